This design comes from an exercise in tuning for small area, a short achievable clock period and few clock cycles per item on the open sky130 flow, not from production work.
RTL that was checked went through simulation tests only; none was proved equivalent to the original.
Runs are listed by start time; runs that overlapped did not see each other's results, and the first one shown may already differ from the original design.
Not every run is shown, and edits may drop behaviour that the tests do not exercise.
No functional check of the RTL was part of runs 2 to 4.
Power is estimated from default activity; no workload was simulated.

===== flow/run.sh =====
#!/bin/bash
# synth_recipe.tcl (not shown) runs the flow's synth.tcl, then flattens the netlist and writes it again
# the make line also repeats each setting of config.mk as NAME=value (left out here)
make -C /OpenROAD-flow-scripts/flow DESIGN_CONFIG=/design/flow/config.mk WORK_HOME=/design/flow/orfs CLKGATE_MAP_FILE= SYNTH_SCRIPT=/design/flow/synth_recipe.tcl finish

===== flow/config.mk =====
export PLATFORM = sky130hd
export DESIGN_NAME = sana_envbank
export DESIGN_NICKNAME = sana_envbank
export VERILOG_FILES = /design/flow/design.v
export SDC_FILE = /design/flow/constraint.sdc
export NUM_CORES = 4
export LEC_CHECK = 0
export CAP_MARGIN = 20
export CORE_MARGIN = 2
export CORE_UTILIZATION = 40
export SLEW_MARGIN = 20
export SYNTH_HIERARCHICAL = 1
export SYNTH_MINIMUM_KEEP_SIZE = 0

===== flow/constraint.sdc =====
create_clock -name core_clock -period 19.0 [get_ports {clk}]
set_input_delay 3.8000 -clock core_clock [delete_from_list [all_inputs] [get_ports {clk}]]
set_output_delay 3.8000 -clock core_clock [all_outputs]
set_load 0.01 [all_outputs]

===== flow/design.v =====
module sana_fa (
    input  wire a,
    input  wire b,
    input  wire c,
    output wire s,
    output wire co
);
    assign s  = a ^ b ^ c;
    assign co = (a & b) | (a & c) | (b & c);
endmodule
module sana_ha (
    input  wire a,
    input  wire b,
    output wire s,
    output wire co
);
    assign s  = a ^ b;
    assign co = a & b;
endmodule
module sana_envbank (
    input  wire        clk,
    input  wire        rst,
    input  wire        in_valid,
    output wire        in_ready,
    input  wire [2:0]  in_op,
    input  wire [1:0]  in_unit,
    input  wire [79:0] in_data,
    output reg         out_valid,
    output reg  [8:0]  out_state,
    output wire [47:0] out_value,
    output reg         out_err
);
    localparam [2:0] ST_ATTACK = 3'd0, ST_DECAY = 3'd1, ST_SUSTAIN = 3'd2,
                     ST_RELEASE = 3'd3, ST_WAIT = 3'd4, ST_ECHO = 3'd5;
    localparam [2:0] V_HOLD = 3'd0, V_ZERO = 3'd1, V_ONE = 3'd2, V_S = 3'd3,
                     V_JOB = 3'd4, V_REL0 = 3'd5, V_RS = 3'd6;
    localparam [1:0] J_NONE = 2'd0, J_ATT = 2'd1, J_DEC = 2'd2, J_REL = 2'd3;
    localparam [15:0] ONE = 16'd32768;
    reg rst_q;
    reg in_ready_q;
    assign in_ready = in_ready_q;
    wire acc = in_valid & in_ready_q & ~rst;
    reg        c_valid;
    reg [2:0]  c_op;
    reg [1:0]  c_unit;
    reg [15:0] c_sus;
    always @(posedge clk) begin
        rst_q   <= rst;
        c_valid <= acc;
        c_op    <= in_op;
        c_unit  <= in_unit;
        c_sus   <= in_data[47:32];
    end
    wire c_unit_op = (c_op <= 3'd4);
    wire c_cyc_all = (c_op == 3'd5);
    wire c_bad     = (c_op == 3'd7) || (c_unit_op && c_unit == 2'd3);
    wire [15:0] p_a = (in_data[15:0]  == 16'd0) ? 16'd1 : in_data[15:0];
    wire [15:0] p_d = (in_data[31:16] == 16'd0) ? 16'd1 : in_data[31:16];
    wire [15:0] p_r = (in_data[63:48] == 16'd0) ? 16'd1 : in_data[63:48];
    wire [15:0] p_h = (in_data[79:64] == 16'd0) ? 16'd1 : in_data[79:64];
    wire [15:0] p_s = (c_sus > ONE) ? ONE : c_sus;
    reg  [8:0]  state;
    reg  [44:0] t;
    reg  [47:0] inc_a, inc_d, inc_r, inc_h;
    reg  [2:0]  pend;                
    wire        busy = |pend;        
    wire [2:0]  en, cyc, pj, newjob;
    genvar u;
    generate
        for (u = 0; u < 3; u = u + 1) begin : g_dec
            assign en[u]     = c_valid && (c_cyc_all || (c_unit_op && c_unit == u));
            assign cyc[u]    = en[u] && (c_cyc_all || c_op == 3'd3);
            assign pj[u]     = (state[3*u +: 3] == ST_ATTACK || state[3*u +: 3] == ST_DECAY ||
                                state[3*u +: 3] == ST_RELEASE) && (t[15*u +: 15] != 15'd0);
            assign newjob[u] = cyc[u] && pj[u];
        end
    endgenerate
    wire [2:0] cand = busy ? pend : newjob;
    wire [2:0] issue = {cand[2] & ~cand[1] & ~cand[0], cand[1] & ~cand[0], cand[0]};
    wire [2:0] exec = busy ? issue : (en & (~newjob | issue));
    wire [2:0] pend_n = cand & ~issue;
    wire [2:0] act_op = busy ? 3'd3 : (c_cyc_all ? 3'd3 : c_op);
    reg  [8:0]  n_state;
    reg  [44:0] n_t;
    reg  [8:0]  n_code;
    reg  [5:0]  n_job;
    wire [2:0]  n_pj;
    integer k;
    always @(*) begin
        for (k = 0; k < 3; k = k + 1) begin : st
            reg [15:0] inc;
            reg [16:0] t_sum;
            reg        t_done, t_zero;
            case (state[3*k +: 3])
                ST_ATTACK:  inc = inc_a[16*k +: 16];
                ST_DECAY:   inc = inc_d[16*k +: 16];
                ST_RELEASE: inc = inc_r[16*k +: 16];
                default:    inc = inc_h[16*k +: 16];
            endcase
            t_sum  = {2'b00, t[15*k +: 15]} + {1'b0, inc};
            t_done = t_sum[16] | t_sum[15];
            t_zero = (t[15*k +: 15] == 15'd0);
            n_state[3*k +: 3] = state[3*k +: 3];
            n_t[15*k +: 15]     = t[15*k +: 15];
            n_code[3*k +: 3]  = V_HOLD;
            n_job[2*k +: 2]   = J_NONE;
            if (exec[k]) begin
                case (act_op)
                    3'd0: begin      
                        if (state[3*k +: 3] != ST_RELEASE) begin
                            n_code[3*k +: 3] = V_ZERO;
                            n_t[15*k +: 15]    = 15'd0;
                        end
                        n_state[3*k +: 3] = ST_ATTACK;
                    end
                    3'd1: begin      
                        if (state[3*k +: 3] == ST_ATTACK || state[3*k +: 3] == ST_DECAY || state[3*k +: 3] == ST_SUSTAIN) begin
                            n_code[3*k +: 3]  = V_RS;
                            n_t[15*k +: 15]     = 15'd0;
                            n_state[3*k +: 3] = ST_RELEASE;
                        end
                    end
                    3'd2: begin      
                        n_code[3*k +: 3]  = V_ZERO;
                        n_t[15*k +: 15]     = 15'd0;
                        n_state[3*k +: 3] = ST_WAIT;
                    end
                    3'd3: begin      
                        case (state[3*k +: 3])
                            ST_ATTACK: begin
                                if (t_done) begin
                                    n_code[3*k +: 3]  = V_ONE;
                                    n_t[15*k +: 15]     = 15'd0;
                                    n_state[3*k +: 3] = ST_DECAY;
                                end else begin
                                    n_code[3*k +: 3]  = t_zero ? V_ZERO : V_JOB;
                                    n_job[2*k +: 2]   = t_zero ? J_NONE : J_ATT;
                                    n_t[15*k +: 15]     = t_sum[14:0];
                                end
                            end
                            ST_DECAY: begin
                                if (t_done) begin
                                    n_code[3*k +: 3]  = V_S;
                                    n_t[15*k +: 15]     = 15'd0;
                                    n_state[3*k +: 3] = ST_SUSTAIN;
                                end else begin
                                    n_code[3*k +: 3]  = t_zero ? V_ONE : V_JOB;
                                    n_job[2*k +: 2]   = t_zero ? J_NONE : J_DEC;
                                    n_t[15*k +: 15]     = t_sum[14:0];
                                end
                            end
                            ST_SUSTAIN: begin
                                n_code[3*k +: 3] = V_S;
                                n_t[15*k +: 15]    = 15'd0;
                            end
                            ST_RELEASE: begin
                                if (t_done) begin
                                    n_code[3*k +: 3]  = V_ZERO;
                                    n_t[15*k +: 15]     = 15'd0;
                                    n_state[3*k +: 3] = ST_WAIT;
                                end else begin
                                    n_code[3*k +: 3]  = t_zero ? V_REL0 : V_JOB;
                                    n_job[2*k +: 2]   = t_zero ? J_NONE : J_REL;
                                    n_t[15*k +: 15]     = t_sum[14:0];
                                end
                            end
                            ST_WAIT: begin
                                n_code[3*k +: 3] = V_ZERO;
                                if (t_done) begin
                                    n_t[15*k +: 15]     = 15'd0;
                                    n_state[3*k +: 3] = ST_ECHO;
                                end else begin
                                    n_t[15*k +: 15]     = t_sum[14:0];
                                end
                            end
                            default: begin
                                n_code[3*k +: 3] = V_ZERO;
                            end
                        endcase
                    end
                    default: ;       
                endcase
            end
        end
    end
    generate
        for (u = 0; u < 3; u = u + 1) begin : g_pj
            assign n_pj[u] = (n_state[3*u +: 3] == ST_ATTACK || n_state[3*u +: 3] == ST_DECAY ||
                              n_state[3*u +: 3] == ST_RELEASE) && (n_t[15*u +: 15] != 15'd0);
        end
    endgenerate
    wire [2:0] in_cyc;
    generate
        for (u = 0; u < 3; u = u + 1) begin : g_in
            assign in_cyc[u] = (in_op == 3'd5) || (in_op == 3'd3 && in_unit == u);
        end
    endgenerate
    wire [2:0] in_pj = in_cyc & n_pj;
    wire       in_multi = (in_pj[0] & in_pj[1]) | (in_pj[0] & in_pj[2]) | (in_pj[1] & in_pj[2]);
    always @(posedge clk) begin
        if (rst) begin
            pend       <= 3'd0;
            in_ready_q <= 1'b1;
        end else begin
            pend       <= pend_n;
            in_ready_q <= ~((pend_n[0] & pend_n[1]) | (pend_n[0] & pend_n[2]) | (pend_n[1] & pend_n[2])) &
                          ~(acc & in_multi);
        end
    end
    always @(posedge clk) begin
        for (k = 0; k < 3; k = k + 1) begin
            if (rst_q) begin
                state[3*k +: 3] <= ST_ECHO;
                t[15*k +: 15]   <= 15'd0;
            end else begin
                state[3*k +: 3] <= n_state[3*k +: 3];
                t[15*k +: 15]   <= n_t[15*k +: 15];
            end
            if (acc && in_op == 3'd4 && in_unit == k) begin
                inc_a[16*k +: 16] <= p_a;
                inc_d[16*k +: 16] <= p_d;
                inc_r[16*k +: 16] <= p_r;
                inc_h[16*k +: 16] <= p_h;
            end else if (rst_q) begin
                inc_a[16*k +: 16] <= ONE;
                inc_d[16*k +: 16] <= ONE;
                inc_r[16*k +: 16] <= ONE;
                inc_h[16*k +: 16] <= ONE;
            end
        end
    end
    reg        q_valid, q_resp, q_err, q_setp;
    reg [1:0]  q_sunit;
    reg [15:0] q_sdata;
    reg [8:0]  q_code, q_state;
    reg [1:0]  q_job, q_junit;
    reg [14:0] q_t;
    always @(posedge clk) begin
        if (rst) begin
            q_valid <= 1'b0;
        end else begin
            q_valid <= c_valid | busy;
        end
        q_resp  <= ~|pend_n;
        q_err   <= c_valid & c_bad;
        q_setp  <= c_valid & (c_op == 3'd4) & (c_unit != 2'd3);
        q_sunit <= c_unit;
        q_sdata <= p_s;
        q_code  <= n_code;
        q_state <= n_state;
        q_job   <= n_job[1:0] | n_job[3:2] | n_job[5:4];
        q_junit <= {issue[2], issue[1]};
        q_t     <= (t[14:0] & {15{issue[0]}}) | (t[29:15] & {15{issue[1]}}) | (t[44:30] & {15{issue[2]}});
    end
    wire [30:0] sq_ns, sq_nc;
    wire sqn1 = ~(~(q_t[1] & q_t[14]));
    wire sqn2, sqn3;
    sana_fa u_sqn2 (.a(~(q_t[0] & q_t[11])), .b(~(q_t[1] & q_t[10])), .c(1'b1), .s(sqn2), .co(sqn3));
    wire sqn4, sqn5;
    sana_fa u_sqn4 (.a(~(q_t[0] & q_t[12])), .b(~(q_t[1] & q_t[11])), .c(1'b1), .s(sqn4), .co(sqn5));
    wire sqn6, sqn7;
    sana_fa u_sqn6 (.a(~(q_t[0] & q_t[13])), .b(~(q_t[1] & q_t[12])), .c(~(q_t[2] & q_t[11])), .s(sqn6), .co(sqn7));
    wire sqn8, sqn9;
    sana_fa u_sqn8 (.a(~(q_t[3] & q_t[10])), .b(~(q_t[4] & q_t[9])), .c(1'b1), .s(sqn8), .co(sqn9));
    wire sqn10, sqn11;
    sana_fa u_sqn10 (.a(~(q_t[0] & q_t[14])), .b(~(q_t[1] & q_t[13])), .c(~(q_t[2] & q_t[12])), .s(sqn10), .co(sqn11));
    wire sqn12, sqn13;
    sana_fa u_sqn12 (.a(~(q_t[3] & q_t[11])), .b(~(q_t[4] & q_t[10])), .c(1'b1), .s(sqn12), .co(sqn13));
    wire sqn14, sqn15;
    sana_fa u_sqn14 (.a(sqn1), .b(~(q_t[2] & q_t[13])), .c(~(q_t[3] & q_t[12])), .s(sqn14), .co(sqn15));
    wire sqn16, sqn17;
    sana_fa u_sqn16 (.a(~(q_t[4] & q_t[11])), .b(~(q_t[5] & q_t[10])), .c(~(q_t[6] & q_t[9])), .s(sqn16), .co(sqn17));
    wire sqn18, sqn19;
    sana_fa u_sqn18 (.a(~(q_t[7] & q_t[8])), .b(~q_t[8]), .c(1'b1), .s(sqn18), .co(sqn19));
    wire sqn20, sqn21;
    sana_fa u_sqn20 (.a(~(q_t[1] & q_t[14])), .b(~(q_t[2] & q_t[14])), .c(~(q_t[3] & q_t[13])), .s(sqn20), .co(sqn21));
    wire sqn22, sqn23;
    sana_fa u_sqn22 (.a(~(q_t[4] & q_t[12])), .b(~(q_t[5] & q_t[11])), .c(~(q_t[6] & q_t[10])), .s(sqn22), .co(sqn23));
    wire sqn24, sqn25;
    sana_fa u_sqn24 (.a(~(q_t[7] & q_t[9])), .b(q_t[1]), .c(1'b1), .s(sqn24), .co(sqn25));
    wire sqn26, sqn27;
    sana_fa u_sqn26 (.a(~(q_t[3] & q_t[14])), .b(~(q_t[4] & q_t[13])), .c(~(q_t[5] & q_t[12])), .s(sqn26), .co(sqn27));
    wire sqn28, sqn29;
    sana_fa u_sqn28 (.a(~(q_t[6] & q_t[11])), .b(~(q_t[7] & q_t[10])), .c(~(q_t[8] & q_t[9])), .s(sqn28), .co(sqn29));
    wire sqn30, sqn31;
    sana_fa u_sqn30 (.a(~q_t[9]), .b(q_t[2]), .c(1'b1), .s(sqn30), .co(sqn31));
    wire sqn32, sqn33;
    sana_fa u_sqn32 (.a(~(q_t[4] & q_t[14])), .b(~(q_t[5] & q_t[13])), .c(~(q_t[6] & q_t[12])), .s(sqn32), .co(sqn33));
    wire sqn34, sqn35;
    sana_fa u_sqn34 (.a(~(q_t[7] & q_t[11])), .b(~(q_t[8] & q_t[10])), .c(1'b1), .s(sqn34), .co(sqn35));
    wire sqn36, sqn37;
    sana_fa u_sqn36 (.a(~(q_t[5] & q_t[14])), .b(~(q_t[6] & q_t[13])), .c(~(q_t[7] & q_t[12])), .s(sqn36), .co(sqn37));
    wire sqn38, sqn39;
    sana_fa u_sqn38 (.a(~(q_t[8] & q_t[11])), .b(~(q_t[9] & q_t[10])), .c(1'b1), .s(sqn38), .co(sqn39));
    wire sqn40, sqn41;
    sana_fa u_sqn40 (.a(~(q_t[6] & q_t[14])), .b(~(q_t[7] & q_t[13])), .c(1'b1), .s(sqn40), .co(sqn41));
    wire sqn42, sqn43;
    sana_fa u_sqn42 (.a(~(q_t[7] & q_t[14])), .b(~(q_t[8] & q_t[13])), .c(1'b1), .s(sqn42), .co(sqn43));
    wire sqn44, sqn45;
    sana_fa u_sqn44 (.a(~(q_t[0] & q_t[7])), .b(~(q_t[1] & q_t[6])), .c(1'b1), .s(sqn44), .co(sqn45));
    wire sqn46, sqn47;
    sana_fa u_sqn46 (.a(~(q_t[0] & q_t[8])), .b(~(q_t[1] & q_t[7])), .c(1'b1), .s(sqn46), .co(sqn47));
    wire sqn48, sqn49;
    sana_fa u_sqn48 (.a(~(q_t[0] & q_t[9])), .b(~(q_t[1] & q_t[8])), .c(~(q_t[2] & q_t[7])), .s(sqn48), .co(sqn49));
    wire sqn50, sqn51;
    sana_fa u_sqn50 (.a(~(q_t[3] & q_t[6])), .b(~(q_t[4] & q_t[5])), .c(1'b1), .s(sqn50), .co(sqn51));
    wire sqn52, sqn53;
    sana_fa u_sqn52 (.a(~(q_t[0] & q_t[10])), .b(~(q_t[1] & q_t[9])), .c(~(q_t[2] & q_t[8])), .s(sqn52), .co(sqn53));
    wire sqn54, sqn55;
    sana_fa u_sqn54 (.a(~(q_t[3] & q_t[7])), .b(~(q_t[4] & q_t[6])), .c(1'b1), .s(sqn54), .co(sqn55));
    wire sqn56, sqn57;
    sana_fa u_sqn56 (.a(~(q_t[2] & q_t[9])), .b(~(q_t[3] & q_t[8])), .c(~(q_t[4] & q_t[7])), .s(sqn56), .co(sqn57));
    wire sqn58, sqn59;
    sana_fa u_sqn58 (.a(~(q_t[5] & q_t[6])), .b(~q_t[6]), .c(sqn2), .s(sqn58), .co(sqn59));
    wire sqn60, sqn61;
    sana_fa u_sqn60 (.a(~(q_t[2] & q_t[10])), .b(~(q_t[3] & q_t[9])), .c(~(q_t[4] & q_t[8])), .s(sqn60), .co(sqn61));
    wire sqn62, sqn63;
    sana_fa u_sqn62 (.a(~(q_t[5] & q_t[7])), .b(sqn3), .c(sqn4), .s(sqn62), .co(sqn63));
    wire sqn64, sqn65;
    sana_fa u_sqn64 (.a(~(q_t[5] & q_t[8])), .b(~(q_t[6] & q_t[7])), .c(~q_t[7]), .s(sqn64), .co(sqn65));
    wire sqn66, sqn67;
    sana_fa u_sqn66 (.a(sqn5), .b(sqn6), .c(sqn8), .s(sqn66), .co(sqn67));
    wire sqn68, sqn69;
    sana_fa u_sqn68 (.a(~(q_t[5] & q_t[9])), .b(~(q_t[6] & q_t[8])), .c(sqn7), .s(sqn68), .co(sqn69));
    wire sqn70, sqn71;
    sana_fa u_sqn70 (.a(sqn9), .b(sqn10), .c(sqn12), .s(sqn70), .co(sqn71));
    wire sqn72, sqn73;
    sana_fa u_sqn72 (.a(q_t[0]), .b(sqn11), .c(sqn13), .s(sqn72), .co(sqn73));
    wire sqn74, sqn75;
    sana_fa u_sqn74 (.a(sqn14), .b(sqn16), .c(sqn18), .s(sqn74), .co(sqn75));
    wire sqn76, sqn77;
    sana_fa u_sqn76 (.a(sqn15), .b(sqn17), .c(sqn19), .s(sqn76), .co(sqn77));
    wire sqn78, sqn79;
    sana_fa u_sqn78 (.a(sqn20), .b(sqn22), .c(sqn24), .s(sqn78), .co(sqn79));
    wire sqn80, sqn81;
    sana_fa u_sqn80 (.a(sqn21), .b(sqn23), .c(sqn25), .s(sqn80), .co(sqn81));
    wire sqn82, sqn83;
    sana_fa u_sqn82 (.a(sqn26), .b(sqn28), .c(sqn30), .s(sqn82), .co(sqn83));
    wire sqn84, sqn85;
    sana_fa u_sqn84 (.a(q_t[3]), .b(sqn27), .c(sqn29), .s(sqn84), .co(sqn85));
    wire sqn86, sqn87;
    sana_fa u_sqn86 (.a(sqn31), .b(sqn32), .c(sqn34), .s(sqn86), .co(sqn87));
    wire sqn88, sqn89;
    sana_fa u_sqn88 (.a(~q_t[10]), .b(q_t[4]), .c(sqn33), .s(sqn88), .co(sqn89));
    wire sqn90, sqn91;
    sana_fa u_sqn90 (.a(sqn35), .b(sqn36), .c(sqn38), .s(sqn90), .co(sqn91));
    wire sqn92, sqn93;
    sana_fa u_sqn92 (.a(~(q_t[8] & q_t[12])), .b(~(q_t[9] & q_t[11])), .c(q_t[5]), .s(sqn92), .co(sqn93));
    wire sqn94, sqn95;
    sana_fa u_sqn94 (.a(sqn37), .b(sqn39), .c(sqn40), .s(sqn94), .co(sqn95));
    wire sqn96, sqn97;
    sana_fa u_sqn96 (.a(~(q_t[9] & q_t[12])), .b(~(q_t[10] & q_t[11])), .c(~q_t[11]), .s(sqn96), .co(sqn97));
    wire sqn98, sqn99;
    sana_fa u_sqn98 (.a(q_t[6]), .b(sqn41), .c(sqn42), .s(sqn98), .co(sqn99));
    wire sqn100, sqn101;
    sana_fa u_sqn100 (.a(~(q_t[8] & q_t[14])), .b(~(q_t[9] & q_t[13])), .c(~(q_t[10] & q_t[12])), .s(sqn100), .co(sqn101));
    wire sqn102, sqn103;
    sana_fa u_sqn102 (.a(q_t[7]), .b(sqn43), .c(1'b1), .s(sqn102), .co(sqn103));
    wire sqn104, sqn105;
    sana_fa u_sqn104 (.a(~(q_t[9] & q_t[14])), .b(~(q_t[10] & q_t[13])), .c(~(q_t[11] & q_t[12])), .s(sqn104), .co(sqn105));
    wire sqn106, sqn107;
    sana_fa u_sqn106 (.a(~q_t[12]), .b(q_t[8]), .c(1'b1), .s(sqn106), .co(sqn107));
    wire sqn108, sqn109;
    sana_fa u_sqn108 (.a(~(q_t[10] & q_t[14])), .b(~(q_t[11] & q_t[13])), .c(1'b1), .s(sqn108), .co(sqn109));
    wire sqn110, sqn111;
    sana_fa u_sqn110 (.a(~(q_t[11] & q_t[14])), .b(~(q_t[12] & q_t[13])), .c(1'b1), .s(sqn110), .co(sqn111));
    wire sqn112, sqn113;
    sana_fa u_sqn112 (.a(~(q_t[0] & q_t[5])), .b(~(q_t[1] & q_t[4])), .c(1'b1), .s(sqn112), .co(sqn113));
    wire sqn114, sqn115;
    sana_fa u_sqn114 (.a(~(q_t[0] & q_t[6])), .b(~(q_t[1] & q_t[5])), .c(1'b1), .s(sqn114), .co(sqn115));
    wire sqn116, sqn117;
    sana_fa u_sqn116 (.a(~(q_t[2] & q_t[5])), .b(~(q_t[3] & q_t[4])), .c(~q_t[4]), .s(sqn116), .co(sqn117));
    wire sqn118, sqn119;
    sana_fa u_sqn118 (.a(~(q_t[2] & q_t[6])), .b(~(q_t[3] & q_t[5])), .c(sqn45), .s(sqn118), .co(sqn119));
    wire sqn120, sqn121;
    sana_fa u_sqn120 (.a(~q_t[5]), .b(sqn47), .c(sqn48), .s(sqn120), .co(sqn121));
    wire sqn122, sqn123;
    sana_fa u_sqn122 (.a(sqn49), .b(sqn51), .c(sqn52), .s(sqn122), .co(sqn123));
    wire sqn124, sqn125;
    sana_fa u_sqn124 (.a(sqn53), .b(sqn55), .c(sqn56), .s(sqn124), .co(sqn125));
    wire sqn126, sqn127;
    sana_fa u_sqn126 (.a(sqn57), .b(sqn60), .c(sqn59), .s(sqn126), .co(sqn127));
    wire sqn128, sqn129;
    sana_fa u_sqn128 (.a(sqn61), .b(sqn64), .c(sqn63), .s(sqn128), .co(sqn129));
    wire sqn130, sqn131;
    sana_fa u_sqn130 (.a(sqn65), .b(sqn67), .c(sqn68), .s(sqn130), .co(sqn131));
    wire sqn132, sqn133;
    sana_fa u_sqn132 (.a(sqn69), .b(sqn71), .c(sqn72), .s(sqn132), .co(sqn133));
    wire sqn134, sqn135;
    sana_fa u_sqn134 (.a(sqn73), .b(sqn75), .c(sqn76), .s(sqn134), .co(sqn135));
    wire sqn136, sqn137;
    sana_fa u_sqn136 (.a(sqn77), .b(sqn79), .c(sqn80), .s(sqn136), .co(sqn137));
    wire sqn138, sqn139;
    sana_fa u_sqn138 (.a(sqn81), .b(sqn83), .c(sqn84), .s(sqn138), .co(sqn139));
    wire sqn140, sqn141;
    sana_fa u_sqn140 (.a(sqn85), .b(sqn87), .c(sqn88), .s(sqn140), .co(sqn141));
    wire sqn142, sqn143;
    sana_fa u_sqn142 (.a(sqn92), .b(sqn89), .c(sqn91), .s(sqn142), .co(sqn143));
    wire sqn144, sqn145;
    sana_fa u_sqn144 (.a(sqn93), .b(sqn96), .c(sqn95), .s(sqn144), .co(sqn145));
    wire sqn146, sqn147;
    sana_fa u_sqn146 (.a(sqn97), .b(sqn100), .c(sqn99), .s(sqn146), .co(sqn147));
    wire sqn148, sqn149;
    sana_fa u_sqn148 (.a(sqn101), .b(sqn104), .c(sqn106), .s(sqn148), .co(sqn149));
    wire sqn150, sqn151;
    sana_fa u_sqn150 (.a(q_t[9]), .b(sqn105), .c(sqn107), .s(sqn150), .co(sqn151));
    wire sqn152, sqn153;
    sana_fa u_sqn152 (.a(~q_t[13]), .b(q_t[10]), .c(sqn109), .s(sqn152), .co(sqn153));
    wire sqn154, sqn155;
    sana_fa u_sqn154 (.a(~(q_t[12] & q_t[14])), .b(q_t[11]), .c(1'b1), .s(sqn154), .co(sqn155));
    wire sqn156, sqn157;
    sana_fa u_sqn156 (.a(~(q_t[13] & q_t[14])), .b(~q_t[14]), .c(1'b1), .s(sqn156), .co(sqn157));
    wire sqn158, sqn159;
    sana_fa u_sqn158 (.a(~(q_t[0] & q_t[3])), .b(~(q_t[1] & q_t[2])), .c(1'b1), .s(sqn158), .co(sqn159));
    wire sqn160, sqn161;
    sana_fa u_sqn160 (.a(~(q_t[0] & q_t[4])), .b(~(q_t[1] & q_t[3])), .c(1'b1), .s(sqn160), .co(sqn161));
    wire sqn162, sqn163;
    sana_fa u_sqn162 (.a(~(q_t[2] & q_t[3])), .b(~q_t[3]), .c(sqn112), .s(sqn162), .co(sqn163));
    wire sqn164, sqn165;
    sana_fa u_sqn164 (.a(~(q_t[2] & q_t[4])), .b(sqn113), .c(sqn114), .s(sqn164), .co(sqn165));
    wire sqn166, sqn167;
    sana_fa u_sqn166 (.a(sqn115), .b(sqn116), .c(sqn44), .s(sqn166), .co(sqn167));
    wire sqn168, sqn169;
    sana_fa u_sqn168 (.a(sqn117), .b(sqn46), .c(sqn118), .s(sqn168), .co(sqn169));
    wire sqn170, sqn171;
    sana_fa u_sqn170 (.a(sqn50), .b(sqn119), .c(sqn120), .s(sqn170), .co(sqn171));
    wire sqn172, sqn173;
    sana_fa u_sqn172 (.a(sqn54), .b(sqn121), .c(sqn122), .s(sqn172), .co(sqn173));
    wire sqn174, sqn175;
    sana_fa u_sqn174 (.a(sqn123), .b(sqn124), .c(sqn58), .s(sqn174), .co(sqn175));
    wire sqn176, sqn177;
    sana_fa u_sqn176 (.a(sqn125), .b(sqn62), .c(sqn126), .s(sqn176), .co(sqn177));
    wire sqn178, sqn179;
    sana_fa u_sqn178 (.a(sqn66), .b(sqn127), .c(sqn128), .s(sqn178), .co(sqn179));
    wire sqn180, sqn181;
    sana_fa u_sqn180 (.a(sqn70), .b(sqn129), .c(sqn130), .s(sqn180), .co(sqn181));
    wire sqn182, sqn183;
    sana_fa u_sqn182 (.a(sqn74), .b(sqn131), .c(sqn132), .s(sqn182), .co(sqn183));
    wire sqn184, sqn185;
    sana_fa u_sqn184 (.a(sqn78), .b(sqn133), .c(sqn134), .s(sqn184), .co(sqn185));
    wire sqn186, sqn187;
    sana_fa u_sqn186 (.a(sqn82), .b(sqn135), .c(sqn136), .s(sqn186), .co(sqn187));
    wire sqn188, sqn189;
    sana_fa u_sqn188 (.a(sqn86), .b(sqn137), .c(sqn138), .s(sqn188), .co(sqn189));
    wire sqn190, sqn191;
    sana_fa u_sqn190 (.a(sqn90), .b(sqn139), .c(sqn140), .s(sqn190), .co(sqn191));
    wire sqn192, sqn193;
    sana_fa u_sqn192 (.a(sqn94), .b(sqn141), .c(sqn142), .s(sqn192), .co(sqn193));
    wire sqn194, sqn195;
    sana_fa u_sqn194 (.a(sqn98), .b(sqn143), .c(sqn144), .s(sqn194), .co(sqn195));
    wire sqn196, sqn197;
    sana_fa u_sqn196 (.a(sqn102), .b(sqn145), .c(sqn146), .s(sqn196), .co(sqn197));
    wire sqn198, sqn199;
    sana_fa u_sqn198 (.a(sqn148), .b(sqn103), .c(sqn147), .s(sqn198), .co(sqn199));
    wire sqn200, sqn201;
    sana_fa u_sqn200 (.a(sqn108), .b(sqn149), .c(sqn150), .s(sqn200), .co(sqn201));
    wire sqn202, sqn203;
    sana_fa u_sqn202 (.a(sqn110), .b(sqn151), .c(sqn152), .s(sqn202), .co(sqn203));
    wire sqn204, sqn205;
    sana_fa u_sqn204 (.a(sqn154), .b(sqn111), .c(sqn153), .s(sqn204), .co(sqn205));
    wire sqn206, sqn207;
    sana_fa u_sqn206 (.a(q_t[12]), .b(sqn155), .c(sqn156), .s(sqn206), .co(sqn207));
    wire sqn208, sqn209;
    sana_fa u_sqn208 (.a(q_t[13]), .b(sqn157), .c(1'b1), .s(sqn208), .co(sqn209));
    wire sqn210 = ~(q_t[14]);
    assign sq_ns[0] = ~q_t[0];
    assign sq_nc[0] = 1'b1;
    assign sq_ns[1] = 1'b1;
    assign sq_nc[1] = 1'b1;
    assign sq_ns[2] = ~(q_t[0] & q_t[1]);
    assign sq_nc[2] = ~q_t[1];
    assign sq_ns[3] = ~(q_t[0] & q_t[2]);
    assign sq_nc[3] = 1'b1;
    assign sq_ns[4] = sqn158;
    assign sq_nc[4] = ~q_t[2];
    assign sq_ns[5] = sqn159;
    assign sq_nc[5] = sqn160;
    assign sq_ns[6] = sqn161;
    assign sq_nc[6] = sqn162;
    assign sq_ns[7] = sqn163;
    assign sq_nc[7] = sqn164;
    assign sq_ns[8] = sqn165;
    assign sq_nc[8] = sqn166;
    assign sq_ns[9] = sqn167;
    assign sq_nc[9] = sqn168;
    assign sq_ns[10] = sqn169;
    assign sq_nc[10] = sqn170;
    assign sq_ns[11] = sqn171;
    assign sq_nc[11] = sqn172;
    assign sq_ns[12] = sqn173;
    assign sq_nc[12] = sqn174;
    assign sq_ns[13] = sqn175;
    assign sq_nc[13] = sqn176;
    assign sq_ns[14] = sqn177;
    assign sq_nc[14] = sqn178;
    assign sq_ns[15] = sqn179;
    assign sq_nc[15] = sqn180;
    assign sq_ns[16] = sqn181;
    assign sq_nc[16] = sqn182;
    assign sq_ns[17] = sqn183;
    assign sq_nc[17] = sqn184;
    assign sq_ns[18] = sqn185;
    assign sq_nc[18] = sqn186;
    assign sq_ns[19] = sqn187;
    assign sq_nc[19] = sqn188;
    assign sq_ns[20] = sqn189;
    assign sq_nc[20] = sqn190;
    assign sq_ns[21] = sqn191;
    assign sq_nc[21] = sqn192;
    assign sq_ns[22] = sqn193;
    assign sq_nc[22] = sqn194;
    assign sq_ns[23] = sqn195;
    assign sq_nc[23] = sqn196;
    assign sq_ns[24] = sqn197;
    assign sq_nc[24] = sqn198;
    assign sq_ns[25] = sqn199;
    assign sq_nc[25] = sqn200;
    assign sq_ns[26] = sqn201;
    assign sq_nc[26] = sqn202;
    assign sq_ns[27] = sqn203;
    assign sq_nc[27] = sqn204;
    assign sq_ns[28] = sqn205;
    assign sq_nc[28] = sqn206;
    assign sq_ns[29] = sqn207;
    assign sq_nc[29] = sqn208;
    assign sq_ns[30] = sqn209;
    assign sq_nc[30] = sqn210;
    wire [30:0] sq_y = ~(sq_ns - ~sq_nc);
    reg  [47:0] value, v_rel, sus;
    reg        m_valid, m_resp, m_err, m_setp;
    reg [1:0]  m_sunit;
    reg [15:0] m_sdata;
    reg [8:0]  m_code, m_state;
    reg [1:0]  m_junit;
    reg        f_valid, f_resp, f_err, f_setp;
    reg [1:0]  f_sunit;
    reg [15:0] f_sdata;
    reg [8:0]  f_code, f_state;
    wire [15:0] q_sus_reg  = sus[16*q_junit +: 16];
    wire [15:0] q_sus = (m_valid && m_setp && m_sunit == q_junit) ? m_sdata :
                        (f_valid && f_setp && f_sunit == q_junit) ? f_sdata : q_sus_reg;
    wire [2:0]  q_fcode = f_code[3*q_junit +: 3];
    wire [15:0] q_vrel = (f_valid && q_fcode == V_RS) ? value[16*q_junit +: 16] : v_rel[16*q_junit +: 16];
    reg  [14:0] m_x, m_sq;
    reg         m_nz, m_dx, m_zatt, m_zdec, m_zrel;
    always @(posedge clk) begin
        if (rst) begin
            m_valid <= 1'b0;
        end else begin
            m_valid <= q_valid;
        end
        m_resp  <= q_resp;
        m_err   <= q_err;
        m_setp  <= q_setp;
        m_sunit <= q_sunit;
        m_sdata <= q_sdata;
        m_code  <= q_code;
        m_state <= q_state;
        m_junit <= q_junit;
        m_sq    <= sq_y[29:15];
        m_nz    <= |q_t[7:0];
        m_x     <= (q_job == J_DEC) ? (~q_sus[14:0] & {15{~q_sus[15]}}) :
                   (q_job == J_REL) ? q_vrel[14:0] : 15'd0;
        m_dx    <= (q_job == J_DEC) & ~q_sus[15];
        m_zatt  <= (q_job == J_ATT);
        m_zdec  <= (q_job == J_DEC);
        m_zrel  <= (q_job == J_REL) & q_vrel[15];
    end
    wire [15:0] m_sus_reg = sus[16*m_junit +: 16];
    wire [15:0] m_sus = (f_valid && f_setp && f_sunit == m_junit) ? f_sdata : m_sus_reg;
    wire [14:0] mr = m_sq & {15{m_dx}};
    wire [15:0] mz = (m_sus & {16{m_zdec}}) |
                     ({1'b0, ~m_sq} & {16{m_zatt}}) | ({1'b0, m_sq} & {16{m_zrel}});
    wire        me = m_zatt & ~m_nz;
    wire [30:0] mt_ns, mt_nc;
    wire mtn1, mtn2;
    sana_fa u_mtn1 (.a(~(m_x[0] & m_sq[12])), .b(~(m_x[1] & m_sq[11])), .c(1'b1), .s(mtn1), .co(mtn2));
    wire mtn3, mtn4;
    sana_fa u_mtn3 (.a(~(m_x[0] & m_sq[13])), .b(~(m_x[1] & m_sq[12])), .c(~(m_x[2] & m_sq[11])), .s(mtn3), .co(mtn4));
    wire mtn5, mtn6;
    sana_fa u_mtn5 (.a(~(m_x[3] & m_sq[10])), .b(~(m_x[4] & m_sq[9])), .c(1'b1), .s(mtn5), .co(mtn6));
    wire mtn7, mtn8;
    sana_fa u_mtn7 (.a(~(m_x[0] & m_sq[14])), .b(~(m_x[1] & m_sq[13])), .c(~(m_x[2] & m_sq[12])), .s(mtn7), .co(mtn8));
    wire mtn9, mtn10;
    sana_fa u_mtn9 (.a(~(m_x[3] & m_sq[11])), .b(~(m_x[4] & m_sq[10])), .c(~(m_x[5] & m_sq[9])), .s(mtn9), .co(mtn10));
    wire mtn11, mtn12;
    sana_fa u_mtn11 (.a(~(m_x[6] & m_sq[8])), .b(~(m_x[7] & m_sq[7])), .c(1'b1), .s(mtn11), .co(mtn12));
    wire mtn13, mtn14;
    sana_fa u_mtn13 (.a(~(m_x[1] & m_sq[14])), .b(~(m_x[2] & m_sq[13])), .c(~(m_x[3] & m_sq[12])), .s(mtn13), .co(mtn14));
    wire mtn15, mtn16;
    sana_fa u_mtn15 (.a(~(m_x[4] & m_sq[11])), .b(~(m_x[5] & m_sq[10])), .c(~(m_x[6] & m_sq[9])), .s(mtn15), .co(mtn16));
    wire mtn17, mtn18;
    sana_fa u_mtn17 (.a(~(m_x[7] & m_sq[8])), .b(~(m_x[8] & m_sq[7])), .c(~(m_x[9] & m_sq[6])), .s(mtn17), .co(mtn18));
    wire mtn19, mtn20;
    sana_fa u_mtn19 (.a(~(m_x[2] & m_sq[14])), .b(~(m_x[3] & m_sq[13])), .c(~(m_x[4] & m_sq[12])), .s(mtn19), .co(mtn20));
    wire mtn21, mtn22;
    sana_fa u_mtn21 (.a(~(m_x[5] & m_sq[11])), .b(~(m_x[6] & m_sq[10])), .c(~(m_x[7] & m_sq[9])), .s(mtn21), .co(mtn22));
    wire mtn23, mtn24;
    sana_fa u_mtn23 (.a(~(m_x[3] & m_sq[14])), .b(~(m_x[4] & m_sq[13])), .c(~(m_x[5] & m_sq[12])), .s(mtn23), .co(mtn24));
    wire mtn25, mtn26;
    sana_fa u_mtn25 (.a(~(m_x[0] & m_sq[8])), .b(~(m_x[1] & m_sq[7])), .c(1'b1), .s(mtn25), .co(mtn26));
    wire mtn27, mtn28;
    sana_fa u_mtn27 (.a(~(m_x[0] & m_sq[9])), .b(~(m_x[1] & m_sq[8])), .c(~(m_x[2] & m_sq[7])), .s(mtn27), .co(mtn28));
    wire mtn29, mtn30;
    sana_fa u_mtn29 (.a(~(m_x[3] & m_sq[6])), .b(~(m_x[4] & m_sq[5])), .c(1'b1), .s(mtn29), .co(mtn30));
    wire mtn31, mtn32;
    sana_fa u_mtn31 (.a(~(m_x[0] & m_sq[10])), .b(~(m_x[1] & m_sq[9])), .c(~(m_x[2] & m_sq[8])), .s(mtn31), .co(mtn32));
    wire mtn33, mtn34;
    sana_fa u_mtn33 (.a(~(m_x[3] & m_sq[7])), .b(~(m_x[4] & m_sq[6])), .c(~(m_x[5] & m_sq[5])), .s(mtn33), .co(mtn34));
    wire mtn35, mtn36;
    sana_fa u_mtn35 (.a(~(m_x[6] & m_sq[4])), .b(~(m_x[7] & m_sq[3])), .c(1'b1), .s(mtn35), .co(mtn36));
    wire mtn37, mtn38;
    sana_fa u_mtn37 (.a(~(m_x[0] & m_sq[11])), .b(~(m_x[1] & m_sq[10])), .c(~(m_x[2] & m_sq[9])), .s(mtn37), .co(mtn38));
    wire mtn39, mtn40;
    sana_fa u_mtn39 (.a(~(m_x[3] & m_sq[8])), .b(~(m_x[4] & m_sq[7])), .c(~(m_x[5] & m_sq[6])), .s(mtn39), .co(mtn40));
    wire mtn41, mtn42;
    sana_fa u_mtn41 (.a(~(m_x[6] & m_sq[5])), .b(~(m_x[7] & m_sq[4])), .c(~(m_x[8] & m_sq[3])), .s(mtn41), .co(mtn42));
    wire mtn43, mtn44;
    sana_fa u_mtn43 (.a(~(m_x[9] & m_sq[2])), .b(~(m_x[10] & m_sq[1])), .c(1'b1), .s(mtn43), .co(mtn44));
    wire mtn45, mtn46;
    sana_fa u_mtn45 (.a(~(m_x[2] & m_sq[10])), .b(~(m_x[3] & m_sq[9])), .c(~(m_x[4] & m_sq[8])), .s(mtn45), .co(mtn46));
    wire mtn47, mtn48;
    sana_fa u_mtn47 (.a(~(m_x[5] & m_sq[7])), .b(~(m_x[6] & m_sq[6])), .c(~(m_x[7] & m_sq[5])), .s(mtn47), .co(mtn48));
    wire mtn49, mtn50;
    sana_fa u_mtn49 (.a(~(m_x[8] & m_sq[4])), .b(~(m_x[9] & m_sq[3])), .c(~(m_x[10] & m_sq[2])), .s(mtn49), .co(mtn50));
    wire mtn51, mtn52;
    sana_fa u_mtn51 (.a(~(m_x[11] & m_sq[1])), .b(~(m_x[12] & m_sq[0])), .c(~mr[12]), .s(mtn51), .co(mtn52));
    wire mtn53, mtn54;
    sana_fa u_mtn53 (.a(~(m_x[5] & m_sq[8])), .b(~(m_x[6] & m_sq[7])), .c(~(m_x[7] & m_sq[6])), .s(mtn53), .co(mtn54));
    wire mtn55, mtn56;
    sana_fa u_mtn55 (.a(~(m_x[8] & m_sq[5])), .b(~(m_x[9] & m_sq[4])), .c(~(m_x[10] & m_sq[3])), .s(mtn55), .co(mtn56));
    wire mtn57, mtn58;
    sana_fa u_mtn57 (.a(~(m_x[11] & m_sq[2])), .b(~(m_x[12] & m_sq[1])), .c(~(m_x[13] & m_sq[0])), .s(mtn57), .co(mtn58));
    wire mtn59, mtn60;
    sana_fa u_mtn59 (.a(~mr[13]), .b(mtn2), .c(mtn3), .s(mtn59), .co(mtn60));
    wire mtn61, mtn62;
    sana_fa u_mtn61 (.a(~(m_x[8] & m_sq[6])), .b(~(m_x[9] & m_sq[5])), .c(~(m_x[10] & m_sq[4])), .s(mtn61), .co(mtn62));
    wire mtn63, mtn64;
    sana_fa u_mtn63 (.a(~(m_x[11] & m_sq[3])), .b(~(m_x[12] & m_sq[2])), .c(~(m_x[13] & m_sq[1])), .s(mtn63), .co(mtn64));
    wire mtn65, mtn66;
    sana_fa u_mtn65 (.a(~(m_x[14] & m_sq[0])), .b(~mr[14]), .c(mtn4), .s(mtn65), .co(mtn66));
    wire mtn67, mtn68;
    sana_fa u_mtn67 (.a(mtn6), .b(mtn7), .c(mtn9), .s(mtn67), .co(mtn68));
    wire mtn69, mtn70;
    sana_fa u_mtn69 (.a(~(m_x[10] & m_sq[5])), .b(~(m_x[11] & m_sq[4])), .c(~(m_x[12] & m_sq[3])), .s(mtn69), .co(mtn70));
    wire mtn71, mtn72;
    sana_fa u_mtn71 (.a(~(m_x[13] & m_sq[2])), .b(~(m_x[14] & m_sq[1])), .c(mtn8), .s(mtn71), .co(mtn72));
    wire mtn73, mtn74;
    sana_fa u_mtn73 (.a(mtn10), .b(mtn12), .c(mtn13), .s(mtn73), .co(mtn74));
    wire mtn75, mtn76;
    sana_fa u_mtn75 (.a(mtn15), .b(mtn17), .c(~mz[0]), .s(mtn75), .co(mtn76));
    wire mtn77, mtn78;
    sana_fa u_mtn77 (.a(~(m_x[8] & m_sq[8])), .b(~(m_x[9] & m_sq[7])), .c(~(m_x[10] & m_sq[6])), .s(mtn77), .co(mtn78));
    wire mtn79, mtn80;
    sana_fa u_mtn79 (.a(~(m_x[11] & m_sq[5])), .b(~(m_x[12] & m_sq[4])), .c(~(m_x[13] & m_sq[3])), .s(mtn79), .co(mtn80));
    wire mtn81, mtn82;
    sana_fa u_mtn81 (.a(~(m_x[14] & m_sq[2])), .b(mtn14), .c(mtn16), .s(mtn81), .co(mtn82));
    wire mtn83, mtn84;
    sana_fa u_mtn83 (.a(mtn18), .b(mtn19), .c(mtn21), .s(mtn83), .co(mtn84));
    wire mtn85, mtn86;
    sana_fa u_mtn85 (.a(~(m_x[6] & m_sq[11])), .b(~(m_x[7] & m_sq[10])), .c(~(m_x[8] & m_sq[9])), .s(mtn85), .co(mtn86));
    wire mtn87, mtn88;
    sana_fa u_mtn87 (.a(~(m_x[9] & m_sq[8])), .b(~(m_x[10] & m_sq[7])), .c(~(m_x[11] & m_sq[6])), .s(mtn87), .co(mtn88));
    wire mtn89, mtn90;
    sana_fa u_mtn89 (.a(~(m_x[12] & m_sq[5])), .b(~(m_x[13] & m_sq[4])), .c(~(m_x[14] & m_sq[3])), .s(mtn89), .co(mtn90));
    wire mtn91, mtn92;
    sana_fa u_mtn91 (.a(mtn20), .b(mtn22), .c(mtn23), .s(mtn91), .co(mtn92));
    wire mtn93, mtn94;
    sana_fa u_mtn93 (.a(~(m_x[4] & m_sq[14])), .b(~(m_x[5] & m_sq[13])), .c(~(m_x[6] & m_sq[12])), .s(mtn93), .co(mtn94));
    wire mtn95, mtn96;
    sana_fa u_mtn95 (.a(~(m_x[7] & m_sq[11])), .b(~(m_x[8] & m_sq[10])), .c(~(m_x[9] & m_sq[9])), .s(mtn95), .co(mtn96));
    wire mtn97, mtn98;
    sana_fa u_mtn97 (.a(~(m_x[10] & m_sq[8])), .b(~(m_x[11] & m_sq[7])), .c(~(m_x[12] & m_sq[6])), .s(mtn97), .co(mtn98));
    wire mtn99, mtn100;
    sana_fa u_mtn99 (.a(~(m_x[13] & m_sq[5])), .b(~(m_x[14] & m_sq[4])), .c(mtn24), .s(mtn99), .co(mtn100));
    wire mtn101, mtn102;
    sana_fa u_mtn101 (.a(~(m_x[5] & m_sq[14])), .b(~(m_x[6] & m_sq[13])), .c(~(m_x[7] & m_sq[12])), .s(mtn101), .co(mtn102));
    wire mtn103, mtn104;
    sana_fa u_mtn103 (.a(~(m_x[8] & m_sq[11])), .b(~(m_x[9] & m_sq[10])), .c(~(m_x[10] & m_sq[9])), .s(mtn103), .co(mtn104));
    wire mtn105, mtn106;
    sana_fa u_mtn105 (.a(~(m_x[11] & m_sq[8])), .b(~(m_x[12] & m_sq[7])), .c(~(m_x[13] & m_sq[6])), .s(mtn105), .co(mtn106));
    wire mtn107, mtn108;
    sana_fa u_mtn107 (.a(~(m_x[6] & m_sq[14])), .b(~(m_x[7] & m_sq[13])), .c(~(m_x[8] & m_sq[12])), .s(mtn107), .co(mtn108));
    wire mtn109, mtn110;
    sana_fa u_mtn109 (.a(~(m_x[9] & m_sq[11])), .b(~(m_x[10] & m_sq[10])), .c(~(m_x[11] & m_sq[9])), .s(mtn109), .co(mtn110));
    wire mtn111, mtn112;
    sana_fa u_mtn111 (.a(~(m_x[7] & m_sq[14])), .b(~(m_x[8] & m_sq[13])), .c(~(m_x[9] & m_sq[12])), .s(mtn111), .co(mtn112));
    wire mtn113, mtn114;
    sana_fa u_mtn113 (.a(~(m_x[0] & m_sq[5])), .b(~(m_x[1] & m_sq[4])), .c(1'b1), .s(mtn113), .co(mtn114));
    wire mtn115, mtn116;
    sana_fa u_mtn115 (.a(~(m_x[0] & m_sq[6])), .b(~(m_x[1] & m_sq[5])), .c(~(m_x[2] & m_sq[4])), .s(mtn115), .co(mtn116));
    wire mtn117, mtn118;
    sana_fa u_mtn117 (.a(~(m_x[3] & m_sq[3])), .b(~(m_x[4] & m_sq[2])), .c(1'b1), .s(mtn117), .co(mtn118));
    wire mtn119, mtn120;
    sana_fa u_mtn119 (.a(~(m_x[0] & m_sq[7])), .b(~(m_x[1] & m_sq[6])), .c(~(m_x[2] & m_sq[5])), .s(mtn119), .co(mtn120));
    wire mtn121, mtn122;
    sana_fa u_mtn121 (.a(~(m_x[3] & m_sq[4])), .b(~(m_x[4] & m_sq[3])), .c(~(m_x[5] & m_sq[2])), .s(mtn121), .co(mtn122));
    wire mtn123, mtn124;
    sana_fa u_mtn123 (.a(~(m_x[6] & m_sq[1])), .b(~(m_x[7] & m_sq[0])), .c(1'b1), .s(mtn123), .co(mtn124));
    wire mtn125, mtn126;
    sana_fa u_mtn125 (.a(~(m_x[2] & m_sq[6])), .b(~(m_x[3] & m_sq[5])), .c(~(m_x[4] & m_sq[4])), .s(mtn125), .co(mtn126));
    wire mtn127, mtn128;
    sana_fa u_mtn127 (.a(~(m_x[5] & m_sq[3])), .b(~(m_x[6] & m_sq[2])), .c(~(m_x[7] & m_sq[1])), .s(mtn127), .co(mtn128));
    wire mtn129, mtn130;
    sana_fa u_mtn129 (.a(~(m_x[8] & m_sq[0])), .b(~mr[8]), .c(mtn25), .s(mtn129), .co(mtn130));
    wire mtn131, mtn132;
    sana_fa u_mtn131 (.a(~(m_x[5] & m_sq[4])), .b(~(m_x[6] & m_sq[3])), .c(~(m_x[7] & m_sq[2])), .s(mtn131), .co(mtn132));
    wire mtn133, mtn134;
    sana_fa u_mtn133 (.a(~(m_x[8] & m_sq[1])), .b(~(m_x[9] & m_sq[0])), .c(~mr[9]), .s(mtn133), .co(mtn134));
    wire mtn135, mtn136;
    sana_fa u_mtn135 (.a(mtn26), .b(mtn27), .c(mtn29), .s(mtn135), .co(mtn136));
    wire mtn137, mtn138;
    sana_fa u_mtn137 (.a(~(m_x[8] & m_sq[2])), .b(~(m_x[9] & m_sq[1])), .c(~(m_x[10] & m_sq[0])), .s(mtn137), .co(mtn138));
    wire mtn139, mtn140;
    sana_fa u_mtn139 (.a(~mr[10]), .b(mtn28), .c(mtn30), .s(mtn139), .co(mtn140));
    wire mtn141, mtn142;
    sana_fa u_mtn141 (.a(mtn31), .b(mtn33), .c(mtn35), .s(mtn141), .co(mtn142));
    wire mtn143, mtn144;
    sana_fa u_mtn143 (.a(~(m_x[11] & m_sq[0])), .b(~mr[11]), .c(mtn32), .s(mtn143), .co(mtn144));
    wire mtn145, mtn146;
    sana_fa u_mtn145 (.a(mtn34), .b(mtn36), .c(mtn37), .s(mtn145), .co(mtn146));
    wire mtn147, mtn148;
    sana_fa u_mtn147 (.a(mtn39), .b(mtn41), .c(mtn43), .s(mtn147), .co(mtn148));
    wire mtn149, mtn150;
    sana_fa u_mtn149 (.a(mtn38), .b(mtn40), .c(mtn42), .s(mtn149), .co(mtn150));
    wire mtn151, mtn152;
    sana_fa u_mtn151 (.a(mtn44), .b(mtn45), .c(mtn47), .s(mtn151), .co(mtn152));
    wire mtn153, mtn154;
    sana_fa u_mtn153 (.a(mtn49), .b(mtn51), .c(mtn1), .s(mtn153), .co(mtn154));
    wire mtn155, mtn156;
    sana_fa u_mtn155 (.a(mtn46), .b(mtn48), .c(mtn50), .s(mtn155), .co(mtn156));
    wire mtn157, mtn158;
    sana_fa u_mtn157 (.a(mtn52), .b(mtn53), .c(mtn55), .s(mtn157), .co(mtn158));
    wire mtn159, mtn160;
    sana_fa u_mtn159 (.a(mtn57), .b(mtn5), .c(mtn59), .s(mtn159), .co(mtn160));
    wire mtn161, mtn162;
    sana_fa u_mtn161 (.a(mtn54), .b(mtn56), .c(mtn58), .s(mtn161), .co(mtn162));
    wire mtn163, mtn164;
    sana_fa u_mtn163 (.a(mtn61), .b(mtn63), .c(mtn11), .s(mtn163), .co(mtn164));
    wire mtn165, mtn166;
    sana_fa u_mtn165 (.a(mtn60), .b(mtn65), .c(mtn67), .s(mtn165), .co(mtn166));
    wire mtn167, mtn168;
    sana_fa u_mtn167 (.a(mtn62), .b(mtn64), .c(mtn69), .s(mtn167), .co(mtn168));
    wire mtn169, mtn170;
    sana_fa u_mtn169 (.a(~me), .b(mtn66), .c(mtn68), .s(mtn169), .co(mtn170));
    wire mtn171, mtn172;
    sana_fa u_mtn171 (.a(mtn71), .b(mtn73), .c(mtn75), .s(mtn171), .co(mtn172));
    wire mtn173, mtn174;
    sana_fa u_mtn173 (.a(mtn70), .b(mtn77), .c(mtn79), .s(mtn173), .co(mtn174));
    wire mtn175, mtn176;
    sana_fa u_mtn175 (.a(~mz[1]), .b(mtn72), .c(mtn74), .s(mtn175), .co(mtn176));
    wire mtn177, mtn178;
    sana_fa u_mtn177 (.a(mtn76), .b(mtn81), .c(mtn83), .s(mtn177), .co(mtn178));
    wire mtn179, mtn180;
    sana_fa u_mtn179 (.a(mtn78), .b(mtn80), .c(mtn85), .s(mtn179), .co(mtn180));
    wire mtn181, mtn182;
    sana_fa u_mtn181 (.a(mtn87), .b(mtn89), .c(~mz[2]), .s(mtn181), .co(mtn182));
    wire mtn183, mtn184;
    sana_fa u_mtn183 (.a(mtn82), .b(mtn84), .c(mtn91), .s(mtn183), .co(mtn184));
    wire mtn185, mtn186;
    sana_fa u_mtn185 (.a(mtn86), .b(mtn88), .c(mtn90), .s(mtn185), .co(mtn186));
    wire mtn187, mtn188;
    sana_fa u_mtn187 (.a(mtn93), .b(mtn95), .c(mtn97), .s(mtn187), .co(mtn188));
    wire mtn189, mtn190;
    sana_fa u_mtn189 (.a(~mz[3]), .b(mtn92), .c(mtn99), .s(mtn189), .co(mtn190));
    wire mtn191, mtn192;
    sana_fa u_mtn191 (.a(~(m_x[14] & m_sq[5])), .b(mtn94), .c(mtn96), .s(mtn191), .co(mtn192));
    wire mtn193, mtn194;
    sana_fa u_mtn193 (.a(mtn98), .b(mtn101), .c(mtn103), .s(mtn193), .co(mtn194));
    wire mtn195, mtn196;
    sana_fa u_mtn195 (.a(mtn105), .b(~mz[4]), .c(mtn100), .s(mtn195), .co(mtn196));
    wire mtn197, mtn198;
    sana_fa u_mtn197 (.a(~(m_x[12] & m_sq[8])), .b(~(m_x[13] & m_sq[7])), .c(~(m_x[14] & m_sq[6])), .s(mtn197), .co(mtn198));
    wire mtn199, mtn200;
    sana_fa u_mtn199 (.a(mtn102), .b(mtn104), .c(mtn106), .s(mtn199), .co(mtn200));
    wire mtn201, mtn202;
    sana_fa u_mtn201 (.a(mtn107), .b(mtn109), .c(~mz[5]), .s(mtn201), .co(mtn202));
    wire mtn203, mtn204;
    sana_fa u_mtn203 (.a(~(m_x[10] & m_sq[11])), .b(~(m_x[11] & m_sq[10])), .c(~(m_x[12] & m_sq[9])), .s(mtn203), .co(mtn204));
    wire mtn205, mtn206;
    sana_fa u_mtn205 (.a(~(m_x[13] & m_sq[8])), .b(~(m_x[14] & m_sq[7])), .c(mtn108), .s(mtn205), .co(mtn206));
    wire mtn207, mtn208;
    sana_fa u_mtn207 (.a(mtn110), .b(mtn111), .c(~mz[6]), .s(mtn207), .co(mtn208));
    wire mtn209, mtn210;
    sana_fa u_mtn209 (.a(~(m_x[8] & m_sq[14])), .b(~(m_x[9] & m_sq[13])), .c(~(m_x[10] & m_sq[12])), .s(mtn209), .co(mtn210));
    wire mtn211, mtn212;
    sana_fa u_mtn211 (.a(~(m_x[11] & m_sq[11])), .b(~(m_x[12] & m_sq[10])), .c(~(m_x[13] & m_sq[9])), .s(mtn211), .co(mtn212));
    wire mtn213, mtn214;
    sana_fa u_mtn213 (.a(~(m_x[14] & m_sq[8])), .b(mtn112), .c(~mz[7]), .s(mtn213), .co(mtn214));
    wire mtn215, mtn216;
    sana_fa u_mtn215 (.a(~(m_x[9] & m_sq[14])), .b(~(m_x[10] & m_sq[13])), .c(~(m_x[11] & m_sq[12])), .s(mtn215), .co(mtn216));
    wire mtn217, mtn218;
    sana_fa u_mtn217 (.a(~(m_x[12] & m_sq[11])), .b(~(m_x[13] & m_sq[10])), .c(~(m_x[14] & m_sq[9])), .s(mtn217), .co(mtn218));
    wire mtn219, mtn220;
    sana_fa u_mtn219 (.a(~(m_x[10] & m_sq[14])), .b(~(m_x[11] & m_sq[13])), .c(~(m_x[12] & m_sq[12])), .s(mtn219), .co(mtn220));
    wire mtn221, mtn222;
    sana_fa u_mtn221 (.a(~(m_x[0] & m_sq[3])), .b(~(m_x[1] & m_sq[2])), .c(1'b1), .s(mtn221), .co(mtn222));
    wire mtn223, mtn224;
    sana_fa u_mtn223 (.a(~(m_x[0] & m_sq[4])), .b(~(m_x[1] & m_sq[3])), .c(~(m_x[2] & m_sq[2])), .s(mtn223), .co(mtn224));
    wire mtn225, mtn226;
    sana_fa u_mtn225 (.a(~(m_x[3] & m_sq[1])), .b(~(m_x[4] & m_sq[0])), .c(1'b1), .s(mtn225), .co(mtn226));
    wire mtn227, mtn228;
    sana_fa u_mtn227 (.a(~(m_x[2] & m_sq[3])), .b(~(m_x[3] & m_sq[2])), .c(~(m_x[4] & m_sq[1])), .s(mtn227), .co(mtn228));
    wire mtn229, mtn230;
    sana_fa u_mtn229 (.a(~(m_x[5] & m_sq[0])), .b(~mr[5]), .c(mtn113), .s(mtn229), .co(mtn230));
    wire mtn231, mtn232;
    sana_fa u_mtn231 (.a(~(m_x[5] & m_sq[1])), .b(~(m_x[6] & m_sq[0])), .c(~mr[6]), .s(mtn231), .co(mtn232));
    wire mtn233, mtn234;
    sana_fa u_mtn233 (.a(mtn114), .b(mtn115), .c(mtn117), .s(mtn233), .co(mtn234));
    wire mtn235, mtn236;
    sana_fa u_mtn235 (.a(~mr[7]), .b(mtn116), .c(mtn118), .s(mtn235), .co(mtn236));
    wire mtn237, mtn238;
    sana_fa u_mtn237 (.a(mtn119), .b(mtn121), .c(mtn123), .s(mtn237), .co(mtn238));
    wire mtn239, mtn240;
    sana_fa u_mtn239 (.a(mtn120), .b(mtn122), .c(mtn124), .s(mtn239), .co(mtn240));
    wire mtn241, mtn242;
    sana_fa u_mtn241 (.a(mtn125), .b(mtn127), .c(mtn129), .s(mtn241), .co(mtn242));
    wire mtn243, mtn244;
    sana_fa u_mtn243 (.a(mtn126), .b(mtn128), .c(mtn131), .s(mtn243), .co(mtn244));
    wire mtn245, mtn246;
    sana_fa u_mtn245 (.a(mtn133), .b(mtn130), .c(mtn135), .s(mtn245), .co(mtn246));
    wire mtn247, mtn248;
    sana_fa u_mtn247 (.a(mtn132), .b(mtn134), .c(mtn137), .s(mtn247), .co(mtn248));
    wire mtn249, mtn250;
    sana_fa u_mtn249 (.a(mtn136), .b(mtn139), .c(mtn141), .s(mtn249), .co(mtn250));
    wire mtn251, mtn252;
    sana_fa u_mtn251 (.a(mtn138), .b(mtn140), .c(mtn142), .s(mtn251), .co(mtn252));
    wire mtn253, mtn254;
    sana_fa u_mtn253 (.a(mtn143), .b(mtn145), .c(mtn147), .s(mtn253), .co(mtn254));
    wire mtn255, mtn256;
    sana_fa u_mtn255 (.a(mtn144), .b(mtn146), .c(mtn148), .s(mtn255), .co(mtn256));
    wire mtn257, mtn258;
    sana_fa u_mtn257 (.a(mtn149), .b(mtn151), .c(mtn153), .s(mtn257), .co(mtn258));
    wire mtn259, mtn260;
    sana_fa u_mtn259 (.a(mtn150), .b(mtn152), .c(mtn154), .s(mtn259), .co(mtn260));
    wire mtn261, mtn262;
    sana_fa u_mtn261 (.a(mtn155), .b(mtn157), .c(mtn159), .s(mtn261), .co(mtn262));
    wire mtn263, mtn264;
    sana_fa u_mtn263 (.a(mtn156), .b(mtn158), .c(mtn161), .s(mtn263), .co(mtn264));
    wire mtn265, mtn266;
    sana_fa u_mtn265 (.a(mtn163), .b(mtn160), .c(mtn165), .s(mtn265), .co(mtn266));
    wire mtn267, mtn268;
    sana_fa u_mtn267 (.a(mtn162), .b(mtn164), .c(mtn167), .s(mtn267), .co(mtn268));
    wire mtn269, mtn270;
    sana_fa u_mtn269 (.a(mtn166), .b(mtn169), .c(mtn171), .s(mtn269), .co(mtn270));
    wire mtn271, mtn272;
    sana_fa u_mtn271 (.a(mtn168), .b(mtn173), .c(mtn170), .s(mtn271), .co(mtn272));
    wire mtn273, mtn274;
    sana_fa u_mtn273 (.a(mtn172), .b(mtn175), .c(mtn177), .s(mtn273), .co(mtn274));
    wire mtn275, mtn276;
    sana_fa u_mtn275 (.a(mtn174), .b(mtn179), .c(mtn181), .s(mtn275), .co(mtn276));
    wire mtn277, mtn278;
    sana_fa u_mtn277 (.a(mtn176), .b(mtn178), .c(mtn183), .s(mtn277), .co(mtn278));
    wire mtn279, mtn280;
    sana_fa u_mtn279 (.a(mtn180), .b(mtn182), .c(mtn185), .s(mtn279), .co(mtn280));
    wire mtn281, mtn282;
    sana_fa u_mtn281 (.a(mtn187), .b(mtn184), .c(mtn189), .s(mtn281), .co(mtn282));
    wire mtn283, mtn284;
    sana_fa u_mtn283 (.a(mtn186), .b(mtn188), .c(mtn191), .s(mtn283), .co(mtn284));
    wire mtn285, mtn286;
    sana_fa u_mtn285 (.a(mtn193), .b(mtn190), .c(mtn195), .s(mtn285), .co(mtn286));
    wire mtn287, mtn288;
    sana_fa u_mtn287 (.a(mtn197), .b(mtn192), .c(mtn194), .s(mtn287), .co(mtn288));
    wire mtn289, mtn290;
    sana_fa u_mtn289 (.a(mtn199), .b(mtn201), .c(mtn196), .s(mtn289), .co(mtn290));
    wire mtn291, mtn292;
    sana_fa u_mtn291 (.a(mtn198), .b(mtn203), .c(mtn200), .s(mtn291), .co(mtn292));
    wire mtn293, mtn294;
    sana_fa u_mtn293 (.a(mtn202), .b(mtn205), .c(mtn207), .s(mtn293), .co(mtn294));
    wire mtn295, mtn296;
    sana_fa u_mtn295 (.a(mtn204), .b(mtn209), .c(mtn211), .s(mtn295), .co(mtn296));
    wire mtn297, mtn298;
    sana_fa u_mtn297 (.a(mtn206), .b(mtn208), .c(mtn213), .s(mtn297), .co(mtn298));
    wire mtn299, mtn300;
    sana_fa u_mtn299 (.a(mtn210), .b(mtn212), .c(mtn215), .s(mtn299), .co(mtn300));
    wire mtn301, mtn302;
    sana_fa u_mtn301 (.a(mtn217), .b(~mz[8]), .c(mtn214), .s(mtn301), .co(mtn302));
    wire mtn303, mtn304;
    sana_fa u_mtn303 (.a(~(m_x[13] & m_sq[11])), .b(~(m_x[14] & m_sq[10])), .c(mtn216), .s(mtn303), .co(mtn304));
    wire mtn305, mtn306;
    sana_fa u_mtn305 (.a(mtn218), .b(mtn219), .c(~mz[9]), .s(mtn305), .co(mtn306));
    wire mtn307, mtn308;
    sana_fa u_mtn307 (.a(~(m_x[11] & m_sq[14])), .b(~(m_x[12] & m_sq[13])), .c(~(m_x[13] & m_sq[12])), .s(mtn307), .co(mtn308));
    wire mtn309, mtn310;
    sana_fa u_mtn309 (.a(~(m_x[14] & m_sq[11])), .b(mtn220), .c(~mz[10]), .s(mtn309), .co(mtn310));
    wire mtn311, mtn312;
    sana_fa u_mtn311 (.a(~(m_x[12] & m_sq[14])), .b(~(m_x[13] & m_sq[13])), .c(~(m_x[14] & m_sq[12])), .s(mtn311), .co(mtn312));
    wire mtn313, mtn314;
    sana_fa u_mtn313 (.a(~(m_x[0] & m_sq[2])), .b(~(m_x[1] & m_sq[1])), .c(1'b1), .s(mtn313), .co(mtn314));
    wire mtn315, mtn316;
    sana_fa u_mtn315 (.a(~(m_x[2] & m_sq[1])), .b(~(m_x[3] & m_sq[0])), .c(~mr[3]), .s(mtn315), .co(mtn316));
    wire mtn317, mtn318;
    sana_fa u_mtn317 (.a(~mr[4]), .b(mtn222), .c(mtn223), .s(mtn317), .co(mtn318));
    wire mtn319, mtn320;
    sana_fa u_mtn319 (.a(mtn224), .b(mtn226), .c(mtn227), .s(mtn319), .co(mtn320));
    wire mtn321, mtn322;
    sana_fa u_mtn321 (.a(mtn228), .b(mtn231), .c(mtn230), .s(mtn321), .co(mtn322));
    wire mtn323, mtn324;
    sana_fa u_mtn323 (.a(mtn232), .b(mtn234), .c(mtn235), .s(mtn323), .co(mtn324));
    wire mtn325, mtn326;
    sana_fa u_mtn325 (.a(mtn236), .b(mtn238), .c(mtn239), .s(mtn325), .co(mtn326));
    wire mtn327, mtn328;
    sana_fa u_mtn327 (.a(mtn240), .b(mtn243), .c(mtn242), .s(mtn327), .co(mtn328));
    wire mtn329, mtn330;
    sana_fa u_mtn329 (.a(mtn244), .b(mtn247), .c(mtn246), .s(mtn329), .co(mtn330));
    wire mtn331, mtn332;
    sana_fa u_mtn331 (.a(mtn248), .b(mtn250), .c(mtn251), .s(mtn331), .co(mtn332));
    wire mtn333, mtn334;
    sana_fa u_mtn333 (.a(mtn252), .b(mtn254), .c(mtn255), .s(mtn333), .co(mtn334));
    wire mtn335, mtn336;
    sana_fa u_mtn335 (.a(mtn256), .b(mtn258), .c(mtn259), .s(mtn335), .co(mtn336));
    wire mtn337, mtn338;
    sana_fa u_mtn337 (.a(mtn260), .b(mtn263), .c(mtn262), .s(mtn337), .co(mtn338));
    wire mtn339, mtn340;
    sana_fa u_mtn339 (.a(mtn264), .b(mtn267), .c(mtn266), .s(mtn339), .co(mtn340));
    wire mtn341, mtn342;
    sana_fa u_mtn341 (.a(mtn268), .b(mtn270), .c(mtn271), .s(mtn341), .co(mtn342));
    wire mtn343, mtn344;
    sana_fa u_mtn343 (.a(mtn275), .b(mtn272), .c(mtn274), .s(mtn343), .co(mtn344));
    wire mtn345, mtn346;
    sana_fa u_mtn345 (.a(mtn276), .b(mtn279), .c(mtn278), .s(mtn345), .co(mtn346));
    wire mtn347, mtn348;
    sana_fa u_mtn347 (.a(mtn280), .b(mtn283), .c(mtn282), .s(mtn347), .co(mtn348));
    wire mtn349, mtn350;
    sana_fa u_mtn349 (.a(mtn284), .b(mtn287), .c(mtn286), .s(mtn349), .co(mtn350));
    wire mtn351, mtn352;
    sana_fa u_mtn351 (.a(mtn288), .b(mtn291), .c(mtn293), .s(mtn351), .co(mtn352));
    wire mtn353, mtn354;
    sana_fa u_mtn353 (.a(mtn295), .b(mtn292), .c(mtn294), .s(mtn353), .co(mtn354));
    wire mtn355, mtn356;
    sana_fa u_mtn355 (.a(mtn296), .b(mtn299), .c(mtn298), .s(mtn355), .co(mtn356));
    wire mtn357, mtn358;
    sana_fa u_mtn357 (.a(mtn300), .b(mtn303), .c(mtn305), .s(mtn357), .co(mtn358));
    wire mtn359, mtn360;
    sana_fa u_mtn359 (.a(mtn307), .b(mtn304), .c(mtn306), .s(mtn359), .co(mtn360));
    wire mtn361, mtn362;
    sana_fa u_mtn361 (.a(mtn308), .b(mtn311), .c(~mz[11]), .s(mtn361), .co(mtn362));
    wire mtn363, mtn364;
    sana_fa u_mtn363 (.a(~(m_x[13] & m_sq[14])), .b(~(m_x[14] & m_sq[13])), .c(mtn312), .s(mtn363), .co(mtn364));
    wire mtn365, mtn366;
    sana_fa u_mtn365 (.a(~(m_x[0] & m_sq[1])), .b(~(m_x[1] & m_sq[0])), .c(1'b1), .s(mtn365), .co(mtn366));
    wire mtn367, mtn368;
    sana_fa u_mtn367 (.a(~(m_x[2] & m_sq[0])), .b(~mr[2]), .c(mtn313), .s(mtn367), .co(mtn368));
    wire mtn369, mtn370;
    sana_fa u_mtn369 (.a(mtn314), .b(mtn315), .c(mtn221), .s(mtn369), .co(mtn370));
    wire mtn371, mtn372;
    sana_fa u_mtn371 (.a(mtn316), .b(mtn225), .c(mtn317), .s(mtn371), .co(mtn372));
    wire mtn373, mtn374;
    sana_fa u_mtn373 (.a(mtn318), .b(mtn319), .c(mtn229), .s(mtn373), .co(mtn374));
    wire mtn375, mtn376;
    sana_fa u_mtn375 (.a(mtn320), .b(mtn233), .c(mtn321), .s(mtn375), .co(mtn376));
    wire mtn377, mtn378;
    sana_fa u_mtn377 (.a(mtn237), .b(mtn322), .c(mtn323), .s(mtn377), .co(mtn378));
    wire mtn379, mtn380;
    sana_fa u_mtn379 (.a(mtn324), .b(mtn325), .c(mtn241), .s(mtn379), .co(mtn380));
    wire mtn381, mtn382;
    sana_fa u_mtn381 (.a(mtn326), .b(mtn245), .c(mtn327), .s(mtn381), .co(mtn382));
    wire mtn383, mtn384;
    sana_fa u_mtn383 (.a(mtn249), .b(mtn328), .c(mtn329), .s(mtn383), .co(mtn384));
    wire mtn385, mtn386;
    sana_fa u_mtn385 (.a(mtn253), .b(mtn330), .c(mtn331), .s(mtn385), .co(mtn386));
    wire mtn387, mtn388;
    sana_fa u_mtn387 (.a(mtn257), .b(mtn332), .c(mtn333), .s(mtn387), .co(mtn388));
    wire mtn389, mtn390;
    sana_fa u_mtn389 (.a(mtn334), .b(mtn335), .c(mtn261), .s(mtn389), .co(mtn390));
    wire mtn391, mtn392;
    sana_fa u_mtn391 (.a(mtn336), .b(mtn265), .c(mtn337), .s(mtn391), .co(mtn392));
    wire mtn393, mtn394;
    sana_fa u_mtn393 (.a(mtn269), .b(mtn338), .c(mtn339), .s(mtn393), .co(mtn394));
    wire mtn395, mtn396;
    sana_fa u_mtn395 (.a(mtn273), .b(mtn340), .c(mtn341), .s(mtn395), .co(mtn396));
    wire mtn397, mtn398;
    sana_fa u_mtn397 (.a(mtn277), .b(mtn342), .c(mtn343), .s(mtn397), .co(mtn398));
    wire mtn399, mtn400;
    sana_fa u_mtn399 (.a(mtn281), .b(mtn344), .c(mtn345), .s(mtn399), .co(mtn400));
    wire mtn401, mtn402;
    sana_fa u_mtn401 (.a(mtn285), .b(mtn346), .c(mtn347), .s(mtn401), .co(mtn402));
    wire mtn403, mtn404;
    sana_fa u_mtn403 (.a(mtn289), .b(mtn348), .c(mtn349), .s(mtn403), .co(mtn404));
    wire mtn405, mtn406;
    sana_fa u_mtn405 (.a(mtn351), .b(mtn290), .c(mtn350), .s(mtn405), .co(mtn406));
    wire mtn407, mtn408;
    sana_fa u_mtn407 (.a(mtn297), .b(mtn352), .c(mtn353), .s(mtn407), .co(mtn408));
    wire mtn409, mtn410;
    sana_fa u_mtn409 (.a(mtn301), .b(mtn354), .c(mtn355), .s(mtn409), .co(mtn410));
    wire mtn411, mtn412;
    sana_fa u_mtn411 (.a(mtn357), .b(mtn302), .c(mtn356), .s(mtn411), .co(mtn412));
    wire mtn413, mtn414;
    sana_fa u_mtn413 (.a(mtn309), .b(mtn358), .c(mtn359), .s(mtn413), .co(mtn414));
    wire mtn415, mtn416;
    sana_fa u_mtn415 (.a(mtn361), .b(mtn310), .c(mtn360), .s(mtn415), .co(mtn416));
    wire mtn417, mtn418;
    sana_fa u_mtn417 (.a(~mz[12]), .b(mtn362), .c(mtn363), .s(mtn417), .co(mtn418));
    wire mtn419, mtn420;
    sana_fa u_mtn419 (.a(~(m_x[14] & m_sq[14])), .b(~mz[13]), .c(mtn364), .s(mtn419), .co(mtn420));
    assign mt_ns[0] = ~(m_x[0] & m_sq[0]);
    assign mt_nc[0] = ~mr[0];
    assign mt_ns[1] = mtn365;
    assign mt_nc[1] = ~mr[1];
    assign mt_ns[2] = mtn366;
    assign mt_nc[2] = mtn367;
    assign mt_ns[3] = mtn368;
    assign mt_nc[3] = mtn369;
    assign mt_ns[4] = mtn370;
    assign mt_nc[4] = mtn371;
    assign mt_ns[5] = mtn372;
    assign mt_nc[5] = mtn373;
    assign mt_ns[6] = mtn374;
    assign mt_nc[6] = mtn375;
    assign mt_ns[7] = mtn376;
    assign mt_nc[7] = mtn377;
    assign mt_ns[8] = mtn378;
    assign mt_nc[8] = mtn379;
    assign mt_ns[9] = mtn380;
    assign mt_nc[9] = mtn381;
    assign mt_ns[10] = mtn382;
    assign mt_nc[10] = mtn383;
    assign mt_ns[11] = mtn384;
    assign mt_nc[11] = mtn385;
    assign mt_ns[12] = mtn386;
    assign mt_nc[12] = mtn387;
    assign mt_ns[13] = mtn388;
    assign mt_nc[13] = mtn389;
    assign mt_ns[14] = mtn390;
    assign mt_nc[14] = mtn391;
    assign mt_ns[15] = mtn392;
    assign mt_nc[15] = mtn393;
    assign mt_ns[16] = mtn394;
    assign mt_nc[16] = mtn395;
    assign mt_ns[17] = mtn396;
    assign mt_nc[17] = mtn397;
    assign mt_ns[18] = mtn398;
    assign mt_nc[18] = mtn399;
    assign mt_ns[19] = mtn400;
    assign mt_nc[19] = mtn401;
    assign mt_ns[20] = mtn402;
    assign mt_nc[20] = mtn403;
    assign mt_ns[21] = mtn404;
    assign mt_nc[21] = mtn405;
    assign mt_ns[22] = mtn406;
    assign mt_nc[22] = mtn407;
    assign mt_ns[23] = mtn408;
    assign mt_nc[23] = mtn409;
    assign mt_ns[24] = mtn410;
    assign mt_nc[24] = mtn411;
    assign mt_ns[25] = mtn412;
    assign mt_nc[25] = mtn413;
    assign mt_ns[26] = mtn414;
    assign mt_nc[26] = mtn415;
    assign mt_ns[27] = mtn416;
    assign mt_nc[27] = mtn417;
    assign mt_ns[28] = mtn418;
    assign mt_nc[28] = mtn419;
    assign mt_ns[29] = mtn420;
    assign mt_nc[29] = ~mz[14];
    assign mt_ns[30] = ~mz[15];
    assign mt_nc[30] = 1'b1;
    wire [15:0] lo_sum = {1'b0, mt_ns[14:0]} - {1'b1, ~mt_nc[14:0]};
    reg [15:0] f_s, f_c;
    reg        f_cl;
    always @(posedge clk) begin
        if (rst) begin
            f_valid <= 1'b0;
        end else begin
            f_valid <= m_valid;
        end
        f_resp  <= m_resp;
        f_err   <= m_err;
        f_setp  <= m_setp;
        f_sunit <= m_sunit;
        f_sdata <= m_sdata;
        f_code  <= m_code;
        f_state <= m_state;
        f_s     <= mt_ns[30:15];
        f_c     <= mt_nc[30:15];
        f_cl    <= lo_sum[15];
    end
    wire [15:0] f_y = ~(f_s + f_c + {15'd0, f_cl});
    always @(posedge clk) begin
        if (rst) begin
            out_valid <= 1'b0;
        end else begin
            out_valid <= f_valid & f_resp;
        end
        out_err   <= f_err;
        out_state <= f_state;
    end
    assign out_value = value;
    always @(posedge clk) begin
        for (k = 0; k < 3; k = k + 1) begin
            if (rst_q) begin
                value[16*k +: 16] <= 16'd0;
                v_rel[16*k +: 16] <= 16'd0;
                sus[16*k +: 16]   <= ONE;
            end else if (f_valid) begin
                case (f_code[3*k +: 3])
                    V_ZERO: value[16*k +: 16] <= 16'd0;
                    V_ONE:  value[16*k +: 16] <= ONE;
                    V_S:    value[16*k +: 16] <= sus[16*k +: 16];
                    V_JOB:  value[16*k +: 16] <= f_y;
                    V_REL0: value[16*k +: 16] <= v_rel[16*k +: 16];
                    V_RS:   v_rel[16*k +: 16] <= value[16*k +: 16];
                    default: ;
                endcase
                if (f_setp && f_sunit == k)
                    sus[16*k +: 16] <= f_sdata;
            end
        end
    end
endmodule

==> qor.yml, run 1 <==
dp_hpwl_mm: 89.2
antenna_found_initial: 9
peakVddDrop_v: 0.0000566
leakage_nw: 14.3
ff2ff_setup_slack_ns: 12.59
vias_per_cell: 5.67
timing.final.crit_period_ns: 6.48
synth_cell_types: 82
grt_pass1_wl_mm: 187
post_cts_resized: 0
fin_nets: 4596
synth_mux_area_share_pct: 2.92
cts_tree: "built"
cp_slowest_cell: "or3_1"
finalSetupViolCount: 0
relSlewSlack_pct: 26.3
worst_slack_ns: 12.52
drtAntennaViolNets: 0
die_h_um: 312
grtUsageMet2_pct: 38.6
core_um2: 93600
grt_use_met3_pct: 5.50
path_class: "input pin to flip-flop"
slew_violations: 0
nFillCells: 9034
synth-compound-area-share_pct: 14.1
synthAdderAreaFrac_pct: 20.1
rsz0062_at_grt: "false"
hold_path_class: "flip-flop to flip-flop"
finalCritPeriodShare_pct: 34.1
avgSynthCellArea_um2: 9.38
max_slew.worst_pin.slew_ns: 1.10
finalPower_mw: 3.14
finalWirelength_mm: 123
clock-sinks: 635
start_kind: "input pin"
synthSimpleGateAreaFrac_pct: 19.6
cp_data_arrival_time_ns: 6.76
grt_use_met1_pct: 35.2
synthCells: 4044
ys_seq_area_share_pct: 38.6
max_freq_mhz: 154
drt-initial-drc-count: 3196
postCtsSetupRepairBufs: 0
rows: 112
gr-total-overflow: 0
port_buffers: 147
status: "timing/DRC/antenna clean"
path_delay_family: "simple AND/OR/NAND/NOR gates"
pin_count: 148
syn_area_um2: 38000
yosysWarnings: 7
start_util_pct: 40.5
async_flop_share_pct: 0
drv_cap: 0
synth-xor-area-share_pct: 1.43
grt_max_degree: 91
skew_ns: 0.0158
ctsRootBufferMaster: "clkbuf_16"
routedWlPerCell_um: 22.9
clk_latency_ns: 0.65
regArea_um2: 14600
holdWs_ns: 0.316
gp_congestion: 0.947
die-area_um2: 97400
pre_cts_ws_ns: 11.88
critPathMaxStageDelay_ns: 0.55
placedCellCount: 5271
layout.cells.non_filler: 5402
grt-busiest-layer: "met2"
drive_gt1_share_pct: 5.84
clkSlewWorstSetupHoldPaths_ns: 0.06
multi_input_area_um2: 22300
numCtsBuffers: 72
crit_fanout: 36
setup_tns_ns: 0
drc: 0
powerDensity_nw_per_um2: 72.9
grt_util_all_layers_pct: 25.1
dr.pass1.iters: 6
cp-end-kind: "flip-flop"
die_w_um: 312
synth_comb_area_leader: "adder cells"
path_buf_inv: 3
h-tree-depth: 3
synth_edf_count: 192
ys_ff_latch: 635
vias: 30600
worst_ep_required_time_ns: 19.28
hold_viol_final: 0
syn_to_final_growth_pct: 13.5
cts_buffer_depth: 3
synth_ff_type: "dfxtp_1"
postCtsHoldBufs: 0
path_cells: "clkdlybuf4s50_1 -> inv_1 -> and3_1 -> nand3b_1 -> or3_1 -> nand2b_2 -> buf_4"
first_global_vias: 29700
## flip-flops by register name, summed over array words and instances, names as in the netlist, 16 cells and up
name	count
inc_a	48
q_sdata	16
sus	48
m_sdata	16
value	48
v_rel	48
f_s	16
inc_r	48
inc_d	48
f_sdata	16
inc_h	48
t	45
c_sus	16
## cell usage after synthesis, drive strengths merged (7+ instances only)
cell type | count | area share (%)
a2111oi | 8 | 0.22
a211oi | 13 | 0.26
a21boi | 7 | 0.14
a21o | 17 | 0.34
a21oi | 290 | 3.8
a221oi | 28 | 0.65
a22o | 20 | 0.46
a22oi | 79 | 1.6
a31oi | 59 | 0.97
a41oi | 8 | 0.18
and2 | 190 | 3.1
and3 | 14 | 0.23
and4 | 9 | 0.21
buf | 29 | 0.32
clkbuf | 238 | 2.4
dfxtp | 443 | 23
edfxtp | 192 | 15
fa | 319 | 17
ha | 98 | 3.2
inv | 60 | 0.59
mux2 | 19 | 0.56
mux2i | 85 | 2.2
nand2 | 838 | 8.3
nand2b | 34 | 0.56
nand3 | 42 | 0.55
nand3b | 8 | 0.16
nand4 | 12 | 0.20
nor2 | 274 | 2.7
nor2b | 63 | 1.0
nor3 | 45 | 0.59
nor4 | 30 | 0.49
o211ai | 31 | 0.63
o21a | 29 | 0.57
o21ai | 179 | 2.4
o21bai | 9 | 0.18
o22ai | 18 | 0.30
o31ai | 8 | 0.16
or2 | 23 | 0.38
or3 | 41 | 0.68
xnor2 | 46 | 1.1
xor2 | 16 | 0.37
## worst paths after layout
| check | start | endpoint | depth (start not counted) |
|---|---|---|---|
| worst min register to register | q_code[3] | m_code[3] | 0 |
| worst max register to register | state[3] | in_ready_q | 20 |
| worst max-delay path | rst | inc_h[13] | 7 |
| worst min-delay path | q_code[3] | m_code[3] | 0 |
## power by group
part           switching, mW  total [mW]  leakage (nW)  internal, mW
logic                  0.122       0.191          7.15        0.0689
registers             0.0566        1.48          5.88          1.42
clock network          0.592        1.47          1.24         0.882
## area by class of cell
class,count,area share [%]
diodes,3,0.0174
well taps,1254,3.64
inverters,62,0.540
flip-flops and latches,635,34.0
multi-input cells,3119,51.7
clock buffers,104,5.04
repair buffers,201,4.36
clock inverters,24,0.764
## placed cells by master (no fill, tap or decap), types with 40 or more instances in the layout
cell / instances
a21oi_1: 288
nand2_1: 838
nor2_1: 271
mux2i_1: 85
conb_1: 40
or3_1: 41
buf_4: 54
a31oi_1: 59
xnor2_1: 46
edfxtp_1: 192
nand3_1: 42
ha_1: 98
nor2b_1: 63
o21ai_0: 175
dfxtp_1: 440
nor3_1: 42
clkdlybuf4s50_1: 147
fa_1: 319
clkbuf_16: 77
inv_1: 60
a22oi_1: 79
and2_1: 190
## modules after synthesis (local to each module, per instance)
module,copies in the design,flops+latches,cells inside,cell area [µm²]
sana_envbank,1,635,3730,31700
sana_fa,314,0,1,20.0
## cells by family after synthesis
group | Yosys count
AO/OA/AOI/OAI | 853
buffers and inverters | 329
flip-flops | 635
AND/OR/NAND/NOR | 1641
other | 1
multiplexers | 106
adder cells (fa/ha/maj) | 417
XOR/XNOR | 62
## per-layer routing
| layer | share of wire (%) | vias up |
|---|---|---|
| li1 | - | 14000 |
| met1 | 43 | 15100 |
| met3 | 9.5 | 188 |
| met4 | 2.8 | 2 |
| met2 | 45 | 1375 |
| met5 | 0.011 | - |
## metrics by stage
| step | instance area [µm²] | util [%] |
|---|---|---|
| 2_1_floorplan | 38100 | - |
| 3_3_place_gp | 40600 | 43.3 |
| 3_5_place_dp | 40600 | 43.3 |
| 4_1_cts | 43100 | 46.0 |
| 5_1_grt | 43100 | 46.0 |
| 6_report | 43100 | 46.0 |
Testbench counts, summed over its fixed seeds: cycles 36,372, items 32,000.
==> run 2: changes to the inputs <==
--- a/flow/design.v
+++ b/flow/design.v
@@ -62,6 +62,7 @@
     reg  [8:0]  state;
     reg  [44:0] t;
     reg  [47:0] inc_a, inc_d, inc_r, inc_h;
+    reg  [2:0]  pdef;
     reg  [2:0]  pend;                
     wire        busy = |pend;        
     wire [2:0]  en, cyc, pj, newjob;
@@ -98,7 +99,7 @@
                 default:    inc = inc_h[16*k +: 16];
             endcase
             t_sum  = {2'b00, t[15*k +: 15]} + {1'b0, inc};
-            t_done = t_sum[16] | t_sum[15];
+            t_done = t_sum[16] | t_sum[15] | pdef[k];
             t_zero = (t[15*k +: 15] == 15'd0);
             n_state[3*k +: 3] = state[3*k +: 3];
             n_t[15*k +: 15]     = t[15*k +: 15];
@@ -216,16 +217,14 @@
                 state[3*k +: 3] <= n_state[3*k +: 3];
                 t[15*k +: 15]   <= n_t[15*k +: 15];
             end
-            if (acc && in_op == 3'd4 && in_unit == k) begin
+            if (in_valid && in_ready_q && in_op == 3'd4 && in_unit == k) begin
                 inc_a[16*k +: 16] <= p_a;
                 inc_d[16*k +: 16] <= p_d;
                 inc_r[16*k +: 16] <= p_r;
                 inc_h[16*k +: 16] <= p_h;
+                pdef[k]           <= 1'b0;
             end else if (rst_q) begin
-                inc_a[16*k +: 16] <= ONE;
-                inc_d[16*k +: 16] <= ONE;
-                inc_r[16*k +: 16] <= ONE;
-                inc_h[16*k +: 16] <= ONE;
+                pdef[k]           <= 1'b1;
             end
         end
     end
==> flow/flow/run.sh (new file) <==
#!/bin/bash
# Layout: the standard flow (its synthesis unchanged), with timing repair
# aiming at a shorter cycle than the 19 ns clock: the clock, the delays at the
# ports and every other constraint stay as they are. make's output goes to
# make_flow.log; ORFS keeps each step's log under orfs/logs.
set -euo pipefail
cd "$(dirname "$0")/.."
export SETUP_SLACK_MARGIN=13.5
bash standard.sh > make_flow.log 2>&1
==> flow/standard.sh (new file) <==
#!/bin/bash
# synth_recipe.tcl (not shown) runs the flow's synth.tcl, then flattens the netlist and writes it again
# the make line also repeats each setting of config.mk as NAME=value (left out here)
make -C /OpenROAD-flow-scripts/flow DESIGN_CONFIG=/design/flow/config.mk WORK_HOME=/design/flow/orfs CLKGATE_MAP_FILE= SYNTH_SCRIPT=/design/flow/synth_recipe.tcl "${@:-finish}"
removed: flow/run.sh
==> qor.yml, run 2 <==
crit_fanout: 4  # -89%
cts_buffer_depth: 3  # unchanged
final_common_cell: "nand2_1"
ctsRootBufferMaster: "clkbuf_16"
yosysWarnings: 7  # unchanged
finalCritPeriodShare_pct: 28.8  # -5.3 points
synth_cell_types: 95  # +16%
cts_tree: "built"
crit_start: "value[9]"
leakage_nw: 13.4  # -6.3%
core_um2: 91700  # -2.1%
yosys.area.top_type_share_pct: 24.1  # +0.77 points
start_kind: "flip-flop"
r2r_end: "in_ready_q"
drc: 0  # unchanged
avgSynthCellArea_um2: 9.52  # +1.5%
synth_edf_count: 192  # unchanged
skew_ns: 0.0394  # +0.0236 ns
gr-total-overflow: 0  # unchanged
crit_cells: 1  # -6
ys_ff_latch: 638  # +0.47%
port_buffers: 147  # unchanged
ys_seq_area_share_pct: 39.7  # +1.2 points
die-area_um2: 94900  # -2.5%
vias_per_cell: 5.63  # -0.70%
clk_latency_ns: 0.67  # +0.02 ns
path_delay_family: "buffers and inverters"
fin_nets: 4405  # -4.2%
synth_area_leaders: "dfxtp_1 24%, fa_1 17%, edfxtp_1 16%"
worst_ep_required_time_ns: 15.20  # -4.08 ns
numCtsBuffers: 72  # unchanged
pin_count: 148  # unchanged
syn_area_um2: 37000  # -2.5%
worst_slack_ns: 13.53  # +1.01 ns
layout.cells.non_filler: 5141  # -4.8%
drtAntennaViolNets: 0  # unchanged
slew_violations: 0  # unchanged
dp_hpwl_mm: 79.1  # -11%
placedCellCount: 5010  # -5.0%
synth_ff_type: "dfxtp_1"
timing.final.crit_period_ns: 5.47  # -1.01 ns
finalWirelength_mm: 110  # -11%
path_class: "flip-flop to output pin"
synthCells: 3884  # -4.0%
path_cells: "clkdlybuf4s50_1"
final_cell_mix: "839 x nand2_1, 407 x dfxtp_1, 319 x fa_1"
dr.pass1.iters: 5  # -1
yosysMostFrequentCell: "nand2_1"
holdWs_ns: 0.320  # +0.00399 ns
pre_cts_ws_ns: 12.75  # +0.871 ns
routedWlPerCell_um: 21.4  # -6.5%
cp_slowest_cell: "clkdlybuf4s50_1"
rr_startpoint: "state[3]"
die_h_um: 308  # -1.3%
postCtsHoldBufs: 0  # unchanged
antenna_found_initial: 2  # -7
clock-sinks: 638  # +0.47%
cp-end-kind: "output pin"
start_util_pct: 40.4  # -0.18 points
vias: 28900  # -5.5%
setup_tns_ns: 0  # unchanged
critPathMaxStageDelay_ns: 0.59  # +0.04 ns
status: "timing/DRC/antenna clean"
max_slew.worst_pin.slew_ns: 1.16  # +0.0639 ns
h-tree-depth: 3  # unchanged
path_buf_inv: 1  # -2
critPathCapture: "out_value[9]"
drv_cap: 0  # unchanged
grt_max_degree: 94  # +3.3%
rsz0062_at_grt: "true"
die_w_um: 308  # -1.3%
finalSetupViolCount: 0  # unchanged
relSlewSlack_pct: 22.0  # -4.3 points
grt_pass1_wl_mm: 170  # -9.3%
gp_congestion: 0.903  # -4.6%
cp_data_arrival_time_ns: 1.67  # -5.09 ns
hold_path_class: "flip-flop to flip-flop"
syn_to_final_growth_pct: 13.2
clkSlewWorstSetupHoldPaths_ns: 0.06  # about the same
drive_gt1_share_pct: 6.85  # +1.0 points
r2r_cells: 20  # unchanged
ff2ff_setup_slack_ns: 13.67  # +1.08 ns
yosysTopAreaCell: "dfxtp_1"
grt_util_all_layers_pct: 23.1  # -2.0 points
hold_viol_final: 0  # unchanged
async_flop_share_pct: 0  # unchanged
first_global_vias: 28600  # -4.0%
powerDensity_nw_per_um2: 72.5  # -0.55%
synth_common_cells: "839 x nand2_1, 446 x dfxtp_1, 319 x fa_1"
peakVddDrop_v: 0.0000784  # +38%
max_freq_mhz: 183  # +18%
rows: 111  # -0.89%
drt-initial-drc-count: 2742  # -14%
## run 2: cell types whose count changed in the layout (fill, tap and decap cells not counted), moves of 15 or more
cell,change
dlygate4sd2_1,+15
clkdlybuf4s50_1,-16
nand3_1,-17
dfxtp_2,+36
dfxtp_1,-33
a31oi_1,-16
and2_1,-177
or3_1,-25
a21oi_1,+19
and3_1,+17
## run 2: area by class of cell
cell class              count  area [µm²]
diodes                      1        2.50
inverters                  76         289
clock inverters            33         389
flip-flops and latches    638       14700
well taps                1186        1480
clock buffers              95        1980
fillers                  8737       49800
repair buffers            205        1900
multi-input cells        2907       21100
## run 2: through the flow
step | total power [mW] | area [µm²] | util (%)
5_1_grt | 3.14 | 41900 | 45.7
6_report | 3.04 | 41900 | 45.7
4_1_cts | 3.06 | 41800 | 45.6
2_1_floorplan | 1.59 | 37200 | -
3_3_place_gp | 1.67 | 39400 | 43.0
3_5_place_dp | 1.67 | 39400 | 43.0
## run 2: Yosys stat by module, one instance, submodules excluded
| module | cell area, µm² | flip-flops and latches | times used |
|---|---|---|---|
| sana_fa | 20.0 | 0 | 314 |
| sana_envbank | 30700 | 638 | 1 |
## run 2: power breakdown
group	total [mW]	switching (mW)	leakage (nW)	internal, mW
Sequential	1.48	0.0582	5.38	1.43
Combinational	0.165	0.101	6.85	0.0645
Clock	1.39	0.608	1.15	0.778
## run 2: how the worst min path moves through the flow
stage	startpoint	to	slack, ns	cells past startpoint
after CTS	q_code[5]	m_code[5]	0.32	0
after global placement	m_code[7]	f_code[7]	0.31	0
after floorplan	m_code[0]	f_code[0]	0.31	0
after detailed placement	q_err	m_err	0.31	0
after global routing	f_state[6]	out_state[6]	0.33	0
final	q_code[5]	m_code[5]	0.32	0
## run 2: kinds of logic after synthesis
family | synth area share, %
AND/OR/NAND/NOR | 16.3
AO/OA/AOI/OAI | 15.0
flip-flops | 39.7
adder cells (fa/ha/maj) | 20.6
buffers and inverters | 3.89
multiplexers | 3.13
XOR/XNOR | 1.44
other | 0.0101
## run 2: repair_timing
item,CTS,global route
gates resized for setup,32,29
setup endpoints to repair,32,83
endpoints found under the hold margin,0,0
setup buffers,0,2
## run 2: metal layers
| metal | wire length (µm) | part of all wire [%] | global-route usage [%] |
|---|---|---|---|
| met2 | 50500 | 46 | 36.8 |
| met1 | 48700 | 44 | 32.6 |
| met3 | 7930 | 7.2 | 3.63 |
| met5 | 9 | 0.0082 | 0 |
| met4 | 2680 | 2.4 | 6.60 |
==> run 3: changes to the inputs <==
--- a/flow/flow/run.sh
+++ b/flow/flow/run.sh
@@ -5,5 +5,6 @@
 # make_flow.log; ORFS keeps each step's log under orfs/logs.
 set -euo pipefail
 cd "$(dirname "$0")/.."
-export SETUP_SLACK_MARGIN=13.5
+export SETUP_SLACK_MARGIN=14.0
+export BUFFER_PORTS_ARGS="-buffer_cell sky130_fd_sc_hd__buf_4"
 bash standard.sh > make_flow.log 2>&1
==> qor.yml, run 3 <==
avgSynthCellArea_um2: 9.52  # unchanged
synth_mux_area_share_pct: 3.13  # unchanged
numCtsBuffers: 72  # unchanged
fin_nets: 4439  # +0.77%
pwr-share-clk_pct: 47.1  # +1.4 points
nFillCells: 8620  # -1.3%
first_global_vias: 28800  # +0.94%
port_buffers: 147  # unchanged
swShare_pct: 25.0  # -0.31 points
worst_ep_required_time_ns: 19.50  # +4.30 ns
yosys.area.top_type_share_pct: 24.1  # unchanged
slew_violations: 0  # unchanged
timing.final.crit_period_ns: 5.03  # -0.432 ns
synth-xor-area-share_pct: 1.44  # unchanged
power.switching_mw: 0.776  # +1.1%
drt-initial-drc-count: 2736  # -0.22%
rows: 111  # unchanged
routedWlPerCell_um: 21.6  # +1.2%
ys_ff_latch: 638  # unchanged
grt_max_degree: 66  # -30%
h-tree-depth: 3  # unchanged
crit_fanout: 6  # +2
final_common_cell: "nand2_1"
syn_area_um2: 37000  # unchanged
cts_tree: "built"
p_comb_share_pct: 5.3  # about the same
syn_to_final_growth_pct: 14.1
grt_pass1_wl_mm: 172  # +1.1%
start_util_pct: 40.4  # unchanged
synthAdderAreaFrac_pct: 20.6  # unchanged
synth_comb_area_leader: "adder cells"
hold_viol_final: 0  # unchanged
skew_ns: 0.0413  # +0.00191 ns
ys_seq_area_share_pct: 39.7  # unchanged
async_flop_share_pct: 0  # unchanged
pin_count: 148  # unchanged
core_um2: 91700  # unchanged
clkSlewWorstSetupHoldPaths_ns: 0.06  # about the same
postCtsHoldBufs: 0  # unchanged
yosysTopAreaCell: "dfxtp_1"
finalCritPeriodShare_pct: 26.5  # -2.3 points
cp-end-kind: "flip-flop"
path_cells: "buf_4 -> nor4b_1 -> o21ai_0 -> nor3_1 -> o211ai_2 -> o41ai_1 -> a21oi_2"
synthSimpleGateAreaFrac_pct: 16.3  # unchanged
cp_data_arrival_time_ns: 5.54  # +3.87 ns
dp_hpwl_mm: 80.2  # +1.4%
yosysWarnings: 7  # unchanged
cts_buffer_depth: 3  # unchanged
synthCells: 3884  # unchanged
leakage_nw: 13.8  # +3.1%
critPathMaxStageDelay_ns: 0.43  # -0.16 ns
drtAntennaViolNets: 0  # unchanged
rsz0062_at_grt: "true"
relSlewSlack_pct: 28.4  # +6.4 points
vias_per_cell: 5.66  # +0.63%
synth_area_leaders: "dfxtp_1 24%, fa_1 17%, edfxtp_1 16%"
start_kind: "input pin"
antenna_found_initial: 2  # unchanged
finalSetupViolCount: 0  # unchanged
die-area_um2: 94900  # unchanged
path_class: "input pin to flip-flop"
max_slew.worst_pin.slew_ns: 1.07  # -0.0915 ns
synth-compound-area-share_pct: 15.0  # unchanged
drv_cap: 0  # unchanged
grt_util_all_layers_pct: 23.5  # +0.36 points
hold_path_class: "flip-flop to flip-flop"
multi_input_area_um2: 21100  # +0.33%
powerDensity_nw_per_um2: 73.6  # +1.5%
status: "timing/DRC/antenna clean"
die_w_um: 308  # unchanged
clk_latency_ns: 0.67  # about the same
finalWirelength_mm: 112  # +1.9%
gp_congestion: 0.934  # +3.4%
path_delay_family: "compound AO/OA/AOI/OAI gates"
synth_edf_count: 192  # unchanged
ctsRootBufferMaster: "clkbuf_16"
vias: 29300  # +1.3%
cp_slowest_cell: "o41ai_1"
finalPower_mw: 3.11  # +2.4%
drive_gt1_share_pct: 12.5  # +5.6 points
yosysMostFrequentCell: "nand2_1"
synth_cell_types: 95  # unchanged
setup_tns_ns: 0  # unchanged
power.internal_mw: 2.33  # +2.8%
max_freq_mhz: 199  # +8.6%
gr-total-overflow: 0  # unchanged
dr.pass1.iters: 6  # +1
die_h_um: 308  # unchanged
p_seq_share_pct: 47.5  # -1.4 points
synth_ff_type: "dfxtp_1"
peakVddDrop_v: 0.0000815  # +3.9%
path_buf_inv: 1  # unchanged
clock-sinks: 638  # unchanged
final_cell_mix: "838 x nand2_1, 375 x dfxtp_1, 319 x fa_1"
regArea_um2: 14900  # +1.1%
drc: 0  # unchanged
synth_common_cells: "839 x nand2_1, 446 x dfxtp_1, 319 x fa_1"
==> run 3: cell counts after synthesis <==
No cell type changed its count.
==> run 3: layer usage <==
layer  part of all wire (%)  up-vias  track usage (%)
met5                  0.012        -                0
li1                       -    13400                -
met3                    8.0      198             3.99
met4                    3.2        2             8.07
met1                     42    14400             32.0
met2                     47     1282             37.8
==> run 3: cell type report <==
| class | instances | area share [%] |
|---|---|---|
| inverter | 76 | 0.693 |
| clock buffer | 94 | 4.72 |
| antenna | 1 | 0.00593 |
| timing repair buffer | 238 | 4.41 |
| tap | 1186 | 3.51 |
| clock inverter | 35 | 1.27 |
| sequential | 638 | 35.3 |
| multi-input combinational | 2908 | 50.1 |
==> run 3: per-stage QoR <==
stage                     instance area (µm²)  util, %  setup WS (ns)  hold slack, ns  instances
after floorplan                         37200        -          12.45           0.310       3923
after global placement                  39000     42.6          13.20           0.310       5005
after detailed placement                39000     42.6          13.21           0.312       5005
after CTS                               41900     45.7          13.92           0.313       5151
after global routing                    42200     46.1          13.94           0.324       5175
final                                   42200     46.1          13.97           0.307       5176
==> run 3: cells by family after synthesis <==
group | after synthesis
AO/OA/AOI/OAI | 880
AND/OR/NAND/NOR | 1398
multiplexers | 111
other | 1
flip-flops | 638
adder cells (fa/ha/maj) | 417
XOR/XNOR | 61
buffers and inverters | 378
==> run 3: Yosys stat by module, one instance, submodules excluded <==
module | cells inside | flops+latches | times used | area (µm²)
sana_envbank | 3570 | 638 | 1 | 30700
sana_fa | 1 | 0 | 314 | 20.0
==> run 3: what timing repair did <==
action                     CTS  global route
setup buffers               17            22
cloned                       0             1
resized for setup          113            46
setup endpoints to repair  137            93
pin swaps                    0             5
==> run 3: path summary, 6_finish.rpt <==
kind | from | to | slack (ns) | depth (start not counted)
worst max-delay path | in_op[2] | in_ready_q | 13.97 | 7
worst min-delay path | m_state[7] | f_state[7] | 0.31 | 0
worst max register to register | state[8] | in_ready_q | 14.10 | 18
worst min register to register | m_state[7] | f_state[7] | 0.31 | 0
==> run 3: power groups by stage <==
stage	registers [mW]	logic [mW]	clock network [mW]
global route	1.48	0.181	1.55
finish	1.48	0.165	1.47
floorplan	1.46	0.129	0
detailed placement	1.51	0.160	0
CTS	1.48	0.161	1.49
global placement	1.51	0.159	0
==> run 4: changes to the inputs <==
--- a/flow/flow/run.sh
+++ b/flow/flow/run.sh
@@ -5,6 +5,6 @@
 # make_flow.log; ORFS keeps each step's log under orfs/logs.
 set -euo pipefail
 cd "$(dirname "$0")/.."
-export SETUP_SLACK_MARGIN=14.0
+export SETUP_SLACK_MARGIN=14.5
 export BUFFER_PORTS_ARGS="-buffer_cell sky130_fd_sc_hd__buf_4"
 bash standard.sh > make_flow.log 2>&1
==> qor.yml, run 4 <==
vias_per_cell: 5.66  # about the same
nFillCells: 8500  # -1.4%
avgSynthCellArea_um2: 9.52  # unchanged
clock-sinks: 638  # unchanged
grt_util_all_layers_pct: 24.4  # +0.88 points
yosysMostFrequentCell: "nand2_1"
grt_max_degree: 81  # +23%
drt-initial-drc-count: 2926  # +6.9%
path_delay_family: "flip-flops"
powerDensity_nw_per_um2: 69.7  # -5.3%
synth_ff_type: "dfxtp_1"
relSlewSlack_pct: 24.6  # -3.8 points
path_class: "flip-flop to output pin"
grt_pass1_wl_mm: 177  # +3.1%
final_util_pct: 48.1  # +2.0 points
die_w_um: 308  # unchanged
drc: 0  # unchanged
postCtsHoldBufs: 0  # unchanged
first_global_vias: 29200  # +1.3%
grt-busiest-layer: "met2"
regArea_um2: 15000  # +0.37%
drv_cap: 0  # unchanged
syn_area_um2: 37000  # unchanged
yosysTopAreaCell: "dfxtp_1"
yosys.area.top_type_share_pct: 24.1  # unchanged
ys_seq_area_share_pct: 39.7  # unchanged
synth_common_cells: "839 x nand2_1, 446 x dfxtp_1, 319 x fa_1"
synth_area_leaders: "dfxtp_1 24%, fa_1 17%, edfxtp_1 16%"
die_h_um: 308  # unchanged
path_cells: "buf_6"
hold_viol_final: 0  # unchanged
finalCritPeriodShare_pct: 26.3  # -0.20 points
die-area_um2: 94900  # unchanged
path_buf_inv: 1  # unchanged
fin_nets: 4556  # +2.6%
crit_start: "value[25]"
yosysWarnings: 7  # unchanged
timing.final.crit_period_ns: 4.99  # -0.0388 ns
leakage_nw: 14.6  # +6.0%
final_cell_mix: "828 x nand2_1, 347 x dfxtp_1, 305 x a21oi_1"
vias: 30000  # +2.3%
rr_startpoint: "state[7]"
crit_fanout: 2  # -4
synthCells: 3884  # unchanged
numCtsBuffers: 72  # unchanged
finalWirelength_mm: 117  # +4.6%
antenna_found_initial: 4  # +2
dp_hpwl_mm: 80.6  # +0.51%
layout.cells.non_filler: 5296  # +2.3%
grt_use_met3_pct: 3.61  # -0.37 points
clkSlewWorstSetupHoldPaths_ns: 0.06  # about the same
grt_use_met1_pct: 33.1  # +1.1 points
cts_buffer_depth: 3  # unchanged
gr-total-overflow: 0  # unchanged
placedCellCount: 5003  # -0.040%
pin_count: 148  # unchanged
hold_path_class: "flip-flop to flip-flop"
gp_congestion: 0.907  # -2.9%
skew_ns: 0.0359  # -0.00543 ns
start_kind: "flip-flop"
setup_tns_ns: 0  # unchanged
cp_slowest_cell: "dfxtp_4"
peakVddDrop_v: 0.0000695  # -15%
clk_latency_ns: 0.67  # about the same
finalPower_mw: 3.07  # -1.2%
multi_input_area_um2: 21600  # +2.0%
cp-end-kind: "output pin"
ys_ff_latch: 638  # unchanged
rsz0062_at_grt: "true"
synth_edf_count: 192  # unchanged
rows: 111  # unchanged
start_util_pct: 40.4  # unchanged
max_slew.worst_pin.slew_ns: 1.13  # +0.0568 ns
ctsRootBufferMaster: "clkbuf_16"
holdWs_ns: 0.305  # -0.00186 ns
cp_data_arrival_time_ns: 1.20  # -4.34 ns
status: "timing/DRC/antenna clean"
routedWlPerCell_um: 22.1  # +2.2%
syn_to_final_growth_pct: 19.1
critPathMaxStageDelay_ns: 0.40  # -0.03 ns
drtAntennaViolNets: 0  # unchanged
worst_ep_required_time_ns: 15.20  # -4.30 ns
final_common_cell: "nand2_1"
h-tree-depth: 3  # unchanged
core_um2: 91700  # unchanged
synth_cell_types: 95  # unchanged
cts_tree: "built"
max_freq_mhz: 200  # +0.77%
min_from: "m_code[3]"
async_flop_share_pct: 0  # unchanged
drive_gt1_share_pct: 17.2  # +4.8 points
dr.pass1.iters: 6  # unchanged
grtUsageMet2_pct: 39.3  # +1.5 points
slew_violations: 0  # unchanged
finalSetupViolCount: 0  # unchanged
port_buffers: 147  # unchanged
run 4: cell counts after synthesis:
Identical to the previous run, type by type.
run 4: area by class of cell:
class	instances	area share, %
Timing Repair Buffer	352	7.60
Sequential cell	638	34.0
Multi-Input combinational cell	2911	49.0
Clock buffer	91	4.39
Clock inverter	40	1.05
Tap cell	1186	3.37
Antenna cell	2	0.0114
Inverter	76	0.665
run 4: cell families (layout without fill, tap and decap cells):
group	after synthesis	in the layout	synth area share, %
adders and majority gates	417	417	20.6
AOI/OAI and AO/OA	880	880	15.0
other	1	42	0.0101
and+or+nand+nor	1398	1402	16.3
DFF	638	638	39.7
xor gates and xnor gates	61	61	1.44
buffers and inverters	378	559	3.89
muxes	111	111	3.13
run 4: what timing repair did:
item,in CTS,in global routing
resized for setup,267,101
pin swaps,15,40
setup buffers,106,39
endpoints found under the setup margin,322,266
cloned,12,3
run 4: per-stage QoR:
stage | setup WS, ns | area, µm²
6_report | 14.01 | 44000
5_1_grt | 13.97 | 44000
2_1_floorplan | 12.45 | 37300
4_1_cts | 13.97 | 43300
3_5_place_dp | 13.23 | 39100
3_3_place_gp | 13.22 | 39100
run 4: power by group:
part           total (mW)  switching (mW)  internal [mW]
clock network        1.41           0.615          0.793
registers            1.48          0.0638           1.42
logic               0.177           0.105         0.0724
run 4: final timing paths:
kind	slack [ns]	endpoint	cells past startpoint
worst max-delay path	14.01	out_value[25]	1
worst min-delay path	0.30	f_code[3]	0
worst max register to register	14.09	in_ready_q	18
worst min register to register	0.30	f_code[3]	0
run 4: routing by layer:
metal / up-vias / routed length (µm)
li1: 13700 / -
met1: 14800 / 49700
met2: 1229 / 54900
met3: 207 / 8030
met4: 2 / 4420
met5: - / 13
run 4: per-module statistics from Yosys (local to each module, per instance):
| module | cells inside | cell area, µm² | times used |
|---|---|---|---|
| sana_envbank | 3570 | 30700 | 1 |
| sana_fa | 1 | 20.0 | 314 |
==> run 5: changes to the inputs <==
--- a/flow/design.v
+++ b/flow/design.v
@@ -186,8 +186,15 @@
     end
     generate
         for (u = 0; u < 3; u = u + 1) begin : g_pj
-            assign n_pj[u] = (n_state[3*u +: 3] == ST_ATTACK || n_state[3*u +: 3] == ST_DECAY ||
-                              n_state[3*u +: 3] == ST_RELEASE) && (n_t[15*u +: 15] != 15'd0);
+            wire adr = (state[3*u +: 3] == ST_ATTACK || state[3*u +: 3] == ST_DECAY ||
+                        state[3*u +: 3] == ST_RELEASE);
+            wire rel_ok = (state[3*u +: 3] == ST_ATTACK || state[3*u +: 3] == ST_DECAY ||
+                           state[3*u +: 3] == ST_SUSTAIN);
+            assign n_pj[u] = ~exec[u]            ? pj[u] :
+                             (act_op == 3'd3)    ? adr :
+                             (act_op == 3'd0)    ? (pj[u] & (state[3*u +: 3] == ST_RELEASE)) :
+                             (act_op == 3'd1)    ? (pj[u] & ~rel_ok) :
+                             (act_op == 3'd2)    ? 1'b0 : pj[u];
         end
     endgenerate
     wire [2:0] in_cyc;
--- a/flow/flow/run.sh
+++ b/flow/flow/run.sh
@@ -5,6 +5,6 @@
 # make_flow.log; ORFS keeps each step's log under orfs/logs.
 set -euo pipefail
 cd "$(dirname "$0")/.."
-export SETUP_SLACK_MARGIN=14.5
+export SETUP_SLACK_MARGIN=14.0
 export BUFFER_PORTS_ARGS="-buffer_cell sky130_fd_sc_hd__buf_4"
 bash standard.sh > make_flow.log 2>&1
==> qor.yml, run 5 <==
status: "timing/DRC/antenna clean"
max_slew.worst_pin.slew_ns: 1.14  # +0.00698 ns
cp-end-kind: "output pin"
synth_cell_types: 93  # -2.1%
antenna_found_initial: 3  # -1
path_class: "flip-flop to output pin"
gp_congestion: 0.928  # +2.3%
avgSynthCellArea_um2: 9.58  # +0.56%
crit_cells: 1  # unchanged
finalCritPeriodShare_pct: 26.2  # -0.091 points
yosysMostFrequentCell: "nand2_1"
synth_comb_area_leader: "adder cells"
cts_buffer_depth: 3  # unchanged
ff2ff_setup_slack_ns: 14.20  # +0.11 ns
powerDensity_nw_per_um2: 74.9  # +7.4%
skew_ns: 0.0446  # +0.00873 ns
relSlewSlack_pct: 23.7  # -0.89 points
die_h_um: 310  # +0.53%
worst_ep_required_time_ns: 15.20  # about the same
hold_path_class: "flip-flop to flip-flop"
grt_pass1_wl_mm: 174  # -1.8%
synth-compound-area-share_pct: 15.7  # +0.69 points
pre_cts_ws_ns: 12.89  # -0.344 ns
syn_to_final_growth_pct: 13.3
h-tree-depth: 3  # unchanged
vias_per_cell: 5.63  # -0.63%
path_buf_inv: 1  # unchanged
max_freq_mhz: 201  # +0.35%
drtAntennaViolNets: 0  # unchanged
yosys.area.top_type_share_pct: 23.9  # -0.26 points
synth_common_cells: "822 x nand2_1, 446 x dfxtp_1, 319 x fa_1"
clock-sinks: 638  # unchanged
numCtsBuffers: 71  # -1.4%
finalWirelength_mm: 114  # -2.5%
timing.final.crit_period_ns: 4.98  # -0.0172 ns
cts_tree: "built"
grt_util_all_layers_pct: 23.6  # -0.73 points
path_delay_family: "flip-flops"
drt-initial-drc-count: 2954  # +0.96%
pin_count: 148  # unchanged
first_global_vias: 28500  # -2.2%
ys_ff_latch: 638  # unchanged
r2r_end: "t[4]"
die_w_um: 310  # +0.53%
ys_seq_area_share_pct: 39.3  # -0.42 points
drive_gt1_share_pct: 12.0  # -5.3 points
core_um2: 93000  # +1.5%
setup_tns_ns: 0  # unchanged
leakage_nw: 13.7  # -6.1%
start_kind: "flip-flop"
clk_latency_ns: 0.65  # -0.02 ns
synthCells: 3904  # +0.51%
syn_area_um2: 37400  # +1.1%
routedWlPerCell_um: 21.8  # -1.4%
cp_slowest_cell: "dfxtp_2"
yosysWarnings: 7  # unchanged
async_flop_share_pct: 0  # unchanged
min_from: "q_setp"
die-area_um2: 95900  # +1.1%
postCtsHoldBufs: 0  # unchanged
grt_max_degree: 95  # +17%
r2r_cells: 13  # -5
final_cell_mix: "821 x nand2_1, 377 x dfxtp_1, 319 x fa_1"
finalSetupViolCount: 0  # unchanged
antenna-diode-count: 0  # -2
synthSimpleGateAreaFrac_pct: 16.1  # -0.17 points
clkSlewWorstSetupHoldPaths_ns: 0.06  # about the same
rr_startpoint: "state[2]"
dp_hpwl_mm: 80.7  # +0.10%
crit_fanout: 5  # +3
vias: 29500  # -1.8%
synth-xor-area-share_pct: 1.45  # +0.0080 points
slew_violations: 0  # unchanged
synth_ff_type: "dfxtp_1"
peakVddDrop_v: 0.0000632  # -9.1%
final_common_cell: "nand2_1"
dr.pass1.iters: 5  # -1
layout.cells.non_filler: 5236  # -1.1%
gr-total-overflow: 0  # unchanged
rows: 112  # +0.90%
critPathCapture: "out_value[14]"
placedCellCount: 5092  # +1.8%
cp_data_arrival_time_ns: 1.18  # -0.02 ns
yosysTopAreaCell: "dfxtp_1"
hold_viol_final: 0  # unchanged
fin_nets: 4429  # -2.8%
drv_cap: 0  # unchanged
drc: 0  # unchanged
synth_mux_area_share_pct: 3.22  # +0.094 points
synth_edf_count: 192  # unchanged
rsz0062_at_grt: "false"
nFillCells: 8924  # +5.0%
crit_start: "value[14]"
worst_slack_ns: 14.02  # +0.0172 ns
synth_area_leaders: "dfxtp_1 24%, fa_1 17%, edfxtp_1 15%"
start_util_pct: 40.2  # -0.17 points
path_cells: "buf_4"
port_buffers: 147  # unchanged
critPathMaxStageDelay_ns: 0.39  # about the same
synthAdderAreaFrac_pct: 20.4  # -0.22 points
ctsRootBufferMaster: "clkbuf_16"
## run 5: cell count changes in the layout (fill, tap and decap cells not counted), sizes merged, moves of 12 or more
| cell | before | now |
|---|---|---|
| nand2b | 18 | 31 |
| mux2 | 17 | 31 |
| inv | 80 | 68 |
| a22o | 27 | 50 |
| a22oi | 77 | 42 |
| o22ai | 31 | 51 |
| nor2 | 259 | 204 |
| nand3 | 25 | 42 |
| a21o | 20 | 35 |
| or3 | 17 | 34 |
| nand2 | 839 | 823 |
| buf | 347 | 214 |
## run 5: through the flow
stage	cell area (µm²)	total power [mW]	util [%]	hold WS, ns
2_1_floorplan	37600	1.60	-	0.310
3_3_place_gp	39500	1.69	42.4	0.311
3_5_place_dp	39500	1.69	42.4	0.312
4_1_cts	42300	3.19	45.4	0.298
5_1_grt	42400	3.27	45.5	0.291
6_report	42400	3.17	45.5	0.287
## run 5: cells by family (layout without fill, tap and decap cells)
kind of cell | after synthesis | in the layout
buffers and inverters | 375 | 413
adder cells (fa/ha/maj) | 417 | 417
AO/OA/AOI/OAI | 922 | 922
XOR/XNOR | 62 | 62
flip-flops | 638 | 638
AND/OR/NAND/NOR | 1375 | 1376
multiplexers | 114 | 114
other | 1 | 40
## run 5: power breakdown
group	total (mW)	internal (mW)	switching (mW)
sequential	1.48	1.42	0.0515
clock	1.51	0.896	0.616
combinational	0.186	0.0663	0.119
## run 5: cell type report
type                       instances  area (µm²)  share of cell area (%)
inverter                          68         264                   0.623
sequential                       638       14800                    35.0
clock inverter                    42         659                    1.56
tap                             1254        1570                    3.70
timing repair buffer             214        1630                    3.85
multi-input combinational       2931       21500                    50.7
clock buffer                      89        1950                    4.59
## run 5: metal layers
metal / GRT usage, % / share of wire [%]
met5: 0 / 0.022
met3: 4.30 / 8.3
met2: 38.0 / 46
met1: 32.4 / 43
met4: 7.08 / 3.0
## run 5: worst min-delay path by stage
stage | to | cells after the start | slack (ns)
final | m_setp | 0 | 0.29
after global routing | m_sunit[1] | 0 | 0.29
after CTS | m_sunit[0] | 0 | 0.30
after detailed placement | m_sdata[12] | 0 | 0.31
after global placement | f_resp | 0 | 0.31
after floorplan | f_code[0] | 0 | 0.31
## run 5: timing repair
item                                    4_1_cts  5_1_grt
endpoints found under the hold margin         0        0
resized for setup                            73       27
pin swaps                                     3        1
setup buffers                                 6        6
cloned                                        1        0
endpoints found under the setup margin      258       57
## run 5: per-module statistics from Yosys, one instance, submodules excluded
| module | flops+latches | area (µm²) | cells inside |
|---|---|---|---|
| sana_envbank | 638 | 31100 | 3590 |
| sana_fa | 0 | 20.0 | 1 |
Testbench counts for the RTL of run 5, summed over its fixed seeds: cycles 36,512, items 32,000.
==> run 6: changes to the inputs <==
--- a/flow/config.mk
+++ b/flow/config.mk
@@ -8,6 +8,8 @@
 export CAP_MARGIN = 20
 export CORE_MARGIN = 2
 export CORE_UTILIZATION = 40
+export CTS_CLUSTER_DIAMETER = 150
+export CTS_CLUSTER_SIZE = 24
 export SLEW_MARGIN = 20
 export SYNTH_HIERARCHICAL = 1
 export SYNTH_MINIMUM_KEEP_SIZE = 0
==> qor.yml, run 6 <==
fin_area_um2: 40900  # -3.4%
path_class: "flip-flop to output pin"
pin_count: 148  # unchanged
finalCritPeriodShare_pct: 26.2  # about the same
drtAntennaViolNets: 0  # unchanged
clock-sinks: 638  # unchanged
pre_cts_ws_ns: 12.89  # unchanged
route.met3.wl_mm: 8.59  # -9.1%
yosys.area.top_type_share_pct: 23.9  # unchanged
start_kind: "flip-flop"
wl_met2_mm: 51.7  # -1.3%
yosysTopAreaCell: "dfxtp_1"
synth_ff_type: "dfxtp_1"
async_flop_share_pct: 0  # unchanged
cts_buffer_depth: 3  # unchanged
path_delay_family: "flip-flops"
drv_cap: 0  # unchanged
layout.cells.non_filler: 5181  # -1.1%
synth_common_cells: "822 x nand2_1, 446 x dfxtp_1, 319 x fa_1"
placedCellCount: 5092  # unchanged
skew_ns: 0.0372  # -0.00745 ns
antenna-diode-count: 0  # unchanged
synth-xor-area-share_pct: 1.45  # unchanged
critPathMaxStageDelay_ns: 0.39  # about the same
path_buf_inv: 1  # unchanged
worst_slack_ns: 14.02  # +0.00230 ns
ys_seq_area_share_pct: 39.3  # unchanged
vias: 29200  # -0.96%
timing.final.crit_period_ns: 4.98  # -0.00230 ns
grt_max_degree: 95  # unchanged
clk_latency_ns: 0.67  # +0.02 ns
synthAdderAreaFrac_pct: 20.4  # unchanged
antenna_found_initial: 1  # -2
finalSetupViolCount: 0  # unchanged
hold_viol_final: 0  # unchanged
die-area_um2: 95900  # unchanged
cp_data_arrival_time_ns: 1.18  # about the same
first_global_vias: 28100  # -1.4%
setup_tns_ns: 0  # unchanged
rows: 112  # unchanged
drive_gt1_share_pct: 10.7  # -1.2 points
synth_comb_area_leader: "adder cells"
slew_violations: 0  # unchanged
highest_layer: "met5"
die_h_um: 310  # unchanged
leakage_nw: 13.1  # -4.8%
final_cell_mix: "821 x nand2_1, 376 x dfxtp_1, 319 x fa_1"
synth_cell_types: 93  # unchanged
ys_ff_latch: 638  # unchanged
port_buffers: 147  # unchanged
grt_pass1_wl_mm: 172  # -1.0%
gp_congestion: 0.928  # unchanged
worst_ep_required_time_ns: 15.20  # about the same
dp_hpwl_mm: 80.7  # unchanged
synthCells: 3904  # unchanged
synthSimpleGateAreaFrac_pct: 16.1  # unchanged
syn_to_final_growth_pct: 9.48
holdWs_ns: 0.318  # +0.0309 ns
synth_area_leaders: "dfxtp_1 24%, fa_1 17%, edfxtp_1 15%"
powerDensity_nw_per_um2: 58.8  # -21%
rsz0062_at_grt: "true"
numCtsBuffers: 31  # -56%
vias_per_cell: 5.63  # about the same
hold_path_class: "flip-flop to flip-flop"
avgSynthCellArea_um2: 9.58  # unchanged
peakVddDrop_v: 0.0000677  # +7.1%
cp_slowest_cell: "dfxtp_4"
status: "timing/DRC/antenna clean"
synth_edf_count: 192  # unchanged
relSlewSlack_pct: 21.4  # -2.3 points
finalWirelength_mm: 113  # -0.98%
ctsRootBufferMaster: "clkbuf_16"
drc: 0  # unchanged
max_freq_mhz: 201  # about the same
synth-compound-area-share_pct: 15.7  # unchanged
cp-end-kind: "output pin"
dr.pass1.iters: 6  # +1
drt-initial-drc-count: 2805  # -5.0%
core_um2: 93000  # unchanged
crit_fanout: 2  # -3
cts_tree: "built"
path_cells: "buf_6"
final_common_cell: "nand2_1"
placed_area_um2: 39500  # unchanged
yosysWarnings: 7  # unchanged
start_util_pct: 40.2  # unchanged
synth_mux_area_share_pct: 3.22  # unchanged
die_w_um: 310  # unchanged
max_slew.worst_pin.slew_ns: 1.17  # +0.0344 ns
yosysMostFrequentCell: "nand2_1"
clkSlewWorstSetupHoldPaths_ns: 0.11  # +0.05 ns
routedWlPerCell_um: 21.8  # about the same
h-tree-depth: 1  # -2
grt_util_all_layers_pct: 23.2  # -0.38 points
syn_area_um2: 37400  # unchanged
gr-total-overflow: 0  # unchanged
fin_nets: 4421  # -0.18%
wl_met1_mm: 49.1  # +0.36%
run 6: cell counts after synthesis:
Identical to the previous run, type by type.
run 6: layer usage:
metal  GRT usage [%]  vias up
li1                -    13500
met2            37.3     1203
met5               0        -
met4            7.11        2
met1            32.4    14300
met3            3.42      177
run 6: worst paths after layout:
kind	startpoint	end	slack, ns	cells after the start
min reg2reg	m_code[3]	f_code[3]	0.32	0
max reg2reg	state[0]	state[0]	14.13	13
max	value[42]	out_value[42]	14.02	1
min	m_code[3]	f_code[3]	0.32	0
run 6: cells by family after synthesis:
family / Yosys count
compound gates: 922
simple gates: 1375
xor+xnor: 62
buf+inv: 375
mux: 114
other cells: 1
flops: 638
fa+ha+maj: 417
run 6: per-stage QoR:
stage	util, %	power [mW]
5_1_grt	44.0	2.49
2_1_floorplan	-	1.60
4_1_cts	43.8	2.42
3_3_place_gp	42.4	1.69
6_report	44.0	2.41
3_5_place_dp	42.4	1.69
run 6: area by class of cell:
cell class                      instances  area, µm²
Fill cell                            9032      52100
Multi-Input combinational cell       2931      21500
Sequential cell                       638      14900
Timing Repair Buffer                  246       1900
Tap cell                             1254       1570
Clock buffer                           42        817
Inverter                               68        260
Clock inverter                          2       36.3
run 6: Yosys stat by module (local to each module, per instance):
module / cells inside / flip-flops and latches / cell area, µm² / copies in the design
sana_envbank: 3590 / 638 / 31100 / 1
sana_fa: 1 / 0 / 20.0 / 314
run 6: what timing repair did:
action | CTS | global route
endpoints found under the setup margin | 259 | 123
cloned | 1 | 0
resized for setup | 97 | 32
pin swaps | 2 | 1
setup buffers | 30 | 14
hold buffers | 0 | 0
run 6: power by group:
part / total [mW] / switching, mW / leakage, nW / internal, mW
logic: 0.187 / 0.120 / 7.25 / 0.0668
registers: 1.47 / 0.0507 / 5.40 / 1.42
clock network: 0.749 / 0.445 / 0.412 / 0.304
==> run 7: changes to the inputs <==
--- a/flow/design.v
+++ b/flow/design.v
@@ -217,13 +217,11 @@
     end
     always @(posedge clk) begin
         for (k = 0; k < 3; k = k + 1) begin
-            if (rst_q) begin
+            if (rst_q)
                 state[3*k +: 3] <= ST_ECHO;
-                t[15*k +: 15]   <= 15'd0;
-            end else begin
+            else
                 state[3*k +: 3] <= n_state[3*k +: 3];
-                t[15*k +: 15]   <= n_t[15*k +: 15];
-            end
+            t[15*k +: 15] <= n_t[15*k +: 15];
             if (in_valid && in_ready_q && in_op == 3'd4 && in_unit == k) begin
                 inc_a[16*k +: 16] <= p_a;
                 inc_d[16*k +: 16] <= p_d;
@@ -237,7 +235,7 @@
     end
     reg        q_valid, q_resp, q_err, q_setp;
     reg [1:0]  q_sunit;
-    reg [15:0] q_sdata;
+    reg        q_s15;
     reg [8:0]  q_code, q_state;
     reg [1:0]  q_job, q_junit;
     reg [14:0] q_t;
@@ -251,12 +249,13 @@
         q_err   <= c_valid & c_bad;
         q_setp  <= c_valid & (c_op == 3'd4) & (c_unit != 2'd3);
         q_sunit <= c_unit;
-        q_sdata <= p_s;
+        q_s15   <= p_s[15];
         q_code  <= n_code;
         q_state <= n_state;
         q_job   <= n_job[1:0] | n_job[3:2] | n_job[5:4];
         q_junit <= {issue[2], issue[1]};
-        q_t     <= (t[14:0] & {15{issue[0]}}) | (t[29:15] & {15{issue[1]}}) | (t[44:30] & {15{issue[2]}});
+        q_t     <= (t[14:0] & {15{issue[0]}}) | (t[29:15] & {15{issue[1]}}) | (t[44:30] & {15{issue[2]}}) |
+                   (p_s[14:0] & {15{c_valid & (c_op == 3'd4)}});
     end
     wire [30:0] sq_ns, sq_nc;
     wire sqn1 = ~(~(q_t[1] & q_t[14]));
@@ -535,7 +534,7 @@
     reg  [47:0] value, v_rel, sus;
     reg        m_valid, m_resp, m_err, m_setp;
     reg [1:0]  m_sunit;
-    reg [15:0] m_sdata;
+    reg        m_s15;
     reg [8:0]  m_code, m_state;
     reg [1:0]  m_junit;
     reg        f_valid, f_resp, f_err, f_setp;
@@ -543,7 +542,7 @@
     reg [15:0] f_sdata;
     reg [8:0]  f_code, f_state;
     wire [15:0] q_sus_reg  = sus[16*q_junit +: 16];
-    wire [15:0] q_sus = (m_valid && m_setp && m_sunit == q_junit) ? m_sdata :
+    wire [15:0] q_sus = (m_valid && m_setp && m_sunit == q_junit) ? {m_s15, m_x} :
                         (f_valid && f_setp && f_sunit == q_junit) ? f_sdata : q_sus_reg;
     wire [2:0]  q_fcode = f_code[3*q_junit +: 3];
     wire [15:0] q_vrel = (f_valid && q_fcode == V_RS) ? value[16*q_junit +: 16] : v_rel[16*q_junit +: 16];
@@ -559,21 +558,21 @@
         m_err   <= q_err;
         m_setp  <= q_setp;
         m_sunit <= q_sunit;
-        m_sdata <= q_sdata;
+        m_s15   <= q_s15;
         m_code  <= q_code;
         m_state <= q_state;
         m_junit <= q_junit;
         m_sq    <= sq_y[29:15];
         m_nz    <= |q_t[7:0];
         m_x     <= (q_job == J_DEC) ? (~q_sus[14:0] & {15{~q_sus[15]}}) :
-                   (q_job == J_REL) ? q_vrel[14:0] : 15'd0;
+                   (q_job == J_REL) ? q_vrel[14:0] :
+                   q_setp           ? q_t : 15'd0;
         m_dx    <= (q_job == J_DEC) & ~q_sus[15];
         m_zatt  <= (q_job == J_ATT);
         m_zdec  <= (q_job == J_DEC);
         m_zrel  <= (q_job == J_REL) & q_vrel[15];
     end
-    wire [15:0] m_sus_reg = sus[16*m_junit +: 16];
-    wire [15:0] m_sus = (f_valid && f_setp && f_sunit == m_junit) ? f_sdata : m_sus_reg;
+    wire [15:0] m_sus = {m_zdec & ~m_dx, ~m_x & {15{m_dx}}};
     wire [14:0] mr = m_sq & {15{m_dx}};
     wire [15:0] mz = (m_sus & {16{m_zdec}}) |
                      ({1'b0, ~m_sq} & {16{m_zatt}}) | ({1'b0, m_sq} & {16{m_zrel}});
@@ -1074,7 +1073,7 @@
         f_err   <= m_err;
         f_setp  <= m_setp;
         f_sunit <= m_sunit;
-        f_sdata <= m_sdata;
+        f_sdata <= {m_s15, m_x};
         f_code  <= m_code;
         f_state <= m_state;
         f_s     <= mt_ns[30:15];
@@ -1096,7 +1095,6 @@
         for (k = 0; k < 3; k = k + 1) begin
             if (rst_q) begin
                 value[16*k +: 16] <= 16'd0;
-                v_rel[16*k +: 16] <= 16'd0;
                 sus[16*k +: 16]   <= ONE;
             end else if (f_valid) begin
                 case (f_code[3*k +: 3])
--- a/flow/config.mk
+++ b/flow/config.mk
@@ -9,7 +9,7 @@
 export CORE_MARGIN = 2
 export CORE_UTILIZATION = 40
 export CTS_CLUSTER_DIAMETER = 150
-export CTS_CLUSTER_SIZE = 24
+export CTS_CLUSTER_SIZE = 20
 export SLEW_MARGIN = 20
 export SYNTH_HIERARCHICAL = 1
 export SYNTH_MINIMUM_KEEP_SIZE = 0
==> qor.yml, run 7 <==
finalCritPeriodShare_pct: 26.4  # +0.17 points
synth_area_leaders: "edfxtp_1 24%, dfxtp_1 18%, fa_1 18%"
worst_slack_ns: 13.99  # -0.0316 ns
timing.final.crit_period_ns: 5.01  # +0.0316 ns
peakVddDrop_v: 0.0000655  # -3.3%
synth_comb_area_leader: "adder cells"
setup_tns_ns: 0  # unchanged
fin_area_um2: 39100  # -4.5%
yosysWarnings: 7  # unchanged
leakage_nw: 12.3  # -6.1%
hold_end: "m_code[7]"
synth-compound-area-share_pct: 13.1  # -2.6 points
routedWlPerCell_um: 23.4  # +7.3%
synth_edf_count: 285  # +48%
antenna-diode-count: 0  # unchanged
grt_pass1_wl_mm: 162  # -5.8%
synthSimpleGateAreaFrac_pct: 14.0  # -2.1 points
rows: 109  # -2.7%
r2r_end: "f_cl"
skew_ns: 0.0342  # -0.00292 ns
numCtsBuffers: 36  # +16%
yosysTopAreaCell: "edfxtp_1"
cts_buffer_depth: 3  # unchanged
synth_mux_area_share_pct: 4.64  # +1.4 points
regArea_um2: 15100  # +1.3%
gr-total-overflow: 0  # unchanged
avgSynthCellArea_um2: 10.5  # +9.7%
fin_nets: 3907  # -12%
placed_area_um2: 37800  # -4.2%
r2r_cells: 10  # -3
max_slew.worst_pin.slew_ns: 1.12  # -0.0516 ns
drtAntennaViolNets: 0  # unchanged
cp-end-kind: "flip-flop"
die_w_um: 303  # -2.1%
cts_tree: "built"
start_util_pct: 40.5  # +0.28 points
yosysMostFrequentCell: "nand2_1"
final_common_cell: "nand2_1"
drt-initial-drc-count: 2575  # -8.2%
cp_data_arrival_time_ns: 5.23  # +4.05 ns
dr.pass1.iters: 10  # +4
synthAdderAreaFrac_pct: 21.3  # +0.93 points
synth-xor-area-share_pct: 1.54  # +0.088 points
path_class: "input pin to flip-flop"
ys_seq_area_share_pct: 41.8  # +2.5 points
die_h_um: 303  # -2.1%
vias_per_cell: 5.72  # +1.6%
drive_gt1_share_pct: 11.5  # +0.79 points
multi_input_area_um2: 19800  # -7.9%
synthCells: 3408  # -13%
hold_path_class: "flip-flop to flip-flop"
synth_cell_types: 97  # +4.3%
crit_fanout: 65  # +63
finalWirelength_mm: 107  # -5.0%
first_global_vias: 25800  # -8.2%
ff2ff_setup_slack_ns: 14.19  # +0.06 ns
syn_area_um2: 35800  # -4.2%
grt_util_all_layers_pct: 23.2  # -0.038 points
clk_latency_ns: 0.61  # -0.06 ns
h-tree-depth: 2  # +1
final_cell_mix: "624 x nand2_1, 319 x fa_1, 285 x edfxtp_1"
core_um2: 88500  # -4.9%
rsz0062_at_grt: "true"
ctsRootBufferMaster: "clkbuf_16"
hold_viol_final: 0  # unchanged
hold_path_depth: 0  # unchanged
die-area_um2: 91900  # -4.2%
finalSetupViolCount: 0  # unchanged
powerDensity_nw_per_um2: 63.4  # +7.8%
pre_cts_ws_ns: 13.37  # +0.475 ns
finalPower_mw: 2.48  # +2.9%
grt_max_degree: 68  # -28%
clock-sinks: 606  # -5.0%
drc: 0  # unchanged
pin_count: 148  # unchanged
min_from: "q_code[7]"
ys_ff_latch: 606  # -5.0%
async_flop_share_pct: 0  # unchanged
synth_ff_type: "dfxtp_1"
gp_congestion: 0.926  # -0.15%
start_kind: "input pin"
synth_common_cells: "624 x nand2_1, 321 x dfxtp_1, 319 x fa_1"
yosys.area.top_type_share_pct: 23.9  # about the same
antenna_found_initial: 2  # +1
rr_startpoint: "m_x[3]"
nFillCells: 8292  # -8.2%
dp_hpwl_mm: 78.4  # -2.9%
worst_ep_required_time_ns: 19.22  # +4.02 ns
max_freq_mhz: 200  # -0.63%
relSlewSlack_pct: 25.3  # +3.9 points
vias: 26300  # -10%
final_util_pct: 44.2  # +0.16 points
drv_cap: 0  # unchanged
syn_to_final_growth_pct: 9.13
clkSlewWorstSetupHoldPaths_ns: 0.10  # about the same
slew_violations: 0  # unchanged
port_buffers: 147  # unchanged
status: "timing/DRC/antenna clean"
run 7: cell count changes after synthesis, sizes merged, moves of 34 or more:
| cell | before | now |
|---|---|---|
| o21ai | 178 | 123 |
| a22o | 50 | 16 |
| dfxtp | 446 | 321 |
| a21oi | 315 | 211 |
| clkbuf | 281 | 244 |
| nand2 | 823 | 625 |
| edfxtp | 192 | 285 |
run 7: final cells by class:
cell class                      instances  area share [%]
Multi-Input combinational cell       2507            50.6
Sequential cell                       606            38.6
Timing Repair Buffer                  198            3.84
Tap cell                             1165            3.73
Clock buffer                           59            2.61
Inverter                               52           0.519
Clock inverter                          3           0.160
run 7: metal layers:
layer	vias up	global-route usage (%)	share of wire [%]
li1	11900	-	-
met1	13200	32.0	43
met2	986	38.5	48
met3	154	3.15	6.9
met4	2	6.04	2.7
met5	-	0	0.012
run 7: kinds of logic after synthesis:
logic type	Yosys count
AOI/OAI and AO/OA	700
xor gates and xnor gates	63
adders and majority gates	418
buffers and inverters	334
DFF	606
muxes	142
other	1
and+or+nand+nor	1144
run 7: metrics by stage:
step | hold WS [ns] | std cells
detailed placement | 0.313 | 4519
global route | 0.335 | 4590
global placement | 0.310 | 4519
floorplan | 0.310 | 3447
finish | 0.329 | 4590
CTS | 0.329 | 4581
run 7: worst max-delay path by stage:
| stage | start | to | slack, ns |
|---|---|---|---|
| floorplan | in_op[1] | inc_a[32] | 12.44 |
| global placement | in_op[1] | inc_a[5] | 13.38 |
| detailed placement | in_op[1] | inc_d[6] | 13.37 |
| CTS | in_op[1] | inc_h[5] | 14.00 |
| global route | in_valid | inc_h[5] | 13.89 |
| finish | in_op[1] | inc_h[6] | 13.99 |
run 7: power breakdown:
part	internal (mW)	switching [mW]	leakage (nW)	total [mW]
registers	1.39	0.0845	5.18	1.47
clock network	0.375	0.451	0.513	0.826
logic	0.0757	0.106	6.58	0.182
total	1.84	0.642	12.3	2.48
run 7: per-module statistics from Yosys, one instance, submodules excluded:
module / flops+latches / times used / cells inside / area, µm²
sana_envbank: 606 / 1 / 3094 / 29500
sana_fa: 0 / 314 / 1 / 20.0
run 7: worst max-delay path: stages:
cell and delay [ns]:
buf_4 0.12, nand2b_4 0.16, nor4_1 0.26, and2_4 0.81
run 7: repair_timing:
item,4_1_cts,5_1_grt
gates resized for setup,33,32
endpoints found under the hold margin,0,0
endpoints found under the setup margin,55,189
hold buffers,0,0
setup buffers,0,9
pin swaps,0,2
cloned,0,0
Testbench counts for the RTL of run 7, summed over its fixed seeds: cycles 36,512, items 32,000.
==> run 8: changes to the inputs <==
--- a/flow/config.mk
+++ b/flow/config.mk
@@ -7,7 +7,7 @@
 export LEC_CHECK = 0
 export CAP_MARGIN = 20
 export CORE_MARGIN = 2
-export CORE_UTILIZATION = 40
+export CORE_UTILIZATION = 60
 export CTS_CLUSTER_DIAMETER = 150
 export CTS_CLUSTER_SIZE = 20
 export SLEW_MARGIN = 20
==> qor.yml, run 8 <==
synth_area_leaders: "edfxtp_1 24%, dfxtp_1 18%, fa_1 18%"
postCtsHoldBufs: 0  # unchanged
ys_ff_latch: 606  # unchanged
finalSetupViolCount: 0  # unchanged
r2r_end: "t[33]"
port_buffers: 147  # unchanged
final_common_cell: "nand2_1"
critPathMaxStageDelay_ns: 0.31  # -0.50 ns
path_cells: "buf_4 -> inv_1 -> nand2_1 -> o21ai_0 -> nand4_1 -> nand2b_1 -> mux2_2 -> a21boi_0 -> a221oi_1"
ys_seq_area_share_pct: 41.8  # unchanged
powerDensity_nw_per_um2: 63.8  # +0.63%
hold_end: "f_resp"
skew_ns: 0.0255  # -0.00877 ns
timing.final.crit_period_ns: 4.99  # -0.0169 ns
drv_cap: 0  # unchanged
routedWlPerCell_um: 24.5  # +4.5%
drt-initial-drc-count: 2676  # +3.9%
ff2ff_setup_slack_ns: 14.27  # +0.08 ns
fin_nets: 3910  # +0.077%
pin_count: 148  # unchanged
drtAntennaViolNets: 0  # unchanged
clkSlewWorstSetupHoldPaths_ns: 0.07  # -0.03 ns
clk_latency_ns: 0.59  # -0.02 ns
first_global_vias: 26800  # +3.8%
yosysMostFrequentCell: "nand2_1"
syn_to_final_growth_pct: 7.64
core_um2: 59000  # -33%
die_w_um: 248  # -18%
setup_tns_ns: 0  # unchanged
numCtsBuffers: 36  # unchanged
start_kind: "input pin"
gp_congestion: 0.948  # +2.3%
die-area_um2: 61700  # -33%
grt_max_degree: 66  # -2.9%
min_from: "m_resp"
finalPower_mw: 2.46  # -0.75%
vias: 26900  # +2.6%
placed_area_um2: 37400  # -1.2%
die_h_um: 248  # -18%
rsz0062_at_grt: "true"
synthCells: 3408  # unchanged
synth_edf_count: 285  # unchanged
fin_area_um2: 38600  # -1.4%
worst_ep_required_time_ns: 19.45  # +0.23 ns
avgSynthCellArea_um2: 10.5  # unchanged
status: "timing/DRC/antenna clean"
synth_common_cells: "624 x nand2_1, 321 x dfxtp_1, 319 x fa_1"
async_flop_share_pct: 0  # unchanged
grt_util_all_layers_pct: 33.2  # +10 points
max_freq_mhz: 200  # +0.34%
cp-end-kind: "flip-flop"
slew_violations: 0  # unchanged
peakVddDrop_v: 0.0000803  # +23%
drive_gt1_share_pct: 11.0  # -0.54 points
relSlewSlack_pct: 28.1  # +2.8 points
antenna_found_initial: 1  # -1
grt_pass1_wl_mm: 156  # -4.0%
rr_startpoint: "state[6]"
yosysTopAreaCell: "edfxtp_1"
final_cell_mix: "624 x nand2_1, 319 x fa_1, 286 x dfxtp_1"
h-tree-depth: 2  # unchanged
clock-sinks: 606  # unchanged
yosysWarnings: 7  # unchanged
hold_path_class: "flip-flop to flip-flop"
ctsRootBufferMaster: "clkbuf_16"
synth_ff_type: "dfxtp_1"
cts_tree: "built"
antenna-diode-count: 0  # unchanged
path_class: "input pin to flip-flop"
hold_path_depth: 0  # unchanged
gr-total-overflow: 0  # unchanged
cts_buffer_depth: 3  # unchanged
cp_slowest_cell: "mux2_2"
cp_data_arrival_time_ns: 5.44  # +0.21 ns
finalWirelength_mm: 103  # -4.3%
dp_hpwl_mm: 74.8  # -4.5%
vias_per_cell: 6.41  # +12%
start_util_pct: 60.7  # +20 points
hold_viol_final: 0  # unchanged
r2r_cells: 14  # +4
drc: 0  # unchanged
dr.pass1.iters: 7  # -3
yosys.area.top_type_share_pct: 23.9  # unchanged
syn_area_um2: 35800  # unchanged
finalCritPeriodShare_pct: 26.3  # -0.089 points
max_slew.worst_pin.slew_ns: 1.08  # -0.0420 ns
crit_fanout: 5  # -92%
leakage_nw: 12.3  # -0.13%
synth_cell_types: 97  # unchanged
holdWs_ns: 0.328  # -0.000974 ns
rows: 89  # -18%
-- run 8: what timing repair did --
action / 4_1_cts / 5_1_grt
setup buffers: 5 / 0
pin swaps: 2 / 2
resized for setup: 25 / 29
cloned: 0 / 2
endpoints found under the setup margin: 146 / 235
-- run 8: worst max-delay path by stage --
| stage | startpoint | cells after the start | end |
|---|---|---|---|
| 2_1_floorplan | in_op[1] | 2 | inc_a[32] |
| 3_3_place_gp | in_op[1] | 4 | inc_a[10] |
| 3_5_place_dp | in_op[1] | 4 | inc_a[10] |
| 4_1_cts | in_op[1] | 4 | inc_d[5] |
| 5_1_grt | in_unit[0] | 9 | in_ready_q |
| 6_report | in_unit[0] | 9 | in_ready_q |
-- run 8: Yosys stat by module (local to each module, per instance) --
module | copies in the design | cells
sana_envbank | 1 | 3094
sana_fa | 314 | 1
-- run 8: power by group --
group	internal (mW)	switching, mW
logic	0.0774	0.120
clock network	0.363	0.439
registers	1.38	0.0754
-- run 8: per-layer routing --
layer,up-vias,share of wire (%),GRT usage [%]
met5,-,0.014,0
met4,2,4.3,13.6
met3,242,7.7,4.27
met2,1376,49,55.9
met1,13400,39,43.6
li1,11900,-,-
-- run 8: critical path, delay by kind of cell --
family	cells	cell delay [ns]
and+or+nand+nor	3	0.51
AOI/OAI and AO/OA	3	0.45
buffers and inverters	2	0.37
muxes	1	0.31
-- run 8: stage by stage --
step	instances	setup WS [ns]	util [%]
6_report	4203	14.01	65.3
5_1_grt	4203	13.91	65.3
4_1_cts	4201	13.90	65.2
3_5_place_dp	4132	13.29	63.3
3_3_place_gp	4132	13.36	63.3
2_1_floorplan	3447	12.44	-
-- run 8: kinds of logic (layout without fill, tap and decap cells) --
family,after synthesis,after routing,synth area share (%)
multiplexers,142,142,4.64
flip-flops,606,606,41.8
AO/OA/AOI/OAI,700,700,13.1
other,1,40,0.0105
AND/OR/NAND/NOR,1144,1146,14.0
XOR/XNOR,63,63,1.54
buffers and inverters,334,315,3.64
adder cells (fa/ha/maj),418,418,21.3
-- run 8: final cells by class --
class | count | area (µm²)
clock buffers | 60 | 991
clock inverters | 4 | 43.8
fillers | 4585 | 20500
inverters | 52 | 198
multi-input cells | 2509 | 19800
flip-flops and latches | 606 | 15100
well taps | 773 | 967
repair buffers | 199 | 1500
==> run 9: changes to the inputs <==
--- a/flow/config.mk
+++ b/flow/config.mk
@@ -13,3 +13,4 @@
 export SLEW_MARGIN = 20
 export SYNTH_HIERARCHICAL = 1
 export SYNTH_MINIMUM_KEEP_SIZE = 0
+export TNS_END_PERCENT = 10
==> qor.yml, run 9 <==
syn_area_um2: 35800  # unchanged
max_slew.worst_pin.slew_ns: 1.13  # +0.0551 ns
clock-sinks: 606  # unchanged
worst_ep_required_time_ns: 19.20  # -0.25 ns
hold_path_class: "flip-flop to flip-flop"
start_kind: "input pin"
drive_gt1_share_pct: 10.5  # -0.54 points
r2r_cells: 14  # unchanged
drc: 0  # unchanged
worst_slack_ns: 13.95  # -0.0626 ns
yosysWarnings: 7  # unchanged
gp_congestion: 0.949  # +0.11%
relSlewSlack_pct: 23.3  # -4.8 points
numCtsBuffers: 36  # unchanged
slew_violations: 0  # unchanged
finalWirelength_mm: 101  # -1.3%
antenna_found_initial: 0  # -1
h-tree-depth: 2  # unchanged
async_flop_share_pct: 0  # unchanged
core_um2: 59000  # unchanged
antenna-diode-count: 0  # unchanged
cpMostUsedCell: "buf_4"
first_global_vias: 26700  # -0.54%
finalCritPeriodShare_pct: 26.6  # +0.33 points
die-area_um2: 61700  # unchanged
wl_met1_mm: 40.9  # +1.3%
cp-end-kind: "flip-flop"
yosysTopAreaCell: "edfxtp_1"
fin_nets: 3906  # -0.10%
cts_buffer_depth: 3  # unchanged
rows: 89  # unchanged
synth_cell_types: 97  # unchanged
skew_ns: 0.0424  # +0.0170 ns
nFillCells: 4663  # +1.7%
synth_ff_type: "dfxtp_1"
dp_hpwl_mm: 74.6  # -0.21%
clk_latency_ns: 0.58  # about the same
drv_cap: 0  # unchanged
powerDensity_nw_per_um2: 64.1  # +0.47%
synthCells: 3408  # unchanged
route.met3.wl_mm: 7.46  # -5.8%
grt_pass1_wl_mm: 156  # about the same
vias: 26900  # -0.12%
clkSlewWorstSetupHoldPaths_ns: 0.08  # about the same
crit_fanout: 65  # +60
finalSetupViolCount: 0  # unchanged
leakage_nw: 12.2  # -0.23%
setup_tns_ns: 0  # unchanged
pre_cts_ws_ns: 13.36  # +0.0628 ns
die_h_um: 248  # unchanged
gr-total-overflow: 0  # unchanged
pin_count: 148  # unchanged
peakVddDrop_v: 0.0000997  # +24%
ctsRootBufferMaster: "clkbuf_16"
hold_viol_final: 0  # unchanged
grt_max_degree: 66  # unchanged
drtAntennaViolNets: 0  # unchanged
synth_edf_count: 285  # unchanged
status: "timing/DRC/antenna clean"
yosysMostFrequentCell: "nand2_1"
yosys.area.top_type_share_pct: 23.9  # unchanged
max_freq_mhz: 198  # -1.2%
vias_per_cell: 6.41  # about the same
path_cells: "buf_4 -> nand2b_4 -> nor4_1 -> and2_2 -> buf_4"
final_common_cell: "nand2_1"
highest_layer: "met4"
wl_met2_mm: 49.0  # -2.1%
cts_tree: "built"
syn_to_final_growth_pct: 7.42
cp_data_arrival_time_ns: 5.26  # -0.18 ns
synth_area_leaders: "edfxtp_1 24%, dfxtp_1 18%, fa_1 18%"
hold_path_depth: 0  # unchanged
start_util_pct: 60.7  # unchanged
final_cell_mix: "624 x nand2_1, 319 x fa_1, 302 x dfxtp_1"
path_class: "input pin to flip-flop"
cp_slowest_cell: "buf_4"
critPathMaxStageDelay_ns: 0.67  # +0.36 ns
ys_seq_area_share_pct: 41.8  # unchanged
rsz0062_at_grt: "true"
die_w_um: 248  # unchanged
ys_ff_latch: 606  # unchanged
drt-initial-drc-count: 2846  # +6.4%
routedWlPerCell_um: 24.2  # -1.2%
timing.final.crit_period_ns: 5.05  # +0.0626 ns
synth_common_cells: "624 x nand2_1, 321 x dfxtp_1, 319 x fa_1"
dr.pass1.iters: 7  # unchanged
grt_util_all_layers_pct: 33.1  # -0.051 points
port_buffers: 147  # unchanged
avgSynthCellArea_um2: 10.5  # unchanged
[run 9: cell counts after synthesis]
No cell type changed its count.
[run 9: what timing repair did]
action | in CTS | in global routing
setup buffers | 0 | 6
hold buffers | 0 | 0
endpoints found under the setup margin | 103 | 268
pin swaps | 0 | 1
resized for setup | 16 | 4
cloned | 0 | 0
[run 9: metrics by stage]
step           cells  power (mW)  utilization [%]  hold WS (ns)  area, µm²
3_5_place_dp    4129        1.68             63.3         0.312      37300
5_1_grt         4198        2.54             65.2         0.332      38500
2_1_floorplan   3447        1.59                -         0.310      36000
4_1_cts         4192        2.47             65.1         0.320      38400
6_report        4198        2.47             65.2         0.317      38500
3_3_place_gp    4129        1.67             63.3         0.310      37300
[run 9: worst max-delay path: cells and delay by family]
| kind | cells | cell delay [ns] |
|---|---|---|
| buffers and inverters | 2 | 0.79 |
| and+or+nand+nor | 3 | 0.57 |
[run 9: layout make-up]
class	instances	area, µm²	area share, %
Multi-Input combinational cell	2507	19800	51.4
Sequential cell	606	15000	39.0
Timing Repair Buffer	197	1480	3.84
Clock buffer	59	987	2.57
Tap cell	773	967	2.51
Inverter	52	203	0.527
Clock inverter	4	66.3	0.172
[run 9: worst paths after layout]
check | from | endpoint | slack, ns
setup / recovery | in_op[1] | inc_d[8] | 13.95
hold / removal | q_state[5] | m_state[5] | 0.32
setup reg to reg | q_t[0] | m_sq[13] | 14.08
hold reg to reg | q_state[5] | m_state[5] | 0.32
[run 9: routing by layer]
layer / GRT usage, % / up-vias
met5: 0 / -
met4: 12.8 / 0
met3: 3.94 / 237
met2: 55.4 / 1263
met1: 44.5 / 13500
li1: - / 11900
[run 9: cells by family (layout without fill, tap and decap cells)]
logic type	count (synthesis)	count (layout)	synth area share [%]
simple gates	1144	1144	14.0
compound gates	700	700	13.1
flops	606	606	41.8
fa+ha+maj	418	418	21.3
buf+inv	334	312	3.64
mux	142	142	4.64
xor+xnor	63	63	1.54
other cells	1	40	0.0105
[run 9: Yosys stat by module (local to each module, per instance)]
| module | cells | flops+latches | copies in the design | area [µm²] |
|---|---|---|---|---|
| sana_envbank | 3094 | 606 | 1 | 29500 |
| sana_fa | 1 | 0 | 314 | 20.0 |
[run 9: power breakdown]
group          total (mW)  switching [mW]  internal [mW]
logic               0.193           0.116         0.0773
registers            1.46          0.0770           1.39
clock network       0.809           0.434          0.376
==> run 10: changes to the inputs <==
--- a/flow/design.v
+++ b/flow/design.v
@@ -8,6 +8,13 @@
     assign s  = a ^ b ^ c;
     assign co = (a & b) | (a & c) | (b & c);
 endmodule
+module sana_wen (
+    input  wire a,
+    input  wire b,
+    output wire y
+);
+    assign y = a & b;
+endmodule
 module sana_ha (
     input  wire a,
     input  wire b,
@@ -215,6 +222,17 @@
                           ~(acc & in_multi);
         end
     end
+    wire in_setp = in_valid & in_ready_q & (in_op == 3'd4);
+    wire [2:0] set_a, set_d, set_r, set_h;
+    generate
+        for (u = 0; u < 3; u = u + 1) begin : g_set
+            wire sel = (in_unit == u);
+            sana_wen u_wa (.a(in_setp), .b(sel), .y(set_a[u]));
+            sana_wen u_wd (.a(in_setp), .b(sel), .y(set_d[u]));
+            sana_wen u_wr (.a(in_setp), .b(sel), .y(set_r[u]));
+            sana_wen u_wh (.a(in_setp), .b(sel), .y(set_h[u]));
+        end
+    endgenerate
     always @(posedge clk) begin
         for (k = 0; k < 3; k = k + 1) begin
             if (rst_q)
@@ -222,15 +240,14 @@
             else
                 state[3*k +: 3] <= n_state[3*k +: 3];
             t[15*k +: 15] <= n_t[15*k +: 15];
-            if (in_valid && in_ready_q && in_op == 3'd4 && in_unit == k) begin
-                inc_a[16*k +: 16] <= p_a;
-                inc_d[16*k +: 16] <= p_d;
-                inc_r[16*k +: 16] <= p_r;
-                inc_h[16*k +: 16] <= p_h;
-                pdef[k]           <= 1'b0;
-            end else if (rst_q) begin
-                pdef[k]           <= 1'b1;
-            end
+            if (set_a[k]) inc_a[16*k +: 16] <= p_a;
+            if (set_d[k]) inc_d[16*k +: 16] <= p_d;
+            if (set_r[k]) inc_r[16*k +: 16] <= p_r;
+            if (set_h[k]) inc_h[16*k +: 16] <= p_h;
+            if (set_h[k])
+                pdef[k] <= 1'b0;
+            else if (rst_q)
+                pdef[k] <= 1'b1;
         end
     end
     reg        q_valid, q_resp, q_err, q_setp;
--- a/flow/config.mk
+++ b/flow/config.mk
@@ -7,10 +7,9 @@
 export LEC_CHECK = 0
 export CAP_MARGIN = 20
 export CORE_MARGIN = 2
-export CORE_UTILIZATION = 60
+export CORE_UTILIZATION = 40
 export CTS_CLUSTER_DIAMETER = 150
 export CTS_CLUSTER_SIZE = 20
 export SLEW_MARGIN = 20
 export SYNTH_HIERARCHICAL = 1
 export SYNTH_MINIMUM_KEEP_SIZE = 0
-export TNS_END_PERCENT = 10
==> qor.yml, run 10 <==
die_w_um: 303  # +22%
ff2ff_setup_slack_ns: 14.30  # +0.22 ns
placedCellCount: 4497  # +8.9%
yosysTopAreaCell: "edfxtp_1"
crit_fanout: 4  # -94%
rr_startpoint: "m_sq[8]"
hold_viol_final: 0  # unchanged
relSlewSlack_pct: 22.9  # -0.42 points
die-area_um2: 91700  # +49%
syn_area_um2: 35700  # -0.23%
numCtsBuffers: 36  # unchanged
dp_hpwl_mm: 81.3  # +8.9%
layout.cells.non_filler: 4586  # +9.2%
start_util_pct: 40.4  # -20 points
synth_area_leaders: "edfxtp_1 24%, dfxtp_1 18%, fa_1 18%"
status: "timing/DRC/antenna clean"
vias_per_cell: 5.73  # -10%
ys_seq_area_share_pct: 41.9  # +0.095 points
cts_tree: "built"
rows: 109  # +22%
placed_area_um2: 37700  # +1.0%
vias: 26300  # -2.2%
fin_area_um2: 39100  # +1.7%
async_flop_share_pct: 0  # unchanged
grt_pass1_wl_mm: 164  # +5.1%
antenna_found_initial: 1  # +1
ys_ff_latch: 606  # unchanged
grt_util_all_layers_pct: 23.7  # -9.4 points
gr-total-overflow: 0  # unchanged
dr.pass1.iters: 25  # +18
fin_nets: 3902  # -0.10%
cp-end-kind: "output pin"
path_cells: "buf_4"
slew_violations: 0  # unchanged
holdWs_ns: 0.314  # -0.00296 ns
critPathMaxStageDelay_ns: 0.42  # -0.25 ns
finalWirelength_mm: 109  # +7.8%
worst_slack_ns: 14.04  # +0.0911 ns
h-tree-depth: 2  # unchanged
syn_to_final_growth_pct: 9.52
worst_ep_required_time_ns: 15.20  # -4.00 ns
final_cell_mix: "602 x nand2_1, 319 x fa_1, 285 x edfxtp_1"
finalCritPeriodShare_pct: 26.1  # -0.48 points
setup_tns_ns: 0  # unchanged
die_h_um: 303  # +22%
cp_data_arrival_time_ns: 1.16  # -4.10 ns
drtAntennaViolNets: 0  # unchanged
grt_max_degree: 89  # +35%
drc: 0  # unchanged
synth_ff_type: "dfxtp_1"
pre_cts_ws_ns: 13.13  # -0.221 ns
synth_common_cells: "603 x nand2_1, 321 x dfxtp_1, 319 x fa_1"
nFillCells: 8322  # +78%
critPathCapture: "out_value[47]"
yosysWarnings: 7  # unchanged
ctsRootBufferMaster: "clkbuf_16"
final_common_cell: "nand2_1"
skew_ns: 0.0359  # -0.00650 ns
timing.final.crit_period_ns: 4.96  # -0.0911 ns
final_util_pct: 44.2  # -21 points
postCtsHoldBufs: 0  # unchanged
synth_cell_types: 96  # -1.0%
leakage_nw: 12.3  # +0.99%
core_um2: 88500  # +50%
yosysMostFrequentCell: "nand2_1"
antenna-diode-count: 0  # unchanged
finalPower_mw: 2.48  # +0.40%
path_delay_family: "flip-flops"
powerDensity_nw_per_um2: 63.3  # -1.3%
r2r_end: "f_cl"
path_buf_inv: 1  # -1
first_global_vias: 26100  # -2.2%
cp_slowest_cell: "dfxtp_1"
pin_count: 148  # unchanged
peakVddDrop_v: 0.0000625  # -37%
crit_cells: 1  # -4
finalSetupViolCount: 0  # unchanged
synthCells: 3388  # -0.59%
avgSynthCellArea_um2: 10.5  # +0.36%
drv_cap: 0  # unchanged
rsz0062_at_grt: "false"
synth_edf_count: 285  # unchanged
path_class: "flip-flop to output pin"
routedWlPerCell_um: 23.8  # -1.3%
clk_latency_ns: 0.61  # +0.03 ns
yosys.area.top_type_share_pct: 24.0  # +0.054 points
clkSlewWorstSetupHoldPaths_ns: 0.09  # about the same
cts_buffer_depth: 3  # unchanged
crit_start: "value[47]"
gp_congestion: 0.915  # -3.6%
clock-sinks: 606  # unchanged
max_slew.worst_pin.slew_ns: 1.16  # +0.0242 ns
start_kind: "flip-flop"
port_buffers: 147  # unchanged
hold_path_class: "flip-flop to flip-flop"
drive_gt1_share_pct: 12.8  # +2.4 points
r2r_cells: 11  # -3
max_freq_mhz: 202  # +1.8%
drt-initial-drc-count: 2509  # -12%
## run 10: cell count changes after synthesis, sizes merged, moves of 18 or more
cell / delta
nor2b: -18
a22oi: +43
nand2: -22
o22ai: -20
nor2: -22
o21ai: +24
## run 10: repair_timing
item	4_1_cts	5_1_grt
setup buffers	2	25
pin swaps	1	2
cloned	0	0
gates resized for setup	50	30
endpoints found under the setup margin	69	61
## run 10: how the worst min path moves through the flow
stage,endpoint,slack [ns],startpoint,depth (start not counted)
6_report,f_state[6],0.31,m_state[6],0
3_5_place_dp,f_code[8],0.31,m_code[8],0
4_1_cts,f_state[6],0.33,m_state[6],0
5_1_grt,m_state[8],0.33,q_state[8],0
2_1_floorplan,f_code[0],0.31,m_code[0],0
3_3_place_gp,f_state[8],0.31,m_state[8],0
## run 10: metal layers
layer / global-route usage [%] / part of all wire, % / vias to the layer above
met3: 2.99 / 6.8 / 168
met1: 32.2 / 42 / 13200
li1: - / - / 11900
met2: 39.3 / 47 / 1075
met4: 7.95 / 3.7 / 2
met5: 0 / 0.0082 / -
## run 10: cell type report
type | count | area, µm² | area share, %
Tap cell | 1165 | 1460 | 3.72
Clock inverter | 5 | 65.1 | 0.166
Inverter | 50 | 193 | 0.492
Sequential cell | 606 | 15100 | 38.6
Timing Repair Buffer | 214 | 1630 | 4.17
Multi-Input combinational cell | 2489 | 19700 | 50.4
Clock buffer | 57 | 980 | 2.50
## run 10: Yosys stat by module (local to each module, per instance)
module	flip-flops and latches	cells inside	copies in the design	cell area (µm²)
sana_wen	0	1	12	6.26
sana_fa	0	1	314	20.0
sana_envbank	606	3062	1	29400
## run 10: where the power goes
part	internal [mW]	switching, mW	leakage, nW	total, mW
sequential	1.38	0.0957	5.22	1.48
clock	0.363	0.456	0.498	0.819
combinational	0.0734	0.105	6.62	0.178
total	1.82	0.656	12.3	2.48
## run 10: kinds of logic (layout without fill, tap and decap cells)
| group | Yosys count | in the layout | share of synthesized area, % |
|---|---|---|---|
| and+or+nand+nor | 1105 | 1105 | 13.7 |
| buffers and inverters | 332 | 326 | 3.60 |
| muxes | 141 | 141 | 4.67 |
| xor gates and xnor gates | 63 | 63 | 1.54 |
| adders and majority gates | 417 | 417 | 21.3 |
| DFF | 606 | 606 | 41.9 |
| AOI/OAI and AO/OA | 723 | 723 | 13.2 |
| other | 1 | 40 | 0.0105 |
Testbench counts for the RTL of run 10, summed over its fixed seeds: cycles 36,512, items 32,000.
==> run 11: changes to the inputs <==
--- a/flow/flow/run.sh
+++ b/flow/flow/run.sh
@@ -6,5 +6,5 @@
 set -euo pipefail
 cd "$(dirname "$0")/.."
 export SETUP_SLACK_MARGIN=14.0
-export BUFFER_PORTS_ARGS="-buffer_cell sky130_fd_sc_hd__buf_4"
+export BUFFER_PORTS_ARGS="-buffer_cell sky130_fd_sc_hd__buf_2"
 bash standard.sh > make_flow.log 2>&1
==> qor.yml, run 11 <==
cp-end-kind: "output pin"
max_freq_mhz: 202  # about the same
synth_common_cells: "603 x nand2_1, 321 x dfxtp_1, 319 x fa_1"
dp_hpwl_mm: 80.7  # -0.79%
finalWirelength_mm: 108  # -0.79%
syn_area_um2: 35700  # unchanged
postCtsHoldBufs: 0  # unchanged
drt-initial-drc-count: 2647  # +5.5%
finalSetupViolCount: 0  # unchanged
synth_ff_type: "dfxtp_1"
critPathMaxStageDelay_ns: 0.40  # -0.02 ns
placed_area_um2: 37400  # -0.92%
wl_met1_mm: 46.1  # +0.29%
drc: 0  # unchanged
timing.final.crit_period_ns: 4.96  # +0.00100 ns
worst_ep_required_time_ns: 15.20  # about the same
synth_edf_count: 285  # unchanged
hold_viol_final: 0  # unchanged
avgSynthCellArea_um2: 10.5  # unchanged
yosysMostFrequentCell: "nand2_1"
path_class: "flip-flop to output pin"
final_common_cell: "nand2_1"
vias_per_cell: 5.78  # +0.74%
max_slew.worst_pin.slew_ns: 1.04  # -0.118 ns
path_delay_family: "flip-flops"
die-area_um2: 91700  # unchanged
clock-sinks: 606  # unchanged
hold_path_class: "flip-flop to flip-flop"
finalCritPeriodShare_pct: 26.1  # about the same
gr-total-overflow: 0  # unchanged
die_h_um: 303  # unchanged
start_util_pct: 40.4  # unchanged
powerDensity_nw_per_um2: 63.9  # +1.0%
synth_cell_types: 96  # unchanged
route.met3.wl_mm: 6.92  # -7.0%
finalPower_mw: 2.48  # about the same
grt_max_degree: 89  # unchanged
synth_area_leaders: "edfxtp_1 24%, dfxtp_1 18%, fa_1 18%"
cts_buffer_depth: 3  # unchanged
antenna-diode-count: 0  # unchanged
core_um2: 88500  # unchanged
die_w_um: 303  # unchanged
skew_ns: 0.0525  # +0.0166 ns
gp_congestion: 0.904  # -1.2%
start_kind: "flip-flop"
synthCells: 3388  # unchanged
peakVddDrop_v: 0.0000621  # -0.62%
path_cells: "buf_2"
h-tree-depth: 2  # unchanged
grt_pass1_wl_mm: 161  # -1.4%
rows: 109  # unchanged
relSlewSlack_pct: 30.7  # +7.7 points
crit_fanout: 4  # unchanged
syn_to_final_growth_pct: 8.44
hold_path_depth: 0  # unchanged
fin_area_um2: 38700  # -0.99%
routedWlPerCell_um: 23.7  # -0.62%
pin_count: 148  # unchanged
slew_violations: 0  # unchanged
clk_latency_ns: 0.62  # about the same
antenna_found_initial: 0  # -1
cp_slowest_cell: "dfxtp_1"
path_buf_inv: 1  # unchanged
drtAntennaViolNets: 0  # unchanged
yosysTopAreaCell: "edfxtp_1"
ys_seq_area_share_pct: 41.9  # unchanged
crit_cells: 1  # unchanged
async_flop_share_pct: 0  # unchanged
yosysWarnings: 7  # unchanged
cp_data_arrival_time_ns: 1.16  # about the same
first_global_vias: 25500  # -2.1%
rsz0062_at_grt: "false"
drive_gt1_share_pct: 13.0  # +0.12 points
drv_cap: 0  # unchanged
port_buffers: 147  # unchanged
vias: 26400  # +0.57%
setup_tns_ns: 0  # unchanged
ctsRootBufferMaster: "clkbuf_16"
clkSlewWorstSetupHoldPaths_ns: 0.08  # about the same
leakage_nw: 12.2  # -0.92%
ys_ff_latch: 606  # unchanged
highest_layer: "met4"
fin_nets: 3894  # -0.21%
cts_tree: "built"
final_cell_mix: "602 x nand2_1, 319 x fa_1, 285 x edfxtp_1"
dr.pass1.iters: 25  # unchanged
numCtsBuffers: 36  # unchanged
wl_met2_mm: 52.0  # +0.30%
status: "timing/DRC/antenna clean"
r2r_cells: 17  # +6
yosys.area.top_type_share_pct: 24.0  # unchanged
grt_util_all_layers_pct: 23.4  # -0.29 points
run 11: cell types whose count changed in the layout (fill, tap and decap cells not counted), sizes merged:
cell and delta:
buf -8
run 11: worst register-to-register path, delay by kind of cell, from the launching register on:
kind / cells / cell delay [ns]
DFF: 1 / 0.31
buffers and inverters: 4 / 0.87
and+or+nand+nor: 2 / 0.60
AOI/OAI and AO/OA: 9 / 2.14
adders and majority gates: 2 / 0.72
run 11: through the flow:
stage                     worst slack, ns  utilization, %  hold slack [ns]  cells
after floorplan                     13.92               -            0.310   3427
after CTS                           14.00            43.5            0.331   4564
final                               14.04            43.8            0.326   4578
after detailed placement            13.26            42.2            0.312   4500
after global routing                14.00            43.8            0.334   4578
after global placement              13.33            42.2            0.310   4500
run 11: power breakdown:
part           leakage [nW]  total (mW)  switching (mW)  internal, mW
combinational          6.50       0.173           0.105        0.0681
sequential             5.22        1.48          0.0945          1.38
clock                 0.506       0.825           0.460         0.365
total                  12.2        2.48           0.660          1.82
run 11: layout make-up:
| type | count | area [µm²] |
|---|---|---|
| clock buffers | 57 | 980 |
| clock inverters | 5 | 83.8 |
| fillers | 8361 | 49800 |
| inverters | 50 | 193 |
| multi-input cells | 2489 | 19700 |
| flip-flops and latches | 606 | 15100 |
| well taps | 1165 | 1460 |
| repair buffers | 206 | 1210 |
run 11: path summary, 6_finish.rpt:
kind / start / end / slack [ns]
max: value[17] / out_value[17] / 14.04
max reg2reg: state[2] / q_job[1] / 14.29
min reg2reg: f_err / out_err / 0.33
min: f_err / out_err / 0.33
run 11: metal layers:
metal  GRT usage [%]  up-vias
met1            32.3    13300
met4            6.96        0
met5               0        -
met2            39.0     1077
met3            2.51      183
li1                -    11800
run 11: kinds of logic (layout without fill, tap and decap cells):
| group | after synthesis | count (layout) | synth area share, % |
|---|---|---|---|
| xor+xnor | 63 | 63 | 1.54 |
| mux | 141 | 141 | 4.67 |
| fa+ha+maj | 417 | 417 | 21.3 |
| compound gates | 723 | 723 | 13.2 |
| simple gates | 1105 | 1105 | 13.7 |
| other cells | 1 | 40 | 0.0105 |
| flops | 606 | 606 | 41.9 |
| buf+inv | 332 | 318 | 3.60 |
run 11: per-module statistics from Yosys (local to each module, per instance):
module / times used / area (µm²)
sana_envbank: 1 / 29400
sana_fa: 314 / 20.0
sana_wen: 12 / 6.26
run 11: timing repair:
action / 4_1_cts / 5_1_grt
resized for setup: 48 / 44
setup buffers: 2 / 14
pin swaps: 1 / 2
cloned: 0 / 0
setup endpoints to repair: 79 / 84
==> run 12: changes to the inputs <==
--- a/flow/design.v
+++ b/flow/design.v
@@ -1108,24 +1108,27 @@
         out_state <= f_state;
     end
     assign out_value = value;
+    reg [2:0] v_ld, v_sy, v_ss, v_sr, v_s1;
+    always @(*) begin
+        for (k = 0; k < 3; k = k + 1) begin
+            v_ld[k] = rst_q | (f_valid & (f_code[3*k +: 3] != V_HOLD) & (f_code[3*k +: 3] != V_RS));
+            v_sy[k] = ~rst_q & f_valid & (f_code[3*k +: 3] == V_JOB);
+            v_ss[k] = ~rst_q & f_valid & (f_code[3*k +: 3] == V_S);
+            v_sr[k] = ~rst_q & f_valid & (f_code[3*k +: 3] == V_REL0);
+            v_s1[k] = ~rst_q & f_valid & (f_code[3*k +: 3] == V_ONE);
+        end
+    end
     always @(posedge clk) begin
         for (k = 0; k < 3; k = k + 1) begin
-            if (rst_q) begin
-                value[16*k +: 16] <= 16'd0;
-                sus[16*k +: 16]   <= ONE;
-            end else if (f_valid) begin
-                case (f_code[3*k +: 3])
-                    V_ZERO: value[16*k +: 16] <= 16'd0;
-                    V_ONE:  value[16*k +: 16] <= ONE;
-                    V_S:    value[16*k +: 16] <= sus[16*k +: 16];
-                    V_JOB:  value[16*k +: 16] <= f_y;
-                    V_REL0: value[16*k +: 16] <= v_rel[16*k +: 16];
-                    V_RS:   v_rel[16*k +: 16] <= value[16*k +: 16];
-                    default: ;
-                endcase
-                if (f_setp && f_sunit == k)
-                    sus[16*k +: 16] <= f_sdata;
-            end
+            if (v_ld[k])
+                value[16*k +: 16] <= (f_y & {16{v_sy[k]}}) | (sus[16*k +: 16] & {16{v_ss[k]}}) |
+                                     (v_rel[16*k +: 16] & {16{v_sr[k]}}) | {v_s1[k], 15'd0};
+            if (f_valid && f_code[3*k +: 3] == V_RS)
+                v_rel[16*k +: 16] <= value[16*k +: 16];
+            if (rst_q)
+                sus[16*k +: 16] <= ONE;
+            else if (f_valid && f_setp && f_sunit == k)
+                sus[16*k +: 16] <= f_sdata;
         end
     end
 endmodule
==> qor.yml, run 12 <==
status: "timing/DRC/antenna clean"
setup_tns_ns: 0  # unchanged
finalCritPeriodShare_pct: 26.4  # +0.25 points
ys_ff_latch: 606  # unchanged
dp_hpwl_mm: 76.9  # -4.7%
drive_gt1_share_pct: 12.0  # -0.98 points
hold_path_depth: 0  # unchanged
vias: 25000  # -5.6%
cp_slowest_cell: "edfxtp_1"
powerDensity_nw_per_um2: 66.7  # +4.4%
syn_area_um2: 35200  # -1.5%
yosysMostFrequentCell: "nand2_1"
start_util_pct: 40.4  # +0.076 points
crit_fanout: 2  # -2
clk_latency_ns: 0.58  # -0.04 ns
start_kind: "flip-flop"
cts_tree: "built"
fin_nets: 3721  # -4.4%
vias_per_cell: 5.68  # -1.7%
drc: 0  # unchanged
rr_startpoint: "m_sq[13]"
holdWs_ns: 0.328  # +0.00227 ns
gr-total-overflow: 0  # unchanged
h-tree-depth: 2  # unchanged
avgSynthCellArea_um2: 11.1  # +4.8%
min_from: "m_resp"
timing.final.crit_period_ns: 5.01  # +0.0482 ns
async_flop_share_pct: 0  # unchanged
numCtsBuffers: 36  # unchanged
grt_util_all_layers_pct: 22.9  # -0.48 points
yosysTopAreaCell: "edfxtp_1"
antenna-diode-count: 0  # unchanged
pwr-share-clk_pct: 31.8  # -1.5 points
finalWirelength_mm: 105  # -3.6%
clock-sinks: 606  # unchanged
synth_ff_type: "edfxtp_1"
grt_max_degree: 67  # -25%
wl_met2_mm: 47.3  # -9.1%
port_buffers: 147  # unchanged
die-area_um2: 90400  # -1.5%
skew_ns: 0.0333  # -0.0192 ns
critPathMaxStageDelay_ns: 0.46  # +0.06 ns
rsz0062_at_grt: "true"
power.internal_mw: 1.87  # +2.9%
routedWlPerCell_um: 23.8  # +0.44%
hold_end: "f_resp"
power.switching_mw: 0.687  # +4.2%
swShare_pct: 26.9  # +0.25 points
cp-end-kind: "output pin"
ys_seq_area_share_pct: 43.9  # +2.0 points
synth_cell_types: 88  # -8.3%
finalSetupViolCount: 0  # unchanged
final_cell_mix: "579 x nand2_1, 333 x edfxtp_1, 319 x fa_1"
ff2ff_setup_slack_ns: 14.16  # -0.13 ns
cts_buffer_depth: 3  # unchanged
cp_data_arrival_time_ns: 1.21  # +0.05 ns
leakage_nw: 12.0  # -1.8%
crit_start: "value[45]"
path_class: "flip-flop to output pin"
slew_violations: 0  # unchanged
yosys.area.top_type_share_pct: 28.4  # +4.5 points
clkSlewWorstSetupHoldPaths_ns: 0.09  # about the same
synth_common_cells: "580 x nand2_1, 333 x edfxtp_1, 319 x fa_1"
syn_to_final_growth_pct: 8.78
yosysWarnings: 7  # unchanged
max_freq_mhz: 200  # -0.96%
route.met3.wl_mm: 8.82  # +28%
p_seq_share_pct: 58.4  # -1.3 points
die_w_um: 301  # -0.74%
relSlewSlack_pct: 28.0  # -2.7 points
path_cells: "buf_2"
path_buf_inv: 1  # unchanged
drv_cap: 0  # unchanged
wl_met1_mm: 45.4  # -1.4%
highest_layer: "met5"
p_comb_share_pct: 9.8  # +2.8 points
hold_path_class: "flip-flop to flip-flop"
grt_pass1_wl_mm: 157  # -2.9%
final_common_cell: "nand2_1"
rows: 108  # -0.92%
die_h_um: 301  # -0.74%
dr.pass1.iters: 8  # -68%
r2r_cells: 10  # -7
first_global_vias: 24700  # -3.5%
synthCells: 3183  # -6.1%
peakVddDrop_v: 0.0000865  # +39%
path_delay_family: "flip-flops"
final_util_pct: 44.0  # +0.22 points
core_um2: 87000  # -1.7%
worst_ep_required_time_ns: 15.20  # about the same
pin_count: 148  # unchanged
hold_viol_final: 0  # unchanged
ctsRootBufferMaster: "clkbuf_16"
max_slew.worst_pin.slew_ns: 1.08  # +0.0413 ns
gp_congestion: 0.908  # +0.45%
synth_edf_count: 333  # +17%
synth_area_leaders: "edfxtp_1 28%, fa_1 18%, dfxtp_1 16%"
r2r_end: "f_cl"
antenna_found_initial: 2  # +2
drt-initial-drc-count: 2523  # -4.7%
drtAntennaViolNets: 0  # unchanged
-- run 12: worst max-delay path by stage --
stage	end	cells after the start
2_1_floorplan	inc_h[0]	3
3_3_place_gp	inc_h[43]	4
4_1_cts	out_value[37]	1
5_1_grt	out_value[37]	1
3_5_place_dp	inc_h[43]	4
6_report	out_value[45]	1
-- run 12: cells by family after synthesis --
group | Yosys count | synth area share (%)
AO/OA/AOI/OAI | 649 | 12.2
XOR/XNOR | 66 | 1.64
adder cells (fa/ha/maj) | 419 | 21.7
buffers and inverters | 325 | 3.60
flip-flops | 606 | 43.9
multiplexers | 133 | 4.46
other | 1 | 0.0107
AND/OR/NAND/NOR | 984 | 12.4
-- run 12: power groups by stage --
| stage | registers (mW) | logic, mW | clock network (mW) |
|---|---|---|---|
| after detailed placement | 1.52 | 0.239 | 0 |
| after global routing | 1.50 | 0.270 | 0.876 |
| after global placement | 1.52 | 0.238 | 0 |
| after floorplan | 1.45 | 0.198 | 0 |
| after CTS | 1.49 | 0.243 | 0.830 |
| final | 1.49 | 0.250 | 0.814 |
-- run 12: cell type report --
| type | count | area [µm²] |
|---|---|---|
| Fill cell | 8215 | 48700 |
| Multi-Input combinational cell | 2291 | 18700 |
| Sequential cell | 606 | 15500 |
| Tap cell | 1155 | 1450 |
| Timing Repair Buffer | 224 | 1350 |
| Clock buffer | 59 | 1010 |
| Inverter | 54 | 221 |
| Clock inverter | 4 | 36.3 |
| Timing Repair inverter | 2 | 10.0 |
-- run 12: Yosys stat by module, one instance, submodules excluded --
| module | flip-flops and latches | cell area [µm²] | times used |
|---|---|---|---|
| sana_envbank | 606 | 28800 | 1 |
| sana_wen | 0 | 6.26 | 12 |
| sana_fa | 0 | 20.0 | 314 |
-- run 12: routing by layer --
metal / GRT usage, % / vias to the layer above
met5: 0 / -
met4: 6.28 / 2
met3: 3.94 / 165
met2: 36.1 / 1148
met1: 32.7 / 12500
li1: - / 11200
-- run 12: timing repair --
action                     in CTS  in global routing
setup endpoints to repair     265                126
pin swaps                       0                  2
gates resized for setup        13                 43
hold buffers                    0                  0
setup buffers                  19                 20
cloned                          0                  2
-- run 12: stage by stage --
stage	instances	instance area [µm²]	power [mW]	setup WS [ns]
2_1_floorplan	3222	35400	1.65	14.02
3_5_place_dp	4291	36800	1.76	13.20
3_3_place_gp	4291	36800	1.76	13.21
5_1_grt	4395	38300	2.64	13.95
4_1_cts	4373	38000	2.56	13.96
6_report	4395	38300	2.56	13.99
Testbench counts for the RTL of run 12, summed over its fixed seeds: cycles 36,512, items 32,000.
==> run 13: changes to the inputs <==
--- a/flow/design.v
+++ b/flow/design.v
@@ -8,6 +8,20 @@
     assign s  = a ^ b ^ c;
     assign co = (a & b) | (a & c) | (b & c);
 endmodule
+module sana_xnor (
+    input  wire a,
+    input  wire b,
+    output wire y
+);
+    assign y = ~(a ^ b);
+endmodule
+module sana_or (
+    input  wire a,
+    input  wire b,
+    output wire y
+);
+    assign y = a | b;
+endmodule
 module sana_wen (
     input  wire a,
     input  wire b,
@@ -277,59 +291,74 @@
     wire [30:0] sq_ns, sq_nc;
     wire sqn1 = ~(~(q_t[1] & q_t[14]));
     wire sqn2, sqn3;
-    sana_fa u_sqn2 (.a(~(q_t[0] & q_t[11])), .b(~(q_t[1] & q_t[10])), .c(1'b1), .s(sqn2), .co(sqn3));
+    sana_xnor u_sqn2 (.a(~(q_t[0] & q_t[11])), .b(~(q_t[1] & q_t[10])), .y(sqn2));
+    sana_or u_sqn3 (.a(~(q_t[0] & q_t[11])), .b(~(q_t[1] & q_t[10])), .y(sqn3));
     wire sqn4, sqn5;
-    sana_fa u_sqn4 (.a(~(q_t[0] & q_t[12])), .b(~(q_t[1] & q_t[11])), .c(1'b1), .s(sqn4), .co(sqn5));
+    sana_xnor u_sqn4 (.a(~(q_t[0] & q_t[12])), .b(~(q_t[1] & q_t[11])), .y(sqn4));
+    sana_or u_sqn5 (.a(~(q_t[0] & q_t[12])), .b(~(q_t[1] & q_t[11])), .y(sqn5));
     wire sqn6, sqn7;
     sana_fa u_sqn6 (.a(~(q_t[0] & q_t[13])), .b(~(q_t[1] & q_t[12])), .c(~(q_t[2] & q_t[11])), .s(sqn6), .co(sqn7));
     wire sqn8, sqn9;
-    sana_fa u_sqn8 (.a(~(q_t[3] & q_t[10])), .b(~(q_t[4] & q_t[9])), .c(1'b1), .s(sqn8), .co(sqn9));
+    sana_xnor u_sqn8 (.a(~(q_t[3] & q_t[10])), .b(~(q_t[4] & q_t[9])), .y(sqn8));
+    sana_or u_sqn9 (.a(~(q_t[3] & q_t[10])), .b(~(q_t[4] & q_t[9])), .y(sqn9));
     wire sqn10, sqn11;
     sana_fa u_sqn10 (.a(~(q_t[0] & q_t[14])), .b(~(q_t[1] & q_t[13])), .c(~(q_t[2] & q_t[12])), .s(sqn10), .co(sqn11));
     wire sqn12, sqn13;
-    sana_fa u_sqn12 (.a(~(q_t[3] & q_t[11])), .b(~(q_t[4] & q_t[10])), .c(1'b1), .s(sqn12), .co(sqn13));
+    sana_xnor u_sqn12 (.a(~(q_t[3] & q_t[11])), .b(~(q_t[4] & q_t[10])), .y(sqn12));
+    sana_or u_sqn13 (.a(~(q_t[3] & q_t[11])), .b(~(q_t[4] & q_t[10])), .y(sqn13));
     wire sqn14, sqn15;
     sana_fa u_sqn14 (.a(sqn1), .b(~(q_t[2] & q_t[13])), .c(~(q_t[3] & q_t[12])), .s(sqn14), .co(sqn15));
     wire sqn16, sqn17;
     sana_fa u_sqn16 (.a(~(q_t[4] & q_t[11])), .b(~(q_t[5] & q_t[10])), .c(~(q_t[6] & q_t[9])), .s(sqn16), .co(sqn17));
     wire sqn18, sqn19;
-    sana_fa u_sqn18 (.a(~(q_t[7] & q_t[8])), .b(~q_t[8]), .c(1'b1), .s(sqn18), .co(sqn19));
+    sana_xnor u_sqn18 (.a(~(q_t[7] & q_t[8])), .b(~q_t[8]), .y(sqn18));
+    sana_or u_sqn19 (.a(~(q_t[7] & q_t[8])), .b(~q_t[8]), .y(sqn19));
     wire sqn20, sqn21;
     sana_fa u_sqn20 (.a(~(q_t[1] & q_t[14])), .b(~(q_t[2] & q_t[14])), .c(~(q_t[3] & q_t[13])), .s(sqn20), .co(sqn21));
     wire sqn22, sqn23;
     sana_fa u_sqn22 (.a(~(q_t[4] & q_t[12])), .b(~(q_t[5] & q_t[11])), .c(~(q_t[6] & q_t[10])), .s(sqn22), .co(sqn23));
     wire sqn24, sqn25;
-    sana_fa u_sqn24 (.a(~(q_t[7] & q_t[9])), .b(q_t[1]), .c(1'b1), .s(sqn24), .co(sqn25));
+    sana_xnor u_sqn24 (.a(~(q_t[7] & q_t[9])), .b(q_t[1]), .y(sqn24));
+    sana_or u_sqn25 (.a(~(q_t[7] & q_t[9])), .b(q_t[1]), .y(sqn25));
     wire sqn26, sqn27;
     sana_fa u_sqn26 (.a(~(q_t[3] & q_t[14])), .b(~(q_t[4] & q_t[13])), .c(~(q_t[5] & q_t[12])), .s(sqn26), .co(sqn27));
     wire sqn28, sqn29;
     sana_fa u_sqn28 (.a(~(q_t[6] & q_t[11])), .b(~(q_t[7] & q_t[10])), .c(~(q_t[8] & q_t[9])), .s(sqn28), .co(sqn29));
     wire sqn30, sqn31;
-    sana_fa u_sqn30 (.a(~q_t[9]), .b(q_t[2]), .c(1'b1), .s(sqn30), .co(sqn31));
+    sana_xnor u_sqn30 (.a(~q_t[9]), .b(q_t[2]), .y(sqn30));
+    sana_or u_sqn31 (.a(~q_t[9]), .b(q_t[2]), .y(sqn31));
     wire sqn32, sqn33;
     sana_fa u_sqn32 (.a(~(q_t[4] & q_t[14])), .b(~(q_t[5] & q_t[13])), .c(~(q_t[6] & q_t[12])), .s(sqn32), .co(sqn33));
     wire sqn34, sqn35;
-    sana_fa u_sqn34 (.a(~(q_t[7] & q_t[11])), .b(~(q_t[8] & q_t[10])), .c(1'b1), .s(sqn34), .co(sqn35));
+    sana_xnor u_sqn34 (.a(~(q_t[7] & q_t[11])), .b(~(q_t[8] & q_t[10])), .y(sqn34));
+    sana_or u_sqn35 (.a(~(q_t[7] & q_t[11])), .b(~(q_t[8] & q_t[10])), .y(sqn35));
     wire sqn36, sqn37;
     sana_fa u_sqn36 (.a(~(q_t[5] & q_t[14])), .b(~(q_t[6] & q_t[13])), .c(~(q_t[7] & q_t[12])), .s(sqn36), .co(sqn37));
     wire sqn38, sqn39;
-    sana_fa u_sqn38 (.a(~(q_t[8] & q_t[11])), .b(~(q_t[9] & q_t[10])), .c(1'b1), .s(sqn38), .co(sqn39));
+    sana_xnor u_sqn38 (.a(~(q_t[8] & q_t[11])), .b(~(q_t[9] & q_t[10])), .y(sqn38));
+    sana_or u_sqn39 (.a(~(q_t[8] & q_t[11])), .b(~(q_t[9] & q_t[10])), .y(sqn39));
     wire sqn40, sqn41;
-    sana_fa u_sqn40 (.a(~(q_t[6] & q_t[14])), .b(~(q_t[7] & q_t[13])), .c(1'b1), .s(sqn40), .co(sqn41));
+    sana_xnor u_sqn40 (.a(~(q_t[6] & q_t[14])), .b(~(q_t[7] & q_t[13])), .y(sqn40));
+    sana_or u_sqn41 (.a(~(q_t[6] & q_t[14])), .b(~(q_t[7] & q_t[13])), .y(sqn41));
     wire sqn42, sqn43;
-    sana_fa u_sqn42 (.a(~(q_t[7] & q_t[14])), .b(~(q_t[8] & q_t[13])), .c(1'b1), .s(sqn42), .co(sqn43));
+    sana_xnor u_sqn42 (.a(~(q_t[7] & q_t[14])), .b(~(q_t[8] & q_t[13])), .y(sqn42));
+    sana_or u_sqn43 (.a(~(q_t[7] & q_t[14])), .b(~(q_t[8] & q_t[13])), .y(sqn43));
     wire sqn44, sqn45;
-    sana_fa u_sqn44 (.a(~(q_t[0] & q_t[7])), .b(~(q_t[1] & q_t[6])), .c(1'b1), .s(sqn44), .co(sqn45));
+    sana_xnor u_sqn44 (.a(~(q_t[0] & q_t[7])), .b(~(q_t[1] & q_t[6])), .y(sqn44));
+    sana_or u_sqn45 (.a(~(q_t[0] & q_t[7])), .b(~(q_t[1] & q_t[6])), .y(sqn45));
     wire sqn46, sqn47;
-    sana_fa u_sqn46 (.a(~(q_t[0] & q_t[8])), .b(~(q_t[1] & q_t[7])), .c(1'b1), .s(sqn46), .co(sqn47));
+    sana_xnor u_sqn46 (.a(~(q_t[0] & q_t[8])), .b(~(q_t[1] & q_t[7])), .y(sqn46));
+    sana_or u_sqn47 (.a(~(q_t[0] & q_t[8])), .b(~(q_t[1] & q_t[7])), .y(sqn47));
     wire sqn48, sqn49;
     sana_fa u_sqn48 (.a(~(q_t[0] & q_t[9])), .b(~(q_t[1] & q_t[8])), .c(~(q_t[2] & q_t[7])), .s(sqn48), .co(sqn49));
     wire sqn50, sqn51;
-    sana_fa u_sqn50 (.a(~(q_t[3] & q_t[6])), .b(~(q_t[4] & q_t[5])), .c(1'b1), .s(sqn50), .co(sqn51));
+    sana_xnor u_sqn50 (.a(~(q_t[3] & q_t[6])), .b(~(q_t[4] & q_t[5])), .y(sqn50));
+    sana_or u_sqn51 (.a(~(q_t[3] & q_t[6])), .b(~(q_t[4] & q_t[5])), .y(sqn51));
     wire sqn52, sqn53;
     sana_fa u_sqn52 (.a(~(q_t[0] & q_t[10])), .b(~(q_t[1] & q_t[9])), .c(~(q_t[2] & q_t[8])), .s(sqn52), .co(sqn53));
     wire sqn54, sqn55;
-    sana_fa u_sqn54 (.a(~(q_t[3] & q_t[7])), .b(~(q_t[4] & q_t[6])), .c(1'b1), .s(sqn54), .co(sqn55));
+    sana_xnor u_sqn54 (.a(~(q_t[3] & q_t[7])), .b(~(q_t[4] & q_t[6])), .y(sqn54));
+    sana_or u_sqn55 (.a(~(q_t[3] & q_t[7])), .b(~(q_t[4] & q_t[6])), .y(sqn55));
     wire sqn56, sqn57;
     sana_fa u_sqn56 (.a(~(q_t[2] & q_t[9])), .b(~(q_t[3] & q_t[8])), .c(~(q_t[4] & q_t[7])), .s(sqn56), .co(sqn57));
     wire sqn58, sqn59;
@@ -377,19 +406,25 @@
     wire sqn100, sqn101;
     sana_fa u_sqn100 (.a(~(q_t[8] & q_t[14])), .b(~(q_t[9] & q_t[13])), .c(~(q_t[10] & q_t[12])), .s(sqn100), .co(sqn101));
     wire sqn102, sqn103;
-    sana_fa u_sqn102 (.a(q_t[7]), .b(sqn43), .c(1'b1), .s(sqn102), .co(sqn103));
+    sana_xnor u_sqn102 (.a(q_t[7]), .b(sqn43), .y(sqn102));
+    sana_or u_sqn103 (.a(q_t[7]), .b(sqn43), .y(sqn103));
     wire sqn104, sqn105;
     sana_fa u_sqn104 (.a(~(q_t[9] & q_t[14])), .b(~(q_t[10] & q_t[13])), .c(~(q_t[11] & q_t[12])), .s(sqn104), .co(sqn105));
     wire sqn106, sqn107;
-    sana_fa u_sqn106 (.a(~q_t[12]), .b(q_t[8]), .c(1'b1), .s(sqn106), .co(sqn107));
+    sana_xnor u_sqn106 (.a(~q_t[12]), .b(q_t[8]), .y(sqn106));
+    sana_or u_sqn107 (.a(~q_t[12]), .b(q_t[8]), .y(sqn107));
     wire sqn108, sqn109;
-    sana_fa u_sqn108 (.a(~(q_t[10] & q_t[14])), .b(~(q_t[11] & q_t[13])), .c(1'b1), .s(sqn108), .co(sqn109));
+    sana_xnor u_sqn108 (.a(~(q_t[10] & q_t[14])), .b(~(q_t[11] & q_t[13])), .y(sqn108));
+    sana_or u_sqn109 (.a(~(q_t[10] & q_t[14])), .b(~(q_t[11] & q_t[13])), .y(sqn109));
     wire sqn110, sqn111;
-    sana_fa u_sqn110 (.a(~(q_t[11] & q_t[14])), .b(~(q_t[12] & q_t[13])), .c(1'b1), .s(sqn110), .co(sqn111));
+    sana_xnor u_sqn110 (.a(~(q_t[11] & q_t[14])), .b(~(q_t[12] & q_t[13])), .y(sqn110));
+    sana_or u_sqn111 (.a(~(q_t[11] & q_t[14])), .b(~(q_t[12] & q_t[13])), .y(sqn111));
     wire sqn112, sqn113;
-    sana_fa u_sqn112 (.a(~(q_t[0] & q_t[5])), .b(~(q_t[1] & q_t[4])), .c(1'b1), .s(sqn112), .co(sqn113));
+    sana_xnor u_sqn112 (.a(~(q_t[0] & q_t[5])), .b(~(q_t[1] & q_t[4])), .y(sqn112));
+    sana_or u_sqn113 (.a(~(q_t[0] & q_t[5])), .b(~(q_t[1] & q_t[4])), .y(sqn113));
     wire sqn114, sqn115;
-    sana_fa u_sqn114 (.a(~(q_t[0] & q_t[6])), .b(~(q_t[1] & q_t[5])), .c(1'b1), .s(sqn114), .co(sqn115));
+    sana_xnor u_sqn114 (.a(~(q_t[0] & q_t[6])), .b(~(q_t[1] & q_t[5])), .y(sqn114));
+    sana_or u_sqn115 (.a(~(q_t[0] & q_t[6])), .b(~(q_t[1] & q_t[5])), .y(sqn115));
     wire sqn116, sqn117;
     sana_fa u_sqn116 (.a(~(q_t[2] & q_t[5])), .b(~(q_t[3] & q_t[4])), .c(~q_t[4]), .s(sqn116), .co(sqn117));
     wire sqn118, sqn119;
@@ -429,13 +464,17 @@
     wire sqn152, sqn153;
     sana_fa u_sqn152 (.a(~q_t[13]), .b(q_t[10]), .c(sqn109), .s(sqn152), .co(sqn153));
     wire sqn154, sqn155;
-    sana_fa u_sqn154 (.a(~(q_t[12] & q_t[14])), .b(q_t[11]), .c(1'b1), .s(sqn154), .co(sqn155));
+    sana_xnor u_sqn154 (.a(~(q_t[12] & q_t[14])), .b(q_t[11]), .y(sqn154));
+    sana_or u_sqn155 (.a(~(q_t[12] & q_t[14])), .b(q_t[11]), .y(sqn155));
     wire sqn156, sqn157;
-    sana_fa u_sqn156 (.a(~(q_t[13] & q_t[14])), .b(~q_t[14]), .c(1'b1), .s(sqn156), .co(sqn157));
+    sana_xnor u_sqn156 (.a(~(q_t[13] & q_t[14])), .b(~q_t[14]), .y(sqn156));
+    sana_or u_sqn157 (.a(~(q_t[13] & q_t[14])), .b(~q_t[14]), .y(sqn157));
     wire sqn158, sqn159;
-    sana_fa u_sqn158 (.a(~(q_t[0] & q_t[3])), .b(~(q_t[1] & q_t[2])), .c(1'b1), .s(sqn158), .co(sqn159));
+    sana_xnor u_sqn158 (.a(~(q_t[0] & q_t[3])), .b(~(q_t[1] & q_t[2])), .y(sqn158));
+    sana_or u_sqn159 (.a(~(q_t[0] & q_t[3])), .b(~(q_t[1] & q_t[2])), .y(sqn159));
     wire sqn160, sqn161;
-    sana_fa u_sqn160 (.a(~(q_t[0] & q_t[4])), .b(~(q_t[1] & q_t[3])), .c(1'b1), .s(sqn160), .co(sqn161));
+    sana_xnor u_sqn160 (.a(~(q_t[0] & q_t[4])), .b(~(q_t[1] & q_t[3])), .y(sqn160));
+    sana_or u_sqn161 (.a(~(q_t[0] & q_t[4])), .b(~(q_t[1] & q_t[3])), .y(sqn161));
     wire sqn162, sqn163;
     sana_fa u_sqn162 (.a(~(q_t[2] & q_t[3])), .b(~q_t[3]), .c(sqn112), .s(sqn162), .co(sqn163));
     wire sqn164, sqn165;
@@ -483,7 +522,8 @@
     wire sqn206, sqn207;
     sana_fa u_sqn206 (.a(q_t[12]), .b(sqn155), .c(sqn156), .s(sqn206), .co(sqn207));
     wire sqn208, sqn209;
-    sana_fa u_sqn208 (.a(q_t[13]), .b(sqn157), .c(1'b1), .s(sqn208), .co(sqn209));
+    sana_xnor u_sqn208 (.a(q_t[13]), .b(sqn157), .y(sqn208));
+    sana_or u_sqn209 (.a(q_t[13]), .b(sqn157), .y(sqn209));
     wire sqn210 = ~(q_t[14]);
     assign sq_ns[0] = ~q_t[0];
     assign sq_nc[0] = 1'b1;
@@ -596,17 +636,20 @@
     wire        me = m_zatt & ~m_nz;
     wire [30:0] mt_ns, mt_nc;
     wire mtn1, mtn2;
-    sana_fa u_mtn1 (.a(~(m_x[0] & m_sq[12])), .b(~(m_x[1] & m_sq[11])), .c(1'b1), .s(mtn1), .co(mtn2));
+    sana_xnor u_mtn1 (.a(~(m_x[0] & m_sq[12])), .b(~(m_x[1] & m_sq[11])), .y(mtn1));
+    sana_or u_mtn2 (.a(~(m_x[0] & m_sq[12])), .b(~(m_x[1] & m_sq[11])), .y(mtn2));
     wire mtn3, mtn4;
     sana_fa u_mtn3 (.a(~(m_x[0] & m_sq[13])), .b(~(m_x[1] & m_sq[12])), .c(~(m_x[2] & m_sq[11])), .s(mtn3), .co(mtn4));
     wire mtn5, mtn6;
-    sana_fa u_mtn5 (.a(~(m_x[3] & m_sq[10])), .b(~(m_x[4] & m_sq[9])), .c(1'b1), .s(mtn5), .co(mtn6));
+    sana_xnor u_mtn5 (.a(~(m_x[3] & m_sq[10])), .b(~(m_x[4] & m_sq[9])), .y(mtn5));
+    sana_or u_mtn6 (.a(~(m_x[3] & m_sq[10])), .b(~(m_x[4] & m_sq[9])), .y(mtn6));
     wire mtn7, mtn8;
     sana_fa u_mtn7 (.a(~(m_x[0] & m_sq[14])), .b(~(m_x[1] & m_sq[13])), .c(~(m_x[2] & m_sq[12])), .s(mtn7), .co(mtn8));
     wire mtn9, mtn10;
     sana_fa u_mtn9 (.a(~(m_x[3] & m_sq[11])), .b(~(m_x[4] & m_sq[10])), .c(~(m_x[5] & m_sq[9])), .s(mtn9), .co(mtn10));
     wire mtn11, mtn12;
-    sana_fa u_mtn11 (.a(~(m_x[6] & m_sq[8])), .b(~(m_x[7] & m_sq[7])), .c(1'b1), .s(mtn11), .co(mtn12));
+    sana_xnor u_mtn11 (.a(~(m_x[6] & m_sq[8])), .b(~(m_x[7] & m_sq[7])), .y(mtn11));
+    sana_or u_mtn12 (.a(~(m_x[6] & m_sq[8])), .b(~(m_x[7] & m_sq[7])), .y(mtn12));
     wire mtn13, mtn14;
     sana_fa u_mtn13 (.a(~(m_x[1] & m_sq[14])), .b(~(m_x[2] & m_sq[13])), .c(~(m_x[3] & m_sq[12])), .s(mtn13), .co(mtn14));
     wire mtn15, mtn16;
@@ -620,17 +663,20 @@
     wire mtn23, mtn24;
     sana_fa u_mtn23 (.a(~(m_x[3] & m_sq[14])), .b(~(m_x[4] & m_sq[13])), .c(~(m_x[5] & m_sq[12])), .s(mtn23), .co(mtn24));
     wire mtn25, mtn26;
-    sana_fa u_mtn25 (.a(~(m_x[0] & m_sq[8])), .b(~(m_x[1] & m_sq[7])), .c(1'b1), .s(mtn25), .co(mtn26));
+    sana_xnor u_mtn25 (.a(~(m_x[0] & m_sq[8])), .b(~(m_x[1] & m_sq[7])), .y(mtn25));
+    sana_or u_mtn26 (.a(~(m_x[0] & m_sq[8])), .b(~(m_x[1] & m_sq[7])), .y(mtn26));
     wire mtn27, mtn28;
     sana_fa u_mtn27 (.a(~(m_x[0] & m_sq[9])), .b(~(m_x[1] & m_sq[8])), .c(~(m_x[2] & m_sq[7])), .s(mtn27), .co(mtn28));
     wire mtn29, mtn30;
-    sana_fa u_mtn29 (.a(~(m_x[3] & m_sq[6])), .b(~(m_x[4] & m_sq[5])), .c(1'b1), .s(mtn29), .co(mtn30));
+    sana_xnor u_mtn29 (.a(~(m_x[3] & m_sq[6])), .b(~(m_x[4] & m_sq[5])), .y(mtn29));
+    sana_or u_mtn30 (.a(~(m_x[3] & m_sq[6])), .b(~(m_x[4] & m_sq[5])), .y(mtn30));
     wire mtn31, mtn32;
     sana_fa u_mtn31 (.a(~(m_x[0] & m_sq[10])), .b(~(m_x[1] & m_sq[9])), .c(~(m_x[2] & m_sq[8])), .s(mtn31), .co(mtn32));
     wire mtn33, mtn34;
     sana_fa u_mtn33 (.a(~(m_x[3] & m_sq[7])), .b(~(m_x[4] & m_sq[6])), .c(~(m_x[5] & m_sq[5])), .s(mtn33), .co(mtn34));
     wire mtn35, mtn36;
-    sana_fa u_mtn35 (.a(~(m_x[6] & m_sq[4])), .b(~(m_x[7] & m_sq[3])), .c(1'b1), .s(mtn35), .co(mtn36));
+    sana_xnor u_mtn35 (.a(~(m_x[6] & m_sq[4])), .b(~(m_x[7] & m_sq[3])), .y(mtn35));
+    sana_or u_mtn36 (.a(~(m_x[6] & m_sq[4])), .b(~(m_x[7] & m_sq[3])), .y(mtn36));
     wire mtn37, mtn38;
     sana_fa u_mtn37 (.a(~(m_x[0] & m_sq[11])), .b(~(m_x[1] & m_sq[10])), .c(~(m_x[2] & m_sq[9])), .s(mtn37), .co(mtn38));
     wire mtn39, mtn40;
@@ -638,7 +684,8 @@
     wire mtn41, mtn42;
     sana_fa u_mtn41 (.a(~(m_x[6] & m_sq[5])), .b(~(m_x[7] & m_sq[4])), .c(~(m_x[8] & m_sq[3])), .s(mtn41), .co(mtn42));
     wire mtn43, mtn44;
-    sana_fa u_mtn43 (.a(~(m_x[9] & m_sq[2])), .b(~(m_x[10] & m_sq[1])), .c(1'b1), .s(mtn43), .co(mtn44));
+    sana_xnor u_mtn43 (.a(~(m_x[9] & m_sq[2])), .b(~(m_x[10] & m_sq[1])), .y(mtn43));
+    sana_or u_mtn44 (.a(~(m_x[9] & m_sq[2])), .b(~(m_x[10] & m_sq[1])), .y(mtn44));
     wire mtn45, mtn46;
     sana_fa u_mtn45 (.a(~(m_x[2] & m_sq[10])), .b(~(m_x[3] & m_sq[9])), .c(~(m_x[4] & m_sq[8])), .s(mtn45), .co(mtn46));
     wire mtn47, mtn48;
@@ -708,17 +755,20 @@
     wire mtn111, mtn112;
     sana_fa u_mtn111 (.a(~(m_x[7] & m_sq[14])), .b(~(m_x[8] & m_sq[13])), .c(~(m_x[9] & m_sq[12])), .s(mtn111), .co(mtn112));
     wire mtn113, mtn114;
-    sana_fa u_mtn113 (.a(~(m_x[0] & m_sq[5])), .b(~(m_x[1] & m_sq[4])), .c(1'b1), .s(mtn113), .co(mtn114));
+    sana_xnor u_mtn113 (.a(~(m_x[0] & m_sq[5])), .b(~(m_x[1] & m_sq[4])), .y(mtn113));
+    sana_or u_mtn114 (.a(~(m_x[0] & m_sq[5])), .b(~(m_x[1] & m_sq[4])), .y(mtn114));
     wire mtn115, mtn116;
     sana_fa u_mtn115 (.a(~(m_x[0] & m_sq[6])), .b(~(m_x[1] & m_sq[5])), .c(~(m_x[2] & m_sq[4])), .s(mtn115), .co(mtn116));
     wire mtn117, mtn118;
-    sana_fa u_mtn117 (.a(~(m_x[3] & m_sq[3])), .b(~(m_x[4] & m_sq[2])), .c(1'b1), .s(mtn117), .co(mtn118));
+    sana_xnor u_mtn117 (.a(~(m_x[3] & m_sq[3])), .b(~(m_x[4] & m_sq[2])), .y(mtn117));
+    sana_or u_mtn118 (.a(~(m_x[3] & m_sq[3])), .b(~(m_x[4] & m_sq[2])), .y(mtn118));
     wire mtn119, mtn120;
     sana_fa u_mtn119 (.a(~(m_x[0] & m_sq[7])), .b(~(m_x[1] & m_sq[6])), .c(~(m_x[2] & m_sq[5])), .s(mtn119), .co(mtn120));
     wire mtn121, mtn122;
     sana_fa u_mtn121 (.a(~(m_x[3] & m_sq[4])), .b(~(m_x[4] & m_sq[3])), .c(~(m_x[5] & m_sq[2])), .s(mtn121), .co(mtn122));
     wire mtn123, mtn124;
-    sana_fa u_mtn123 (.a(~(m_x[6] & m_sq[1])), .b(~(m_x[7] & m_sq[0])), .c(1'b1), .s(mtn123), .co(mtn124));
+    sana_xnor u_mtn123 (.a(~(m_x[6] & m_sq[1])), .b(~(m_x[7] & m_sq[0])), .y(mtn123));
+    sana_or u_mtn124 (.a(~(m_x[6] & m_sq[1])), .b(~(m_x[7] & m_sq[0])), .y(mtn124));
     wire mtn125, mtn126;
     sana_fa u_mtn125 (.a(~(m_x[2] & m_sq[6])), .b(~(m_x[3] & m_sq[5])), .c(~(m_x[4] & m_sq[4])), .s(mtn125), .co(mtn126));
     wire mtn127, mtn128;
@@ -816,11 +866,13 @@
     wire mtn219, mtn220;
     sana_fa u_mtn219 (.a(~(m_x[10] & m_sq[14])), .b(~(m_x[11] & m_sq[13])), .c(~(m_x[12] & m_sq[12])), .s(mtn219), .co(mtn220));
     wire mtn221, mtn222;
-    sana_fa u_mtn221 (.a(~(m_x[0] & m_sq[3])), .b(~(m_x[1] & m_sq[2])), .c(1'b1), .s(mtn221), .co(mtn222));
+    sana_xnor u_mtn221 (.a(~(m_x[0] & m_sq[3])), .b(~(m_x[1] & m_sq[2])), .y(mtn221));
+    sana_or u_mtn222 (.a(~(m_x[0] & m_sq[3])), .b(~(m_x[1] & m_sq[2])), .y(mtn222));
     wire mtn223, mtn224;
     sana_fa u_mtn223 (.a(~(m_x[0] & m_sq[4])), .b(~(m_x[1] & m_sq[3])), .c(~(m_x[2] & m_sq[2])), .s(mtn223), .co(mtn224));
     wire mtn225, mtn226;
-    sana_fa u_mtn225 (.a(~(m_x[3] & m_sq[1])), .b(~(m_x[4] & m_sq[0])), .c(1'b1), .s(mtn225), .co(mtn226));
+    sana_xnor u_mtn225 (.a(~(m_x[3] & m_sq[1])), .b(~(m_x[4] & m_sq[0])), .y(mtn225));
+    sana_or u_mtn226 (.a(~(m_x[3] & m_sq[1])), .b(~(m_x[4] & m_sq[0])), .y(mtn226));
     wire mtn227, mtn228;
     sana_fa u_mtn227 (.a(~(m_x[2] & m_sq[3])), .b(~(m_x[3] & m_sq[2])), .c(~(m_x[4] & m_sq[1])), .s(mtn227), .co(mtn228));
     wire mtn229, mtn230;
@@ -908,7 +960,8 @@
     wire mtn311, mtn312;
     sana_fa u_mtn311 (.a(~(m_x[12] & m_sq[14])), .b(~(m_x[13] & m_sq[13])), .c(~(m_x[14] & m_sq[12])), .s(mtn311), .co(mtn312));
     wire mtn313, mtn314;
-    sana_fa u_mtn313 (.a(~(m_x[0] & m_sq[2])), .b(~(m_x[1] & m_sq[1])), .c(1'b1), .s(mtn313), .co(mtn314));
+    sana_xnor u_mtn313 (.a(~(m_x[0] & m_sq[2])), .b(~(m_x[1] & m_sq[1])), .y(mtn313));
+    sana_or u_mtn314 (.a(~(m_x[0] & m_sq[2])), .b(~(m_x[1] & m_sq[1])), .y(mtn314));
     wire mtn315, mtn316;
     sana_fa u_mtn315 (.a(~(m_x[2] & m_sq[1])), .b(~(m_x[3] & m_sq[0])), .c(~mr[3]), .s(mtn315), .co(mtn316));
     wire mtn317, mtn318;
@@ -960,7 +1013,8 @@
     wire mtn363, mtn364;
     sana_fa u_mtn363 (.a(~(m_x[13] & m_sq[14])), .b(~(m_x[14] & m_sq[13])), .c(mtn312), .s(mtn363), .co(mtn364));
     wire mtn365, mtn366;
-    sana_fa u_mtn365 (.a(~(m_x[0] & m_sq[1])), .b(~(m_x[1] & m_sq[0])), .c(1'b1), .s(mtn365), .co(mtn366));
+    sana_xnor u_mtn365 (.a(~(m_x[0] & m_sq[1])), .b(~(m_x[1] & m_sq[0])), .y(mtn365));
+    sana_or u_mtn366 (.a(~(m_x[0] & m_sq[1])), .b(~(m_x[1] & m_sq[0])), .y(mtn366));
     wire mtn367, mtn368;
     sana_fa u_mtn367 (.a(~(m_x[2] & m_sq[0])), .b(~mr[2]), .c(mtn313), .s(mtn367), .co(mtn368));
     wire mtn369, mtn370;
==> qor.yml, run 13 <==
cp-end-kind: "output pin"
power.switching_mw: 0.574  # -17%
drtAntennaViolNets: 0  # unchanged
swShare_pct: 24.0  # -2.9 points
yosysMostFrequentCell: "nand2_1"
grt_max_degree: 47  # -30%
die-area_um2: 89800  # -0.68%
vias_per_cell: 5.64  # -0.66%
h-tree-depth: 2  # unchanged
hold_path_class: "flip-flop to flip-flop"
fin_nets: 3742  # +0.56%
rsz0062_at_grt: "true"
ctsRootBufferMaster: "clkbuf_16"
synth_edf_count: 333  # unchanged
crit_fanout: 2  # unchanged
first_global_vias: 24700  # +0.11%
worst_ep_required_time_ns: 15.20  # about the same
grt_util_all_layers_pct: 22.6  # -0.29 points
die_h_um: 300  # -0.34%
yosys.area.top_type_share_pct: 28.6  # +0.20 points
finalCritPeriodShare_pct: 26.3  # about the same
path_cells: "buf_2"
antenna_found_initial: 0  # -2
finalSetupViolCount: 0  # unchanged
dp_hpwl_mm: 75.9  # -1.3%
nFillCells: 8114  # -1.2%
synth_common_cells: "589 x nand2_1, 333 x edfxtp_1, 279 x fa_1"
start_util_pct: 40.4  # -0.092 points
p_comb_share_pct: 6.1  # -3.7 points
critPathMaxStageDelay_ns: 0.45  # about the same
routedWlPerCell_um: 23.1  # -2.8%
synth_area_leaders: "edfxtp_1 29%, fa_1 16%, dfxtp_1 16%"
slew_violations: 0  # unchanged
pwr-share-clk_pct: 34.1  # +2.3 points
dr.pass1.iters: 6  # -2
min_from: "q_state[4]"
finalWirelength_mm: 103  # -1.5%
drive_gt1_share_pct: 12.1  # +0.14 points
clock-sinks: 606  # unchanged
vias: 25200  # +0.75%
powerDensity_nw_per_um2: 62.6  # -6.1%
drv_cap: 0  # unchanged
max_freq_mhz: 200  # about the same
clk_latency_ns: 0.59  # about the same
p_seq_share_pct: 59.9  # +1.5 points
yosysWarnings: 7  # unchanged
start_kind: "flip-flop"
rows: 108  # unchanged
hold_viol_final: 0  # unchanged
crit_start: "value[45]"
cp_data_arrival_time_ns: 1.21  # about the same
drc: 0  # unchanged
syn_to_final_growth_pct: 9.13
placed_area_um2: 36500  # -0.91%
die_w_um: 300  # -0.34%
peakVddDrop_v: 0.0000748  # -14%
yosysTopAreaCell: "edfxtp_1"
power.internal_mw: 1.82  # -2.8%
relSlewSlack_pct: 23.6  # -4.4 points
leakage_nw: 11.9  # -0.72%
drt-initial-drc-count: 2170  # -14%
finalPower_mw: 2.39  # -6.5%
port_buffers: 147  # unchanged
holdWs_ns: 0.322  # -0.00548 ns
gp_congestion: 0.908  # about the same
final_common_cell: "nand2_1"
gr-total-overflow: 0  # unchanged
synth_ff_type: "edfxtp_1"
final_util_pct: 44.0  # about the same
fin_area_um2: 38100  # -0.38%
antenna-diode-count: 0  # unchanged
syn_area_um2: 35000  # -0.69%
timing.final.crit_period_ns: 5.01  # -0.00490 ns
final_cell_mix: "588 x nand2_1, 333 x edfxtp_1, 279 x fa_1"
core_um2: 86600  # -0.47%
async_flop_share_pct: 0  # unchanged
cp_slowest_cell: "edfxtp_1"
path_delay_family: "flip-flops"
avgSynthCellArea_um2: 10.7  # -3.0%
setup_tns_ns: 0  # unchanged
synth_cell_types: 88  # unchanged
path_buf_inv: 1  # unchanged
max_slew.worst_pin.slew_ns: 1.14  # +0.0618 ns
skew_ns: 0.0392  # +0.00589 ns
cts_tree: "built"
numCtsBuffers: 36  # unchanged
ys_ff_latch: 606  # unchanged
cts_buffer_depth: 3  # unchanged
status: "timing/DRC/antenna clean"
synthCells: 3260  # +2.4%
path_class: "flip-flop to output pin"
ys_seq_area_share_pct: 44.2  # +0.31 points
clkSlewWorstSetupHoldPaths_ns: 0.09  # about the same
pin_count: 148  # unchanged
rr_startpoint: "m_sq[11]"
grt_pass1_wl_mm: 155  # -1.2%
run 13: logic make-up after synthesis:
group / synth area share (%)
adder cells (fa/ha/maj): 19.5
multiplexers: 4.35
buffers and inverters: 3.84
flip-flops: 44.2
AND/OR/NAND/NOR: 13.5
AO/OA/AOI/OAI: 12.1
XOR/XNOR: 2.41
run 13: per-stage QoR:
step                worst slack, ns  std cells
CTS                           13.92       4432
global placement              13.22       4333
detailed placement            13.22       4333
floorplan                     14.00       3260
global route                  13.90       4457
finish                        13.99       4457
run 13: cell type report:
| type | instances | area [µm²] | share of cell area [%] |
|---|---|---|---|
| inverter | 79 | 304 | 0.797 |
| clock inverter | 4 | 35.0 | 0.0918 |
| multi-input combinational | 2304 | 18300 | 47.9 |
| tap | 1155 | 1450 | 3.79 |
| timing repair buffer | 250 | 1560 | 4.08 |
| clock buffer | 59 | 1010 | 2.64 |
| sequential | 606 | 15500 | 40.7 |
run 13: modules after synthesis (local to each module, per instance):
module | times used | area (µm²)
sana_envbank | 1 | 28800
sana_fa | 274 | 20.0
sana_xnor | 40 | 8.76
sana_or | 39 | 6.26
sana_wen | 12 | 6.26
run 13: metal layers:
layer  vias to the layer above  track usage [%]  wire [µm]
met5                         -                0          0
met1                     12500             32.2      44300
met2                      1101             35.9      47100
met4                         0             6.02       2770
met3                       147             3.72       8850
li1                      11400                -          -
run 13: final timing paths:
kind                                      end  slack [ns]  cells after the start
worst min-delay path               m_state[4]        0.32                      0
worst min register to register     m_state[4]        0.32                      0
worst max-delay path            out_value[45]       13.99                      1
worst max register to register           f_cl       14.17                     10
run 13: power groups by stage:
| stage | Clock (mW) | Combinational, mW | Sequential (mW) |
|---|---|---|---|
| floorplan | 0 | 0.0938 | 1.44 |
| global placement | 0 | 0.136 | 1.46 |
| detailed placement | 0 | 0.136 | 1.46 |
| CTS | 0.834 | 0.140 | 1.43 |
| global route | 0.882 | 0.155 | 1.43 |
| finish | 0.814 | 0.145 | 1.43 |
run 13: what timing repair did:
item | CTS | global route
pin swaps | 0 | 3
endpoints found under the setup margin | 260 | 92
hold buffers | 0 | 0
setup buffers | 36 | 25
gates resized for setup | 36 | 19
Testbench counts for the RTL of run 13, summed over its fixed seeds: cycles 36,512, items 32,000.
==> run 14: changes to the inputs <==
--- a/flow/flow/run.sh
+++ b/flow/flow/run.sh
@@ -5,6 +5,6 @@
 # make_flow.log; ORFS keeps each step's log under orfs/logs.
 set -euo pipefail
 cd "$(dirname "$0")/.."
-export SETUP_SLACK_MARGIN=14.0
-export BUFFER_PORTS_ARGS="-buffer_cell sky130_fd_sc_hd__buf_2"
+export SETUP_SLACK_MARGIN=14.15
+export BUFFER_PORTS_ARGS="-buffer_cell sky130_fd_sc_hd__buf_4"
 bash standard.sh > make_flow.log 2>&1
==> qor.yml, run 14 <==
status: "timing/DRC/antenna clean"
gp_congestion: 0.905  # -0.26%
max_freq_mhz: 200  # +0.15%
grt_pass1_wl_mm: 155  # +0.47%
synth_comb_area_leader: "adder cells"
first_global_vias: 25200  # +2.1%
path_cells: "buf_6"
finalCritPeriodShare_pct: 26.3  # -0.038 points
routedWlPerCell_um: 23.2  # +0.23%
vias: 25800  # +2.4%
synth-compound-area-share_pct: 12.1  # unchanged
die-area_um2: 89800  # unchanged
drc: 0  # unchanged
power.internal_mw: 1.83  # +0.56%
holdWs_ns: 0.318  # -0.00458 ns
pwr-share-clk_pct: 33.6  # -0.5 points
finalWirelength_mm: 104  # +1.1%
syn_to_final_growth_pct: 11.8
skew_ns: 0.0383  # -0.000872 ns
max_slew.worst_pin.slew_ns: 1.10  # -0.0368 ns
grt_use_met3_pct: 3.57  # -0.15 points
port_buffers: 147  # unchanged
path_buf_inv: 1  # unchanged
drt-initial-drc-count: 2385  # +9.9%
multi_input_area_um2: 18400  # +0.48%
final_common_cell: "nand2_1"
gr-total-overflow: 0  # unchanged
drtAntennaViolNets: 0  # unchanged
synth_ff_type: "edfxtp_1"
cp_data_arrival_time_ns: 1.20  # about the same
slew_violations: 0  # unchanged
ys_seq_area_share_pct: 44.2  # unchanged
start_util_pct: 40.4  # unchanged
hold_viol_final: 0  # unchanged
fin_nets: 3781  # +1.0%
grt-busiest-layer: "met2"
pin_count: 148  # unchanged
cts_buffer_depth: 3  # unchanged
yosysMostFrequentCell: "nand2_1"
synthCells: 3260  # unchanged
leakage_nw: 12.3  # +3.2%
setup_tns_ns: 0  # unchanged
clock-sinks: 606  # unchanged
synth_area_leaders: "edfxtp_1 29%, fa_1 16%, dfxtp_1 16%"
nFillCells: 8009  # -1.3%
async_flop_share_pct: 0  # unchanged
cp-end-kind: "output pin"
path_class: "flip-flop to output pin"
clk_latency_ns: 0.59  # about the same
synth_edf_count: 333  # unchanged
timing.final.crit_period_ns: 5.00  # -0.00730 ns
yosysTopAreaCell: "edfxtp_1"
relSlewSlack_pct: 26.3  # +2.7 points
p_seq_share_pct: 59.8  # about the same
rsz0062_at_grt: "true"
peakVddDrop_v: 0.0000679  # -9.3%
antenna_found_initial: 4  # +4
cts_tree: "built"
synthAdderAreaFrac_pct: 19.5  # unchanged
ctsRootBufferMaster: "clkbuf_16"
cp_slowest_cell: "edfxtp_1"
path_delay_family: "flip-flops"
synth_cell_types: 88  # unchanged
die_h_um: 300  # unchanged
final_util_pct: 45.1  # +1.1 points
vias_per_cell: 5.73  # +1.6%
finalSetupViolCount: 0  # unchanged
regArea_um2: 15500  # about the same
die_w_um: 300  # unchanged
numCtsBuffers: 36  # unchanged
critPathMaxStageDelay_ns: 0.46  # about the same
p_comb_share_pct: 6.6  # +0.5 points
rows: 108  # unchanged
syn_area_um2: 35000  # unchanged
drive_gt1_share_pct: 13.7  # +1.6 points
avgSynthCellArea_um2: 10.7  # unchanged
crit_fanout: 2  # unchanged
drv_cap: 0  # unchanged
power.switching_mw: 0.570  # -0.55%
synthSimpleGateAreaFrac_pct: 13.5  # unchanged
grt_max_degree: 56  # +19%
final_cell_mix: "586 x nand2_1, 333 x edfxtp_1, 271 x fa_1"
yosysWarnings: 7  # unchanged
clkSlewWorstSetupHoldPaths_ns: 0.10  # about the same
core_um2: 86600  # unchanged
synth-xor-area-share_pct: 2.41  # unchanged
dr.pass1.iters: 8  # +2
ys_ff_latch: 606  # unchanged
start_kind: "flip-flop"
grtUsageMet2_pct: 36.4  # +0.47 points
synth_mux_area_share_pct: 4.35  # unchanged
powerDensity_nw_per_um2: 61.3  # -2.1%
hold_path_class: "flip-flop to flip-flop"
h-tree-depth: 2  # unchanged
grt_use_met1_pct: 31.7  # -0.47 points
yosys.area.top_type_share_pct: 28.6  # unchanged
worst_ep_required_time_ns: 15.20  # about the same
swShare_pct: 23.8  # -0.20 points
dp_hpwl_mm: 75.6  # -0.43%
grt_util_all_layers_pct: 22.7  # +0.045 points
synth_common_cells: "589 x nand2_1, 333 x edfxtp_1, 279 x fa_1"
finalPower_mw: 2.40  # +0.30%
## run 14: cell count changes in the layout (fill, tap and decap cells not counted), moves of 13 or more
cell / before / now
buf_2: 143 / 0
buf_6: 5 / 54
and2_2: 13 / 0
buf_4: 101 / 232
and2_4: 0 / 13
## run 14: power groups by stage
stage	Clock [mW]	Combinational, mW	Sequential (mW)
3_5_place_dp	0	0.144	1.47
5_1_grt	0.870	0.168	1.44
3_3_place_gp	0	0.144	1.46
2_1_floorplan	0	0.0947	1.44
4_1_cts	0.825	0.154	1.43
6_report	0.805	0.159	1.43
## run 14: cell type report
cell class,count,share of cell area [%]
well taps,1155,3.70
diodes,1,0.00640
repair buffers,288,6.13
clock buffers,56,2.55
inverters,79,0.778
clock inverters,4,0.0992
flip-flops and latches,606,39.8
multi-input cells,2304,47.0
repair inverters,1,0.0128
## run 14: final timing paths
kind | cells past startpoint | to | startpoint | slack [ns]
max | 1 | out_value[39] | value[39] | 14.00
min | 0 | m_sunit[1] | q_sunit[1] | 0.32
max reg2reg | 12 | f_cl | m_x[0] | 14.29
min reg2reg | 0 | m_sunit[1] | q_sunit[1] | 0.32
## run 14: modules after synthesis, one instance, submodules excluded
module	cells inside	area (µm²)
sana_fa	1	20.0
sana_envbank	2895	28800
sana_xnor	1	8.76
sana_or	1	6.26
sana_wen	1	6.26
## run 14: routing by layer
metal  routed length, µm  part of all wire (%)
met1               44300                    43
met2               48000                    46
met3                8670                   8.3
met4                3140                   3.0
met5                   0                     0
## run 14: cells by family after synthesis
| kind of cell | count (synthesis) |
|---|---|
| AOI/OAI and AO/OA | 656 |
| xor gates and xnor gates | 96 |
| adders and majority gates | 378 |
| buffers and inverters | 350 |
| DFF | 606 |
| muxes | 130 |
| and+or+nand+nor | 1044 |
## run 14: stage by stage
step | worst slack, ns | cell area (µm²) | instances
2_1_floorplan | 14.15 | 35100 | 3260
6_report | 14.00 | 39100 | 4494
3_5_place_dp | 13.44 | 36900 | 4334
3_3_place_gp | 13.47 | 36900 | 4333
4_1_cts | 13.98 | 38700 | 4465
5_1_grt | 13.96 | 39100 | 4493
## run 14: worst reg2reg max path, stage by stage, from the launching register on
cell,delay (ns)
dfxtp_1,0.34
buf_4,0.29
nand2_1,0.15
fa_1,0.54
fa_1,0.52
fa_1,0.42
fa_1,0.54
fa_1,0.43
ha_1,0.20
or4_1,0.57
or3_1,0.33
a21oi_1,0.12
o31ai_1,0.13
## run 14: timing repair
action                                 CTS  global route
cloned                                   0             1
pin swaps                                1             1
resized for setup                       87            29
setup buffers                           71            27
setup endpoints to repair              103           114
endpoints found under the hold margin    0             0
hold buffers                             0             0
==> run 15: changes to the inputs <==
--- a/flow/design.v
+++ b/flow/design.v
@@ -268,7 +268,8 @@
     reg [1:0]  q_sunit;
     reg        q_s15;
     reg [8:0]  q_code, q_state;
-    reg [1:0]  q_job, q_junit;
+    reg [1:0]  q_job;
+    reg [2:0]  q_jsel;               
     reg [14:0] q_t;
     always @(posedge clk) begin
         if (rst) begin
@@ -284,7 +285,7 @@
         q_code  <= n_code;
         q_state <= n_state;
         q_job   <= n_job[1:0] | n_job[3:2] | n_job[5:4];
-        q_junit <= {issue[2], issue[1]};
+        q_jsel  <= issue;
         q_t     <= (t[14:0] & {15{issue[0]}}) | (t[29:15] & {15{issue[1]}}) | (t[44:30] & {15{issue[2]}}) |
                    (p_s[14:0] & {15{c_valid & (c_op == 3'd4)}});
     end
@@ -593,16 +594,23 @@
     reg [1:0]  m_sunit;
     reg        m_s15;
     reg [8:0]  m_code, m_state;
-    reg [1:0]  m_junit;
     reg        f_valid, f_resp, f_err, f_setp;
     reg [1:0]  f_sunit;
     reg [15:0] f_sdata;
     reg [8:0]  f_code, f_state;
-    wire [15:0] q_sus_reg  = sus[16*q_junit +: 16];
-    wire [15:0] q_sus = (m_valid && m_setp && m_sunit == q_junit) ? {m_s15, m_x} :
-                        (f_valid && f_setp && f_sunit == q_junit) ? f_sdata : q_sus_reg;
-    wire [2:0]  q_fcode = f_code[3*q_junit +: 3];
-    wire [15:0] q_vrel = (f_valid && q_fcode == V_RS) ? value[16*q_junit +: 16] : v_rel[16*q_junit +: 16];
+    wire [1:0]  q_junit = {q_jsel[2], q_jsel[1]};
+    wire [15:0] q_sus_reg = (sus[15:0] & {16{q_jsel[0]}}) | (sus[31:16] & {16{q_jsel[1]}}) |
+                            (sus[47:32] & {16{q_jsel[2]}});
+    wire        q_fwd_m = m_valid && m_setp && m_sunit == q_junit;
+    wire        q_fwd_f = f_valid && f_setp && f_sunit == q_junit;
+    wire [15:0] q_sus = q_fwd_m ? {m_s15, m_x} : q_fwd_f ? f_sdata : q_sus_reg;
+    wire [2:0]  f_rs = {f_code[8:6] == V_RS, f_code[5:3] == V_RS, f_code[2:0] == V_RS};
+    wire [2:0]  q_vv = q_jsel & f_rs & {3{f_valid}};     
+    wire [2:0]  q_vr = q_jsel & ~q_vv;
+    wire [15:0] q_vrel = (value[15:0]  & {16{q_vv[0]}}) | (value[31:16] & {16{q_vv[1]}}) |
+                         (value[47:32] & {16{q_vv[2]}}) |
+                         (v_rel[15:0]  & {16{q_vr[0]}}) | (v_rel[31:16] & {16{q_vr[1]}}) |
+                         (v_rel[47:32] & {16{q_vr[2]}});
     reg  [14:0] m_x, m_sq;
     reg         m_nz, m_dx, m_zatt, m_zdec, m_zrel;
     always @(posedge clk) begin
@@ -618,7 +626,6 @@
         m_s15   <= q_s15;
         m_code  <= q_code;
         m_state <= q_state;
-        m_junit <= q_junit;
         m_sq    <= sq_y[29:15];
         m_nz    <= |q_t[7:0];
         m_x     <= (q_job == J_DEC) ? (~q_sus[14:0] & {15{~q_sus[15]}}) :
--- a/flow/flow/run.sh
+++ b/flow/flow/run.sh
@@ -5,6 +5,6 @@
 # make_flow.log; ORFS keeps each step's log under orfs/logs.
 set -euo pipefail
 cd "$(dirname "$0")/.."
-export SETUP_SLACK_MARGIN=14.15
-export BUFFER_PORTS_ARGS="-buffer_cell sky130_fd_sc_hd__buf_4"
+export SETUP_SLACK_MARGIN=14.0
+export BUFFER_PORTS_ARGS="-buffer_cell sky130_fd_sc_hd__buf_2"
 bash standard.sh > make_flow.log 2>&1
==> qor.yml, run 15 <==
status: "timing/DRC/antenna clean"
syn_area_um2: 35100  # +0.46%
clkSlewWorstSetupHoldPaths_ns: 0.09  # about the same
syn_to_final_growth_pct: 8.80
final_cell_mix: "626 x nand2_1, 333 x edfxtp_1, 279 x fa_1"
final_common_cell: "nand2_1"
vias: 25500  # -1.0%
start_kind: "flip-flop"
gp_congestion: 0.918  # +1.4%
synth_cell_types: 86  # -2.3%
drtAntennaViolNets: 0  # unchanged
ff2ff_setup_slack_ns: 14.21  # -0.08 ns
p_seq_share_pct: 60.7  # +0.9 points
rsz0062_at_grt: "true"
power.switching_mw: 0.549  # -3.8%
synth_common_cells: "627 x nand2_1, 333 x edfxtp_1, 279 x fa_1"
synth_area_leaders: "edfxtp_1 28%, fa_1 16%, dfxtp_1 16%"
swShare_pct: 23.2  # -0.57 points
numCtsBuffers: 36  # unchanged
gr-total-overflow: 0  # unchanged
worst_ep_required_time_ns: 15.20  # about the same
vias_per_cell: 5.68  # -0.87%
powerDensity_nw_per_um2: 61.8  # +0.79%
core_um2: 86900  # +0.31%
drv_cap: 0  # unchanged
cp_slowest_cell: "edfxtp_1"
finalCritPeriodShare_pct: 26.5  # +0.15 points
skew_ns: 0.0277  # -0.0106 ns
crit_cells: 1  # unchanged
synth_ff_type: "edfxtp_1"
routedWlPerCell_um: 22.9  # -1.0%
cts_buffer_depth: 3  # unchanged
power.internal_mw: 1.81  # -0.72%
synthCells: 3308  # +1.5%
hold_viol_final: 0  # unchanged
pwr-share-clk_pct: 34.6  # +1.0 points
async_flop_share_pct: 0  # unchanged
ctsRootBufferMaster: "clkbuf_16"
synthSimpleGateAreaFrac_pct: 13.7  # +0.19 points
synth_mux_area_share_pct: 2.66  # -1.7 points
hold_path_class: "flip-flop to flip-flop"
hold_path_depth: 0  # unchanged
placedCellCount: 4379  # +1.0%
layout.cells.non_filler: 4487  # -0.16%
synth_edf_count: 333  # unchanged
postCtsHoldBufs: 0  # unchanged
r2r_cells: 10  # -2
finalPower_mw: 2.36  # -1.5%
relSlewSlack_pct: 23.1  # -3.1 points
synth-compound-area-share_pct: 13.8  # +1.7 points
avgSynthCellArea_um2: 10.6  # -1.0%
timing.final.crit_period_ns: 5.03  # +0.0281 ns
path_delay_family: "flip-flops"
yosysMostFrequentCell: "nand2_1"
synthAdderAreaFrac_pct: 19.5  # -0.026 points
grt_pass1_wl_mm: 155  # about the same
yosysWarnings: 7  # unchanged
finalWirelength_mm: 103  # -1.2%
synth_comb_area_leader: "adder cells"
first_global_vias: 24900  # -1.1%
antenna_found_initial: 3  # -1
dp_hpwl_mm: 75.7  # +0.11%
grt_max_degree: 54  # -3.6%
peakVddDrop_v: 0.0000684  # +0.65%
die-area_um2: 90200  # +0.46%
rows: 108  # unchanged
yosysTopAreaCell: "edfxtp_1"
crit_fanout: 3  # +1
drc: 0  # unchanged
cp_data_arrival_time_ns: 1.23  # +0.03 ns
path_buf_inv: 1  # unchanged
start_util_pct: 40.4  # +0.060 points
grt_util_all_layers_pct: 22.5  # -0.16 points
critPathMaxStageDelay_ns: 0.46  # about the same
leakage_nw: 11.9  # -3.7%
setup_tns_ns: 0  # unchanged
port_buffers: 147  # unchanged
clock-sinks: 607  # +0.17%
finalSetupViolCount: 0  # unchanged
path_cells: "buf_2"
yosys.area.top_type_share_pct: 28.5  # -0.13 points
die_w_um: 300  # +0.23%
p_comb_share_pct: 4.7  # -1.9 points
final_util_pct: 44.0  # -1.1 points
drive_gt1_share_pct: 11.1  # -2.6 points
ys_ff_latch: 607  # +0.17%
cp-end-kind: "output pin"
h-tree-depth: 2  # unchanged
synth-xor-area-share_pct: 2.64  # +0.24 points
clk_latency_ns: 0.59  # about the same
max_slew.worst_pin.slew_ns: 1.15  # +0.0428 ns
drt-initial-drc-count: 2582  # +8.3%
path_class: "flip-flop to output pin"
die_h_um: 300  # +0.23%
ys_seq_area_share_pct: 44.1  # -0.15 points
dr.pass1.iters: 6  # -2
cts_tree: "built"
pin_count: 148  # unchanged
max_freq_mhz: 199  # -0.56%
fin_nets: 3774  # -0.19%
slew_violations: 0  # unchanged
-- run 15: final cells by class --
cell class	count	area (µm²)
Clock buffer	57	1020
Clock inverter	3	33.8
Antenna cell	2	5.00
Tap cell	1155	1450
Multi-Input combinational cell	2372	18500
Sequential cell	607	15500
Inverter	55	210
Timing Repair inverter	1	5.00
Timing Repair Buffer	235	1470
Fill cell	8146	48700
-- run 15: path summary, 6_finish.rpt --
kind / startpoint / end
max: value[45] / out_value[45]
min: q_code[4] / m_code[4]
max reg2reg: m_x[1] / f_cl
min reg2reg: q_code[4] / m_code[4]
-- run 15: repair_timing --
action / 4_1_cts / 5_1_grt
setup buffers: 28 / 17
setup endpoints to repair: 263 / 77
resized for setup: 11 / 27
cloned: 0 / 1
pin swaps: 1 / 2
-- run 15: Yosys stat by module, one instance, submodules excluded --
module | copies in the design | flip-flops and latches | cells inside
sana_envbank | 1 | 607 | 2943
sana_fa | 274 | 0 | 1
sana_xnor | 40 | 0 | 1
sana_or | 39 | 0 | 1
sana_wen | 12 | 0 | 1
-- run 15: power groups by stage --
stage | logic, mW | registers, mW | clock network [mW]
floorplan | 0.0754 | 1.44 | 0
global placement | 0.103 | 1.46 | 0
detailed placement | 0.103 | 1.46 | 0
CTS | 0.108 | 1.43 | 0.832
global route | 0.119 | 1.44 | 0.875
finish | 0.112 | 1.43 | 0.816
-- run 15: worst register-to-register path: stages, from the launching register on --
cell and delay [ns]:
dfxtp_1 0.99, nand2_1 0.19, fa_1 0.58, fa_1 0.43, fa_1 0.50, fa_1 0.40
fa_1 0.51, fa_1 0.46, ha_1 0.23, nor4_1 0.22, a21oi_1 0.15
-- run 15: kinds of logic (layout without fill, tap and decap cells) --
| family | Yosys count | in the layout |
|---|---|---|
| buf+inv | 329 | 351 |
| flops | 607 | 607 |
| other cells | 0 | 2 |
| xor+xnor | 106 | 106 |
| fa+ha+maj | 380 | 380 |
| mux | 91 | 91 |
| simple gates | 1097 | 1097 |
| compound gates | 698 | 698 |
-- run 15: layer usage --
layer | vias to the layer above | wire length (µm) | track usage [%] | share of wire [%]
met5 | - | 14 | 0 | 0.014
met4 | 2 | 2570 | 5.85 | 2.5
met3 | 150 | 8540 | 3.07 | 8.3
met2 | 1099 | 46900 | 35.8 | 46
met1 | 12600 | 44900 | 32.4 | 44
li1 | 11600 | - | - | -
-- run 15: metrics by stage --
step | worst slack (ns) | hold slack, ns | cell area (µm²)
4_1_cts | 13.95 | 0.316 | 38000
5_1_grt | 13.95 | 0.332 | 38200
6_report | 13.97 | 0.318 | 38200
3_5_place_dp | 13.10 | 0.312 | 36700
2_1_floorplan | 13.92 | 0.310 | 35100
3_3_place_gp | 13.13 | 0.310 | 36700
Testbench counts for the RTL of run 15, summed over its fixed seeds: cycles 36,512, items 32,000.
==> run 16: changes to the inputs <==
--- a/flow/design.v
+++ b/flow/design.v
@@ -1169,6 +1169,7 @@
         out_state <= f_state;
     end
     assign out_value = value;
+    wire [15:0] s_d = (f_sdata & {16{~rst_q}}) | {rst_q, 15'd0};
     reg [2:0] v_ld, v_sy, v_ss, v_sr, v_s1;
     always @(*) begin
         for (k = 0; k < 3; k = k + 1) begin
@@ -1186,10 +1187,8 @@
                                      (v_rel[16*k +: 16] & {16{v_sr[k]}}) | {v_s1[k], 15'd0};
             if (f_valid && f_code[3*k +: 3] == V_RS)
                 v_rel[16*k +: 16] <= value[16*k +: 16];
-            if (rst_q)
-                sus[16*k +: 16] <= ONE;
-            else if (f_valid && f_setp && f_sunit == k)
-                sus[16*k +: 16] <= f_sdata;
+            if (rst_q || (f_valid && f_setp && f_sunit == k))
+                sus[16*k +: 16] <= s_d;
         end
     end
 endmodule
==> qor.yml, run 16 <==
finalCritPeriodShare_pct: 26.4  # -0.033 points
slew_violations: 0  # unchanged
numCtsBuffers: 36  # unchanged
timing.final.crit_period_ns: 5.02  # -0.00630 ns
status: "timing/DRC/antenna clean"
drt-initial-drc-count: 2436  # -5.7%
worst_ep_required_time_ns: 15.20  # about the same
synth_cell_types: 88  # +2.3%
powerDensity_nw_per_um2: 63.1  # +2.1%
synth_ff_type: "edfxtp_1"
yosysTopAreaCell: "edfxtp_1"
vias_per_cell: 5.77  # +1.5%
cts_buffer_depth: 3  # unchanged
hold_path_class: "flip-flop to flip-flop"
final_cell_mix: "492 x nand2_1, 381 x edfxtp_1, 279 x fa_1"
die-area_um2: 90200  # about the same
grt_max_degree: 47  # -13%
synthCells: 3154  # -4.7%
cp_slowest_cell: "edfxtp_1"
ys_ff_latch: 607  # unchanged
gr-total-overflow: 0  # unchanged
critPathMaxStageDelay_ns: 0.46  # about the same
clk_latency_ns: 0.60  # about the same
drtAntennaViolNets: 0  # unchanged
relSlewSlack_pct: 25.2  # +2.0 points
rsz0062_at_grt: "true"
die_h_um: 300  # about the same
yosys.area.top_type_share_pct: 32.6  # +4.1 points
antenna_found_initial: 1  # -2
first_global_vias: 24500  # -1.9%
drv_cap: 0  # unchanged
ff2ff_setup_slack_ns: 14.21  # about the same
avgSynthCellArea_um2: 11.1  # +4.9%
min_from: "m_code[7]"
ys_seq_area_share_pct: 45.5  # +1.4 points
routedWlPerCell_um: 23.4  # +2.2%
synth_area_leaders: "edfxtp_1 33%, fa_1 16%, dfxtp_1 13%"
clkSlewWorstSetupHoldPaths_ns: 0.08  # about the same
final_common_cell: "nand2_1"
setup_tns_ns: 0  # unchanged
syn_to_final_growth_pct: 8.86  # about the same
cp_data_arrival_time_ns: 1.22  # about the same
gp_congestion: 0.906  # -1.4%
path_delay_family: "flip-flops"
rows: 108  # unchanged
yosysMostFrequentCell: "nand2_1"
die_w_um: 300  # about the same
nFillCells: 8109  # -0.45%
hold_path_depth: 0  # unchanged
fin_nets: 3637  # -3.6%
max_freq_mhz: 199  # +0.13%
crit_fanout: 3  # unchanged
yosysWarnings: 7  # unchanged
pin_count: 148  # unchanged
finalPower_mw: 2.41  # +2.2%
vias: 25100  # -1.5%
max_slew.worst_pin.slew_ns: 1.12  # -0.0288 ns
skew_ns: 0.0286  # +0.000939 ns
syn_area_um2: 35100  # about the same
rr_startpoint: "state[8]"
start_util_pct: 40.4  # about the same
cts_tree: "built"
path_cells: "buf_2"
finalSetupViolCount: 0  # unchanged
drc: 0  # unchanged
async_flop_share_pct: 0  # unchanged
cp-end-kind: "output pin"
synth_common_cells: "492 x nand2_1, 381 x edfxtp_1, 279 x fa_1"
start_kind: "flip-flop"
finalWirelength_mm: 102  # -0.79%
path_class: "flip-flop to output pin"
grt_util_all_layers_pct: 22.5  # -0.046 points
core_um2: 86900  # unchanged
leakage_nw: 11.8  # -0.56%
ctsRootBufferMaster: "clkbuf_16"
synth_edf_count: 381  # +14%
grt_pass1_wl_mm: 154  # -0.84%
peakVddDrop_v: 0.0000885  # +30%
h-tree-depth: 2  # unchanged
dp_hpwl_mm: 74.0  # -2.1%
r2r_end: "t[41]"
hold_end: "f_code[7]"
r2r_cells: 15  # +5
port_buffers: 147  # unchanged
holdWs_ns: 0.325  # +0.00628 ns
drive_gt1_share_pct: 12.1  # +1.0 points
path_buf_inv: 1  # unchanged
hold_viol_final: 0  # unchanged
dr.pass1.iters: 6  # unchanged
clock-sinks: 607  # unchanged
-- run 16: cell type report --
cell class	instances	area, µm²	share of cell area, %
Multi-Input combinational cell	2225	18000	47.1
Sequential cell	607	16000	41.8
Timing Repair Buffer	239	1510	3.94
Tap cell	1155	1450	3.78
Clock buffer	60	1010	2.65
Inverter	61	245	0.642
Clock inverter	4	33.8	0.0884
Timing Repair inverter	1	5.00	0.0131
Antenna cell	2	5.00	0.0131
-- run 16: per-layer routing --
metal | vias up | global-route usage, % | share of wire (%)
met5 | - | 0 | 0
met4 | 0 | 6.62 | 2.7
met3 | 149 | 3.49 | 8.1
met2 | 1118 | 35.9 | 46
met1 | 12600 | 31.6 | 43
li1 | 11300 | - | -
-- run 16: cell families after synthesis --
group           after synthesis  synth area share (%)
mux                          81                  2.43
simple gates                997                  13.1
xor+xnor                    106                  2.64
compound gates              662                  13.3
fa+ha+maj                   379                  19.5
flops                       607                  45.5
buf+inv                     322                  3.59
-- run 16: modules after synthesis, one instance, submodules excluded --
module,flops+latches,cells inside
sana_fa,0,1
sana_envbank,607,2789
sana_xnor,0,1
sana_or,0,1
sana_wen,0,1
-- run 16: stage by stage --
stage	area [µm²]	util (%)	instances	setup slack [ns]
6_report	38200	44.0	4354	13.98
5_1_grt	38200	44.0	4353	13.94
4_1_cts	38000	43.7	4335	13.95
3_5_place_dp	36700	42.3	4246	13.25
3_3_place_gp	36700	42.3	4246	13.28
2_1_floorplan	35100	-	3154	13.92
-- run 16: worst max path at each step --
stage,start,end,slack [ns],depth (start not counted)
2_1_floorplan,in_op[2],inc_h[0],13.92,3
3_3_place_gp,in_op[1],inc_h[12],13.28,4
3_5_place_dp,in_op[1],inc_h[9],13.25,4
4_1_cts,value[36],out_value[36],13.95,1
5_1_grt,value[20],out_value[20],13.94,1
6_report,value[20],out_value[20],13.98,1
-- run 16: repair_timing --
action                     CTS  global route
gates cloned                 0             1
hold buffers                 0             0
pin swaps                    1             0
setup buffers               25            16
gates resized for setup     11            28
setup endpoints to repair  230           268
-- run 16: report_power, final --
group          leakage [nW]  total (mW)  internal [mW]  switching [mW]
sequential             5.41        1.46           1.42          0.0403
clock                 0.497       0.811          0.370           0.441
combinational          5.87       0.141         0.0523          0.0885
Testbench counts for the RTL of run 16, summed over its fixed seeds: cycles 36,512, items 32,000.
==> run 17: changes to the inputs <==
==> flow/design.v: back to that of run 13 <==
--- a/flow/config.mk
+++ b/flow/config.mk
@@ -8,8 +8,9 @@
 export CAP_MARGIN = 20
 export CORE_MARGIN = 2
 export CORE_UTILIZATION = 40
+export CTS_BUF_LIST = sky130_fd_sc_hd__clkbuf_8
 export CTS_CLUSTER_DIAMETER = 150
-export CTS_CLUSTER_SIZE = 20
+export CTS_CLUSTER_SIZE = 12
 export SLEW_MARGIN = 20
 export SYNTH_HIERARCHICAL = 1
 export SYNTH_MINIMUM_KEEP_SIZE = 0
==> qor.yml, run 17 <==
status: "timing/DRC/antenna clean"
grt_use_met3_pct: 3.69  # +0.20 points
grt_pass1_wl_mm: 155  # +0.81%
dp_hpwl_mm: 75.9  # +2.5%
vias_per_cell: 5.62  # -2.5%
yosys.area.top_type_share_pct: 28.6  # -4.0 points
clock-sinks: 606  # -0.16%
ctsRootBufferMaster: "clkbuf_8"
avgSynthCellArea_um2: 10.7  # -3.7%
peakVddDrop_v: 0.0000590  # -33%
syn_area_um2: 35000  # -0.45%
cts_tree: "built"
path_buf_inv: 1  # unchanged
cts_buffer_depth: 3  # unchanged
min_from: "q_sunit[1]"
vias: 25400  # +0.98%
drv_cap: 0  # unchanged
antenna_found_initial: 1  # unchanged
critPathMaxStageDelay_ns: 0.45  # about the same
routedWlPerCell_um: 23.0  # -2.0%
cp_slowest_cell: "edfxtp_1"
crit_cells: 1  # unchanged
gp_congestion: 0.908  # +0.24%
start_kind: "flip-flop"
final_cell_mix: "587 x nand2_1, 333 x edfxtp_1, 279 x fa_1"
rows: 108  # unchanged
powerDensity_nw_per_um2: 60.3  # -4.4%
synth_edf_count: 333  # -13%
grt_util_all_layers_pct: 22.7  # +0.25 points
grt_use_met1_pct: 32.3  # +0.67 points
hold_path_class: "flip-flop to flip-flop"
drive_gt1_share_pct: 13.2  # +1.1 points
synth_common_cells: "589 x nand2_1, 333 x edfxtp_1, 279 x fa_1"
pin_count: 148  # unchanged
hold_end: "m_sunit[1]"
final_util_pct: 44.1  # +0.14 points
async_flop_share_pct: 0  # unchanged
path_cells: "buf_2"
drtAntennaViolNets: 0  # unchanged
ff2ff_setup_slack_ns: 14.17  # -0.04 ns
ys_seq_area_share_pct: 44.2  # -1.2 points
numCtsBuffers: 56  # +56%
syn_to_final_growth_pct: 9.36
placed_area_um2: 36500  # -0.73%
path_class: "flip-flop to output pin"
dr.pass1.iters: 7  # +1
relSlewSlack_pct: 25.4  # +0.23 points
worst_ep_required_time_ns: 15.20  # about the same
final_common_cell: "nand2_1"
cp_data_arrival_time_ns: 1.32  # +0.10 ns
h-tree-depth: 2  # unchanged
nFillCells: 8117  # +0.099%
regArea_um2: 15500  # -2.8%
finalWirelength_mm: 104  # +1.5%
crit_fanout: 2  # -1
die_h_um: 300  # -0.22%
die-area_um2: 89800  # -0.44%
grtUsageMet2_pct: 36.0  # +0.073 points
cp-end-kind: "output pin"
synth_cell_types: 88  # unchanged
drc: 0  # unchanged
fin_nets: 3780  # +3.9%
pre_cts_ws_ns: 13.22  # -0.0279 ns
setup_tns_ns: 0  # unchanged
grt-busiest-layer: "met2"
start_util_pct: 40.4  # -0.054 points
hold_path_depth: 0  # unchanged
leakage_nw: 12.1  # +3.0%
max_slew.worst_pin.slew_ns: 1.11  # -0.00468 ns
fin_area_um2: 38200  # about the same
clkSlewWorstSetupHoldPaths_ns: 0.09  # about the same
clk_latency_ns: 0.75  # +0.15 ns
rr_startpoint: "q_t[1]"
skew_ns: 0.0806  # +0.0520 ns
die_w_um: 300  # -0.22%
yosysMostFrequentCell: "nand2_1"
max_freq_mhz: 195  # -1.9%
port_buffers: 147  # unchanged
first_global_vias: 24800  # +1.2%
gr-total-overflow: 0  # unchanged
rsz0062_at_grt: "true"
timing.final.crit_period_ns: 5.12  # +0.0996 ns
path_delay_family: "flip-flops"
postCtsHoldBufs: 0  # unchanged
synth_area_leaders: "edfxtp_1 29%, fa_1 16%, dfxtp_1 16%"
ys_ff_latch: 606  # -0.16%
yosysWarnings: 7  # unchanged
core_um2: 86600  # -0.31%
worst_slack_ns: 13.88  # -0.0996 ns
drt-initial-drc-count: 2444  # +0.33%
yosysTopAreaCell: "edfxtp_1"
finalSetupViolCount: 0  # unchanged
r2r_end: "m_sq[14]"
hold_viol_final: 0  # unchanged
slew_violations: 0  # unchanged
grt_max_degree: 47  # unchanged
r2r_cells: 15  # unchanged
finalCritPeriodShare_pct: 26.9  # +0.52 points
synth_ff_type: "edfxtp_1"
finalPower_mw: 2.31  # -4.4%
multi_input_area_um2: 18300  # +1.6%
synthCells: 3260  # +3.4%
==> run 17: cell type report <==
cell class | count | share of cell area, %
Tap cell | 1155 | 3.78
Multi-Input combinational cell | 2304 | 47.8
Clock inverter | 40 | 0.478
Sequential cell | 606 | 40.6
Timing Repair Buffer | 268 | 4.49
Antenna cell | 1 | 0.00655
Inverter | 79 | 0.795
Clock buffer | 56 | 2.02
==> run 17: power breakdown <==
part	switching (mW)	total (mW)	leakage [nW]	internal, mW
logic	0.0963	0.148	6.22	0.0514
registers	0.0340	1.43	5.31	1.40
clock network	0.451	0.728	0.618	0.277
total	0.581	2.31	12.1	1.72
==> run 17: how the worst max path moves through the flow <==
stage / startpoint / to / slack [ns]
5_1_grt: value[45] / out_value[45] / 13.83
3_5_place_dp: in_op[1] / inc_h[32] / 13.22
3_3_place_gp: in_op[1] / inc_h[38] / 13.22
6_report: value[45] / out_value[45] / 13.88
4_1_cts: value[45] / out_value[45] / 13.83
2_1_floorplan: q_t[0] / m_sq[14] / 14.00
==> run 17: Yosys stat by module, one instance, submodules excluded <==
module	cell area [µm²]	flops+latches	cells inside
sana_envbank	28800	606	2895
sana_fa	20.0	0	1
sana_xnor	8.76	0	1
sana_or	6.26	0	1
sana_wen	6.26	0	1
==> run 17: kinds of logic after synthesis <==
family / Yosys count / synth area share [%]
AND/OR/NAND/NOR: 1044 / 13.5
adder cells (fa/ha/maj): 378 / 19.5
multiplexers: 130 / 4.35
buffers and inverters: 350 / 3.84
XOR/XNOR: 96 / 2.41
flip-flops: 606 / 44.2
AO/OA/AOI/OAI: 656 / 12.1
==> run 17: metrics by stage <==
step	hold WS (ns)	instances
2_1_floorplan	0.310	3260
3_3_place_gp	0.310	4333
3_5_place_dp	0.312	4333
4_1_cts	0.248	4462
5_1_grt	0.264	4509
6_report	0.262	4509
==> run 17: timing repair <==
item                                   CTS  global route
cloned                                   0             0
endpoints found under the hold margin    0             0
resized for setup                       35            31
setup endpoints to repair              120           118
pin swaps                                0             3
setup buffers                           33            46
==> run 17: per-layer routing <==
metal / routed length, µm / up-vias / share of wire, %
met2: 47300 / 1200 / 46
met3: 9300 / 153 / 9.0
met4: 2670 / 0 / 2.6
met1: 44400 / 12500 / 43
li1: - / 11500 / -
met5: 0 / - / 0
Testbench counts for the RTL of run 17, summed over its fixed seeds: cycles 36,512, items 32,000.
==> run 18: changes to the inputs <==
==> flow/design.v: back to that of run 16 <==
==> qor.yml, run 18 <==
placed_area_um2: 36700  # +0.73%
nFillCells: 8146  # +0.36%
final_cell_mix: "492 x nand2_1, 381 x edfxtp_1, 279 x fa_1"
numCtsBuffers: 56  # unchanged
cp-end-kind: "output pin"
die_w_um: 300  # +0.22%
yosysWarnings: 7  # unchanged
finalSetupViolCount: 0  # unchanged
synth_ff_type: "edfxtp_1"
synth_common_cells: "492 x nand2_1, 381 x edfxtp_1, 279 x fa_1"
synth_cell_types: 88  # unchanged
yosysTopAreaCell: "edfxtp_1"
vias: 25200  # -0.62%
final_common_cell: "nand2_1"
crit_fanout: 3  # +1
synth_edf_count: 381  # +14%
synth_area_leaders: "edfxtp_1 33%, fa_1 16%, dfxtp_1 13%"
layout.cells.non_filler: 4387  # -2.7%
dr.pass1.iters: 6  # -1
drt-initial-drc-count: 2501  # +2.3%
cp_slowest_cell: "edfxtp_1"
drv_cap: 0  # unchanged
finalPower_mw: 2.34  # +1.6%
gr-total-overflow: 0  # unchanged
multi_input_area_um2: 18000  # -1.6%
hold_viol_final: 0  # unchanged
syn_to_final_growth_pct: 8.66
finalCritPeriodShare_pct: 27.0  # about the same
yosysMostFrequentCell: "nand2_1"
slew_violations: 0  # unchanged
vias_per_cell: 5.75  # +2.1%
drc: 0  # unchanged
powerDensity_nw_per_um2: 61.4  # +1.8%
start_kind: "flip-flop"
die-area_um2: 90200  # +0.44%
leakage_nw: 11.9  # -1.8%
routedWlPerCell_um: 23.5  # +2.2%
path_buf_inv: 1  # unchanged
h-tree-depth: 2  # unchanged
fin_area_um2: 38200  # -0.20%
clk_latency_ns: 0.69  # -0.06 ns
holdWs_ns: 0.313  # +0.0512 ns
cts_buffer_depth: 3  # unchanged
first_global_vias: 24700  # -0.21%
cp_data_arrival_time_ns: 1.32  # about the same
antenna_found_initial: 1  # unchanged
dp_hpwl_mm: 74.0  # -2.4%
clkSlewWorstSetupHoldPaths_ns: 0.10  # about the same
finalWirelength_mm: 103  # -0.56%
critPathMaxStageDelay_ns: 0.46  # about the same
ys_seq_area_share_pct: 45.5  # +1.2 points
grt_pass1_wl_mm: 155  # +0.15%
drive_gt1_share_pct: 12.5  # -0.65 points
relSlewSlack_pct: 25.6  # +0.24 points
syn_area_um2: 35100  # +0.45%
core_um2: 86900  # +0.31%
pin_count: 148  # unchanged
avgSynthCellArea_um2: 11.1  # +3.8%
peakVddDrop_v: 0.0000622  # +5.3%
worst_ep_required_time_ns: 15.20  # about the same
max_freq_mhz: 195  # about the same
synthCells: 3154  # -3.3%
ys_ff_latch: 607  # +0.17%
max_slew.worst_pin.slew_ns: 1.11  # -0.00234 ns
drtAntennaViolNets: 0  # unchanged
skew_ns: 0.0253  # -0.0553 ns
path_cells: "buf_2"
ctsRootBufferMaster: "clkbuf_8"
grt_max_degree: 47  # unchanged
setup_tns_ns: 0  # unchanged
yosys.area.top_type_share_pct: 32.6  # +4.0 points
status: "timing/DRC/antenna clean"
cts_tree: "built"
gp_congestion: 0.906  # -0.24%
placedCellCount: 4246  # -2.0%
hold_path_class: "flip-flop to flip-flop"
timing.final.crit_period_ns: 5.12  # +0.00400 ns
clock-sinks: 607  # +0.17%
path_delay_family: "flip-flops"
path_class: "flip-flop to output pin"
rsz0062_at_grt: "true"
grt_util_all_layers_pct: 22.7  # -0.069 points
port_buffers: 147  # unchanged
async_flop_share_pct: 0  # unchanged
start_util_pct: 40.4  # +0.054 points
regArea_um2: 16000  # +2.9%
fin_nets: 3655  # -3.3%
die_h_um: 300  # +0.22%
rows: 108  # unchanged
run 18: cell types whose count changed after synthesis, sizes merged, moves of 22 or more:
cell / change
or3: +24
nand3: +38
edfxtp: +48
o21ai: -39
mux2i: -48
a21oi: -52
inv: -22
nand2: -97
a22o: +47
dfxtp: -47
run 18: power breakdown:
| group | leakage (nW) | internal, mW | switching [mW] |
|---|---|---|---|
| clock | 0.640 | 0.283 | 0.457 |
| combinational | 5.87 | 0.0531 | 0.0879 |
| sequential | 5.41 | 1.42 | 0.0404 |
run 18: metal layers:
metal | vias to the layer above | track usage [%] | part of all wire [%]
li1 | 11300 | - | -
met1 | 12500 | 31.9 | 42
met2 | 1220 | 36.1 | 46
met3 | 166 | 3.65 | 9.1
met4 | 0 | 6.55 | 2.6
met5 | - | 0 | 0
run 18: cell type report:
cell class,count,share of cell area [%]
Sequential cell,607,41.9
Antenna cell,1,0.00656
Inverter,61,0.643
Timing Repair Buffer,237,3.99
Clock buffer,58,2.09
Tap cell,1155,3.79
Clock inverter,42,0.436
Timing Repair inverter,1,0.0131
Multi-Input combinational cell,2225,47.1
run 18: kinds of logic (layout without fill, tap and decap cells):
group | count (synthesis) | count (layout) | synth area share [%]
xor gates and xnor gates | 106 | 106 | 2.64
DFF | 607 | 607 | 45.5
and+or+nand+nor | 997 | 997 | 13.1
muxes | 81 | 81 | 2.43
AOI/OAI and AO/OA | 662 | 662 | 13.3
buffers and inverters | 322 | 399 | 3.59
adders and majority gates | 379 | 379 | 19.5
other | 0 | 1 | 0
run 18: path summary, 6_finish.rpt:
kind            start           end  slack [ns]  depth (start not counted)
min reg2reg     f_err       out_err        0.31                          0
min             f_err       out_err        0.31                          0
max reg2reg  state[4]    q_state[3]       14.15                         16
max          value[2]  out_value[2]       13.88                          1
run 18: per-stage QoR:
stage	setup slack, ns	util [%]
3_5_place_dp	13.25	42.3
2_1_floorplan	13.92	-
3_3_place_gp	13.28	42.3
6_report	13.88	43.9
5_1_grt	13.82	43.9
4_1_cts	13.83	43.7
run 18: repair_timing:
item / in CTS / in global routing
endpoints found under the setup margin: 82 / 106
setup buffers: 26 / 13
gates resized for setup: 15 / 31
hold buffers: 0 / 0
pin swaps: 1 / 0
endpoints found under the hold margin: 0 / 0
gates cloned: 0 / 1
run 18: modules after synthesis, one instance, submodules excluded:
module / flip-flops and latches / cell area [µm²]
sana_fa: 0 / 20.0
sana_xnor: 0 / 8.76
sana_envbank: 607 / 29000
sana_or: 0 / 6.26
sana_wen: 0 / 6.26
Testbench counts for the RTL of run 18, summed over its fixed seeds: cycles 36,512, items 32,000.
==> run 19: changes to the inputs <==
==> flow/design.v: back to that of run 13 <==
--- a/flow/config.mk
+++ b/flow/config.mk
@@ -8,9 +8,9 @@
 export CAP_MARGIN = 20
 export CORE_MARGIN = 2
 export CORE_UTILIZATION = 40
-export CTS_BUF_LIST = sky130_fd_sc_hd__clkbuf_8
 export CTS_CLUSTER_DIAMETER = 150
-export CTS_CLUSTER_SIZE = 12
+export CTS_CLUSTER_SIZE = 20
+export GPL_TIMING_DRIVEN = 1
 export SLEW_MARGIN = 20
 export SYNTH_HIERARCHICAL = 1
 export SYNTH_MINIMUM_KEEP_SIZE = 0
==> qor.yml, run 19 <==
pin_count: 148  # unchanged
gr-total-overflow: 0  # unchanged
fin_nets: 3742  # +2.4%
synthCells: 3260  # +3.4%
syn_to_final_growth_pct: 9.13
cp_data_arrival_time_ns: 1.21  # -0.11 ns
async_flop_share_pct: 0  # unchanged
yosysWarnings: 7  # unchanged
core_um2: 86600  # -0.31%
grt_pass1_wl_mm: 155  # -0.50%
drv_cap: 0  # unchanged
final_common_cell: "nand2_1"
antenna-diode-count: 0  # -1
status: "timing/DRC/antenna clean"
hold_viol_final: 0  # unchanged
clk_latency_ns: 0.59  # -0.10 ns
path_class: "flip-flop to output pin"
avgSynthCellArea_um2: 10.7  # -3.7%
drtAntennaViolNets: 0  # unchanged
crit_fanout: 2  # -1
syn_area_um2: 35000  # -0.45%
finalSetupViolCount: 0  # unchanged
die-area_um2: 89800  # -0.44%
layout.cells.non_filler: 4457  # +1.6%
yosysMostFrequentCell: "nand2_1"
cp_slowest_cell: "edfxtp_1"
grt_util_all_layers_pct: 22.6  # about the same
clock-sinks: 606  # -0.16%
critPathMaxStageDelay_ns: 0.45  # about the same
start_util_pct: 40.4  # -0.054 points
hold_path_class: "flip-flop to flip-flop"
port_buffers: 147  # unchanged
leakage_nw: 11.9  # about the same
nFillCells: 8114  # -0.39%
grt_max_degree: 47  # unchanged
gp_congestion: 0.908  # +0.24%
synth_edf_count: 333  # -13%
drive_gt1_share_pct: 12.1  # -0.42 points
grtUsageMet2_pct: 35.9  # -0.17 points
yosys.area.top_type_share_pct: 28.6  # -4.0 points
setup_tns_ns: 0  # unchanged
vias_per_cell: 5.64  # -1.8%
rsz0062_at_grt: "true"
multi_input_area_um2: 18300  # +1.6%
drt-initial-drc-count: 2170  # -13%
start_kind: "flip-flop"
max_slew.worst_pin.slew_ns: 1.14  # +0.0298 ns
peakVddDrop_v: 0.0000748  # +20%
clkSlewWorstSetupHoldPaths_ns: 0.09  # about the same
synth_area_leaders: "edfxtp_1 29%, fa_1 16%, dfxtp_1 16%"
grt_use_met3_pct: 3.72  # +0.069 points
worst_ep_required_time_ns: 15.20  # about the same
antenna_found_initial: 0  # -1
placedCellCount: 4333  # +2.0%
cts_tree: "built"
ys_seq_area_share_pct: 44.2  # -1.2 points
timing.final.crit_period_ns: 5.01  # -0.118 ns
synth_ff_type: "edfxtp_1"
die_h_um: 300  # -0.22%
relSlewSlack_pct: 23.6  # -2.1 points
path_cells: "buf_2"
dp_hpwl_mm: 75.9  # +2.5%
regArea_um2: 15500  # -2.9%
grt_use_met1_pct: 32.2  # +0.26 points
cp-end-kind: "output pin"
path_delay_family: "flip-flops"
synth_common_cells: "589 x nand2_1, 333 x edfxtp_1, 279 x fa_1"
h-tree-depth: 2  # unchanged
vias: 25200  # -0.21%
routedWlPerCell_um: 23.1  # -1.6%
cts_buffer_depth: 3  # unchanged
first_global_vias: 24700  # -0.040%
skew_ns: 0.0392  # +0.0139 ns
grt-busiest-layer: "met2"
synth_cell_types: 88  # unchanged
ctsRootBufferMaster: "clkbuf_16"
finalCritPeriodShare_pct: 26.3  # -0.62 points
postCtsHoldBufs: 0  # unchanged
slew_violations: 0  # unchanged
finalWirelength_mm: 103  # about the same
path_buf_inv: 1  # unchanged
max_freq_mhz: 200  # +2.4%
powerDensity_nw_per_um2: 62.6  # +2.0%
dr.pass1.iters: 6  # unchanged
rows: 108  # unchanged
yosysTopAreaCell: "edfxtp_1"
die_w_um: 300  # -0.22%
numCtsBuffers: 36  # -36%
final_cell_mix: "588 x nand2_1, 333 x edfxtp_1, 279 x fa_1"
drc: 0  # unchanged
ys_ff_latch: 606  # -0.16%
run 19: changes by cell type after synthesis, sizes merged, moves of 21 or more:
cell / previous run / this run
a21oi: 115 / 167
a22o: 48 / 1
dfxtp: 226 / 273
edfxtp: 381 / 333
inv: 56 / 78
mux2i: 51 / 99
nand2: 492 / 589
nand3: 63 / 25
nor2b: 55 / 34
o21ai: 129 / 168
or3: 33 / 9
run 19: layout make-up:
class / count / area share (%)
multi-input cells: 2304 / 47.9
clock inverters: 4 / 0.0918
flip-flops and latches: 606 / 40.7
repair buffers: 250 / 4.08
clock buffers: 59 / 2.64
inverters: 79 / 0.797
well taps: 1155 / 3.79
run 19: logic make-up (layout without fill, tap and decap cells):
logic type,Yosys count,after routing,synth area share (%)
muxes,130,130,4.35
AOI/OAI and AO/OA,656,656,12.1
xor gates and xnor gates,96,96,2.41
DFF,606,606,44.2
adders and majority gates,378,378,19.5
buffers and inverters,350,392,3.84
and+or+nand+nor,1044,1044,13.5
run 19: timing repair:
| action | CTS | global route |
|---|---|---|
| pin swaps | 0 | 3 |
| setup endpoints to repair | 260 | 92 |
| gates resized for setup | 36 | 19 |
| setup buffers | 36 | 25 |
run 19: path summary, 6_finish.rpt:
kind	from	endpoint	slack, ns	cells past startpoint
setup / recovery	value[45]	out_value[45]	13.99	1
hold / removal	q_state[4]	m_state[4]	0.32	0
setup reg to reg	m_sq[11]	f_cl	14.17	10
hold reg to reg	q_state[4]	m_state[4]	0.32	0
run 19: metrics by stage:
stage | util [%] | instance area [µm²] | power, mW | worst slack [ns] | hold slack (ns)
floorplan | - | 35000 | 1.53 | 14.00 | 0.310
global route | 44.0 | 38100 | 2.47 | 13.90 | 0.329
detailed placement | 42.1 | 36500 | 1.60 | 13.22 | 0.312
finish | 44.0 | 38100 | 2.39 | 13.99 | 0.322
global placement | 42.1 | 36500 | 1.60 | 13.22 | 0.310
CTS | 43.7 | 37900 | 2.41 | 13.92 | 0.317
run 19: where the power goes:
| part | leakage [nW] | switching [mW] | internal [mW] |
|---|---|---|---|
| Sequential | 5.31 | 0.0341 | 1.40 |
| Combinational | 6.11 | 0.0954 | 0.0495 |
| Clock | 0.502 | 0.444 | 0.370 |
| Total | 11.9 | 0.574 | 1.82 |
run 19: per-layer routing:
layer	vias up	part of all wire, %
met5	-	0
met4	0	2.7
met3	147	8.6
met2	1101	46
met1	12500	43
li1	11400	-
run 19: Yosys stat by module, one instance, submodules excluded:
module        cell area (µm²)  flops+latches  copies in the design  cells inside
sana_envbank            28800            606                     1          2895
sana_or                  6.26              0                    39             1
sana_fa                  20.0              0                   274             1
sana_xnor                8.76              0                    40             1
sana_wen                 6.26              0                    12             1
Testbench counts for the RTL of run 19, summed over its fixed seeds: cycles 36,512, items 32,000.

afterwards: timing with drivers on the ports:
How much do the figures lean on ideal ports? The routed layouts below were timed once more, with nothing changed but the port constraints. Step 1 assumes that a clkbuf_16 drives the clock port and a buf_2 every other input. Step 2 times the ports against the registers' clock, not the clock port: input delays grow and output delays shrink by t, the midpoint of the rising clock arrivals with the driver on. Three values: no drivers, after step 1, after step 2; two values: the first two.
run	shift t [ns]	setup slack, ns	worst register clock-pin slew, ns	worst data-port slew with drivers (ns)
run 1	0.709	12.524 / 12.572 / 11.863	0.07 / 0.07	0.04
run 2	0.714	13.535 / 13.467 / 12.924	0.07 / 0.07	0.10
run 3	0.708	13.966 / 13.964 / 13.302	0.07 / 0.07	0.07
run 4	0.721	14.005 / 13.937 / 13.473	0.07 / 0.07	0.06
run 5	0.701	14.022 / 13.954 / 13.450	0.07 / 0.07	0.11
run 6	0.712	14.025 / 13.960 / 13.370	0.12 / 0.12	0.11
run 7	0.645	13.993 / 13.977 / 13.391	0.10 / 0.10	0.05
run 8	0.641	14.010 / 13.951 / 13.404	0.10 / 0.10	0.04
run 9	0.621	13.947 / 13.937 / 13.361	0.10 / 0.10	0.04
run 10	0.659	14.038 / 13.971 / 13.470	0.10 / 0.10	0.06
run 11	0.661	14.037 / 13.975 / 13.523	0.10 / 0.10	0.05
run 12	0.633	13.989 / 13.924 / 13.464	0.09 / 0.09	0.06
run 13	0.635	13.994 / 13.932 / 13.456	0.09 / 0.09	0.05
run 14	0.629	14.001 / 13.939 / 13.610	0.10 / 0.10	0.04
run 15	0.637	13.973 / 13.911 / 13.551	0.10 / 0.10	0.05
run 16	0.649	13.980 / 13.917 / 13.607	0.10 / 0.10	0.07
run 17	0.768	13.880 / 13.818 / 13.487	0.10 / 0.10	0.05
run 18	0.737	13.876 / 13.819 / 13.363	0.10 / 0.10	0.06
run 19	0.635	13.994 / 13.932 / 13.456	0.09 / 0.09	0.05
After both steps every run listed still meets setup and hold. For run 3, which loses most, drivers alone change the setup slack by -0.002 ns; drivers and shift together by -0.664 ns.
